Background: an optimization exercise with open tools, aiming at small area, a short achievable clock period and few clock cycles per item. Do not read the settings as production practice.
At most, simulation tests tie the RTL to the original design; equivalence was not proved.
Order is by start time. A run may have started before the one above it ended, and the first run may already hold edits.
Some runs may be left out. An edit can pass the tests and still lose a function that they never use.
Function not checked in runs 1, 2 and 8 to 12: the RTL went through the layout flow alone.
No activity file was given, so power comes from the tool's default toggle rates.

==> flow/design.v <==
module fp32_round #(
    parameter W = 27
) (
    input  wire         sign,
    input  wire signed [11:0] exp,
    input  wire [W-1:0] sig,
    input  wire         sticky,
    output wire [31:0]  result
);
    wire [11:0] dshift_full = 12'sd1 - exp;
    wire        is_sub = (exp <= 0);
    wire [7:0]  dshift = (dshift_full > W + 1) ? (W + 1) : dshift_full[7:0];
    reg  [W-1:0] sig_d;
    reg          stk_d;
    integer i;
    always @(*) begin
        sig_d = sig;
        stk_d = sticky;
        if (is_sub) begin
            sig_d = sig >> dshift;
            for (i = 0; i < W; i = i + 1)
                if (i < dshift && sig[i]) stk_d = 1'b1;
        end
    end
    wire [8:0]  e_used = is_sub ? 9'd0 : ((exp > 255) ? 9'd255 : exp[8:0]);
    wire [23:0] mant   = sig_d[W-1:W-24];
    wire        guard  = sig_d[W-25];
    wire [W-1:0] low_mask = {W{1'b1}} >> 25;    
    wire        rest   = (|(sig_d & low_mask)) | stk_d;
    wire        rnd_up = guard & (rest | mant[0]);
    wire [31:0] pk = {e_used, mant[22:0]} + {31'd0, rnd_up};
    wire overflow = (e_used >= 9'd255) || (pk[31:23] >= 9'd255);
    assign result = overflow ? {sign, 8'hFF, 23'd0} : {sign, pk[30:0]};
endmodule
module fp32_mul (
    input  wire [31:0] a,
    input  wire [31:0] b,
    output wire [31:0] y
);
    wire       sa = a[31], sb = b[31];
    wire [7:0] ea = a[30:23], eb = b[30:23];
    wire [22:0] fa = a[22:0], fb = b[22:0];
    wire a_nan  = (ea == 8'hFF) && (fa != 0);
    wire b_nan  = (eb == 8'hFF) && (fb != 0);
    wire a_inf  = (ea == 8'hFF) && (fa == 0);
    wire b_inf  = (eb == 8'hFF) && (fb == 0);
    wire a_zero = (ea == 8'h00) && (fa == 0);
    wire b_zero = (eb == 8'h00) && (fb == 0);
    wire sy     = sa ^ sb;
    wire [23:0] ma = {ea != 0, fa};
    wire [23:0] mb = {eb != 0, fb};
    wire [8:0]  ea_e = (ea == 0) ? 9'd1 : {1'b0, ea};
    wire [8:0]  eb_e = (eb == 0) ? 9'd1 : {1'b0, eb};
    wire [47:0] p = ma * mb;
    reg [5:0] lz;
    integer i;
    always @(*) begin
        lz = 6'd48;
        for (i = 0; i < 48; i = i + 1)
            if (p[i]) lz = 6'd47 - i[5:0];
    end
    wire [47:0] p_norm = p << lz;
    wire signed [11:0] e_norm = $signed({3'b0, ea_e}) + $signed({3'b0, eb_e})
                              - 12'sd126 - $signed({6'b0, lz});
    wire [31:0] rounded;
    fp32_round #(.W(48)) u_round (
        .sign  (sy),
        .exp   (e_norm),
        .sig   (p_norm),
        .sticky(1'b0),
        .result(rounded)
    );
    assign y = (a_nan || b_nan || (a_inf && b_zero) || (b_inf && a_zero)) ? 32'h7FC00000 :
               (a_inf || b_inf)   ? {sy, 8'hFF, 23'd0} :
               (a_zero || b_zero) ? {sy, 31'd0} :
               rounded;
endmodule
module fp32_add (
    input  wire [31:0] a,
    input  wire [31:0] b,
    output wire [31:0] y
);
    wire a_nan = (a[30:23] == 8'hFF) && (a[22:0] != 0);
    wire b_nan = (b[30:23] == 8'hFF) && (b[22:0] != 0);
    wire a_inf = (a[30:23] == 8'hFF) && (a[22:0] == 0);
    wire b_inf = (b[30:23] == 8'hFF) && (b[22:0] == 0);
    wire        swap = (b[30:0] > a[30:0]);
    wire [31:0] x = swap ? b : a;
    wire [31:0] z = swap ? a : b;
    wire        sx = x[31], sz = z[31];
    wire [7:0]  ex = x[30:23], ez = z[30:23];
    wire [8:0]  ex_e = (ex == 0) ? 9'd1 : {1'b0, ex};
    wire [8:0]  ez_e = (ez == 0) ? 9'd1 : {1'b0, ez};
    wire [26:0] mx = {ex != 0, x[22:0], 3'b000};
    wire [26:0] mz = {ez != 0, z[22:0], 3'b000};
    wire [8:0]  d_full = ex_e - ez_e;
    wire [4:0]  d = (d_full > 9'd27) ? 5'd27 : d_full[4:0];
    reg  [26:0] mz_al;
    reg         stk;
    integer i;
    always @(*) begin
        mz_al = mz >> d;
        stk = 1'b0;
        for (i = 0; i < 27; i = i + 1)
            if (i < d && mz[i]) stk = 1'b1;
        mz_al[0] = mz_al[0] | stk;
    end
    wire        sub = sx ^ sz;
    wire [27:0] sum = sub ? ({1'b0, mx} - {1'b0, mz_al}) : ({1'b0, mx} + {1'b0, mz_al});
    reg [4:0] lz;
    always @(*) begin
        lz = 5'd27;
        for (i = 0; i < 27; i = i + 1)
            if (sum[i]) lz = 5'd26 - i[4:0];
    end
    wire [26:0] sig_n = sum[27] ? {sum[27:2], sum[1] | sum[0]} : (sum[26:0] << lz);
    wire signed [11:0] e_n = sum[27] ? $signed({3'b0, ex_e}) + 12'sd1
                                     : $signed({3'b0, ex_e}) - $signed({7'b0, lz});
    wire [31:0] rounded;
    fp32_round #(.W(27)) u_round (
        .sign  (sx),
        .exp   (e_n),
        .sig   (sig_n),
        .sticky(1'b0),
        .result(rounded)
    );
    wire zero_sum = (sum == 0);
    assign y = (a_nan || b_nan || (a_inf && b_inf && (a[31] != b[31]))) ? 32'h7FC00000 :
               a_inf    ? a :
               b_inf    ? b :
               zero_sum ? {(a[31] & b[31]), 31'd0} :
               rounded;
endmodule
module stereo_biquad (
    input  wire        clk,
    input  wire        rst,           
    input  wire        cfg_we,
    input  wire [2:0]  cfg_addr,
    input  wire [31:0] cfg_wdata,
    input  wire        in_valid,
    output wire        in_ready,
    input  wire [31:0] in_l,
    input  wire [31:0] in_r,
    output reg         out_valid,
    output reg  [31:0] out_l,
    output reg  [31:0] out_r
);
    localparam [31:0] B0_RST = 32'h3EF65ADD;
    localparam [31:0] B1_RST = 32'h3F765ADD;
    localparam [31:0] B2_RST = 32'h3EF65ADD;
    localparam [31:0] A1_RST = 32'h3F2C0CB9;
    localparam [31:0] A2_RST = 32'h3E815203;
    reg [31:0] b0, b1, b2, a1, a2;
    reg [31:0] x1 [0:1];
    reg [31:0] x2 [0:1];
    reg [31:0] y1 [0:1];
    reg [31:0] y2 [0:1];
    reg [31:0] xin [0:1];
    localparam S_IDLE = 1'b0;
    localparam S_RUN  = 1'b1;
    reg        state;
    reg        ch;        
    reg [2:0]  term;      
    reg        phase;     
    reg [31:0] prod;
    reg [31:0] acc;
    assign in_ready = (state == S_IDLE);
    reg [31:0] mul_a, mul_b;
    always @(*) begin
        case (term)
            3'd0:    begin mul_a = b0; mul_b = xin[ch]; end
            3'd1:    begin mul_a = b1; mul_b = x1[ch];  end
            3'd2:    begin mul_a = b2; mul_b = x2[ch];  end
            3'd3:    begin mul_a = a1; mul_b = y1[ch];  end
            default: begin mul_a = a2; mul_b = y2[ch];  end
        endcase
    end
    wire [31:0] mul_y;
    fp32_mul u_mul (.a(mul_a), .b(mul_b), .y(mul_y));
    wire [31:0] add_b = (term >= 3'd3) ? {~prod[31], prod[30:0]} : prod;
    wire [31:0] add_y;
    fp32_add u_add (.a(acc), .b(add_b), .y(add_y));
    wire last_op = (phase == 1'b1) && (term == 3'd4);
    always @(posedge clk) begin
        if (rst) begin
            state     <= S_IDLE;
            ch        <= 1'b0;
            term      <= 3'd0;
            phase     <= 1'b0;
            out_valid <= 1'b0;
            b0 <= B0_RST;
            b1 <= B1_RST;
            b2 <= B2_RST;
            a1 <= A1_RST;
            a2 <= A2_RST;
            x1[0] <= 32'd0; x1[1] <= 32'd0;
            x2[0] <= 32'd0; x2[1] <= 32'd0;
            y1[0] <= 32'd0; y1[1] <= 32'd0;
            y2[0] <= 32'd0; y2[1] <= 32'd0;
        end else begin
            out_valid <= 1'b0;
            if (cfg_we) begin
                case (cfg_addr)
                    3'd0: b0 <= cfg_wdata;
                    3'd1: b1 <= cfg_wdata;
                    3'd2: b2 <= cfg_wdata;
                    3'd3: a1 <= cfg_wdata;
                    3'd4: a2 <= cfg_wdata;
                    3'd5: begin
                        x1[0] <= 32'd0; x1[1] <= 32'd0;
                        x2[0] <= 32'd0; x2[1] <= 32'd0;
                        y1[0] <= 32'd0; y1[1] <= 32'd0;
                        y2[0] <= 32'd0; y2[1] <= 32'd0;
                    end
                    default: ;
                endcase
            end
            case (state)
                S_IDLE: begin
                    if (in_valid) begin
                        xin[0] <= in_l;
                        xin[1] <= in_r;
                        ch     <= 1'b0;
                        term   <= 3'd0;
                        phase  <= 1'b0;
                        state  <= S_RUN;
                    end
                end
                S_RUN: begin
                    if (phase == 1'b0) begin
                        prod  <= mul_y;
                        phase <= 1'b1;
                    end else begin
                        acc   <= (term == 3'd0) ? prod : add_y;
                        phase <= 1'b0;
                        term  <= term + 3'd1;
                    end
                    if (last_op) begin
                        x2[ch] <= x1[ch];
                        x1[ch] <= xin[ch];
                        y2[ch] <= y1[ch];
                        y1[ch] <= add_y;
                        if (ch == 1'b0) begin
                            out_l <= add_y;
                            ch    <= 1'b1;
                            term  <= 3'd0;
                        end else begin
                            out_r     <= add_y;
                            out_valid <= 1'b1;
                            state     <= S_IDLE;
                        end
                    end
                end
            endcase
        end
    end
endmodule
==> flow/run.sh <==
#!/bin/bash
# synth_recipe.tcl (not shown) runs the flow's synth.tcl, then flattens the netlist and writes it again
# the make line also repeats each setting of config.mk as NAME=value (left out here)
make -C /OpenROAD-flow-scripts/flow DESIGN_CONFIG=/design/flow/config.mk WORK_HOME=/design/flow/orfs CLKGATE_MAP_FILE= SYNTH_SCRIPT=/design/flow/synth_recipe.tcl finish
==> flow/config.mk <==
export PLATFORM = sky130hd
export DESIGN_NAME = stereo_biquad
export DESIGN_NICKNAME = stereo_biquad
export VERILOG_FILES = /design/flow/design.v
export SDC_FILE = /design/flow/constraint.sdc
export NUM_CORES = 4
export LEC_CHECK = 0
export CAP_MARGIN = 20
export CORE_MARGIN = 2
export CORE_UTILIZATION = 40
export SLEW_MARGIN = 20
==> flow/constraint.sdc <==
create_clock -name core_clock -period 19.0 [get_ports {clk}]
set_input_delay 3.8000 -clock core_clock [delete_from_list [all_inputs] [get_ports {clk}]]
set_output_delay 3.8000 -clock core_clock [all_outputs]
set_load 0.01 [all_outputs]
==> out/metrics.csv, run 1 <==
metric,value,unit
largest cells by area after synthesis,"edfxtp_1 19%, fa_1 14%, nand2_1 7.2%",
Slew Limit Fails,0,
post-synth top area cell,edfxtp_1,
ANT nets after route,0,
via total after detailed routing,70900,
Critical Path Sink Type,flop,
drt drc,0,
Worst path top cell family by delay,compound AO/OA/AOI/OAI gates,
Worst path depth,78,
"wirelength, routed",321000,um
status,finished clean,
WL/cell,28.5,um
PortBufs,168,
Peak Freq,0.0551,GHz
Worst slew margin,0.175,
dpl ws,-1050,ps
GRT Overall Usage,0.351,
CTS Buf Count,74,
Cells on Worst Hold Path,2,
num ports,169,
Buf/Inv on CP,12,
root buffer cell,clkbuf_16,
share of cells above drive strength 1,0.107,
Die Height,422,um
vias in the first global route,69600,
"Seq/Total Area, Yosys",0.241,
Worst R2R Path Depth,78,
setup_tns,0,ps
wire length of the first global-routing pass,473000,um
Layout Nets,9770,
Area Growth Syn to Fin,14.2,%
Die X,422,um
placement row count,153,
MaxCap Viol Count,0,
"Setup violations, final",0,
initial core utilization,0.402,
"EDFF count, synth",448,
largest net degree at the start of global routing,125,
Syn Inst Count,8629,
ys flop type,edfxtp_1,
syn_nets,9518,
period utilization,0.956,
worst-case clock buffer depth,3,
CTS tree,done,
antenna violations before repair,10,
final hold slack,454,ps
Max H-tree Level,3,
count of state elements after synthesis,616,
most numerous cell in the Yosys netlist,nand2_1,
Clock transition at path regs,60,ps
crit path kind,flop to flop,
Clock Sink Count,616,
worst hold path class,flop to flop,
Vias/cell,6.30,
Mapped Area,69800,um^2
Clock Skews,79.8,ps
Pre-antenna DRT Iters,9,
Ys Warns,6,
Fillers,17200,
fin crit period,18160,ps
CP Launch Type,flop,
core footprint,174000,um^2
CP Data Required Time,19390,ps
Crit Path Max Fanout,22,
actual slew at the worst max-slew pin,1230,ps
Worst path slowest cell,edfxtp_1,
Avg Inst Size Synth,8.08,um^2
CP arrival,18550,ps
area of the die,178000,um^2
CP max stage delay,570,ps
initial drt markers,7886,
final worst-path setup slack,836,ps
Clock Latency Late Sink,730,ps
Post-synth top cells,"1344 x nand2_1, 803 x nor2_1, 699 x inv_1",
dpl hpwl,248000,um
asr flop ratio synth,0,
Final Hold Viols,0,
routability cong.,1.06,
GRT overflow,0,
Cell variety after synth,123,
top cell type's share of synthesized area,0.193,
critical path's most frequent cell,buf_4,
[flip-flops by register name, summed over array words and instances, names as in the netlist, 64 cells and up, named ones only]
signal,count
x2,64
y2,64
xin,64
x1,64
y1,64
[routing by layer]
| metal | GRT usage | vias up | share of wire |
|---|---|---|---|
| met5 | 0 | - | 0.000084 |
| met4 | 0.189 | 4 | 0.064 |
| met3 | 0.0550 | 883 | 0.085 |
| met2 | 0.547 | 3867 | 0.44 |
| met1 | 0.468 | 35000 | 0.41 |
| li1 | - | 31200 | - |
[worst register-to-register path: cells and delay by family, from the launching register on]
family	cells	cell delay [ps]
DFF	1	570
and+or+nand+nor	23	4730
buffers and inverters	12	2100
AOI/OAI and AO/OA	39	8980
adders and majority gates	4	1570
[cells in the final DEF, fill, tap and decap left out, drive strengths merged, types with 90 or more instances in the layout]
master,instances
nand3,252
fa,487
a31oi,114
a21oi,504
a22oi,122
nor2,806
nand3b,101
o21ai,379
o22ai,126
nand2,1345
and2,123
dfxtp,168
a211oi,110
edfxtp,448
nor3,252
clkbuf,93
buf,552
xnor2,90
mux2i,245
inv,711
clkdlybuf4s50,167
ha,299
[cell families after synthesis]
group / share of synthesized area
fa+ha+maj: 0.194
compound gates: 0.210
mux: 0.0426
flops: 0.241
xor+xnor: 0.0184
buf+inv: 0.0698
simple gates: 0.225
[through the flow]
step                instances   util  cell area (um^2)
floorplan                8629      -             69800
global placement        11100  0.441             76500
detailed placement      11100  0.441             76600
CTS                     11200  0.456             79100
global route            11300  0.459             79600
finish                  11300  0.459             79600
[final timing paths]
kind | startpoint | to | slack (ps)
worst max-delay path | prod[26]$_SDFFCE_PP1P_ | out_r[4]$_DFFE_PP_ | 840
worst min-delay path | b0[1]$_SDFFE_PP0P_ | b0[1]$_SDFFE_PP0P_ | 450
worst max register to register | prod[26]$_SDFFCE_PP1P_ | out_r[4]$_DFFE_PP_ | 840
worst min register to register | b0[1]$_SDFFE_PP0P_ | b0[1]$_SDFFE_PP0P_ | 450
[area by class of cell]
class                   instances  area [um^2]  share of cell area
clock inverters                37          529             0.00665
inverters                     707         2650              0.0333
clock buffers                  92         1920              0.0241
flip-flops and latches        616        16800               0.211
multi-input cells            6762        48800               0.613
diodes                          3         7.51           0.0000943
repair buffers                720         6020              0.0756
well taps                    2325         2910              0.0365
[what timing repair did]
item	4_1_cts	5_1_grt
setup endpoints to repair	136	185
pin swaps	2	10
setup buffers	5	28
gates resized for setup	8	67
cloned	0	2
hold buffers	0	0
Power of run 1 is left out: the tool's default activity adds up to more than one toggle a clock period on the data nets, which glitch-free logic cannot reach.
==> run 2: changes to the inputs <==
==> flow/design.v (replaced) <==
module fp32_lzc24 (
    input  wire [23:0] v,
    output reg  [4:0]  n
);
    integer i;
    always @(*) begin
        n = 5'd24;
        for (i = 0; i < 24; i = i + 1)
            if (v[i]) n = 5'd23 - i[4:0];
    end
endmodule
module fp32_lzc27 (
    input  wire [26:0] v,
    output reg  [4:0]  n
);
    integer i;
    always @(*) begin
        n = 5'd27;
        for (i = 0; i < 27; i = i + 1)
            if (v[i]) n = 5'd26 - i[4:0];
    end
endmodule
module fp32_mul (
    input  wire        clk,
    input  wire [31:0] a,
    input  wire [31:0] b,
    output reg  [31:0] y
);
    wire       sa = a[31], sb = b[31];
    wire [7:0] ea = a[30:23], eb = b[30:23];
    wire a_zero = (a[30:0] == 31'd0);
    wire b_zero = (b[30:0] == 31'd0);
    wire a_max  = (ea == 8'hFF), b_max = (eb == 8'hFF);
    wire a_nan  = a_max & (a[22:0] != 0);
    wire b_nan  = b_max & (b[22:0] != 0);
    wire a_inf  = a_max & (a[22:0] == 0);
    wire b_inf  = b_max & (b[22:0] == 0);
    wire [23:0] ma = {ea != 8'd0, a[22:0]};
    wire [23:0] mb = {eb != 8'd0, b[22:0]};
    wire [4:0]  lza, lzb;
    fp32_lzc24 u_lza (.v(ma), .n(lza));
    fp32_lzc24 u_lzb (.v(mb), .n(lzb));
    wire [23:0] man = ma << lza;
    wire [23:0] mbn = mb << lzb;
    wire signed [9:0] e1 = $signed({2'b0, ea | {7'd0, ea == 8'd0}})
                         + $signed({2'b0, eb | {7'd0, eb == 8'd0}})
                         - $signed({5'd0, lza}) - $signed({5'd0, lzb}) - 10'sd127;
    wire r_nan  = a_nan | b_nan | (a_inf & b_zero) | (b_inf & a_zero);
    wire r_inf  = a_inf | b_inf;
    wire r_zero = a_zero | b_zero;
    reg  [22:0] s2_ma, s2_mb;
    reg  signed [9:0] s2_e;
    reg         s2_s, s2_nan, s2_inf, s2_zero;
    always @(posedge clk) begin
        s2_ma   <= man[22:0];
        s2_mb   <= mbn[22:0];
        s2_e    <= e1;
        s2_s    <= sa ^ sb;
        s2_nan  <= r_nan;
        s2_inf  <= r_inf;
        s2_zero <= r_zero;
    end
    wire [47:0] p = {1'b1, s2_ma} * {1'b1, s2_mb};
    reg  [25:0] s3_p;       
    reg         s3_st;      
    reg  signed [9:0] s3_e;
    reg         s3_s, s3_nan, s3_inf, s3_zero;
    always @(posedge clk) begin
        s3_p    <= p[47:22];
        s3_st   <= |p[21:0];
        s3_e    <= s2_e;
        s3_s    <= s2_s;
        s3_nan  <= s2_nan;
        s3_inf  <= s2_inf;
        s3_zero <= s2_zero;
    end
    wire        hi = s3_p[25];
    wire [24:0] m25 = hi ? s3_p[25:1] : s3_p[24:0];    
    wire        st  = s3_st | (hi & s3_p[0]);
    wire signed [9:0] en = s3_e + {9'd0, hi};
    wire        is_sub = (en < 10'sd1);
    wire [9:0]  dsh = 10'sd1 - en;                        
    wire [4:0]  dsc = (dsh > 10'd26) ? 5'd26 : dsh[4:0];
    wire [24:0] m_sh = is_sub ? (m25 >> dsc) : m25;
    reg         st_sh;
    integer i;
    always @(*) begin
        st_sh = 1'b0;
        for (i = 0; i < 25; i = i + 1)
            if (is_sub && (i < dsc) && m25[i]) st_sh = 1'b1;
    end
    wire        guard = m_sh[0];
    wire        lsb   = m_sh[1];
    wire        rnd   = guard & (lsb | st | st_sh);
    wire [7:0]  ef    = is_sub ? 8'd0 : en[7:0];
    wire        ovf   = !is_sub && (en > 10'sd254);
    wire [30:0] pk    = {ef, m_sh[23:1]} + {30'd0, rnd};
    always @(posedge clk) begin
        if (s3_nan)
            y <= 32'h7FC00000;
        else if (s3_inf)
            y <= {s3_s, 8'hFF, 23'd0};
        else if (s3_zero)
            y <= {s3_s, 31'd0};
        else if (ovf)
            y <= {s3_s, 8'hFF, 23'd0};
        else
            y <= {s3_s, pk};
    end
endmodule
module fp32_add (
    input  wire        clk,
    input  wire [31:0] a,
    input  wire [31:0] b,
    output wire [31:0] y
);
    wire a_max = (a[30:23] == 8'hFF), b_max = (b[30:23] == 8'hFF);
    wire a_nan = a_max & (a[22:0] != 0);
    wire b_nan = b_max & (b[22:0] != 0);
    wire a_inf = a_max & (a[22:0] == 0);
    wire b_inf = b_max & (b[22:0] == 0);
    wire        swap = (b[30:0] > a[30:0]);
    wire [31:0] x = swap ? b : a;
    wire [31:0] z = swap ? a : b;
    wire [7:0]  ex = x[30:23], ez = z[30:23];
    wire [7:0]  ex_e = ex | {7'd0, ex == 8'd0};
    wire [7:0]  ez_e = ez | {7'd0, ez == 8'd0};
    wire [7:0]  d_full = ex_e - ez_e;
    wire [4:0]  d = (d_full > 8'd26) ? 5'd26 : d_full[4:0];
    wire [26:0] mz = {ez != 8'd0, z[22:0], 3'b000};
    wire [26:0] mz_sh = mz >> d;
    reg         stk;
    integer i;
    always @(*) begin
        stk = 1'b0;
        for (i = 0; i < 27; i = i + 1)
            if ((i < d) && mz[i]) stk = 1'b1;
    end
    reg  [7:0]  s2_e;
    reg  [23:0] s2_mx;
    reg  [26:0] s2_mz;
    reg         s2_sx, s2_sub, s2_nan, s2_inf, s2_zs;
    always @(posedge clk) begin
        s2_e   <= ex_e;
        s2_mx  <= {ex != 8'd0, x[22:0]};
        s2_mz  <= {mz_sh[26:1], mz_sh[0] | stk};
        s2_sx  <= x[31];
        s2_sub <= x[31] ^ z[31];
        s2_nan <= a_nan | b_nan | (a_inf & b_inf & (a[31] ^ b[31]));
        s2_inf <= a_inf | b_inf;
        s2_zs  <= a[31] & b[31];
    end
    wire [27:0] sum = s2_sub ? ({1'b0, s2_mx, 3'b000} - {1'b0, s2_mz})
                             : ({1'b0, s2_mx, 3'b000} + {1'b0, s2_mz});
    wire [4:0]  lz;
    fp32_lzc27 u_lz (.v(sum[26:0]), .n(lz));
    wire [7:0]  em1 = s2_e - 8'd1;
    wire        lim = ({3'd0, lz} > em1);                
    wire [4:0]  sh  = lim ? em1[4:0] : lz;               
    wire [26:0] nsig = sum[26:0] << sh;
    wire [26:0] sig  = sum[27] ? {sum[27:2], sum[1] | sum[0]} : nsig;
    wire [8:0]  ee   = sum[27] ? {1'b0, s2_e} + 9'd1
                               : (sig[26] ? {1'b0, s2_e} - {4'd0, sh} : 9'd0);
    wire        rnd  = sig[2] & (sig[1] | sig[0] | sig[3]);
    wire [30:0] pk   = {ee[7:0], sig[25:3]} + {30'd0, rnd};
    wire        ovf  = (ee >= 9'd255);
    assign y = s2_nan ? 32'h7FC00000 :
               s2_inf ? {s2_sx, 8'hFF, 23'd0} :
               (sum == 28'd0) ? {s2_zs, 31'd0} :
               ovf ? {s2_sx, 8'hFF, 23'd0} :
               {s2_sx, pk};
endmodule
module stereo_biquad (
    input  wire        clk,
    input  wire        rst,           
    input  wire        cfg_we,
    input  wire [2:0]  cfg_addr,
    input  wire [31:0] cfg_wdata,
    input  wire        in_valid,
    output wire        in_ready,
    input  wire [31:0] in_l,
    input  wire [31:0] in_r,
    output reg         out_valid,
    output wire [31:0] out_l,
    output wire [31:0] out_r
);
    localparam [31:0] B0_RST = 32'h3EF65ADD;
    localparam [31:0] B1_RST = 32'h3F765ADD;
    localparam [31:0] B2_RST = 32'h3EF65ADD;
    localparam [31:0] A1_RST = 32'h3F2C0CB9;
    localparam [31:0] A2_RST = 32'h3E815203;
    reg        rst_q;
    reg [5:0]  cwe;         
    reg [31:0] cwd;
    always @(posedge clk) begin
        rst_q  <= rst;
        cwe[0] <= cfg_we & (cfg_addr == 3'd0);
        cwe[1] <= cfg_we & (cfg_addr == 3'd1);
        cwe[2] <= cfg_we & (cfg_addr == 3'd2);
        cwe[3] <= cfg_we & (cfg_addr == 3'd3);
        cwe[4] <= cfg_we & (cfg_addr == 3'd4);
        cwe[5] <= cfg_we & (cfg_addr == 3'd5);
        cwd    <= cfg_wdata;
    end
    reg [31:0] b0, b1, b2, a1, a2;
    always @(posedge clk) begin
        if (rst_q) begin
            b0 <= B0_RST;
            b1 <= B1_RST;
            b2 <= B2_RST;
            a1 <= A1_RST;
            a2 <= A2_RST;
        end else begin
            if (cwe[0]) b0 <= cwd;
            if (cwe[1]) b1 <= cwd;
            if (cwe[2]) b2 <= cwd;
            if (cwe[3]) a1 <= cwd;
            if (cwe[4]) a2 <= cwd;
        end
    end
    reg [13:0] slot;
    assign in_ready = !rst_q && !(|slot[8:0]);
    wire take = in_valid && in_ready;
    always @(posedge clk) begin
        if (rst_q) slot <= 14'd0;
        else       slot <= {slot[12:0], take};
    end
    reg [31:0] xl, xr;
    always @(posedge clk) begin
        if (in_ready) begin
            xl <= in_l;
            xr <= in_r;
        end
    end
    reg [31:0] x1l, x1r, x2l, x2r, y1l, y1r, y2l, y2r;
    assign out_l = y1l;
    assign out_r = y1r;
    wire [31:0] mul_a = ({32{slot[0] | slot[2]}} & b1)
                      | ({32{slot[1] | slot[3]}} & b0)
                      | ({32{slot[4] | slot[5]}} & b2)
                      | ({32{slot[6] | slot[7]}} & a1)
                      | ({32{slot[8] | slot[9]}} & a2);
    wire [31:0] mul_b = ({32{slot[0]}} & x1l) | ({32{slot[1]}} & xl)
                      | ({32{slot[2]}} & x1r) | ({32{slot[3]}} & xr)
                      | ({32{slot[4]}} & x2l) | ({32{slot[5]}} & x2r)
                      | ({32{slot[6]}} & y1l) | ({32{slot[7]}} & y1r)
                      | ({32{slot[8]}} & y2l) | ({32{slot[9]}} & y2r);
    wire [31:0] prod;
    fp32_mul u_mul (.clk(clk), .a(mul_a), .b(mul_b), .y(prod));
    reg [31:0] prod_d;
    always @(posedge clk) prod_d <= prod;
    reg  [31:0] acc;
    wire        neg   = slot[9] | slot[10] | slot[11] | slot[12];
    wire [31:0] add_a = (slot[4] | slot[6]) ? prod_d : acc;
    wire [31:0] add_b = {prod[31] ^ neg, prod[30:0]};
    wire [31:0] sum;
    fp32_add u_add (.clk(clk), .a(add_a), .b(add_b), .y(sum));
    always @(posedge clk) begin
        if (slot[5] | slot[7] | slot[8] | slot[9] | slot[10] | slot[11])
            acc <= sum;
    end
    always @(posedge clk) begin
        if (rst_q || cwe[5]) begin
            x1l <= 32'd0; x1r <= 32'd0; x2l <= 32'd0; x2r <= 32'd0;
            y1l <= 32'd0; y1r <= 32'd0; y2l <= 32'd0; y2r <= 32'd0;
        end else begin
            if (slot[5]) begin
                x2l <= x1l; x1l <= xl;
                x2r <= x1r; x1r <= xr;
            end
            if (slot[12]) begin
                y2l <= y1l; y1l <= sum;
            end
            if (slot[13]) begin
                y2r <= y1r; y1r <= sum;
            end
        end
    end
    always @(posedge clk) begin
        if (rst || rst_q) out_valid <= 1'b0;
        else              out_valid <= slot[13];
    end
endmodule
==> out/metrics.csv, run 2 <==
metric,value,unit,change
met3 Usage GRT,0.0329,,-0.0221
Avg Inst Size Synth,8.86,um^2,+9.7%
CP Launch Type,flop,,
MaxCap Viol Count,0,,unchanged
Clock Latency Late Sink,750,ps,+20 ps
Clock transition at path regs,70,ps,about the same
fin crit period,10750,ps,-7420 ps
timing startpoint of the critical path,u_add.s2_mx[0]$_DFF_P_,,
Static Leak,28.4,nW,
Max H-tree Level,3,,unchanged
most numerous cell in the Yosys netlist,dfxtp_1,,
Combinational Power Share,0.578,,
flop-to-flop setup slack,8250,ps,+7420 ps
Max VDD drop,0.0000725,V,
CP arrival,11360,ps,-7190 ps
final core utilization,0.446,,-0.0128
Psw,4.36,mW,
Power Dens Cells,133,nW/um^2,
CP Data Required Time,19610,ps,+220 ps
initial drt markers,4697,,-40%
status,finished clean,,
worst-case clock buffer depth,3,,unchanged
Ys Warns,5,,-1
Cell variety after synth,105,,-15%
Slew Limit Fails,0,,unchanged
asr flop ratio synth,0,,unchanged
ANT nets after route,0,,unchanged
top cell type's share of synthesized area,0.226,,+0.0327
post-CTS sizing,0,,-8
Die X,398,um,-5.6%
Pre-antenna DRT Iters,6,,-3
Sequential Power Share,0.230,,
GRT overflow,0,,unchanged
Worst slew margin,0.308,,+0.133
"Setup violations, final",0,,unchanged
Post-synth top cells,"699 x dfxtp_1, 694 x inv_1, 623 x nor2_1",,
ys flop type,dfxtp_1,,
Final Hold Viols,0,,unchanged
hold buffer count at CTS,0,,unchanged
Hold Crit Start,u_mul.s2_e[2]$_DFF_P_,,
routability cong.,0.938,,-12%
antenna violations before repair,6,,-4
Peak Freq,0.0930,GHz,+69%
largest net degree at the start of global routing,96,,-23%
"wirelength, routed",205000,um,-36%
placement row count,144,,-5.9%
most frequent cells in the layout,"694 x inv_1, 683 x dfxtp_1, 620 x nor2_1",,
Area Growth Syn to Fin,10.7,%,
Crit Path Max Fanout,20,,-9.1%
core footprint,154000,um^2,-11%
GRT Overall Usage,0.254,,-0.0975
setup_tns,0,ps,unchanged
actual slew at the worst max-slew pin,1030,ps,-202 ps
Clock Sink Count,795,,+29%
post-synth top area cell,dfxtp_1,,
Die Height,398,um,-5.6%
count of state elements after synthesis,795,,+29%
Mapped Area,62000,um^2,-11%
Syn Inst Count,6998,,-19%
"Seq/Total Area, Yosys",0.272,,+0.0310
CTS Buf Count,87,,+18%
GR Layer Usage met1,0.357,,-0.112
Critical Path Sink Type,flop,,
area of the die,158000,um^2,-11%
via total after detailed routing,52400,,-26%
Layout Nets,7838,,-20%
"most common cell after layout, fill and taps aside",inv_1,,
gr busiest metal,met2,,
crit path kind,flop to flop,,
period utilization,0.566,,-0.390
share of cells above drive strength 1,0.0588,,-0.0482
RSZ-0062 raised after global routing,no,,
final worst-path setup slack,8250,ps,+7420 ps
Vias/cell,5.77,,-8.3%
setup repair bufs after CTS,0,,-5
CP max stage delay,830,ps,+260 ps
initial core utilization,0.403,,+0.000926
vias in the first global route,51200,,-26%
Int Power,4.78,mW,
dpl hpwl,150000,um,-40%
largest cells by area after synthesis,"dfxtp_1 23%, fa_1 16%, mux2i_1 7.2%",,
GRT met2 Usage,0.408,,-0.140
PortBufs,168,,unchanged
Clock power frac,0.193,,
dpl ws,8440,ps,+9490 ps
Clock Skews,81.0,ps,+1.20 ps
FF-to-FF Start,u_add.s2_mx[0]$_DFF_P_,,
syn_nets,7884,,-17%
worst hold path class,flop to flop,,
"EDFF count, synth",96,,-79%
Net Sw Frac,0.477,,
num ports,169,,unchanged
root buffer cell,clkbuf_16,,
CTS tree,done,,
drt drc,0,,unchanged
Worst path slowest cell,a31oi_1,,
critical path's most frequent cell,nor2_1,,
WL/cell,22.6,um,-21%
wire length of the first global-routing pass,314000,um,-34%
## run 2: changes by cell type after synthesis, moves of 134 or more
cell,before,now
nor2_1,803,623
nand2_1,1344,619
mux2i_1,245,444
nand3_1,250,94
and2_1,121,255
dfxtp_1,168,699
nor3_1,245,92
a21oi_1,502,267
edfxtp_1,448,96
## run 2: metrics by stage
| step | hold WS [ps] | total power [mW] | cell area, um^2 | std cells |
|---|---|---|---|---|
| floorplan | 310 | 5.66 | 62000 | 6998 |
| global placement | 310 | 7.29 | 65700 | 8906 |
| detailed placement | 312 | 7.30 | 65700 | 8906 |
| CTS | 323 | 9.10 | 68700 | 9068 |
| global route | 328 | 9.77 | 68700 | 9069 |
| finish | 322 | 9.14 | 68700 | 9070 |
## run 2: cell type report
type	count	area [um^2]
Fill cell	15100	85400
Multi-Input combinational cell	5086	41100
Sequential cell	795	16900
Inverter	702	2640
Tap cell	2044	2560
Timing Repair Buffer	280	2550
Clock buffer	125	2470
Clock inverter	37	520
Antenna cell	1	2.50
## run 2: cells by family (layout without fill, tap and decap cells)
group	after synthesis	in the layout	share of synthesized area
AO/OA/AOI/OAI	1418	1418	0.161
AND/OR/NAND/NOR	2229	2229	0.175
flip-flops	795	795	0.272
other	0	1	0
adder cells (fa/ha/maj)	785	785	0.218
XOR/XNOR	154	154	0.0220
multiplexers	500	500	0.0840
buffers and inverters	1117	1144	0.0679
## run 2: worst max-delay path: cells and delay by family (launching register included)
family	cells	cell delay (ps)
buffers and inverters	2	340
flip-flops	1	350
adder cells (fa/ha/maj)	3	850
AND/OR/NAND/NOR	12	3830
AO/OA/AOI/OAI	14	5230
## run 2: final timing paths
check                               end  depth (start not counted)
setup reg to reg    y1l[6]$_SDFFE_PP0P_                         31
hold / removal    u_mul.s3_e[2]$_DFF_P_                          0
setup / recovery    y1l[6]$_SDFFE_PP0P_                         31
hold reg to reg   u_mul.s3_e[2]$_DFF_P_                          0
## run 2: per-layer routing
| metal | part of all wire | wire length (um) |
|---|---|---|
| met1 | 0.45 | 92700 |
| met2 | 0.46 | 93800 |
| met3 | 0.063 | 13000 |
| met4 | 0.027 | 5430 |
| met5 | 0 | 0 |
## run 2: power groups by stage
stage | logic (mW) | clock network (mW) | registers [mW]
final | 5.28 | 1.76 | 2.10
after global routing | 5.79 | 1.86 | 2.12
after CTS | 5.22 | 1.79 | 2.10
after detailed placement | 5.17 | 0 | 2.13
after global placement | 5.17 | 0 | 2.13
after floorplan | 3.61 | 0 | 2.05
==> run 3: too many edits to list; what changed since run 2 <==
flow/design.v: 283 -> 1850 lines; modules unchanged: 1
  fp32_norm24: new, 17 lines
  fp32_mul: edited, 88 -> 91 lines
  fp32_mul24: new, 1550 lines, shown in part
  fp32_add: edited, 62 -> 78 lines
  stereo_biquad: edited, 111 -> 103 lines
  removed: fp32_lzc24
==> module fp32_norm24 as of run 3 <==
module fp32_norm24 (
    input  wire [23:0] m,
    output wire [23:0] mn,
    output wire [4:0]  lz
);
    wire        s16 = ~|m[23:8];
    wire [23:0] m1  = s16 ? {m[7:0], 16'd0} : m;
    wire        s8  = ~|m1[23:16];
    wire [23:0] m2  = s8 ? {m1[15:0], 8'd0} : m1;
    wire        s4  = ~|m2[23:20];
    wire [23:0] m3  = s4 ? {m2[19:0], 4'd0} : m2;
    wire        s2  = ~|m3[23:22];
    wire [23:0] m4  = s2 ? {m3[21:0], 2'd0} : m3;
    wire        s1  = ~m4[23];
    assign mn = s1 ? {m4[22:0], 1'b0} : m4;
    assign lz = {s16, s8, s4, s2, s1};
endmodule
==> module fp32_mul as of run 3 <==
module fp32_mul (
    input  wire        clk,
    input  wire [31:0] a,
    input  wire [31:0] b,
    output reg  [31:0] y
);
    wire       sa = a[31], sb = b[31];
    wire [7:0] ea = a[30:23], eb = b[30:23];
    wire a_zero = (a[30:0] == 31'd0);
    wire b_zero = (b[30:0] == 31'd0);
    wire a_max  = (ea == 8'hFF), b_max = (eb == 8'hFF);
    wire a_nan  = a_max & (a[22:0] != 23'd0);
    wire b_nan  = b_max & (b[22:0] != 23'd0);
    wire a_inf  = a_max & (a[22:0] == 23'd0);
    wire b_inf  = b_max & (b[22:0] == 23'd0);
    wire [23:0] man, mbn;
    wire [4:0]  lza, lzb;
    fp32_norm24 u_na (.m({ea != 8'd0, a[22:0]}), .mn(man), .lz(lza));
    fp32_norm24 u_nb (.m({eb != 8'd0, b[22:0]}), .mn(mbn), .lz(lzb));
    wire [9:0]  esum = {2'b0, ea | {7'd0, ea == 8'd0}}
                     + {2'b0, eb | {7'd0, eb == 8'd0}} - 10'd127;
    reg  [22:0] s2_ma, s2_mb;
    reg  [9:0]  s2_esum;
    reg  [5:0]  s2_lz;
    reg         s2_s, s2_nan, s2_inf, s2_zero;
    always @(posedge clk) begin
        s2_ma   <= man[22:0];
        s2_mb   <= mbn[22:0];
        s2_esum <= esum;
        s2_lz   <= {1'b0, lza} + {1'b0, lzb};
        s2_s    <= sa ^ sb;
        s2_nan  <= a_nan | b_nan | (a_inf & b_zero) | (b_inf & a_zero);
        s2_inf  <= a_inf | b_inf;
        s2_zero <= a_zero | b_zero;
    end
    wire [47:0] r0, r1;
    fp32_mul24 u_m24 (.a({1'b1, s2_ma}), .b({1'b1, s2_mb}), .r0(r0), .r1(r1));
    reg  [47:0] s3_r0, s3_r1;
    reg  [9:0]  s3_e;        
    reg         s3_s, s3_nan, s3_inf, s3_zero;
    always @(posedge clk) begin
        s3_r0   <= r0;
        s3_r1   <= r1;
        s3_e    <= s2_esum - {4'd0, s2_lz};
        s3_s    <= s2_s;
        s3_nan  <= s2_nan;
        s3_inf  <= s2_inf;
        s3_zero <= s2_zero;
    end
    wire [47:0] p   = s3_r0 + s3_r1;
    wire        hi  = p[47];
    wire [24:0] m25 = hi ? p[47:23] : p[46:22];        
    wire        st  = (|p[21:0]) | (hi & p[22]);
    wire [9:0]  en  = s3_e + {9'd0, hi};
    wire        sub = en[9] | (en == 10'd0);           
    wire [9:0]  dsh = 10'd1 - en;                      
    wire [4:0]  dsc = (dsh[9:5] != 5'd0) ? 5'd31 : dsh[4:0];
    reg  [24:0] s4_m;
    reg         s4_st, s4_sub, s4_ovf;
    reg  [7:0]  s4_e;
    reg  [4:0]  s4_d;
    reg         s4_s, s4_nan, s4_inf, s4_zero;
    always @(posedge clk) begin
        s4_m    <= m25;
        s4_st   <= st;
        s4_sub  <= sub;
        s4_ovf  <= !sub && (en[8:0] > 9'd254);
        s4_e    <= en[7:0];
        s4_d    <= sub ? dsc : 5'd0;
        s4_s    <= s3_s;
        s4_nan  <= s3_nan;
        s4_inf  <= s3_inf;
        s4_zero <= s3_zero;
    end
    wire [24:0] m_sh = (s4_d > 5'd25) ? 25'd0 : (s4_m >> s4_d);
    wire [24:0] lost = (s4_d > 5'd25) ? s4_m : (s4_m & ~({25{1'b1}} << s4_d));
    wire        stk  = s4_st | (|lost);
    wire        rnd  = m_sh[0] & (m_sh[1] | stk);
    wire [7:0]  ef   = s4_sub ? 8'd0 : s4_e;
    wire [30:0] pk   = {ef, m_sh[23:1]} + {30'd0, rnd};
    always @(posedge clk) begin
        if (s4_nan)
            y <= 32'h7FC00000;
        else if (s4_inf | s4_ovf)
            y <= {s4_s, 8'hFF, 23'd0};
        else if (s4_zero)
            y <= {s4_s, 31'd0};
        else
            y <= {s4_s, pk};
    end
endmodule
==> module fp32_mul24 as of run 3, first 63 of 1550 lines <==
module fp32_mul24 (
    input  wire [23:0] a,
    input  wire [23:0] b,
    output wire [47:0] r0,
    output wire [47:0] r1
);
    wire pp1 = a[0] & b[0];
    wire pp2 = a[0] & b[1];
    wire pp3 = a[0] & b[2];
    wire pp4 = a[0] & b[3];
    wire pp5 = a[0] & b[4];
    wire pp6 = a[0] & b[5];
    wire pp7 = a[0] & b[6];
    wire pp8 = a[0] & b[7];
    wire pp9 = a[0] & b[8];
    wire pp10 = a[0] & b[9];
    wire pp11 = a[0] & b[10];
    wire pp12 = a[0] & b[11];
    wire pp13 = a[0] & b[12];
    wire pp14 = a[0] & b[13];
    wire pp15 = a[0] & b[14];
    wire pp16 = a[0] & b[15];
    wire pp17 = a[0] & b[16];
    wire pp18 = a[0] & b[17];
    wire pp19 = a[0] & b[18];
    wire pp20 = a[0] & b[19];
    wire pp21 = a[0] & b[20];
    wire pp22 = a[0] & b[21];
    wire pp23 = a[0] & b[22];
    wire pp24 = a[1] & b[0];
    wire pp25 = a[1] & b[1];
    wire pp26 = a[1] & b[2];
    wire pp27 = a[1] & b[3];
    wire pp28 = a[1] & b[4];
    wire pp29 = a[1] & b[5];
    wire pp30 = a[1] & b[6];
    wire pp31 = a[1] & b[7];
    wire pp32 = a[1] & b[8];
    wire pp33 = a[1] & b[9];
    wire pp34 = a[1] & b[10];
    wire pp35 = a[1] & b[11];
    wire pp36 = a[1] & b[12];
    wire pp37 = a[1] & b[13];
    wire pp38 = a[1] & b[14];
    wire pp39 = a[1] & b[15];
    wire pp40 = a[1] & b[16];
    wire pp41 = a[1] & b[17];
    wire pp42 = a[1] & b[18];
    wire pp43 = a[1] & b[19];
    wire pp44 = a[1] & b[20];
    wire pp45 = a[1] & b[21];
    wire pp46 = a[1] & b[22];
    wire pp47 = a[2] & b[0];
    wire pp48 = a[2] & b[1];
    wire pp49 = a[2] & b[2];
    wire pp50 = a[2] & b[3];
    wire pp51 = a[2] & b[4];
    wire pp52 = a[2] & b[5];
    wire pp53 = a[2] & b[6];
    wire pp54 = a[2] & b[7];
    wire pp55 = a[2] & b[8];
    wire pp56 = a[2] & b[9];
    wire pp57 = a[2] & b[10];
==> module fp32_add as of run 3 <==
module fp32_add (
    input  wire        clk,
    input  wire [31:0] a,
    input  wire [31:0] b,
    output wire [31:0] y
);
    wire [7:0] ea = a[30:23], eb = b[30:23];
    wire a_max = (ea == 8'hFF), b_max = (eb == 8'hFF);
    wire a_nan = a_max & (a[22:0] != 23'd0);
    wire b_nan = b_max & (b[22:0] != 23'd0);
    wire a_inf = a_max & (a[22:0] == 23'd0);
    wire b_inf = b_max & (b[22:0] == 23'd0);
    wire [7:0]  ea_e = ea | {7'd0, ea == 8'd0};
    wire [7:0]  eb_e = eb | {7'd0, eb == 8'd0};
    wire [7:0]  dab  = ea_e - eb_e;
    wire [7:0]  dba  = eb_e - ea_e;
    wire        swap = (b[30:0] > a[30:0]);
    wire [31:0] x    = swap ? b : a;
    wire [31:0] z    = swap ? a : b;
    wire [7:0]  df   = swap ? dba : dab;
    wire [4:0]  d    = (df > 8'd26) ? 5'd27 : df[4:0];
    wire [26:0] mz   = {z[30:23] != 8'd0, z[22:0], 3'b000};
    wire [26:0] mz_sh = mz >> d;
    wire        stk  = |(mz & ~({27{1'b1}} << d));
    reg  [7:0]  s2_e;
    reg  [23:0] s2_mx;
    reg  [26:0] s2_mz;
    reg         s2_sx, s2_sub, s2_nan, s2_inf, s2_zs;
    always @(posedge clk) begin
        s2_e   <= swap ? eb_e : ea_e;
        s2_mx  <= {x[30:23] != 8'd0, x[22:0]};
        s2_mz  <= {mz_sh[26:1], mz_sh[0] | stk};
        s2_sx  <= x[31];
        s2_sub <= a[31] ^ b[31];
        s2_nan <= a_nan | b_nan | (a_inf & b_inf & (a[31] ^ b[31]));
        s2_inf <= a_inf | b_inf;
        s2_zs  <= a[31] & b[31];
    end
    wire [27:0] sum = s2_sub ? ({1'b0, s2_mx, 3'b000} - {1'b0, s2_mz})
                             : ({1'b0, s2_mx, 3'b000} + {1'b0, s2_mz});
    wire [4:0]  lz;
    fp32_lzc27 u_lz (.v(sum[26:0]), .n(lz));
    reg  [27:0] s3_sum;
    reg  [4:0]  s3_lz;
    reg  [7:0]  s3_e;
    reg         s3_sx, s3_nan, s3_inf, s3_zs;
    always @(posedge clk) begin
        s3_sum <= sum;
        s3_lz  <= lz;
        s3_e   <= s2_e;
        s3_sx  <= s2_sx;
        s3_nan <= s2_nan;
        s3_inf <= s2_inf;
        s3_zs  <= s2_zs;
    end
    wire        c   = s3_sum[27];
    wire        l1  = !c && !s3_sum[26] && (s3_e != 8'd1);    
    wire [26:0] fs  = c  ? {s3_sum[27:2], s3_sum[1] | s3_sum[0]} :
                      l1 ? {s3_sum[25:0], 1'b0} : s3_sum[26:0];
    wire [8:0]  fe  = c ? {1'b0, s3_e} + 9'd1 :
                      l1 ? {1'b0, s3_e} - 9'd1 :
                      (s3_sum[26] ? {1'b0, s3_e} : 9'd0);
    wire        rnd = fs[2] & (fs[1] | fs[0] | fs[3]);
    wire [30:0] fpk = {fe[7:0], fs[25:3]} + {30'd0, rnd};
    wire        ovf = fe[8] | (fe[7:0] == 8'hFF);
    wire [7:0]  em1 = s3_e - 8'd1;
    wire        lim = ({3'd0, s3_lz} > em1);
    wire [4:0]  sh  = lim ? em1[4:0] : s3_lz;
    wire [26:0] ns  = s3_sum[26:0] << sh;
    wire [7:0]  ne  = ns[26] ? s3_e - {3'd0, sh} : 8'd0;
    wire        near = !c && (s3_lz > 5'd1);
    assign y = s3_nan ? 32'h7FC00000 :
               s3_inf ? {s3_sx, 8'hFF, 23'd0} :
               (s3_sum == 28'd0) ? {s3_zs, 31'd0} :
               near ? {s3_sx, ne, ns[25:3]} :
               ovf  ? {s3_sx, 8'hFF, 23'd0} :
               {s3_sx, fpk};
endmodule
==> module stereo_biquad as of run 3 <==
module stereo_biquad (
    input  wire        clk,
    input  wire        rst,           
    input  wire        cfg_we,
    input  wire [2:0]  cfg_addr,
    input  wire [31:0] cfg_wdata,
    input  wire        in_valid,
    output reg         in_ready,
    input  wire [31:0] in_l,
    input  wire [31:0] in_r,
    output reg         out_valid,
    output wire [31:0] out_l,
    output wire [31:0] out_r
);
    localparam [31:0] B0_RST = 32'h3EF65ADD;
    localparam [31:0] B1_RST = 32'h3F765ADD;
    localparam [31:0] B2_RST = 32'h3EF65ADD;
    localparam [31:0] A1_RST = 32'h3F2C0CB9;
    localparam [31:0] A2_RST = 32'h3E815203;
    reg [31:0] b0, b1, b2, a1, a2;
    always @(posedge clk) begin
        if (rst) begin
            b0 <= B0_RST;
            b1 <= B1_RST;
            b2 <= B2_RST;
            a1 <= A1_RST;
            a2 <= A2_RST;
        end else if (cfg_we) begin
            if (cfg_addr == 3'd0) b0 <= cfg_wdata;
            if (cfg_addr == 3'd1) b1 <= cfg_wdata;
            if (cfg_addr == 3'd2) b2 <= cfg_wdata;
            if (cfg_addr == 3'd3) a1 <= cfg_wdata;
            if (cfg_addr == 3'd4) a2 <= cfg_wdata;
        end
    end
    reg rst_q, clr_q;
    always @(posedge clk) begin
        rst_q <= rst;
        clr_q <= cfg_we && (cfg_addr == 3'd5);
    end
    reg  [18:0] slot;
    wire        start = in_valid && !(|slot[8:0]) && !slot[10] && !rst && !rst_q;
    always @(posedge clk) begin
        if (rst_q) slot <= 19'd0;
        else       slot <= {slot[17:0], start};
        in_ready  <= slot[5] && !rst && !rst_q;
        out_valid <= slot[18] && !rst && !rst_q;
    end
    reg [31:0] xl, xr;
    always @(posedge clk) begin
        xl <= in_l;
        xr <= in_r;
    end
    reg [31:0] x1l, x1r, x2l, x2r, y1l, y1r, y2l, y2r;
    assign out_l = y1l;
    assign out_r = y1r;
    wire pend_l = slot[15] | slot[16];    
    wire pend_r = slot[18];
    wire [31:0] mul_a = ({32{slot[0] | slot[2]}} & b0)
                      | ({32{slot[1] | slot[3]}} & b1)
                      | ({32{slot[4] | slot[6]}} & b2)
                      | ({32{slot[7] | slot[9]}} & a1)
                      | ({32{slot[5] | slot[8]}} & a2);
    wire [31:0] mul_b = ({32{slot[0]}} & xl)  | ({32{slot[1]}} & x1l)
                      | ({32{slot[2]}} & xr)  | ({32{slot[3]}} & x1r)
                      | ({32{slot[4]}} & x2l) | ({32{slot[6]}} & x2r)
                      | ({32{slot[7] | (slot[5] & pend_l)}} & y1l)
                      | ({32{slot[5] & !pend_l}} & y2l)
                      | ({32{slot[9] | (slot[8] & pend_r)}} & y1r)
                      | ({32{slot[8] & !pend_r}} & y2r);
    wire [31:0] prod;
    fp32_mul u_mul (.clk(clk), .a(mul_a), .b(mul_b), .y(prod));
    reg [31:0] prod_d, p4l, p4r;
    always @(posedge clk) begin
        prod_d <= prod;
        if (slot[9])  p4l <= prod;
        if (slot[12]) p4r <= prod;
    end
    reg  [31:0] sum_q;
    wire [31:0] add_a = (slot[5] | slot[7]) ? prod_d : sum_q;
    wire [31:0] add_p = slot[14] ? p4l : slot[16] ? p4r : prod;
    wire        neg   = slot[11] | slot[13] | slot[14] | slot[16];
    wire [31:0] sum;
    fp32_add u_add (.clk(clk), .a(add_a), .b({add_p[31] ^ neg, add_p[30:0]}), .y(sum));
    always @(posedge clk) sum_q <= sum;
    always @(posedge clk) begin
        if (rst_q || clr_q) begin
            x1l <= 32'd0; x1r <= 32'd0; x2l <= 32'd0; x2r <= 32'd0;
            y1l <= 32'd0; y1r <= 32'd0; y2l <= 32'd0; y2r <= 32'd0;
        end else begin
            if (slot[6]) begin
                x2l <= x1l; x1l <= xl;
                x2r <= x1r; x1r <= xr;
            end
            if (slot[16]) begin
                y2l <= y1l; y1l <= sum;
            end
            if (slot[18]) begin
                y2r <= y1r; y1r <= sum;
            end
        end
    end
endmodule
==> out/metrics.csv, run 3 <==
metric,value,unit,change
Clock Latency Late Sink,760,ps,about the same
Net Sw Frac,0.417,,-0.0601
syn_nets,8186,,+3.8%
asr flop ratio synth,0,,unchanged
worst hold path class,flop to flop,,
Die Height,408,um,+2.5%
Regs by FF count,"u_mul.s3_r0 (47), u_mul.s3_r1 (45)",,
wire length of the first global-routing pass,321000,um,+2.2%
period utilization,0.382,,-0.183
Combinational Power Share,0.430,,-0.148
actual slew at the worst max-slew pin,1180,ps,+153 ps
Slew Limit Fails,0,,unchanged
crit path kind,flop to flop,,
"Setup violations, final",0,,unchanged
Final Hold Viols,0,,unchanged
RSZ-0062 raised after global routing,no,,
Crit Path Max Fanout,52,,+160%
largest net degree at the start of global routing,102,,+6.3%
Psw,3.62,mW,-17%
CP Data Required Time,19610,ps,about the same
drt drc,0,,unchanged
CP Launch Type,flop,,
setup repair bufs after CTS,0,,unchanged
num ports,169,,unchanged
share of cells above drive strength 1,0.0620,,+0.00319
ANT nets after route,0,,unchanged
post-synth top area cell,dfxtp_1,,
"most common cell after layout, fill and taps aside",dfxtp_1,,
Ys Warns,4,,-1
hold buffer count at CTS,0,,unchanged
GRT overflow,0,,unchanged
CP max stage delay,930,ps,+100 ps
MaxCap Viol Count,0,,unchanged
number of flip-flops in the largest register,47,,
Reg with most FFs,u_mul.s3_r0,,
Final Power,8.69,mW,-4.9%
Worst slew margin,0.207,,-0.100
placement row count,148,,+2.8%
Cell variety after synth,119,,+13%
area of the die,166000,um^2,+5.1%
Clock Skews,72.2,ps,-8.74 ps
WL/cell,21.9,um,-3.2%
Layout Nets,8118,,+3.6%
"Seq/Total Area, Yosys",0.313,,+0.0412
CTS Buf Count,109,,+25%
largest cells by area after synthesis,"dfxtp_1 28%, fa_1 15%, mux2i_1 6.6%",,
fin crit period,7270,ps,-3480 ps
via total after detailed routing,53000,,+1.3%
CTS tree,done,,
"wirelength, routed",210000,um,+2.4%
most frequent cells in the layout,"917 x dfxtp_1, 831 x nand2_1, 798 x inv_1",,
root buffer cell,clkbuf_16,,
CP Cell Sequence,nor2_4 > buf_4 > mux2i_1 > inv_1 > ha_1 > a21oi_1 > o21ai_0 > a211oi_1 > nand4_1 > nand2_4 > mux2i_1 > xor2_2 > o211a_1 > nor2_1 > o211ai_1 > a211oi_1 > and3_1 > o2111ai_1,,
Critical Path Sink Type,flop,,
Pre-antenna DRT Iters,8,,+2
Area Growth Syn to Fin,11.1,%,
PortBufs,168,,unchanged
Clock transition at path regs,60,ps,about the same
Clock Sink Count,989,,+24%
dpl hpwl,152000,um,+1.3%
core footprint,162000,um^2,+5.4%
initial drt markers,4816,,+2.5%
Syn Inst Count,7396,,+5.7%
Int Power,5.07,mW,+6.0%
Clock power frac,0.261,,+0.068
Avg Inst Size Synth,8.82,um^2,-0.49%
Vias/cell,5.52,,-4.3%
ys flop type,dfxtp_1,,
Max VDD drop,0.0000859,V,+19%
Die X,408,um,+2.5%
CP arrival,7880,ps,-3480 ps
Post-synth top cells,"925 x dfxtp_1, 832 x nand2_1, 798 x inv_1",,
worst-case clock buffer depth,3,,unchanged
Power Dens Cells,120,nW/um^2,-9.9%
Worst path slowest cell,o211a_1,,
Sequential Power Share,0.309,,+0.079
post-CTS sizing,0,,unchanged
"EDFF count, synth",64,,-33%
vias in the first global route,52400,,+2.5%
Max H-tree Level,3,,unchanged
Peak Freq,0.138,GHz,+48%
top cell type's share of synthesized area,0.284,,+0.0583
setup_tns,0,ps,unchanged
most numerous cell in the Yosys netlist,dfxtp_1,,
Fillers,15700,,+4.1%
final core utilization,0.446,,about the same
routability cong.,0.915,,-2.4%
initial core utilization,0.402,,-0.000958
Mapped Area,65200,um^2,+5.2%
antenna violations before repair,9,,+3
GRT Overall Usage,0.247,,-0.00717
status,finished clean,,
Static Leak,30.7,nW,+8.1%
count of state elements after synthesis,989,,+24%
==> run 3: changes by cell type in the layout (fill, tap and decap cells not counted), sizes merged, moves of 97 or more <==
cell   previous run  this run
a211o           112        14
a21oi           267       413
and2            255       357
dfxtp           699       925
ha              293       196
inv             704       808
nand2           621       835
==> run 3: routing by layer <==
layer	vias up	wire, um	GRT usage
met5	-	26	0
li1	24600	-	-
met3	389	13100	0.0393
met1	26300	91500	0.328
met4	4	6880	0.0809
met2	1813	98400	0.409
==> run 3: critical path, delay by kind of cell (launching register included) <==
kind | cells | cell delay (ps)
adders and majority gates | 1 | 360
AOI/OAI and AO/OA | 7 | 2270
buffers and inverters | 2 | 670
and+or+nand+nor | 5 | 1510
DFF | 1 | 430
xor gates and xnor gates | 1 | 790
muxes | 2 | 1020
==> run 3: per-stage QoR <==
| stage | instances | setup WS (ps) | area, um^2 | hold WS, ps |
|---|---|---|---|---|
| after global placement | 9392 | 12070 | 68600 | 312 |
| after floorplan | 7396 | 13430 | 65200 | 310 |
| final | 9602 | 11730 | 72500 | 310 |
| after detailed placement | 9392 | 11940 | 68600 | 314 |
| after global routing | 9599 | 11290 | 72500 | 328 |
| after CTS | 9597 | 11820 | 72500 | 318 |
==> run 3: kinds of logic (layout without fill, tap and decap cells) <==
logic type	Yosys count	after routing	share of synthesized area
buffers and inverters	1254	1280	0.0758
muxes	523	523	0.0855
DFF	989	989	0.313
AOI/OAI and AO/OA	1280	1280	0.131
and+or+nand+nor	2498	2498	0.183
adders and majority gates	687	687	0.188
xor gates and xnor gates	165	165	0.0223
other	0	5	0
==> run 3: area by class of cell <==
| type | instances | area [um^2] | area share |
|---|---|---|---|
| multi-input cells | 5153 | 39900 | 0.551 |
| flip-flops and latches | 989 | 20500 | 0.282 |
| inverters | 810 | 3060 | 0.0422 |
| clock buffers | 137 | 3030 | 0.0417 |
| well taps | 2175 | 2720 | 0.0375 |
| repair buffers | 265 | 2420 | 0.0334 |
| clock inverters | 68 | 875 | 0.0121 |
| diodes | 5 | 12.5 | 0.000173 |
==> run 3: path summary, 6_finish.rpt <==
kind,startpoint,endpoint,slack [ps],depth (start not counted)
worst max-delay path,slot[7]$_SDFF_PP0_,u_add.s2_mz[0]$_DFF_P_,11730,18
worst min-delay path,u_add.s2_e[4]$_DFF_P_,u_add.s3_e[4]$_DFF_P_,310,0
worst max register to register,slot[7]$_SDFF_PP0_,u_add.s2_mz[0]$_DFF_P_,11730,18
worst min register to register,u_add.s2_e[4]$_DFF_P_,u_add.s3_e[4]$_DFF_P_,310,0
==> run 3: power by group through the flow <==
stage | Combinational (mW) | Sequential [mW] | Clock, mW
floorplan | 2.61 | 2.56 | 0
global placement | 3.65 | 2.72 | 0
detailed placement | 3.69 | 2.73 | 0
CTS | 3.70 | 2.68 | 2.30
global route | 4.13 | 2.72 | 2.39
finish | 3.74 | 2.69 | 2.26
Testbench counts for the RTL of run 3, summed over its fixed seeds: cycles 42,992, items 4,096.
==> run 4: changes to the inputs <==
--- a/flow/config.mk
+++ b/flow/config.mk
@@ -5,7 +5,7 @@
 export SDC_FILE = /design/flow/constraint.sdc
 export NUM_CORES = 4
 export LEC_CHECK = 0
-export CAP_MARGIN = 20
+export CAP_MARGIN = 85
 export CORE_MARGIN = 2
 export CORE_UTILIZATION = 40
-export SLEW_MARGIN = 20
+export SLEW_MARGIN = 85
==> out/metrics.csv, run 4 <==
metric,value,unit,change
GRT overflow,0,,unchanged
Area Growth Syn to Fin,39.4,%,
final cell count without fillers,10400,,+8.5%
"wirelength, routed",230000,um,+9.8%
vias in the first global route,58400,,+11%
root buffer cell,clkbuf_16,,
initial drt markers,4756,,-1.2%
Regs by FF count,"u_mul.s3_r0 (47), u_mul.s3_r1 (45)",,
number of flip-flops in the largest register,47,,unchanged
crit path kind,flop to flop,,
Reg with most FFs,u_mul.s3_r0,,
CP Data Required Time,19590,ps,-20 ps
worst hold path class,flop to flop,,
"most common cell after layout, fill and taps aside",nand2_1,,
worst-case clock buffer depth,3,,unchanged
Post-synth top cells,"925 x dfxtp_1, 832 x nand2_1, 798 x inv_1",,
Max VDD drop,0.000110,V,+28%
Critical Path Sink Type,flop,,
Fillers,13500,,-14%
RSZ-0062 raised after global routing,no,,
CP Launch Type,flop,,
largest net degree at the start of global routing,33,,-68%
placed cell count,10100,,+7.4%
final worst-path setup slack,7810,ps,-3920 ps
Vias/cell,5.58,,+1.1%
"Setup violations, final",0,,unchanged
share of cells above drive strength 1,0.277,,+0.215
Final Hold Viols,0,,unchanged
Max H-tree Level,3,,unchanged
"EDFF count, synth",64,,unchanged
CTS tree,done,,
setup repair bufs after CTS,0,,unchanged
Avg Inst Size Synth,8.82,um^2,unchanged
placement row count,148,,unchanged
Pre-antenna DRT Iters,8,,unchanged
MaxCap Viol Count,0,,unchanged
core footprint,162000,um^2,unchanged
Worst slew margin,0.782,,+0.574
Cell variety after synth,119,,unchanged
Ys Warns,4,,unchanged
Slew Limit Fails,0,,unchanged
"Seq/Total Area, Yosys",0.313,,unchanged
Final Cell Area,90900,um^2,+25%
wire length of the first global-routing pass,345000,um,+7.8%
antenna violations before repair,11,,+2
setup_tns,0,ps,unchanged
CP arrival,11780,ps,+3900 ps
Clock Latency Late Sink,740,ps,-20 ps
dpl ws,10480,ps,-1450 ps
period utilization,0.589,,+0.206
area post-placement,83500,um^2,+22%
routability cong.,0.915,,unchanged
syn_nets,8186,,unchanged
fin crit period,11190,ps,+3920 ps
via total after detailed routing,58200,,+9.7%
top cell type's share of synthesized area,0.284,,unchanged
largest cells by area after synthesis,"dfxtp_1 28%, fa_1 15%, mux2i_1 6.6%",,
Clock Sink Count,989,,unchanged
hold buffer count at CTS,0,,unchanged
drt drc,0,,unchanged
CP max stage delay,550,ps,-380 ps
asr flop ratio synth,0,,unchanged
ANT nets after route,0,,unchanged
CTS Buf Count,106,,-2.8%
most frequent cells in the layout,"809 x nand2_1, 758 x dfxtp_1, 757 x inv_1",,
Peak Freq,0.0894,GHz,-35%
post-CTS sizing,0,,unchanged
Crit Path Max Fanout,3,,-94%
Clock Skews,65.3,ps,-6.91 ps
Final Power,10.8,mW,+24%
Power Dens Cells,119,nW/um^2,-0.82%
Worst path slowest cell,clkdlybuf4s50_1,,
Multi-input gate area,50100,um^2,+26%
most numerous cell in the Yosys netlist,dfxtp_1,,
Clock transition at path regs,70,ps,about the same
Static Leak,36.2,nW,+18%
Die Height,408,um,unchanged
Syn Inst Count,7396,,unchanged
dpl hpwl,174000,um,+15%
Layout Nets,8945,,+10%
ys flop type,dfxtp_1,,
GRT Overall Usage,0.264,,+0.0172
status,finished clean,,
FF/Latch Area,20800,um^2,+1.9%
initial core utilization,0.402,,unchanged
post-synth top area cell,dfxtp_1,,
WL/cell,22.1,um,+1.2%
Die X,408,um,unchanged
num ports,169,,unchanged
critical path's most frequent cell,clkdlybuf4s50_1,,
area of the die,166000,um^2,unchanged
Mapped Area,65200,um^2,unchanged
PortBufs,168,,unchanged
actual slew at the worst max-slew pin,328,ps,-851 ps
count of state elements after synthesis,989,,unchanged
run 4: cell families (layout without fill, tap and decap cells):
logic type,Yosys count,count (layout),synth area share
simple gates,2498,2498,0.183
buf+inv,1254,2101,0.0758
compound gates,1280,1280,0.131
other cells,0,3,0
xor+xnor,165,165,0.0223
flops,989,989,0.313
fa+ha+maj,687,687,0.188
mux,523,523,0.0855
run 4: report_power, final:
part	total [mW]	leakage, nW	switching [mW]	internal, mW
clock	2.16	1.80	0.931	1.23
combinational	5.88	26.2	3.36	2.52
sequential	2.77	8.24	0.355	2.42
total	10.8	36.2	4.65	6.16
run 4: layout make-up:
| class | instances | area share |
|---|---|---|
| inverter | 810 | 0.0349 |
| clock buffer | 148 | 0.0339 |
| tap | 2175 | 0.0299 |
| timing repair buffer | 1095 | 0.115 |
| sequential | 989 | 0.229 |
| multi-input combinational | 5153 | 0.551 |
| antenna | 3 | 0.0000826 |
| clock inverter | 48 | 0.00644 |
run 4: path summary, 6_finish.rpt:
kind | depth (start not counted) | slack [ps] | start | endpoint
worst max-delay path | 32 | 7810 | u_add.s2_mz[3]$_DFF_P_ | u_add.s3_sum[27]$_DFF_P_
worst min-delay path | 0 | 310 | u_add.s2_e[1]$_DFF_P_ | u_add.s3_e[1]$_DFF_P_
worst max register to register | 32 | 7810 | u_add.s2_mz[3]$_DFF_P_ | u_add.s3_sum[27]$_DFF_P_
worst min register to register | 0 | 310 | u_add.s2_e[1]$_DFF_P_ | u_add.s3_e[1]$_DFF_P_
run 4: critical path, delay by kind of cell (launching register included):
kind | cells | cell delay (ps)
AOI/OAI and AO/OA | 9 | 1760
adders and majority gates | 1 | 420
DFF | 1 | 370
buffers and inverters | 20 | 8230
and+or+nand+nor | 2 | 290
run 4: routing by layer:
metal	part of all wire	wire [um]	vias to the layer above	track usage
met5	0.00012	27	-	0
met4	0.049	11300	4	0.105
met3	0.064	14800	659	0.0408
met2	0.48	110000	2218	0.443
met1	0.41	94200	28900	0.339
li1	-	-	26400	-
run 4: metrics by stage:
step	hold slack (ps)	util
2_1_floorplan	310	-
3_3_place_gp	312	0.422
3_5_place_dp	313	0.514
4_1_cts	319	0.537
5_1_grt	327	0.560
6_report	315	0.560
==> run 5: changes to the inputs <==
--- a/flow/config.mk
+++ b/flow/config.mk
@@ -5,7 +5,7 @@
 export SDC_FILE = /design/flow/constraint.sdc
 export NUM_CORES = 4
 export LEC_CHECK = 0
-export CAP_MARGIN = 85
+export CAP_MARGIN = 60
 export CORE_MARGIN = 2
 export CORE_UTILIZATION = 40
-export SLEW_MARGIN = 85
+export SLEW_MARGIN = 60
==> out/metrics.csv, run 5 <==
metric,value,unit,change
drt drc,0,,unchanged
number of flip-flops in the largest register,47,,unchanged
most numerous cell in the Yosys netlist,dfxtp_1,,
WL/cell,21.9,um,-1.0%
num ports,169,,unchanged
Vias/cell,5.54,,-0.77%
hold buffer count at CTS,0,,unchanged
post-CTS sizing,0,,unchanged
CP max stage delay,570,ps,+20 ps
Slew Limit Fails,0,,unchanged
core footprint,162000,um^2,unchanged
CTS tree,done,,
Multi-input gate area,40300,um^2,-20%
post-synth top area cell,dfxtp_1,,
Clock transition at path regs,60,ps,about the same
Regs by FF count,"u_mul.s3_r0 (47), u_mul.s3_r1 (45)",,
Critical Path Sink Type,flop,,
Ys Warns,4,,unchanged
"wirelength, routed",211000,um,-8.6%
final worst-path setup slack,12150,ps,+4340 ps
largest cells by area after synthesis,"dfxtp_1 28%, fa_1 15%, mux2i_1 6.6%",,
initial core utilization,0.402,,unchanged
"Setup violations, final",0,,unchanged
worst-case clock buffer depth,3,,unchanged
root buffer cell,clkbuf_16,,
Clock Skews,59.9,ps,-5.41 ps
status,finished clean,,
Clock Sink Count,989,,unchanged
syn_nets,8186,,unchanged
Final Hold Viols,0,,unchanged
Cell variety after synth,119,,unchanged
Pre-antenna DRT Iters,7,,-1
Clock Latency Late Sink,750,ps,about the same
Die X,408,um,unchanged
MaxCap Viol Count,0,,unchanged
Avg Inst Size Synth,8.82,um^2,unchanged
CP Launch Type,flop,,
Post-synth top cells,"925 x dfxtp_1, 832 x nand2_1, 798 x inv_1",,
Hold Crit Start,u_add.s2_sx$_DFF_P_,,
dpl ws,12270,ps,+1780 ps
Max VDD drop,0.0000971,V,-12%
Mapped Area,65200,um^2,unchanged
CTS Buf Count,107,,+0.94%
crit path kind,flop to flop,,
CP Data Required Time,19570,ps,-20 ps
critical path's most frequent cell,mux2i_1,,
Worst path slowest cell,a211oi_1,,
ys flop type,dfxtp_1,,
share of cells above drive strength 1,0.0767,,-0.201
"Seq/Total Area, Yosys",0.313,,unchanged
Peak Freq,0.146,GHz,+63%
Die Height,408,um,unchanged
setup repair bufs after CTS,0,,unchanged
Reg with most FFs,u_mul.s3_r0,,
Final Power,8.82,mW,-18%
antenna violations before repair,9,,-2
worst hold path class,flop to flop,,
asr flop ratio synth,0,,unchanged
Static Leak,31.0,nW,-14%
Power Dens Cells,120,nW/um^2,+1.2%
CP endpoint,u_add.s2_mz[4]$_DFF_P_,,
largest net degree at the start of global routing,98,,+200%
area of the die,166000,um^2,unchanged
routability cong.,0.915,,unchanged
timing startpoint of the critical path,slot[7]$_SDFF_PP0_,,
count of state elements after synthesis,989,,unchanged
initial drt markers,4755,,-0.021%
CP arrival,7420,ps,-4360 ps
RSZ-0062 raised after global routing,no,,
"EDFF count, synth",64,,unchanged
Syn Inst Count,7396,,unchanged
Crit Path Max Fanout,52,,+49
GRT Overall Usage,0.248,,-0.0163
vias in the first global route,52900,,-9.4%
placement row count,148,,unchanged
dpl hpwl,153000,um,-12%
GRT overflow,0,,unchanged
wire length of the first global-routing pass,322000,um,-6.8%
Worst R2R Path Depth,20,,-38%
"most common cell after layout, fill and taps aside",dfxtp_1,,
ANT nets after route,0,,unchanged
via total after detailed routing,53300,,-8.4%
Max H-tree Level,3,,unchanged
Worst slew margin,0.579,,-0.202
actual slew at the worst max-slew pin,631,ps,+304 ps
CP Cell Sequence,nor2_4 > buf_6 > mux2i_1 > inv_1 > ha_1 > a21oi_1 > o21ai_0 > a211oi_1 > nand4_1 > nand2_8 > mux2i_1 > xor2_4 > buf_6 > o311ai_4 > buf_4 > mux2i_1 > mux2i_1 > mux2_2 > a2bb2oi_1 > o21ai_1,,
Fillers,15600,,+16%
flop-to-flop setup slack,12150,ps,+4340 ps
worst r2r dst,u_add.s2_mz[4]$_DFF_P_,,
FF-to-FF Start,slot[7]$_SDFF_PP0_,,
PortBufs,168,,unchanged
setup_tns,0,ps,unchanged
top cell type's share of synthesized area,0.284,,unchanged
Layout Nets,8143,,-9.0%
Area Growth Syn to Fin,12.4,%,
FF/Latch Area,20500,um^2,-1.8%
fin crit period,6850,ps,-4340 ps
most frequent cells in the layout,"905 x dfxtp_1, 829 x nand2_1, 791 x inv_1",,
period utilization,0.361,,-0.228
[run 5: cell counts after synthesis]
Identical to the previous run, type by type.
[run 5: stage by stage]
stage / cell area (um^2) / utilization / std cells / hold slack (ps)
6_report: 73300 / 0.452 / 9624 / 321
5_1_grt: 73300 / 0.451 / 9623 / 336
4_1_cts: 73100 / 0.450 / 9614 / 321
3_5_place_dp: 69100 / 0.426 / 9411 / 314
3_3_place_gp: 68600 / 0.422 / 9392 / 312
2_1_floorplan: 65200 / - / 7396 / 310
[run 5: logic make-up after synthesis]
kind of cell,synth area share
AO/OA/AOI/OAI,0.131
AND/OR/NAND/NOR,0.183
adder cells (fa/ha/maj),0.188
buffers and inverters,0.0758
flip-flops,0.313
multiplexers,0.0855
XOR/XNOR,0.0223
[run 5: worst min path at each step]
stage / endpoint / cells after the start
after floorplan: u_add.s3_e[0]$_DFF_P_ / 0
after global placement: u_mul.s3_zero$_DFF_P_ / 0
after detailed placement: u_add.s3_e[6]$_DFF_P_ / 0
after CTS: u_add.s3_sx$_DFF_P_ / 0
after global routing: u_add.s3_sx$_DFF_P_ / 0
final: u_add.s3_sx$_DFF_P_ / 0
[run 5: per-layer routing]
metal  routed length [um]  global-route usage  vias up
met5                   27                   0        -
li1                     -                   -    24600
met1                91500               0.330    26500
met4                 6820              0.0777        4
met3                12900              0.0355      398
met2                99400               0.413     1748
[run 5: final cells by class]
class / count / share of cell area
clock buffer: 136 / 0.0411
antenna: 2 / 0.0000683
clock inverter: 67 / 0.0132
sequential: 989 / 0.279
timing repair buffer: 292 / 0.0381
inverter: 810 / 0.0417
tap: 2175 / 0.0371
multi-input combinational: 5153 / 0.549
[run 5: where the power goes]
part           internal (mW)  leakage [nW]  switching (mW)
Clock                   1.38          1.94           0.934
Combinational           1.39          20.9            2.43
Sequential              2.39          8.17           0.295
[run 5: worst max-delay path, delay by kind of cell, from the launching register on]
kind	cells	cell delay, ps
buffers and inverters	4	1090
adders and majority gates	1	450
muxes	5	1830
xor gates and xnor gates	1	220
AOI/OAI and AO/OA	6	1570
DFF	1	430
and+or+nand+nor	3	1020
==> run 6: changes to the inputs <==
==> flow/flow/run.sh (new file) <==
#!/bin/bash
# Standard ORFS layout; repair_timing aims for extra setup slack so the
# design runs faster than the fixed clock constraint requires.
set -euo pipefail
bash standard.sh SETUP_SLACK_MARGIN=12.5 SLEW_MARGIN=60 CAP_MARGIN=60 finish > orfs_make.log 2>&1
==> flow/standard.sh (new file) <==
#!/bin/bash
# synth_recipe.tcl (not shown) runs the flow's synth.tcl, then flattens the netlist and writes it again
# the make line also repeats each setting of config.mk as NAME=value (left out here)
make -C /OpenROAD-flow-scripts/flow DESIGN_CONFIG=/design/flow/config.mk WORK_HOME=/design/flow/orfs CLKGATE_MAP_FILE= SYNTH_SCRIPT=/design/flow/synth_recipe.tcl "${@:-finish}"
--- a/flow/config.mk
+++ b/flow/config.mk
@@ -5,7 +5,7 @@
 export SDC_FILE = /design/flow/constraint.sdc
 export NUM_CORES = 4
 export LEC_CHECK = 0
-export CAP_MARGIN = 60
+export CAP_MARGIN = 20
 export CORE_MARGIN = 2
 export CORE_UTILIZATION = 40
-export SLEW_MARGIN = 60
+export SLEW_MARGIN = 20
removed: flow/run.sh
==> out/metrics.csv, run 6 <==
metric,value,unit,change
antenna violations before repair,8,,-1
Max H-tree Level,3,,unchanged
Clock Latency Late Sink,750,ps,about the same
Final Power,8.85,mW,+0.33%
Static Leak,31.0,nW,about the same
area post-placement,69100,um^2,unchanged
Final Hold Viols,0,,unchanged
area of the die,166000,um^2,unchanged
GRT Overall Usage,0.248,,about the same
Syn Inst Count,7396,,unchanged
num ports,169,,unchanged
most numerous cell in the Yosys netlist,dfxtp_1,,
Post-synth top cells,"925 x dfxtp_1, 832 x nand2_1, 798 x inv_1",,
ys flop type,dfxtp_1,,
CTS Buf Count,107,,unchanged
drt drc,0,,unchanged
status,finished clean,,
Die Height,408,um,unchanged
Critical Path Sink Type,flop,,
syn_nets,8186,,unchanged
Area Growth Syn to Fin,12.6,%,
period utilization,0.327,,-0.0335
Crit Path Max Fanout,33,,-37%
CP arrival,6880,ps,-540 ps
via total after detailed routing,53200,,-0.24%
fin crit period,6210,ps,-637 ps
Pre-antenna DRT Iters,9,,+2
Slew Limit Fails,0,,unchanged
setup_tns,0,ps,unchanged
initial core utilization,0.402,,unchanged
number of flip-flops in the largest register,47,,unchanged
MaxCap Viol Count,0,,unchanged
Peak Freq,0.161,GHz,+10%
top cell type's share of synthesized area,0.284,,unchanged
WL/cell,21.9,um,about the same
largest net degree at the start of global routing,98,,unchanged
RSZ-0062 raised after global routing,no,,
"most common cell after layout, fill and taps aside",dfxtp_1,,
"EDFF count, synth",64,,unchanged
initial drt markers,4642,,-2.4%
Regs by FF count,"u_mul.s3_r0 (47), u_mul.s3_r1 (45)",,
Power Dens Cells,120,nW/um^2,+0.16%
Vias/cell,5.52,,-0.30%
final cell count without fillers,9630,,+0.062%
routability cong.,0.915,,unchanged
final hold slack,318,ps,-3.72 ps
CTS tree,done,,
Avg Inst Size Synth,8.82,um^2,unchanged
Ys Warns,4,,unchanged
dpl hpwl,153000,um,unchanged
Mapped Area,65200,um^2,unchanged
dpl ws,12270,ps,unchanged
CP Data Required Time,19670,ps,+100 ps
Clock Skews,62.6,ps,+2.72 ps
Cell variety after synth,119,,unchanged
placement row count,148,,unchanged
Final Cell Area,73400,um^2,+0.16%
"wirelength, routed",211000,um,+0.13%
post-synth top area cell,dfxtp_1,,
"Setup violations, final",0,,unchanged
worst-case clock buffer depth,3,,unchanged
"Seq/Total Area, Yosys",0.313,,unchanged
asr flop ratio synth,0,,unchanged
final core utilization,0.452,,+0.000732
crit path kind,flop to flop,,
worst hold path class,flop to flop,,
final worst-path setup slack,12790,ps,+637 ps
most frequent cells in the layout,"905 x dfxtp_1, 829 x nand2_1, 791 x inv_1",,
PortBufs,168,,unchanged
Worst slew margin,0.580,,about the same
flop-to-flop setup slack,12790,ps,+640 ps
root buffer cell,clkbuf_16,,
hold buffer count at CTS,0,,unchanged
share of cells above drive strength 1,0.0787,,+0.00207
actual slew at the worst max-slew pin,631,ps,-0.619 ps
wire length of the first global-routing pass,322000,um,+0.10%
Clock transition at path regs,60,ps,about the same
largest cells by area after synthesis,"dfxtp_1 28%, fa_1 15%, mux2i_1 6.6%",,
Layout Nets,8150,,+0.086%
vias in the first global route,53000,,+0.11%
Reg with most FFs,u_mul.s3_r0,,
Die X,408,um,unchanged
ANT nets after route,0,,unchanged
core footprint,162000,um^2,unchanged
Clock Sink Count,989,,unchanged
Max VDD drop,0.0000974,V,+0.23%
GRT overflow,0,,unchanged
count of state elements after synthesis,989,,unchanged
CP Launch Type,flop,,
placed cell count,9411,,unchanged
## run 6: cell types whose count changed in the layout (fill, tap and decap cells not counted), moves of 2 or more
cell     before  now
buf_4        90   93
mux2i_1     430  427
ha_1        196  194
ha_2          0    2
mux2i_2       3    5
## run 6: area by class of cell
cell class / instances / area (um^2)
Timing Repair inverter: 1 / 5.00
Clock buffer: 136 / 3010
Antenna cell: 1 / 2.50
Clock inverter: 67 / 971
Timing Repair Buffer: 297 / 2850
Inverter: 810 / 3060
Tap cell: 2175 / 2720
Multi-Input combinational cell: 5154 / 40300
Fill cell: 15600 / 89000
Sequential cell: 989 / 20500
## run 6: cell families after synthesis
logic type               after synthesis  synth area share
AO/OA/AOI/OAI                       1280             0.131
XOR/XNOR                             165            0.0223
adder cells (fa/ha/maj)              687             0.188
buffers and inverters               1254            0.0758
flip-flops                           989             0.313
multiplexers                         523            0.0855
AND/OR/NAND/NOR                     2498             0.183
## run 6: final timing paths
| kind | startpoint | to | cells after the start |
|---|---|---|---|
| min reg2reg | u_add.s2_sx$_DFF_P_ | u_add.s3_sx$_DFF_P_ | 0 |
| max reg2reg | slot[16]$_SDFF_PP0_ | u_mul.s2_lz[4]$_DFF_P_ | 19 |
| min | u_add.s2_sx$_DFF_P_ | u_add.s3_sx$_DFF_P_ | 0 |
| max | slot[16]$_SDFF_PP0_ | u_mul.s2_lz[4]$_DFF_P_ | 19 |
## run 6: what timing repair did
action                     CTS  global route
setup buffers                3             2
gates cloned                 1             1
setup endpoints to repair   18            25
resized for setup            3            13
pin swaps                    2             0
## run 6: where the power goes
part / leakage (nW) / total [mW] / switching (mW) / internal [mW]
clock: 1.94 / 2.31 / 0.933 / 1.38
combinational: 20.9 / 3.85 / 2.44 / 1.41
sequential: 8.17 / 2.69 / 0.296 / 2.39
## run 6: layer usage
metal / GRT usage / part of all wire / up-vias
met5: 0 / 0.00013 / -
met4: 0.0781 / 0.033 / 4
met3: 0.0344 / 0.059 / 393
met2: 0.413 / 0.47 / 1753
met1: 0.331 / 0.44 / 26400
li1: - / - / 24600
## run 6: critical path, cell delays in order (launching register included)
cell,delay (ps)
dfxtp_4,490
buf_4,460
inv_1,230
buf_4,330
a32oi_1,300
nand4_1,140
nor4_1,550
nand3_1,360
o21ai_2,540
inv_2,220
a221o_1,390
a31oi_2,380
and2_1,270
nor2_2,40
buf_4,240
ha_1,270
fa_1,400
a21o_1,180
a21oi_1,170
xnor2_1,140
==> run 7: changes to the inputs <==
==> flow/flow/run.sh (replaced) <==
#!/bin/bash
# Standard ORFS layout; repair_timing aims for extra setup slack so the
# design runs faster than the fixed clock constraint requires.
set -euo pipefail
bash standard.sh SETUP_SLACK_MARGIN=14 SLEW_MARGIN=60 CAP_MARGIN=60 finish > orfs_make.log 2>&1
==> out/metrics.csv, run 7 <==
metric,value,unit,change
Layout Nets,8364,,+2.6%
core footprint,162000,um^2,unchanged
Area Growth Syn to Fin,18.2,%,
Buf/Inv on CP,5,,unchanged
actual slew at the worst max-slew pin,640,ps,+9.26 ps
Max VDD drop,0.0000851,V,-13%
syn_nets,8186,,unchanged
Ys Warns,4,,unchanged
"Seq/Total Area, Yosys",0.313,,unchanged
number of flip-flops in the largest register,47,,unchanged
"Setup violations, final",0,,unchanged
CTS tree,done,,
Power Dens Cells,115,nW/um^2,-4.2%
status,finished clean,,
fin crit period,5170,ps,-1040 ps
placement row count,148,,unchanged
"wirelength, routed",216000,um,+2.2%
met3 Usage GRT,0.0373,,+0.00285
FF/Latch Area,20800,um^2,+1.4%
CP Launch Type,flop,,
Multi-input gate area,41800,um^2,+3.6%
GR Layer Usage met1,0.335,,+0.00347
Mapped Area,65200,um^2,unchanged
drt drc,0,,unchanged
placed cell count,9414,,+0.032%
period utilization,0.272,,-0.0548
Worst path top cell family by delay,multiplexers,,
final cell count without fillers,9831,,+2.1%
RSZ-0062 raised after global routing,yes,,
PortBufs,168,,unchanged
antenna violations before repair,13,,+5
initial core utilization,0.402,,unchanged
Worst slew margin,0.569,,-0.0107
via total after detailed routing,54600,,+2.7%
CP max stage delay,410,ps,-140 ps
gr busiest metal,met2,,
"EDFF count, synth",64,,unchanged
routability cong.,0.962,,+5.2%
num ports,169,,unchanged
Pre-antenna DRT Iters,11,,+2
Final Hold Viols,0,,unchanged
n_diodes,0,,-1
Clock Sink Count,989,,unchanged
GRT Overall Usage,0.250,,+0.00260
initial drt markers,5090,,+9.7%
dpl hpwl,152000,um,-0.62%
count of state elements after synthesis,989,,unchanged
Crit Path Max Fanout,7,,-79%
largest net degree at the start of global routing,99,,+1.0%
Static Leak,32.6,nW,+5.0%
"most common cell after layout, fill and taps aside",dfxtp_1,,
Cell variety after synth,119,,unchanged
Peak Freq,0.193,GHz,+20%
Regs by FF count,"u_mul.s3_r0 (47), u_mul.s3_r1 (45)",,
CP arrival,5770,ps,-1110 ps
Die X,408,um,unchanged
Fillers,15400,,-1.7%
wire length of the first global-routing pass,326000,um,+0.97%
Post-synth top cells,"925 x dfxtp_1, 832 x nand2_1, 798 x inv_1",,
Vias/cell,5.56,,+0.61%
share of cells above drive strength 1,0.144,,+0.0653
worst hold path class,flop to flop,,
Clock Skews,84.1,ps,+21.5 ps
setup_tns,0,ps,unchanged
Syn Inst Count,7396,,unchanged
asr flop ratio synth,0,,unchanged
largest cells by area after synthesis,"dfxtp_1 28%, fa_1 15%, mux2i_1 6.6%",,
top cell type's share of synthesized area,0.284,,unchanged
Worst path slowest cell,dfxtp_4,,
most numerous cell in the Yosys netlist,dfxtp_1,,
area of the die,166000,um^2,unchanged
ys flop type,dfxtp_1,,
Reg with most FFs,u_mul.s3_r0,,
Clock Latency Late Sink,760,ps,about the same
worst-case clock buffer depth,3,,unchanged
Slew Limit Fails,0,,unchanged
GRT overflow,0,,unchanged
post-synth top area cell,dfxtp_1,,
most frequent cells in the layout,"831 x dfxtp_1, 828 x nand2_1, 776 x inv_1",,
CP Data Required Time,19600,ps,-70 ps
GRT met2 Usage,0.412,,-0.00158
crit path kind,flop to flop,,
root buffer cell,clkbuf_16,,
CTS Buf Count,105,,-1.9%
Clock transition at path regs,60,ps,about the same
WL/cell,21.9,um,+0.14%
vias in the first global route,53600,,+1.2%
Critical Path Sink Type,flop,,
ANT nets after route,0,,unchanged
MaxCap Viol Count,0,,unchanged
Die Height,408,um,unchanged
Avg Inst Size Synth,8.82,um^2,unchanged
Max H-tree Level,3,,unchanged
## run 7: cell counts after synthesis
Identical to the previous run, type by type.
## run 7: final timing paths
check / startpoint / endpoint / slack, ps / depth (start not counted)
max: slot[16]$_SDFF_PP0_ / u_add.s2_mz[3]$_DFF_P_ / 13830 / 25
min: u_add.s2_zs$_DFF_P_ / u_add.s3_zs$_DFF_P_ / 310 / 0
max reg2reg: slot[16]$_SDFF_PP0_ / u_add.s2_mz[3]$_DFF_P_ / 13830 / 25
min reg2reg: u_add.s2_zs$_DFF_P_ / u_add.s3_zs$_DFF_P_ / 310 / 0
## run 7: power by group
group	internal (mW)	switching [mW]	total, mW	leakage, nW
logic	1.55	2.53	4.08	22.6
registers	2.38	0.310	2.69	8.23
clock network	1.22	0.902	2.12	1.74
total	5.15	3.74	8.90	32.6
## run 7: timing repair
action	in CTS	in global routing
gates cloned	7	6
setup buffers	143	67
gates resized for setup	727	159
endpoints found under the setup margin	255	206
pin swaps	57	60
hold buffers	0	0
## run 7: per-stage QoR
step	setup WS (ps)	area [um^2]	util	hold slack (ps)	total power, mW
after floorplan	13970	65300	-	310	5.17
after global placement	11900	68600	0.422	312	6.39
after detailed placement	12460	69200	0.426	312	6.48
after CTS	13860	75600	0.465	301	8.74
after global routing	13700	77100	0.475	311	9.43
final	13830	77100	0.475	308	8.90
## run 7: layout make-up
class / instances / area share
inverter: 810 / 0.0404
timing repair buffer: 514 / 0.0665
tap: 2175 / 0.0353
multi-input combinational: 5154 / 0.542
sequential: 989 / 0.269
clock inverter: 38 / 0.00716
clock buffer: 151 / 0.0396
## run 7: cells by family (layout without fill, tap and decap cells)
kind of cell	count (synthesis)	count (layout)	share of synthesized area
AND/OR/NAND/NOR	2498	2499	0.183
AO/OA/AOI/OAI	1280	1280	0.131
buffers and inverters	1254	1513	0.0758
flip-flops	989	989	0.313
adder cells (fa/ha/maj)	687	687	0.188
multiplexers	523	523	0.0855
XOR/XNOR	165	165	0.0223
## run 7: metal layers
layer	wire, um	up-vias
met3	15300	461
met5	27	-
met4	8510	4
met2	100000	2097
met1	91400	27000
li1	-	25100
==> run 8: changes to the inputs <==
--- a/flow/design.v
+++ b/flow/design.v
@@ -49,13 +49,14 @@
                      + {2'b0, eb | {7'd0, eb == 8'd0}} - 10'd127;
     reg  [22:0] s2_ma, s2_mb;
     reg  [9:0]  s2_esum;
-    reg  [5:0]  s2_lz;
+    reg  [4:0]  s2_lza, s2_lzb;
     reg         s2_s, s2_nan, s2_inf, s2_zero;
     always @(posedge clk) begin
         s2_ma   <= man[22:0];
         s2_mb   <= mbn[22:0];
         s2_esum <= esum;
-        s2_lz   <= {1'b0, lza} + {1'b0, lzb};
+        s2_lza  <= lza;
+        s2_lzb  <= lzb;
         s2_s    <= sa ^ sb;
         s2_nan  <= a_nan | b_nan | (a_inf & b_zero) | (b_inf & a_zero);
         s2_inf  <= a_inf | b_inf;
@@ -69,7 +70,7 @@
     always @(posedge clk) begin
         s3_r0   <= r0;
         s3_r1   <= r1;
-        s3_e    <= s2_esum - {4'd0, s2_lz};
+        s3_e    <= s2_esum - {5'd0, s2_lza} - {5'd0, s2_lzb};
         s3_s    <= s2_s;
         s3_nan  <= s2_nan;
         s3_inf  <= s2_inf;
@@ -79,10 +80,20 @@
     wire        hi  = p[47];
     wire [24:0] m25 = hi ? p[47:23] : p[46:22];        
     wire        st  = (|p[21:0]) | (hi & p[22]);
-    wire [9:0]  en  = s3_e + {9'd0, hi};
-    wire        sub = en[9] | (en == 10'd0);           
-    wire [9:0]  dsh = 10'd1 - en;                      
-    wire [4:0]  dsc = (dsh[9:5] != 5'd0) ? 5'd31 : dsh[4:0];
+    wire [9:0]  en0  = s3_e;
+    wire [9:0]  en1  = s3_e + 10'd1;
+    wire        sub0 = en0[9] | (en0 == 10'd0);
+    wire        sub1 = en1[9] | (en1 == 10'd0);
+    wire [9:0]  dsh0 = 10'd1 - en0;
+    wire [9:0]  dsh1 = 10'd0 - en0;
+    wire [4:0]  dsc0 = (dsh0[9:5] != 5'd0) ? 5'd31 : dsh0[4:0];
+    wire [4:0]  dsc1 = (dsh1[9:5] != 5'd0) ? 5'd31 : dsh1[4:0];
+    wire        ovf0 = !sub0 && (en0[8:0] > 9'd254);
+    wire        ovf1 = !sub1 && (en1[8:0] > 9'd254);
+    wire [9:0]  en   = hi ? en1 : en0;
+    wire        sub  = hi ? sub1 : sub0;
+    wire [4:0]  dsc  = hi ? (sub1 ? dsc1 : 5'd0) : (sub0 ? dsc0 : 5'd0);
+    wire        ovf  = hi ? ovf1 : ovf0;
     reg  [24:0] s4_m;
     reg         s4_st, s4_sub, s4_ovf;
     reg  [7:0]  s4_e;
@@ -92,9 +103,9 @@
         s4_m    <= m25;
         s4_st   <= st;
         s4_sub  <= sub;
-        s4_ovf  <= !sub && (en[8:0] > 9'd254);
+        s4_ovf  <= ovf;
         s4_e    <= en[7:0];
-        s4_d    <= sub ? dsc : 5'd0;
+        s4_d    <= dsc;
         s4_s    <= s3_s;
         s4_nan  <= s3_nan;
         s4_inf  <= s3_inf;
@@ -1685,12 +1696,15 @@
     wire [7:0]  dba  = eb_e - ea_e;
     wire        swap = (b[30:0] > a[30:0]);
     wire [31:0] x    = swap ? b : a;
-    wire [31:0] z    = swap ? a : b;
-    wire [7:0]  df   = swap ? dba : dab;
-    wire [4:0]  d    = (df > 8'd26) ? 5'd27 : df[4:0];
-    wire [26:0] mz   = {z[30:23] != 8'd0, z[22:0], 3'b000};
-    wire [26:0] mz_sh = mz >> d;
-    wire        stk  = |(mz & ~({27{1'b1}} << d));
+    wire        bigA = (dba > 8'd26);                       
+    wire        bigB = (dab > 8'd26);
+    wire [26:0] mA   = {ea != 8'd0, a[22:0], 3'b000};
+    wire [26:0] mB   = {eb != 8'd0, b[22:0], 3'b000};
+    wire [26:0] shA  = bigA ? 27'd0 : (mA >> dba[4:0]);
+    wire [26:0] shB  = bigB ? 27'd0 : (mB >> dab[4:0]);
+    wire        stA  = bigA ? (|mA) : (|(mA & ~({27{1'b1}} << dba[4:0])));
+    wire        stB  = bigB ? (|mB) : (|(mB & ~({27{1'b1}} << dab[4:0])));
+    wire [26:0] mz_al = swap ? {shA[26:1], shA[0] | stA} : {shB[26:1], shB[0] | stB};
     reg  [7:0]  s2_e;
     reg  [23:0] s2_mx;
     reg  [26:0] s2_mz;
@@ -1698,7 +1712,7 @@
     always @(posedge clk) begin
         s2_e   <= swap ? eb_e : ea_e;
         s2_mx  <= {x[30:23] != 8'd0, x[22:0]};
-        s2_mz  <= {mz_sh[26:1], mz_sh[0] | stk};
+        s2_mz  <= mz_al;
         s2_sx  <= x[31];
         s2_sub <= a[31] ^ b[31];
         s2_nan <= a_nan | b_nan | (a_inf & b_inf & (a[31] ^ b[31]));
==> out/metrics.csv, run 8 <==
metric,value,unit,change
status,finished clean,,
Worst path slowest cell,dfxtp_4,,
antenna violations before repair,16,,+3
GRT Overall Usage,0.260,,+0.00934
num ports,169,,unchanged
asr flop ratio synth,0,,unchanged
dpl hpwl,160000,um,+5.4%
Hold Crit Start,u_add.s2_e[5]$_DFF_P_,,
period utilization,0.271,,-0.00141
crit path kind,flop to primary output,,
largest cells by area after synthesis,"dfxtp_1 28%, fa_1 15%, mux2i_1 6.6%",,
CP Cell Sequence,buf_6,,
metal2 WL,107000,um,+6.4%
placement row count,150,,+1.4%
fin crit period,5140,ps,-26.7 ps
wire length of the first global-routing pass,349000,um,+7.1%
RSZ-0062 raised after global routing,yes,,
"most common cell after layout, fill and taps aside",nand2_1,,
Post-synth top cells,"929 x dfxtp_1, 910 x nand2_1, 780 x inv_1",,
Combinational Power Share,0.468,,+0.009
Int Power,5.38,mW,+4.3%
Worst path depth,1,,-96%
area of the die,172000,um^2,+3.2%
WL/cell,22.9,um,+4.3%
Power Dens Cells,124,nW/um^2,+7.4%
MaxCap Viol Count,0,,unchanged
Worst path top cell family by delay,flip-flops,,
worst-case clock buffer depth,3,,unchanged
syn_nets,8480,,+3.6%
Die Height,414,um,+1.6%
Psw,4.19,mW,+12%
final hold slack,325,ps,+16.9 ps
"Setup violations, final",0,,unchanged
Buf/Inv on CP,1,,-4
Crit Path Max Fanout,4,,-3
Ys Warns,4,,unchanged
largest family of logic cells by synthesized area,simple AND/OR/NAND/NOR gates,,
post-synthesis compound-gate area fraction,0.146,,+0.0141
Net Sw Frac,0.438,,+0.0175
core footprint,167000,um^2,+3.0%
Layout Nets,8525,,+1.9%
"EDFF count, synth",64,,unchanged
setup_tns,0,ps,unchanged
Worst R2R Path Depth,14,,-44%
count of state elements after synthesis,993,,+0.40%
Clock power frac,0.240,,about the same
Max VDD drop,0.0000830,V,-2.5%
Reg with most FFs,u_mul.s3_r0,,
top cell type's share of synthesized area,0.276,,-0.00780
Vias/cell,5.71,,+2.7%
Peak Freq,0.194,GHz,+0.52%
share of cells above drive strength 1,0.114,,-0.0301
Clock Sink Count,993,,+0.40%
initial core utilization,0.403,,+0.00118
Syn Inst Count,7689,,+4.0%
final core utilization,0.462,,-0.0129
Worst slew margin,0.571,,+0.00232
Fillers,15900,,+3.6%
wl on met1,93200,um,+1.9%
worst hold path class,flop to flop,,
adder-cell area share of the yosys netlist,0.183,,-0.00500
drt drc,0,,unchanged
Avg Inst Size Synth,8.76,um^2,-0.66%
Pre-antenna DRT Iters,7,,-4
CP max stage delay,460,ps,+50 ps
via total after detailed routing,57300,,+4.8%
timing startpoint of the critical path,y1r[25]$_SDFFE_PP0P_,,
root buffer cell,clkbuf_16,,
ys flop type,dfxtp_1,,
PortBufs,168,,unchanged
post-synth top area cell,dfxtp_1,,
CP Data Required Time,15200,ps,-4400 ps
routability cong.,0.946,,-1.7%
GRT overflow,0,,unchanged
Clock Latency Late Sink,750,ps,about the same
Area Growth Syn to Fin,14.6,%,
Static Leak,32.9,nW,+0.90%
Clock transition at path regs,60,ps,about the same
most frequent cells in the layout,"907 x nand2_1, 837 x dfxtp_1, 771 x inv_1",,
ANT nets after route,0,,unchanged
most numerous cell in the Yosys netlist,dfxtp_1,,
XOR/XNOR Fraction of Synth Area,0.0227,,+0.000483
Max H-tree Level,3,,unchanged
top layer in use,met5,,
largest net degree at the start of global routing,115,,+16%
Mapped Area,67400,um^2,+3.3%
number of flip-flops in the largest register,47,,unchanged
"Seq/Total Area, Yosys",0.305,,-0.00874
Slew Limit Fails,0,,unchanged
Regs by FF count,"u_mul.s3_r0 (47), u_mul.s3_r1 (45)",,
vias in the first global route,57200,,+6.6%
post-synthesis simple-gate area fraction,0.184,,+0.000762
CTS tree,done,,
CP arrival,1340,ps,-4430 ps
Cell variety after synth,110,,-7.6%
CTS Buf Count,109,,+3.8%
Clock Skews,44.2,ps,-39.9 ps
hold buffer count at CTS,0,,unchanged
multiplexer share of the synthesized area,0.0857,,+0.000207
CP Launch Type,flop,,
"wirelength, routed",229000,um,+6.4%
met3 wire length,17100,um,+11%
initial drt markers,5552,,+9.1%
Cells on Worst Hold Path,0,,unchanged
Sequential Power Share,0.292,,-0.011
Final Hold Viols,0,,unchanged
actual slew at the worst max-slew pin,631,ps,-9.20 ps
FF-to-FF Start,u_mul.s2_mb[18]$_DFF_P_,,
Critical Path Sink Type,primary output,,
Die X,414,um,+1.6%
[run 8: area by class of cell]
cell class | instances | area, um^2 | area share
Multi-Input combinational cell | 5430 | 42800 | 0.554
Sequential cell | 993 | 20800 | 0.269
Timing Repair Buffer | 404 | 3890 | 0.0504
Clock buffer | 151 | 3220 | 0.0417
Inverter | 795 | 3030 | 0.0392
Tap cell | 2204 | 2760 | 0.0357
Clock inverter | 52 | 753 | 0.00975
Timing Repair inverter | 1 | 5.00 | 0.0000648
Antenna cell | 2 | 5.00 | 0.0000648
[run 8: cells by family after synthesis]
| group | Yosys count |
|---|---|
| flip-flops | 993 |
| adder cells (fa/ha/maj) | 691 |
| buffers and inverters | 1267 |
| multiplexers | 521 |
| AND/OR/NAND/NOR | 2578 |
| AO/OA/AOI/OAI | 1464 |
| XOR/XNOR | 175 |
[run 8: power groups by stage]
stage | logic, mW | clock network, mW | registers (mW)
after CTS | 4.36 | 2.34 | 2.78
after detailed placement | 4.32 | 0 | 2.83
after floorplan | 3.09 | 0 | 2.59
final | 4.47 | 2.30 | 2.79
after global placement | 4.24 | 0 | 2.82
after global routing | 4.89 | 2.42 | 2.82
[run 8: worst paths after layout]
| check | end | slack [ps] |
|---|---|---|
| worst max-delay path | out_r[25] | 13860 |
| worst min-delay path | u_add.s3_e[5]$_DFF_P_ | 330 |
| worst max register to register | u_mul.s3_r0[24]$_DFF_P_ | 14120 |
| worst min register to register | u_add.s3_e[5]$_DFF_P_ | 330 |
[run 8: layer usage]
layer / vias to the layer above / GRT usage
li1: 26100 / -
met1: 28200 / 0.329
met2: 2315 / 0.430
met3: 609 / 0.0435
met4: 10 / 0.125
met5: - / 0
[run 8: timing repair]
item,4_1_cts,5_1_grt
pin swaps,3,5
setup endpoints to repair,210,188
gates cloned,1,3
setup buffers,72,20
resized for setup,519,61
[run 8: per-stage QoR]
stage | area [um^2] | cells | setup WS (ps) | power (mW)
2_1_floorplan | 67400 | 7689 | 14020 | 5.68
3_3_place_gp | 70900 | 9709 | 12450 | 7.06
3_5_place_dp | 71400 | 9726 | 12980 | 7.15
4_1_cts | 76500 | 10000 | 13830 | 9.47
5_1_grt | 77200 | 10000 | 13820 | 10.1
6_report | 77200 | 10000 | 13860 | 9.57
==> run 9: changes to the inputs <==
==> flow/design.v (replaced) <==
module fp32_norm24 (
    input  wire [23:0] m,
    output wire [23:0] mn,
    output wire [4:0]  lz
);
    wire        s16 = ~|m[23:8];
    wire [23:0] m1  = s16 ? {m[7:0], 16'd0} : m;
    wire        s8  = ~|m1[23:16];
    wire [23:0] m2  = s8 ? {m1[15:0], 8'd0} : m1;
    wire        s4  = ~|m2[23:20];
    wire [23:0] m3  = s4 ? {m2[19:0], 4'd0} : m2;
    wire        s2  = ~|m3[23:22];
    wire [23:0] m4  = s2 ? {m3[21:0], 2'd0} : m3;
    wire        s1  = ~m4[23];
    assign mn = s1 ? {m4[22:0], 1'b0} : m4;
    assign lz = {s16, s8, s4, s2, s1};
endmodule
module fp32_lzc27 (
    input  wire [26:0] v,
    output reg  [4:0]  n
);
    integer i;
    always @(*) begin
        n = 5'd27;
        for (i = 0; i < 27; i = i + 1)
            if (v[i]) n = 5'd26 - i[4:0];
    end
endmodule
module fp32_mul (
    input  wire        clk,
    input  wire [31:0] a,
    input  wire [31:0] b,
    output reg  [31:0] y
);
    wire       sa = a[31], sb = b[31];
    wire [7:0] ea = a[30:23], eb = b[30:23];
    wire a_zero = (a[30:0] == 31'd0);
    wire b_zero = (b[30:0] == 31'd0);
    wire a_max  = (ea == 8'hFF), b_max = (eb == 8'hFF);
    wire a_nan  = a_max & (a[22:0] != 23'd0);
    wire b_nan  = b_max & (b[22:0] != 23'd0);
    wire a_inf  = a_max & (a[22:0] == 23'd0);
    wire b_inf  = b_max & (b[22:0] == 23'd0);
    wire [23:0] man, mbn;
    wire [4:0]  lza, lzb;
    fp32_norm24 u_na (.m({ea != 8'd0, a[22:0]}), .mn(man), .lz(lza));
    fp32_norm24 u_nb (.m({eb != 8'd0, b[22:0]}), .mn(mbn), .lz(lzb));
    wire [9:0]  esum = {2'b0, ea | {7'd0, ea == 8'd0}}
                     + {2'b0, eb | {7'd0, eb == 8'd0}} - 10'd127;
    reg  [22:0] s2_ma, s2_mb;
    reg  [9:0]  s2_esum;
    reg  [5:0]  s2_lz;
    reg         s2_s, s2_nan, s2_inf, s2_zero;
    always @(posedge clk) begin
        s2_ma   <= man[22:0];
        s2_mb   <= mbn[22:0];
        s2_esum <= esum;
        s2_lz   <= {1'b0, lza} + {1'b0, lzb};
        s2_s    <= sa ^ sb;
        s2_nan  <= a_nan | b_nan | (a_inf & b_zero) | (b_inf & a_zero);
        s2_inf  <= a_inf | b_inf;
        s2_zero <= a_zero | b_zero;
    end
    wire [47:0] r0, r1;
    fp32_mul24 u_m24 (.a({1'b1, s2_ma}), .b({1'b1, s2_mb}), .r0(r0), .r1(r1));
    reg  [47:0] s3_r0, s3_r1;
    reg  [9:0]  s3_e;        
    reg         s3_s, s3_nan, s3_inf, s3_zero;
    always @(posedge clk) begin
        s3_r0   <= r0;
        s3_r1   <= r1;
        s3_e    <= s2_esum - {4'd0, s2_lz};
        s3_s    <= s2_s;
        s3_nan  <= s2_nan;
        s3_inf  <= s2_inf;
        s3_zero <= s2_zero;
    end
    wire [47:0] p   = s3_r0 + s3_r1;
    wire        hi  = p[47];
    wire [24:0] m25 = hi ? p[47:23] : p[46:22];        
    wire        st  = (|p[21:0]) | (hi & p[22]);
    wire [9:0]  en  = s3_e + {9'd0, hi};
    wire        sub = en[9] | (en == 10'd0);           
    wire [9:0]  dsh = 10'd1 - en;                      
    wire [4:0]  dsc = (dsh[9:5] != 5'd0) ? 5'd31 : dsh[4:0];
    reg  [24:0] s4_m;
    reg         s4_st, s4_sub, s4_ovf;
    reg  [7:0]  s4_e;
    reg  [4:0]  s4_d;
    reg         s4_s, s4_nan, s4_inf, s4_zero;
    always @(posedge clk) begin
        s4_m    <= m25;
        s4_st   <= st;
        s4_sub  <= sub;
        s4_ovf  <= !sub && (en[8:0] > 9'd254);
        s4_e    <= en[7:0];
        s4_d    <= sub ? dsc : 5'd0;
        s4_s    <= s3_s;
        s4_nan  <= s3_nan;
        s4_inf  <= s3_inf;
        s4_zero <= s3_zero;
    end
    wire [24:0] m_sh = (s4_d > 5'd25) ? 25'd0 : (s4_m >> s4_d);
    wire [24:0] lost = (s4_d > 5'd25) ? s4_m : (s4_m & ~({25{1'b1}} << s4_d));
    wire        stk  = s4_st | (|lost);
    wire        rnd  = m_sh[0] & (m_sh[1] | stk);
    wire [7:0]  ef   = s4_sub ? 8'd0 : s4_e;
    wire [30:0] pk   = {ef, m_sh[23:1]} + {30'd0, rnd};
    always @(posedge clk) begin
        if (s4_nan)
            y <= 32'h7FC00000;
        else if (s4_inf | s4_ovf)
            y <= {s4_s, 8'hFF, 23'd0};
        else if (s4_zero)
            y <= {s4_s, 31'd0};
        else
            y <= {s4_s, pk};
    end
endmodule
module fp32_mul24 (
    input  wire [23:0] a,
    input  wire [23:0] b,
    output wire [47:0] r0,
    output wire [47:0] r1
);
    wire one1 = b[0] ^ 1'b0;
    wire two2 = (b[1] & ~b[0] & ~1'b0) | (~b[1] & b[0] & 1'b0);
    wire neg3 = b[1] & ~(b[0] & 1'b0);
    wire pp4 = ((one1 & a[0]) | (two2 & 1'b0)) ^ neg3;
    wire pp5 = ((one1 & a[1]) | (two2 & a[0])) ^ neg3;
    wire pp6 = ((one1 & a[2]) | (two2 & a[1])) ^ neg3;
    wire pp7 = ((one1 & a[3]) | (two2 & a[2])) ^ neg3;
    wire pp8 = ((one1 & a[4]) | (two2 & a[3])) ^ neg3;
    wire pp9 = ((one1 & a[5]) | (two2 & a[4])) ^ neg3;
    wire pp10 = ((one1 & a[6]) | (two2 & a[5])) ^ neg3;
    wire pp11 = ((one1 & a[7]) | (two2 & a[6])) ^ neg3;
    wire pp12 = ((one1 & a[8]) | (two2 & a[7])) ^ neg3;
    wire pp13 = ((one1 & a[9]) | (two2 & a[8])) ^ neg3;
    wire pp14 = ((one1 & a[10]) | (two2 & a[9])) ^ neg3;
    wire pp15 = ((one1 & a[11]) | (two2 & a[10])) ^ neg3;
    wire pp16 = ((one1 & a[12]) | (two2 & a[11])) ^ neg3;
    wire pp17 = ((one1 & a[13]) | (two2 & a[12])) ^ neg3;
    wire pp18 = ((one1 & a[14]) | (two2 & a[13])) ^ neg3;
    wire pp19 = ((one1 & a[15]) | (two2 & a[14])) ^ neg3;
    wire pp20 = ((one1 & a[16]) | (two2 & a[15])) ^ neg3;
    wire pp21 = ((one1 & a[17]) | (two2 & a[16])) ^ neg3;
    wire pp22 = ((one1 & a[18]) | (two2 & a[17])) ^ neg3;
    wire pp23 = ((one1 & a[19]) | (two2 & a[18])) ^ neg3;
    wire pp24 = ((one1 & a[20]) | (two2 & a[19])) ^ neg3;
    wire pp25 = ((one1 & a[21]) | (two2 & a[20])) ^ neg3;
    wire pp26 = ((one1 & a[22]) | (two2 & a[21])) ^ neg3;
    wire pp27 = ((one1 & 1'b1) | (two2 & a[22])) ^ neg3;
    wire pp28 = ((one1 & 1'b0) | (two2 & 1'b1)) ^ neg3;
    wire sg29 = ~neg3;
    wire one30 = b[2] ^ b[1];
    wire two31 = (b[3] & ~b[2] & ~b[1]) | (~b[3] & b[2] & b[1]);
    wire neg32 = b[3] & ~(b[2] & b[1]);
    wire pp33 = ((one30 & a[0]) | (two31 & 1'b0)) ^ neg32;
    wire pp34 = ((one30 & a[1]) | (two31 & a[0])) ^ neg32;
    wire pp35 = ((one30 & a[2]) | (two31 & a[1])) ^ neg32;
    wire pp36 = ((one30 & a[3]) | (two31 & a[2])) ^ neg32;
    wire pp37 = ((one30 & a[4]) | (two31 & a[3])) ^ neg32;
    wire pp38 = ((one30 & a[5]) | (two31 & a[4])) ^ neg32;
    wire pp39 = ((one30 & a[6]) | (two31 & a[5])) ^ neg32;
    wire pp40 = ((one30 & a[7]) | (two31 & a[6])) ^ neg32;
    wire pp41 = ((one30 & a[8]) | (two31 & a[7])) ^ neg32;
    wire pp42 = ((one30 & a[9]) | (two31 & a[8])) ^ neg32;
    wire pp43 = ((one30 & a[10]) | (two31 & a[9])) ^ neg32;
    wire pp44 = ((one30 & a[11]) | (two31 & a[10])) ^ neg32;
    wire pp45 = ((one30 & a[12]) | (two31 & a[11])) ^ neg32;
    wire pp46 = ((one30 & a[13]) | (two31 & a[12])) ^ neg32;
    wire pp47 = ((one30 & a[14]) | (two31 & a[13])) ^ neg32;
    wire pp48 = ((one30 & a[15]) | (two31 & a[14])) ^ neg32;
    wire pp49 = ((one30 & a[16]) | (two31 & a[15])) ^ neg32;
    wire pp50 = ((one30 & a[17]) | (two31 & a[16])) ^ neg32;
    wire pp51 = ((one30 & a[18]) | (two31 & a[17])) ^ neg32;
    wire pp52 = ((one30 & a[19]) | (two31 & a[18])) ^ neg32;
    wire pp53 = ((one30 & a[20]) | (two31 & a[19])) ^ neg32;
    wire pp54 = ((one30 & a[21]) | (two31 & a[20])) ^ neg32;
    wire pp55 = ((one30 & a[22]) | (two31 & a[21])) ^ neg32;
    wire pp56 = ((one30 & 1'b1) | (two31 & a[22])) ^ neg32;
    wire pp57 = ((one30 & 1'b0) | (two31 & 1'b1)) ^ neg32;
    wire sg58 = ~neg32;
    wire one59 = b[4] ^ b[3];
    wire two60 = (b[5] & ~b[4] & ~b[3]) | (~b[5] & b[4] & b[3]);
    wire neg61 = b[5] & ~(b[4] & b[3]);
    wire pp62 = ((one59 & a[0]) | (two60 & 1'b0)) ^ neg61;
    wire pp63 = ((one59 & a[1]) | (two60 & a[0])) ^ neg61;
    wire pp64 = ((one59 & a[2]) | (two60 & a[1])) ^ neg61;
    wire pp65 = ((one59 & a[3]) | (two60 & a[2])) ^ neg61;
    wire pp66 = ((one59 & a[4]) | (two60 & a[3])) ^ neg61;
    wire pp67 = ((one59 & a[5]) | (two60 & a[4])) ^ neg61;
    wire pp68 = ((one59 & a[6]) | (two60 & a[5])) ^ neg61;
    wire pp69 = ((one59 & a[7]) | (two60 & a[6])) ^ neg61;
    wire pp70 = ((one59 & a[8]) | (two60 & a[7])) ^ neg61;
    wire pp71 = ((one59 & a[9]) | (two60 & a[8])) ^ neg61;
    wire pp72 = ((one59 & a[10]) | (two60 & a[9])) ^ neg61;
    wire pp73 = ((one59 & a[11]) | (two60 & a[10])) ^ neg61;
    wire pp74 = ((one59 & a[12]) | (two60 & a[11])) ^ neg61;
    wire pp75 = ((one59 & a[13]) | (two60 & a[12])) ^ neg61;
    wire pp76 = ((one59 & a[14]) | (two60 & a[13])) ^ neg61;
    wire pp77 = ((one59 & a[15]) | (two60 & a[14])) ^ neg61;
    wire pp78 = ((one59 & a[16]) | (two60 & a[15])) ^ neg61;
    wire pp79 = ((one59 & a[17]) | (two60 & a[16])) ^ neg61;
    wire pp80 = ((one59 & a[18]) | (two60 & a[17])) ^ neg61;
    wire pp81 = ((one59 & a[19]) | (two60 & a[18])) ^ neg61;
    wire pp82 = ((one59 & a[20]) | (two60 & a[19])) ^ neg61;
    wire pp83 = ((one59 & a[21]) | (two60 & a[20])) ^ neg61;
    wire pp84 = ((one59 & a[22]) | (two60 & a[21])) ^ neg61;
    wire pp85 = ((one59 & 1'b1) | (two60 & a[22])) ^ neg61;
    wire pp86 = ((one59 & 1'b0) | (two60 & 1'b1)) ^ neg61;
    wire sg87 = ~neg61;
    wire one88 = b[6] ^ b[5];
    wire two89 = (b[7] & ~b[6] & ~b[5]) | (~b[7] & b[6] & b[5]);
    wire neg90 = b[7] & ~(b[6] & b[5]);
    wire pp91 = ((one88 & a[0]) | (two89 & 1'b0)) ^ neg90;
    wire pp92 = ((one88 & a[1]) | (two89 & a[0])) ^ neg90;
    wire pp93 = ((one88 & a[2]) | (two89 & a[1])) ^ neg90;
    wire pp94 = ((one88 & a[3]) | (two89 & a[2])) ^ neg90;
    wire pp95 = ((one88 & a[4]) | (two89 & a[3])) ^ neg90;
    wire pp96 = ((one88 & a[5]) | (two89 & a[4])) ^ neg90;
    wire pp97 = ((one88 & a[6]) | (two89 & a[5])) ^ neg90;
    wire pp98 = ((one88 & a[7]) | (two89 & a[6])) ^ neg90;
    wire pp99 = ((one88 & a[8]) | (two89 & a[7])) ^ neg90;
    wire pp100 = ((one88 & a[9]) | (two89 & a[8])) ^ neg90;
    wire pp101 = ((one88 & a[10]) | (two89 & a[9])) ^ neg90;
    wire pp102 = ((one88 & a[11]) | (two89 & a[10])) ^ neg90;
    wire pp103 = ((one88 & a[12]) | (two89 & a[11])) ^ neg90;
    wire pp104 = ((one88 & a[13]) | (two89 & a[12])) ^ neg90;
    wire pp105 = ((one88 & a[14]) | (two89 & a[13])) ^ neg90;
    wire pp106 = ((one88 & a[15]) | (two89 & a[14])) ^ neg90;
    wire pp107 = ((one88 & a[16]) | (two89 & a[15])) ^ neg90;
    wire pp108 = ((one88 & a[17]) | (two89 & a[16])) ^ neg90;
    wire pp109 = ((one88 & a[18]) | (two89 & a[17])) ^ neg90;
    wire pp110 = ((one88 & a[19]) | (two89 & a[18])) ^ neg90;
    wire pp111 = ((one88 & a[20]) | (two89 & a[19])) ^ neg90;
    wire pp112 = ((one88 & a[21]) | (two89 & a[20])) ^ neg90;
    wire pp113 = ((one88 & a[22]) | (two89 & a[21])) ^ neg90;
    wire pp114 = ((one88 & 1'b1) | (two89 & a[22])) ^ neg90;
    wire pp115 = ((one88 & 1'b0) | (two89 & 1'b1)) ^ neg90;
    wire sg116 = ~neg90;
    wire one117 = b[8] ^ b[7];
    wire two118 = (b[9] & ~b[8] & ~b[7]) | (~b[9] & b[8] & b[7]);
    wire neg119 = b[9] & ~(b[8] & b[7]);
    wire pp120 = ((one117 & a[0]) | (two118 & 1'b0)) ^ neg119;
    wire pp121 = ((one117 & a[1]) | (two118 & a[0])) ^ neg119;
    wire pp122 = ((one117 & a[2]) | (two118 & a[1])) ^ neg119;
    wire pp123 = ((one117 & a[3]) | (two118 & a[2])) ^ neg119;
    wire pp124 = ((one117 & a[4]) | (two118 & a[3])) ^ neg119;
    wire pp125 = ((one117 & a[5]) | (two118 & a[4])) ^ neg119;
    wire pp126 = ((one117 & a[6]) | (two118 & a[5])) ^ neg119;
    wire pp127 = ((one117 & a[7]) | (two118 & a[6])) ^ neg119;
    wire pp128 = ((one117 & a[8]) | (two118 & a[7])) ^ neg119;
    wire pp129 = ((one117 & a[9]) | (two118 & a[8])) ^ neg119;
    wire pp130 = ((one117 & a[10]) | (two118 & a[9])) ^ neg119;
    wire pp131 = ((one117 & a[11]) | (two118 & a[10])) ^ neg119;
    wire pp132 = ((one117 & a[12]) | (two118 & a[11])) ^ neg119;
    wire pp133 = ((one117 & a[13]) | (two118 & a[12])) ^ neg119;
    wire pp134 = ((one117 & a[14]) | (two118 & a[13])) ^ neg119;
    wire pp135 = ((one117 & a[15]) | (two118 & a[14])) ^ neg119;
    wire pp136 = ((one117 & a[16]) | (two118 & a[15])) ^ neg119;
    wire pp137 = ((one117 & a[17]) | (two118 & a[16])) ^ neg119;
    wire pp138 = ((one117 & a[18]) | (two118 & a[17])) ^ neg119;
    wire pp139 = ((one117 & a[19]) | (two118 & a[18])) ^ neg119;
    wire pp140 = ((one117 & a[20]) | (two118 & a[19])) ^ neg119;
    wire pp141 = ((one117 & a[21]) | (two118 & a[20])) ^ neg119;
    wire pp142 = ((one117 & a[22]) | (two118 & a[21])) ^ neg119;
    wire pp143 = ((one117 & 1'b1) | (two118 & a[22])) ^ neg119;
    wire pp144 = ((one117 & 1'b0) | (two118 & 1'b1)) ^ neg119;
    wire sg145 = ~neg119;
    wire one146 = b[10] ^ b[9];
    wire two147 = (b[11] & ~b[10] & ~b[9]) | (~b[11] & b[10] & b[9]);
    wire neg148 = b[11] & ~(b[10] & b[9]);
    wire pp149 = ((one146 & a[0]) | (two147 & 1'b0)) ^ neg148;
    wire pp150 = ((one146 & a[1]) | (two147 & a[0])) ^ neg148;
    wire pp151 = ((one146 & a[2]) | (two147 & a[1])) ^ neg148;
    wire pp152 = ((one146 & a[3]) | (two147 & a[2])) ^ neg148;
    wire pp153 = ((one146 & a[4]) | (two147 & a[3])) ^ neg148;
    wire pp154 = ((one146 & a[5]) | (two147 & a[4])) ^ neg148;
    wire pp155 = ((one146 & a[6]) | (two147 & a[5])) ^ neg148;
    wire pp156 = ((one146 & a[7]) | (two147 & a[6])) ^ neg148;
    wire pp157 = ((one146 & a[8]) | (two147 & a[7])) ^ neg148;
    wire pp158 = ((one146 & a[9]) | (two147 & a[8])) ^ neg148;
    wire pp159 = ((one146 & a[10]) | (two147 & a[9])) ^ neg148;
    wire pp160 = ((one146 & a[11]) | (two147 & a[10])) ^ neg148;
    wire pp161 = ((one146 & a[12]) | (two147 & a[11])) ^ neg148;
    wire pp162 = ((one146 & a[13]) | (two147 & a[12])) ^ neg148;
    wire pp163 = ((one146 & a[14]) | (two147 & a[13])) ^ neg148;
    wire pp164 = ((one146 & a[15]) | (two147 & a[14])) ^ neg148;
    wire pp165 = ((one146 & a[16]) | (two147 & a[15])) ^ neg148;
    wire pp166 = ((one146 & a[17]) | (two147 & a[16])) ^ neg148;
    wire pp167 = ((one146 & a[18]) | (two147 & a[17])) ^ neg148;
    wire pp168 = ((one146 & a[19]) | (two147 & a[18])) ^ neg148;
    wire pp169 = ((one146 & a[20]) | (two147 & a[19])) ^ neg148;
    wire pp170 = ((one146 & a[21]) | (two147 & a[20])) ^ neg148;
    wire pp171 = ((one146 & a[22]) | (two147 & a[21])) ^ neg148;
    wire pp172 = ((one146 & 1'b1) | (two147 & a[22])) ^ neg148;
    wire pp173 = ((one146 & 1'b0) | (two147 & 1'b1)) ^ neg148;
    wire sg174 = ~neg148;
    wire one175 = b[12] ^ b[11];
    wire two176 = (b[13] & ~b[12] & ~b[11]) | (~b[13] & b[12] & b[11]);
    wire neg177 = b[13] & ~(b[12] & b[11]);
    wire pp178 = ((one175 & a[0]) | (two176 & 1'b0)) ^ neg177;
    wire pp179 = ((one175 & a[1]) | (two176 & a[0])) ^ neg177;
    wire pp180 = ((one175 & a[2]) | (two176 & a[1])) ^ neg177;
    wire pp181 = ((one175 & a[3]) | (two176 & a[2])) ^ neg177;
    wire pp182 = ((one175 & a[4]) | (two176 & a[3])) ^ neg177;
    wire pp183 = ((one175 & a[5]) | (two176 & a[4])) ^ neg177;
    wire pp184 = ((one175 & a[6]) | (two176 & a[5])) ^ neg177;
    wire pp185 = ((one175 & a[7]) | (two176 & a[6])) ^ neg177;
    wire pp186 = ((one175 & a[8]) | (two176 & a[7])) ^ neg177;
    wire pp187 = ((one175 & a[9]) | (two176 & a[8])) ^ neg177;
    wire pp188 = ((one175 & a[10]) | (two176 & a[9])) ^ neg177;
    wire pp189 = ((one175 & a[11]) | (two176 & a[10])) ^ neg177;
    wire pp190 = ((one175 & a[12]) | (two176 & a[11])) ^ neg177;
    wire pp191 = ((one175 & a[13]) | (two176 & a[12])) ^ neg177;
    wire pp192 = ((one175 & a[14]) | (two176 & a[13])) ^ neg177;
    wire pp193 = ((one175 & a[15]) | (two176 & a[14])) ^ neg177;
    wire pp194 = ((one175 & a[16]) | (two176 & a[15])) ^ neg177;
    wire pp195 = ((one175 & a[17]) | (two176 & a[16])) ^ neg177;
    wire pp196 = ((one175 & a[18]) | (two176 & a[17])) ^ neg177;
    wire pp197 = ((one175 & a[19]) | (two176 & a[18])) ^ neg177;
    wire pp198 = ((one175 & a[20]) | (two176 & a[19])) ^ neg177;
    wire pp199 = ((one175 & a[21]) | (two176 & a[20])) ^ neg177;
    wire pp200 = ((one175 & a[22]) | (two176 & a[21])) ^ neg177;
    wire pp201 = ((one175 & 1'b1) | (two176 & a[22])) ^ neg177;
    wire pp202 = ((one175 & 1'b0) | (two176 & 1'b1)) ^ neg177;
    wire sg203 = ~neg177;
    wire one204 = b[14] ^ b[13];
    wire two205 = (b[15] & ~b[14] & ~b[13]) | (~b[15] & b[14] & b[13]);
    wire neg206 = b[15] & ~(b[14] & b[13]);
    wire pp207 = ((one204 & a[0]) | (two205 & 1'b0)) ^ neg206;
    wire pp208 = ((one204 & a[1]) | (two205 & a[0])) ^ neg206;
    wire pp209 = ((one204 & a[2]) | (two205 & a[1])) ^ neg206;
    wire pp210 = ((one204 & a[3]) | (two205 & a[2])) ^ neg206;
    wire pp211 = ((one204 & a[4]) | (two205 & a[3])) ^ neg206;
    wire pp212 = ((one204 & a[5]) | (two205 & a[4])) ^ neg206;
    wire pp213 = ((one204 & a[6]) | (two205 & a[5])) ^ neg206;
    wire pp214 = ((one204 & a[7]) | (two205 & a[6])) ^ neg206;
    wire pp215 = ((one204 & a[8]) | (two205 & a[7])) ^ neg206;
    wire pp216 = ((one204 & a[9]) | (two205 & a[8])) ^ neg206;
    wire pp217 = ((one204 & a[10]) | (two205 & a[9])) ^ neg206;
    wire pp218 = ((one204 & a[11]) | (two205 & a[10])) ^ neg206;
    wire pp219 = ((one204 & a[12]) | (two205 & a[11])) ^ neg206;
    wire pp220 = ((one204 & a[13]) | (two205 & a[12])) ^ neg206;
    wire pp221 = ((one204 & a[14]) | (two205 & a[13])) ^ neg206;
    wire pp222 = ((one204 & a[15]) | (two205 & a[14])) ^ neg206;
    wire pp223 = ((one204 & a[16]) | (two205 & a[15])) ^ neg206;
    wire pp224 = ((one204 & a[17]) | (two205 & a[16])) ^ neg206;
    wire pp225 = ((one204 & a[18]) | (two205 & a[17])) ^ neg206;
    wire pp226 = ((one204 & a[19]) | (two205 & a[18])) ^ neg206;
    wire pp227 = ((one204 & a[20]) | (two205 & a[19])) ^ neg206;
    wire pp228 = ((one204 & a[21]) | (two205 & a[20])) ^ neg206;
    wire pp229 = ((one204 & a[22]) | (two205 & a[21])) ^ neg206;
    wire pp230 = ((one204 & 1'b1) | (two205 & a[22])) ^ neg206;
    wire pp231 = ((one204 & 1'b0) | (two205 & 1'b1)) ^ neg206;
    wire sg232 = ~neg206;
    wire one233 = b[16] ^ b[15];
    wire two234 = (b[17] & ~b[16] & ~b[15]) | (~b[17] & b[16] & b[15]);
    wire neg235 = b[17] & ~(b[16] & b[15]);
    wire pp236 = ((one233 & a[0]) | (two234 & 1'b0)) ^ neg235;
    wire pp237 = ((one233 & a[1]) | (two234 & a[0])) ^ neg235;
    wire pp238 = ((one233 & a[2]) | (two234 & a[1])) ^ neg235;
    wire pp239 = ((one233 & a[3]) | (two234 & a[2])) ^ neg235;
    wire pp240 = ((one233 & a[4]) | (two234 & a[3])) ^ neg235;
    wire pp241 = ((one233 & a[5]) | (two234 & a[4])) ^ neg235;
    wire pp242 = ((one233 & a[6]) | (two234 & a[5])) ^ neg235;
    wire pp243 = ((one233 & a[7]) | (two234 & a[6])) ^ neg235;
    wire pp244 = ((one233 & a[8]) | (two234 & a[7])) ^ neg235;
    wire pp245 = ((one233 & a[9]) | (two234 & a[8])) ^ neg235;
    wire pp246 = ((one233 & a[10]) | (two234 & a[9])) ^ neg235;
    wire pp247 = ((one233 & a[11]) | (two234 & a[10])) ^ neg235;
    wire pp248 = ((one233 & a[12]) | (two234 & a[11])) ^ neg235;
    wire pp249 = ((one233 & a[13]) | (two234 & a[12])) ^ neg235;
    wire pp250 = ((one233 & a[14]) | (two234 & a[13])) ^ neg235;
    wire pp251 = ((one233 & a[15]) | (two234 & a[14])) ^ neg235;
    wire pp252 = ((one233 & a[16]) | (two234 & a[15])) ^ neg235;
    wire pp253 = ((one233 & a[17]) | (two234 & a[16])) ^ neg235;
    wire pp254 = ((one233 & a[18]) | (two234 & a[17])) ^ neg235;
    wire pp255 = ((one233 & a[19]) | (two234 & a[18])) ^ neg235;
    wire pp256 = ((one233 & a[20]) | (two234 & a[19])) ^ neg235;
    wire pp257 = ((one233 & a[21]) | (two234 & a[20])) ^ neg235;
    wire pp258 = ((one233 & a[22]) | (two234 & a[21])) ^ neg235;
    wire pp259 = ((one233 & 1'b1) | (two234 & a[22])) ^ neg235;
    wire pp260 = ((one233 & 1'b0) | (two234 & 1'b1)) ^ neg235;
    wire sg261 = ~neg235;
    wire one262 = b[18] ^ b[17];
    wire two263 = (b[19] & ~b[18] & ~b[17]) | (~b[19] & b[18] & b[17]);
    wire neg264 = b[19] & ~(b[18] & b[17]);
    wire pp265 = ((one262 & a[0]) | (two263 & 1'b0)) ^ neg264;
    wire pp266 = ((one262 & a[1]) | (two263 & a[0])) ^ neg264;
    wire pp267 = ((one262 & a[2]) | (two263 & a[1])) ^ neg264;
    wire pp268 = ((one262 & a[3]) | (two263 & a[2])) ^ neg264;
    wire pp269 = ((one262 & a[4]) | (two263 & a[3])) ^ neg264;
    wire pp270 = ((one262 & a[5]) | (two263 & a[4])) ^ neg264;
    wire pp271 = ((one262 & a[6]) | (two263 & a[5])) ^ neg264;
    wire pp272 = ((one262 & a[7]) | (two263 & a[6])) ^ neg264;
    wire pp273 = ((one262 & a[8]) | (two263 & a[7])) ^ neg264;
    wire pp274 = ((one262 & a[9]) | (two263 & a[8])) ^ neg264;
    wire pp275 = ((one262 & a[10]) | (two263 & a[9])) ^ neg264;
    wire pp276 = ((one262 & a[11]) | (two263 & a[10])) ^ neg264;
    wire pp277 = ((one262 & a[12]) | (two263 & a[11])) ^ neg264;
    wire pp278 = ((one262 & a[13]) | (two263 & a[12])) ^ neg264;
    wire pp279 = ((one262 & a[14]) | (two263 & a[13])) ^ neg264;
    wire pp280 = ((one262 & a[15]) | (two263 & a[14])) ^ neg264;
    wire pp281 = ((one262 & a[16]) | (two263 & a[15])) ^ neg264;
    wire pp282 = ((one262 & a[17]) | (two263 & a[16])) ^ neg264;
    wire pp283 = ((one262 & a[18]) | (two263 & a[17])) ^ neg264;
    wire pp284 = ((one262 & a[19]) | (two263 & a[18])) ^ neg264;
    wire pp285 = ((one262 & a[20]) | (two263 & a[19])) ^ neg264;
    wire pp286 = ((one262 & a[21]) | (two263 & a[20])) ^ neg264;
    wire pp287 = ((one262 & a[22]) | (two263 & a[21])) ^ neg264;
    wire pp288 = ((one262 & 1'b1) | (two263 & a[22])) ^ neg264;
    wire pp289 = ((one262 & 1'b0) | (two263 & 1'b1)) ^ neg264;
    wire sg290 = ~neg264;
    wire one291 = b[20] ^ b[19];
    wire two292 = (b[21] & ~b[20] & ~b[19]) | (~b[21] & b[20] & b[19]);
    wire neg293 = b[21] & ~(b[20] & b[19]);
    wire pp294 = ((one291 & a[0]) | (two292 & 1'b0)) ^ neg293;
    wire pp295 = ((one291 & a[1]) | (two292 & a[0])) ^ neg293;
    wire pp296 = ((one291 & a[2]) | (two292 & a[1])) ^ neg293;
    wire pp297 = ((one291 & a[3]) | (two292 & a[2])) ^ neg293;
    wire pp298 = ((one291 & a[4]) | (two292 & a[3])) ^ neg293;
    wire pp299 = ((one291 & a[5]) | (two292 & a[4])) ^ neg293;
    wire pp300 = ((one291 & a[6]) | (two292 & a[5])) ^ neg293;
    wire pp301 = ((one291 & a[7]) | (two292 & a[6])) ^ neg293;
    wire pp302 = ((one291 & a[8]) | (two292 & a[7])) ^ neg293;
    wire pp303 = ((one291 & a[9]) | (two292 & a[8])) ^ neg293;
    wire pp304 = ((one291 & a[10]) | (two292 & a[9])) ^ neg293;
    wire pp305 = ((one291 & a[11]) | (two292 & a[10])) ^ neg293;
    wire pp306 = ((one291 & a[12]) | (two292 & a[11])) ^ neg293;
    wire pp307 = ((one291 & a[13]) | (two292 & a[12])) ^ neg293;
    wire pp308 = ((one291 & a[14]) | (two292 & a[13])) ^ neg293;
    wire pp309 = ((one291 & a[15]) | (two292 & a[14])) ^ neg293;
    wire pp310 = ((one291 & a[16]) | (two292 & a[15])) ^ neg293;
    wire pp311 = ((one291 & a[17]) | (two292 & a[16])) ^ neg293;
    wire pp312 = ((one291 & a[18]) | (two292 & a[17])) ^ neg293;
    wire pp313 = ((one291 & a[19]) | (two292 & a[18])) ^ neg293;
    wire pp314 = ((one291 & a[20]) | (two292 & a[19])) ^ neg293;
    wire pp315 = ((one291 & a[21]) | (two292 & a[20])) ^ neg293;
    wire pp316 = ((one291 & a[22]) | (two292 & a[21])) ^ neg293;
    wire pp317 = ((one291 & 1'b1) | (two292 & a[22])) ^ neg293;
    wire pp318 = ((one291 & 1'b0) | (two292 & 1'b1)) ^ neg293;
    wire sg319 = ~neg293;
    wire one320 = b[22] ^ b[21];
    wire two321 = (1 & ~b[22] & ~b[21]) | (~1 & b[22] & b[21]);
    wire neg322 = 1 & ~(b[22] & b[21]);
    wire pp323 = ((one320 & a[0]) | (two321 & 1'b0)) ^ neg322;
    wire pp324 = ((one320 & a[1]) | (two321 & a[0])) ^ neg322;
    wire pp325 = ((one320 & a[2]) | (two321 & a[1])) ^ neg322;
    wire pp326 = ((one320 & a[3]) | (two321 & a[2])) ^ neg322;
    wire pp327 = ((one320 & a[4]) | (two321 & a[3])) ^ neg322;
    wire pp328 = ((one320 & a[5]) | (two321 & a[4])) ^ neg322;
    wire pp329 = ((one320 & a[6]) | (two321 & a[5])) ^ neg322;
    wire pp330 = ((one320 & a[7]) | (two321 & a[6])) ^ neg322;
    wire pp331 = ((one320 & a[8]) | (two321 & a[7])) ^ neg322;
    wire pp332 = ((one320 & a[9]) | (two321 & a[8])) ^ neg322;
    wire pp333 = ((one320 & a[10]) | (two321 & a[9])) ^ neg322;
    wire pp334 = ((one320 & a[11]) | (two321 & a[10])) ^ neg322;
    wire pp335 = ((one320 & a[12]) | (two321 & a[11])) ^ neg322;
    wire pp336 = ((one320 & a[13]) | (two321 & a[12])) ^ neg322;
    wire pp337 = ((one320 & a[14]) | (two321 & a[13])) ^ neg322;
    wire pp338 = ((one320 & a[15]) | (two321 & a[14])) ^ neg322;
    wire pp339 = ((one320 & a[16]) | (two321 & a[15])) ^ neg322;
    wire pp340 = ((one320 & a[17]) | (two321 & a[16])) ^ neg322;
    wire pp341 = ((one320 & a[18]) | (two321 & a[17])) ^ neg322;
    wire pp342 = ((one320 & a[19]) | (two321 & a[18])) ^ neg322;
    wire pp343 = ((one320 & a[20]) | (two321 & a[19])) ^ neg322;
    wire pp344 = ((one320 & a[21]) | (two321 & a[20])) ^ neg322;
    wire pp345 = ((one320 & a[22]) | (two321 & a[21])) ^ neg322;
    wire pp346 = ((one320 & 1'b1) | (two321 & a[22])) ^ neg322;
    wire pp347 = ((one320 & 1'b0) | (two321 & 1'b1)) ^ neg322;
    wire sg348 = ~neg322;
    wire s349 = sg29 ^ pp56;
    wire c350 = sg29 & pp56;
    wire s351 = pp57 ^ pp84;
    wire c352 = pp57 & pp84;
    wire s353 = pp20 ^ pp47;
    wire c354 = pp20 & pp47;
    wire s355 = pp21 ^ pp48;
    wire c356 = pp21 & pp48;
    wire s357 = pp22 ^ pp49 ^ pp76;
    wire c358 = (pp22 & pp49) | (pp22 & pp76) | (pp49 & pp76);
    wire s359 = pp103 ^ pp130;
    wire c360 = pp103 & pp130;
    wire s361 = pp23 ^ pp50 ^ pp77;
    wire c362 = (pp23 & pp50) | (pp23 & pp77) | (pp50 & pp77);
    wire s363 = pp104 ^ pp131;
    wire c364 = pp104 & pp131;
    wire s365 = pp24 ^ pp51 ^ pp78;
    wire c366 = (pp24 & pp51) | (pp24 & pp78) | (pp51 & pp78);
    wire s367 = pp105 ^ pp132 ^ pp159;
    wire c368 = (pp105 & pp132) | (pp105 & pp159) | (pp132 & pp159);
    wire s369 = pp186 ^ pp213;
    wire c370 = pp186 & pp213;
    wire s371 = pp25 ^ pp52 ^ pp79;
    wire c372 = (pp25 & pp52) | (pp25 & pp79) | (pp52 & pp79);
    wire s373 = pp106 ^ pp133 ^ pp160;
    wire c374 = (pp106 & pp133) | (pp106 & pp160) | (pp133 & pp160);
    wire s375 = pp187 ^ pp214;
    wire c376 = pp187 & pp214;
    wire s377 = pp26 ^ pp53 ^ pp80;
    wire c378 = (pp26 & pp53) | (pp26 & pp80) | (pp53 & pp80);
    wire s379 = pp107 ^ pp134 ^ pp161;
    wire c380 = (pp107 & pp134) | (pp107 & pp161) | (pp134 & pp161);
    wire s381 = pp188 ^ pp215 ^ pp242;
    wire c382 = (pp188 & pp215) | (pp188 & pp242) | (pp215 & pp242);
    wire s383 = pp269 ^ pp296;
    wire c384 = pp269 & pp296;
    wire s385 = pp27 ^ pp54 ^ pp81;
    wire c386 = (pp27 & pp54) | (pp27 & pp81) | (pp54 & pp81);
    wire s387 = pp108 ^ pp135 ^ pp162;
    wire c388 = (pp108 & pp135) | (pp108 & pp162) | (pp135 & pp162);
    wire s389 = pp189 ^ pp216 ^ pp243;
    wire c390 = (pp189 & pp216) | (pp189 & pp243) | (pp216 & pp243);
    wire s391 = pp270 ^ pp297;
    wire c392 = pp270 & pp297;
    wire s393 = pp28 ^ pp55 ^ pp82;
    wire c394 = (pp28 & pp55) | (pp28 & pp82) | (pp55 & pp82);
    wire s395 = pp109 ^ pp136 ^ pp163;
    wire c396 = (pp109 & pp136) | (pp109 & pp163) | (pp136 & pp163);
    wire s397 = pp190 ^ pp217 ^ pp244;
    wire c398 = (pp190 & pp217) | (pp190 & pp244) | (pp217 & pp244);
    wire s399 = pp271 ^ pp298 ^ pp325;
    wire c400 = (pp271 & pp298) | (pp271 & pp325) | (pp298 & pp325);
    wire s401 = s349 ^ pp83 ^ pp110;
    wire c402 = (s349 & pp83) | (s349 & pp110) | (pp83 & pp110);
    wire s403 = pp137 ^ pp164 ^ pp191;
    wire c404 = (pp137 & pp164) | (pp137 & pp191) | (pp164 & pp191);
    wire s405 = pp218 ^ pp245 ^ pp272;
    wire c406 = (pp218 & pp245) | (pp218 & pp272) | (pp245 & pp272);
    wire s407 = pp299 ^ pp326 ^ a[1];
    wire c408 = (pp299 & pp326) | (pp299 & a[1]) | (pp326 & a[1]);
    wire s409 = c350 ^ s351 ^ pp111;
    wire c410 = (c350 & s351) | (c350 & pp111) | (s351 & pp111);
    wire s411 = pp138 ^ pp165 ^ pp192;
    wire c412 = (pp138 & pp165) | (pp138 & pp192) | (pp165 & pp192);
    wire s413 = pp219 ^ pp246 ^ pp273;
    wire c414 = (pp219 & pp246) | (pp219 & pp273) | (pp246 & pp273);
    wire s415 = pp300 ^ pp327 ^ a[2];
    wire c416 = (pp300 & pp327) | (pp300 & a[2]) | (pp327 & a[2]);
    wire s417 = c352 ^ sg58 ^ pp85;
    wire c418 = (c352 & sg58) | (c352 & pp85) | (sg58 & pp85);
    wire s419 = pp112 ^ pp139 ^ pp166;
    wire c420 = (pp112 & pp139) | (pp112 & pp166) | (pp139 & pp166);
    wire s421 = pp193 ^ pp220 ^ pp247;
    wire c422 = (pp193 & pp220) | (pp193 & pp247) | (pp220 & pp247);
    wire s423 = pp274 ^ pp301 ^ pp328;
    wire c424 = (pp274 & pp301) | (pp274 & pp328) | (pp301 & pp328);
    wire s425 = pp86 ^ pp113 ^ pp140;
    wire c426 = (pp86 & pp113) | (pp86 & pp140) | (pp113 & pp140);
    wire s427 = pp167 ^ pp194 ^ pp221;
    wire c428 = (pp167 & pp194) | (pp167 & pp221) | (pp194 & pp221);
    wire s429 = pp248 ^ pp275 ^ pp302;
    wire c430 = (pp248 & pp275) | (pp248 & pp302) | (pp275 & pp302);
    wire s431 = pp329 ^ a[4];
    wire c432 = pp329 & a[4];
    wire s433 = sg87 ^ pp114 ^ pp141;
    wire c434 = (sg87 & pp114) | (sg87 & pp141) | (pp114 & pp141);
    wire s435 = pp168 ^ pp195 ^ pp222;
    wire c436 = (pp168 & pp195) | (pp168 & pp222) | (pp195 & pp222);
    wire s437 = pp249 ^ pp276 ^ pp303;
    wire c438 = (pp249 & pp276) | (pp249 & pp303) | (pp276 & pp303);
    wire s439 = pp115 ^ pp142 ^ pp169;
    wire c440 = (pp115 & pp142) | (pp115 & pp169) | (pp142 & pp169);
    wire s441 = pp196 ^ pp223 ^ pp250;
    wire c442 = (pp196 & pp223) | (pp196 & pp250) | (pp223 & pp250);
    wire s443 = pp277 ^ pp304;
    wire c444 = pp277 & pp304;
    wire s445 = sg116 ^ pp143 ^ pp170;
    wire c446 = (sg116 & pp143) | (sg116 & pp170) | (pp143 & pp170);
    wire s447 = pp197 ^ pp224 ^ pp251;
    wire c448 = (pp197 & pp224) | (pp197 & pp251) | (pp224 & pp251);
    wire s449 = pp144 ^ pp171 ^ pp198;
    wire c450 = (pp144 & pp171) | (pp144 & pp198) | (pp171 & pp198);
    wire s451 = pp225 ^ pp252;
    wire c452 = pp225 & pp252;
    wire s453 = sg145 ^ pp172 ^ pp199;
    wire c454 = (sg145 & pp172) | (sg145 & pp199) | (pp172 & pp199);
    wire s455 = pp173 ^ pp200;
    wire c456 = pp173 & pp200;
    wire s457 = pp14 ^ pp41;
    wire c458 = pp14 & pp41;
    wire s459 = pp15 ^ pp42;
    wire c460 = pp15 & pp42;
    wire s461 = pp16 ^ pp43 ^ pp70;
    wire c462 = (pp16 & pp43) | (pp16 & pp70) | (pp43 & pp70);
    wire s463 = pp97 ^ pp124;
    wire c464 = pp97 & pp124;
    wire s465 = pp17 ^ pp44 ^ pp71;
    wire c466 = (pp17 & pp44) | (pp17 & pp71) | (pp44 & pp71);
    wire s467 = pp98 ^ pp125;
    wire c468 = pp98 & pp125;
    wire s469 = pp18 ^ pp45 ^ pp72;
    wire c470 = (pp18 & pp45) | (pp18 & pp72) | (pp45 & pp72);
    wire s471 = pp99 ^ pp126 ^ pp153;
    wire c472 = (pp99 & pp126) | (pp99 & pp153) | (pp126 & pp153);
    wire s473 = pp180 ^ pp207;
    wire c474 = pp180 & pp207;
    wire s475 = pp19 ^ pp46 ^ pp73;
    wire c476 = (pp19 & pp46) | (pp19 & pp73) | (pp46 & pp73);
    wire s477 = pp100 ^ pp127 ^ pp154;
    wire c478 = (pp100 & pp127) | (pp100 & pp154) | (pp127 & pp154);
    wire s479 = pp181 ^ pp208;
    wire c480 = pp181 & pp208;
    wire s481 = s353 ^ pp74 ^ pp101;
    wire c482 = (s353 & pp74) | (s353 & pp101) | (pp74 & pp101);
    wire s483 = pp128 ^ pp155 ^ pp182;
    wire c484 = (pp128 & pp155) | (pp128 & pp182) | (pp155 & pp182);
    wire s485 = pp209 ^ pp236 ^ neg235;
    wire c486 = (pp209 & pp236) | (pp209 & neg235) | (pp236 & neg235);
    wire s487 = c354 ^ s355 ^ pp75;
    wire c488 = (c354 & s355) | (c354 & pp75) | (s355 & pp75);
    wire s489 = pp102 ^ pp129 ^ pp156;
    wire c490 = (pp102 & pp129) | (pp102 & pp156) | (pp129 & pp156);
    wire s491 = pp183 ^ pp210 ^ pp237;
    wire c492 = (pp183 & pp210) | (pp183 & pp237) | (pp210 & pp237);
    wire s493 = c356 ^ s357 ^ s359;
    wire c494 = (c356 & s357) | (c356 & s359) | (s357 & s359);
    wire s495 = pp157 ^ pp184 ^ pp211;
    wire c496 = (pp157 & pp184) | (pp157 & pp211) | (pp184 & pp211);
    wire s497 = pp238 ^ pp265 ^ neg264;
    wire c498 = (pp238 & pp265) | (pp238 & neg264) | (pp265 & neg264);
    wire s499 = c358 ^ c360 ^ s361;
    wire c500 = (c358 & c360) | (c358 & s361) | (c360 & s361);
    wire s501 = s363 ^ pp158 ^ pp185;
    wire c502 = (s363 & pp158) | (s363 & pp185) | (pp158 & pp185);
    wire s503 = pp212 ^ pp239 ^ pp266;
    wire c504 = (pp212 & pp239) | (pp212 & pp266) | (pp239 & pp266);
    wire s505 = c362 ^ c364 ^ s365;
    wire c506 = (c362 & c364) | (c362 & s365) | (c364 & s365);
    wire s507 = s367 ^ s369 ^ pp240;
    wire c508 = (s367 & s369) | (s367 & pp240) | (s369 & pp240);
    wire s509 = pp267 ^ pp294 ^ neg293;
    wire c510 = (pp267 & pp294) | (pp267 & neg293) | (pp294 & neg293);
    wire s511 = c366 ^ c368 ^ c370;
    wire c512 = (c366 & c368) | (c366 & c370) | (c368 & c370);
    wire s513 = s371 ^ s373 ^ s375;
    wire c514 = (s371 & s373) | (s371 & s375) | (s373 & s375);
    wire s515 = pp241 ^ pp268 ^ pp295;
    wire c516 = (pp241 & pp268) | (pp241 & pp295) | (pp268 & pp295);
    wire s517 = c372 ^ c374 ^ c376;
    wire c518 = (c372 & c374) | (c372 & c376) | (c374 & c376);
    wire s519 = s377 ^ s379 ^ s381;
    wire c520 = (s377 & s379) | (s377 & s381) | (s379 & s381);
    wire s521 = s383 ^ pp323 ^ neg322;
    wire c522 = (s383 & pp323) | (s383 & neg322) | (pp323 & neg322);
    wire s523 = c378 ^ c380 ^ c382;
    wire c524 = (c378 & c380) | (c378 & c382) | (c380 & c382);
    wire s525 = c384 ^ s385 ^ s387;
    wire c526 = (c384 & s385) | (c384 & s387) | (s385 & s387);
    wire s527 = s389 ^ s391 ^ pp324;
    wire c528 = (s389 & s391) | (s389 & pp324) | (s391 & pp324);
    wire s529 = c386 ^ c388 ^ c390;
    wire c530 = (c386 & c388) | (c386 & c390) | (c388 & c390);
    wire s531 = c392 ^ s393 ^ s395;
    wire c532 = (c392 & s393) | (c392 & s395) | (s393 & s395);
    wire s533 = s397 ^ s399 ^ a[0];
    wire c534 = (s397 & s399) | (s397 & a[0]) | (s399 & a[0]);
    wire s535 = c394 ^ c396 ^ c398;
    wire c536 = (c394 & c396) | (c394 & c398) | (c396 & c398);
    wire s537 = c400 ^ s401 ^ s403;
    wire c538 = (c400 & s401) | (c400 & s403) | (s401 & s403);
    wire s539 = s405 ^ s407 ^ 1'b1;
    wire c540 = (s405 & s407) | (s405 & 1'b1) | (s407 & 1'b1);
    wire s541 = c402 ^ c404 ^ c406;
    wire c542 = (c402 & c404) | (c402 & c406) | (c404 & c406);
    wire s543 = c408 ^ s409 ^ s411;
    wire c544 = (c408 & s409) | (c408 & s411) | (s409 & s411);
    wire s545 = s413 ^ s415 ^ 1'b1;
    wire c546 = (s413 & s415) | (s413 & 1'b1) | (s415 & 1'b1);
    wire s547 = c410 ^ c412 ^ c414;
    wire c548 = (c410 & c412) | (c410 & c414) | (c412 & c414);
    wire s549 = c416 ^ s417 ^ s419;
    wire c550 = (c416 & s417) | (c416 & s419) | (s417 & s419);
    wire s551 = s421 ^ s423 ^ a[3];
    wire c552 = (s421 & s423) | (s421 & a[3]) | (s423 & a[3]);
    wire s553 = c418 ^ c420 ^ c422;
    wire c554 = (c418 & c420) | (c418 & c422) | (c420 & c422);
    wire s555 = c424 ^ s425 ^ s427;
    wire c556 = (c424 & s425) | (c424 & s427) | (s425 & s427);
    wire s557 = s429 ^ s431 ^ 1'b1;
    wire c558 = (s429 & s431) | (s429 & 1'b1) | (s431 & 1'b1);
    wire s559 = c426 ^ c428 ^ c430;
    wire c560 = (c426 & c428) | (c426 & c430) | (c428 & c430);
    wire s561 = c432 ^ s433 ^ s435;
    wire c562 = (c432 & s433) | (c432 & s435) | (s433 & s435);
    wire s563 = s437 ^ pp330 ^ a[5];
    wire c564 = (s437 & pp330) | (s437 & a[5]) | (pp330 & a[5]);
    wire s565 = c434 ^ c436 ^ c438;
    wire c566 = (c434 & c436) | (c434 & c438) | (c436 & c438);
    wire s567 = s439 ^ s441 ^ s443;
    wire c568 = (s439 & s441) | (s439 & s443) | (s441 & s443);
    wire s569 = pp331 ^ a[6] ^ 1'b1;
    wire c570 = (pp331 & a[6]) | (pp331 & 1'b1) | (a[6] & 1'b1);
    wire s571 = c440 ^ c442 ^ c444;
    wire c572 = (c440 & c442) | (c440 & c444) | (c442 & c444);
    wire s573 = s445 ^ s447 ^ pp278;
    wire c574 = (s445 & s447) | (s445 & pp278) | (s447 & pp278);
    wire s575 = pp305 ^ pp332 ^ a[7];
    wire c576 = (pp305 & pp332) | (pp305 & a[7]) | (pp332 & a[7]);
    wire s577 = c446 ^ c448 ^ s449;
    wire c578 = (c446 & c448) | (c446 & s449) | (c448 & s449);
    wire s579 = s451 ^ pp279 ^ pp306;
    wire c580 = (s451 & pp279) | (s451 & pp306) | (pp279 & pp306);
    wire s581 = pp333 ^ a[8] ^ 1'b1;
    wire c582 = (pp333 & a[8]) | (pp333 & 1'b1) | (a[8] & 1'b1);
    wire s583 = c450 ^ c452 ^ s453;
    wire c584 = (c450 & c452) | (c450 & s453) | (c452 & s453);
    wire s585 = pp226 ^ pp253 ^ pp280;
    wire c586 = (pp226 & pp253) | (pp226 & pp280) | (pp253 & pp280);
    wire s587 = pp307 ^ pp334 ^ a[9];
    wire c588 = (pp307 & pp334) | (pp307 & a[9]) | (pp334 & a[9]);
    wire s589 = c454 ^ s455 ^ pp227;
    wire c590 = (c454 & s455) | (c454 & pp227) | (s455 & pp227);
    wire s591 = pp254 ^ pp281 ^ pp308;
    wire c592 = (pp254 & pp281) | (pp254 & pp308) | (pp281 & pp308);
    wire s593 = pp335 ^ a[10] ^ 1'b1;
    wire c594 = (pp335 & a[10]) | (pp335 & 1'b1) | (a[10] & 1'b1);
    wire s595 = c456 ^ sg174 ^ pp201;
    wire c596 = (c456 & sg174) | (c456 & pp201) | (sg174 & pp201);
    wire s597 = pp228 ^ pp255 ^ pp282;
    wire c598 = (pp228 & pp255) | (pp228 & pp282) | (pp255 & pp282);
    wire s599 = pp309 ^ pp336 ^ a[11];
    wire c600 = (pp309 & pp336) | (pp309 & a[11]) | (pp336 & a[11]);
    wire s601 = pp202 ^ pp229 ^ pp256;
    wire c602 = (pp202 & pp229) | (pp202 & pp256) | (pp229 & pp256);
    wire s603 = pp283 ^ pp310 ^ pp337;
    wire c604 = (pp283 & pp310) | (pp283 & pp337) | (pp310 & pp337);
    wire s605 = a[12] ^ 1'b1;
    wire c606 = a[12] & 1'b1;
    wire s607 = sg203 ^ pp230 ^ pp257;
    wire c608 = (sg203 & pp230) | (sg203 & pp257) | (pp230 & pp257);
    wire s609 = pp284 ^ pp311 ^ pp338;
    wire c610 = (pp284 & pp311) | (pp284 & pp338) | (pp311 & pp338);
    wire s611 = pp231 ^ pp258 ^ pp285;
    wire c612 = (pp231 & pp258) | (pp231 & pp285) | (pp258 & pp285);
    wire s613 = pp312 ^ pp339;
    wire c614 = pp312 & pp339;
    wire s615 = sg232 ^ pp259 ^ pp286;
    wire c616 = (sg232 & pp259) | (sg232 & pp286) | (pp259 & pp286);
    wire s617 = pp260 ^ pp287;
    wire c618 = pp260 & pp287;
    wire s619 = pp10 ^ pp37;
    wire c620 = pp10 & pp37;
    wire s621 = pp11 ^ pp38;
    wire c622 = pp11 & pp38;
    wire s623 = pp12 ^ pp39 ^ pp66;
    wire c624 = (pp12 & pp39) | (pp12 & pp66) | (pp39 & pp66);
    wire s625 = pp93 ^ pp120;
    wire c626 = pp93 & pp120;
    wire s627 = pp13 ^ pp40 ^ pp67;
    wire c628 = (pp13 & pp40) | (pp13 & pp67) | (pp40 & pp67);
    wire s629 = pp94 ^ pp121;
    wire c630 = pp94 & pp121;
    wire s631 = s457 ^ pp68 ^ pp95;
    wire c632 = (s457 & pp68) | (s457 & pp95) | (pp68 & pp95);
    wire s633 = pp122 ^ pp149 ^ neg148;
    wire c634 = (pp122 & pp149) | (pp122 & neg148) | (pp149 & neg148);
    wire s635 = c458 ^ s459 ^ pp69;
    wire c636 = (c458 & s459) | (c458 & pp69) | (s459 & pp69);
    wire s637 = pp96 ^ pp123 ^ pp150;
    wire c638 = (pp96 & pp123) | (pp96 & pp150) | (pp123 & pp150);
    wire s639 = c460 ^ s461 ^ s463;
    wire c640 = (c460 & s461) | (c460 & s463) | (s461 & s463);
    wire s641 = pp151 ^ pp178 ^ neg177;
    wire c642 = (pp151 & pp178) | (pp151 & neg177) | (pp178 & neg177);
    wire s643 = c462 ^ c464 ^ s465;
    wire c644 = (c462 & c464) | (c462 & s465) | (c464 & s465);
    wire s645 = s467 ^ pp152 ^ pp179;
    wire c646 = (s467 & pp152) | (s467 & pp179) | (pp152 & pp179);
    wire s647 = c466 ^ c468 ^ s469;
    wire c648 = (c466 & c468) | (c466 & s469) | (c468 & s469);
    wire s649 = s471 ^ s473 ^ neg206;
    wire c650 = (s471 & s473) | (s471 & neg206) | (s473 & neg206);
    wire s651 = c470 ^ c472 ^ c474;
    wire c652 = (c470 & c472) | (c470 & c474) | (c472 & c474);
    wire s653 = s475 ^ s477 ^ s479;
    wire c654 = (s475 & s477) | (s475 & s479) | (s477 & s479);
    wire s655 = c476 ^ c478 ^ c480;
    wire c656 = (c476 & c478) | (c476 & c480) | (c478 & c480);
    wire s657 = s481 ^ s483 ^ s485;
    wire c658 = (s481 & s483) | (s481 & s485) | (s483 & s485);
    wire s659 = c482 ^ c484 ^ c486;
    wire c660 = (c482 & c484) | (c482 & c486) | (c484 & c486);
    wire s661 = s487 ^ s489 ^ s491;
    wire c662 = (s487 & s489) | (s487 & s491) | (s489 & s491);
    wire s663 = c488 ^ c490 ^ c492;
    wire c664 = (c488 & c490) | (c488 & c492) | (c490 & c492);
    wire s665 = s493 ^ s495 ^ s497;
    wire c666 = (s493 & s495) | (s493 & s497) | (s495 & s497);
    wire s667 = c494 ^ c496 ^ c498;
    wire c668 = (c494 & c496) | (c494 & c498) | (c496 & c498);
    wire s669 = s499 ^ s501 ^ s503;
    wire c670 = (s499 & s501) | (s499 & s503) | (s501 & s503);
    wire s671 = c500 ^ c502 ^ c504;
    wire c672 = (c500 & c502) | (c500 & c504) | (c502 & c504);
    wire s673 = s505 ^ s507 ^ s509;
    wire c674 = (s505 & s507) | (s505 & s509) | (s507 & s509);
    wire s675 = c506 ^ c508 ^ c510;
    wire c676 = (c506 & c508) | (c506 & c510) | (c508 & c510);
    wire s677 = s511 ^ s513 ^ s515;
    wire c678 = (s511 & s513) | (s511 & s515) | (s513 & s515);
    wire s679 = c512 ^ c514 ^ c516;
    wire c680 = (c512 & c514) | (c512 & c516) | (c514 & c516);
    wire s681 = s517 ^ s519 ^ s521;
    wire c682 = (s517 & s519) | (s517 & s521) | (s519 & s521);
    wire s683 = c518 ^ c520 ^ c522;
    wire c684 = (c518 & c520) | (c518 & c522) | (c520 & c522);
    wire s685 = s523 ^ s525 ^ s527;
    wire c686 = (s523 & s525) | (s523 & s527) | (s525 & s527);
    wire s687 = c524 ^ c526 ^ c528;
    wire c688 = (c524 & c526) | (c524 & c528) | (c526 & c528);
    wire s689 = s529 ^ s531 ^ s533;
    wire c690 = (s529 & s531) | (s529 & s533) | (s531 & s533);
    wire s691 = c530 ^ c532 ^ c534;
    wire c692 = (c530 & c532) | (c530 & c534) | (c532 & c534);
    wire s693 = s535 ^ s537 ^ s539;
    wire c694 = (s535 & s537) | (s535 & s539) | (s537 & s539);
    wire s695 = c536 ^ c538 ^ c540;
    wire c696 = (c536 & c538) | (c536 & c540) | (c538 & c540);
    wire s697 = s541 ^ s543 ^ s545;
    wire c698 = (s541 & s543) | (s541 & s545) | (s543 & s545);
    wire s699 = c542 ^ c544 ^ c546;
    wire c700 = (c542 & c544) | (c542 & c546) | (c544 & c546);
    wire s701 = s547 ^ s549 ^ s551;
    wire c702 = (s547 & s549) | (s547 & s551) | (s549 & s551);
    wire s703 = c548 ^ c550 ^ c552;
    wire c704 = (c548 & c550) | (c548 & c552) | (c550 & c552);
    wire s705 = s553 ^ s555 ^ s557;
    wire c706 = (s553 & s555) | (s553 & s557) | (s555 & s557);
    wire s707 = c554 ^ c556 ^ c558;
    wire c708 = (c554 & c556) | (c554 & c558) | (c556 & c558);
    wire s709 = s559 ^ s561 ^ s563;
    wire c710 = (s559 & s561) | (s559 & s563) | (s561 & s563);
    wire s711 = c560 ^ c562 ^ c564;
    wire c712 = (c560 & c562) | (c560 & c564) | (c562 & c564);
    wire s713 = s565 ^ s567 ^ s569;
    wire c714 = (s565 & s567) | (s565 & s569) | (s567 & s569);
    wire s715 = c566 ^ c568 ^ c570;
    wire c716 = (c566 & c568) | (c566 & c570) | (c568 & c570);
    wire s717 = s571 ^ s573 ^ s575;
    wire c718 = (s571 & s573) | (s571 & s575) | (s573 & s575);
    wire s719 = c572 ^ c574 ^ c576;
    wire c720 = (c572 & c574) | (c572 & c576) | (c574 & c576);
    wire s721 = s577 ^ s579 ^ s581;
    wire c722 = (s577 & s579) | (s577 & s581) | (s579 & s581);
    wire s723 = c578 ^ c580 ^ c582;
    wire c724 = (c578 & c580) | (c578 & c582) | (c580 & c582);
    wire s725 = s583 ^ s585 ^ s587;
    wire c726 = (s583 & s585) | (s583 & s587) | (s585 & s587);
    wire s727 = c584 ^ c586 ^ c588;
    wire c728 = (c584 & c586) | (c584 & c588) | (c586 & c588);
    wire s729 = s589 ^ s591 ^ s593;
    wire c730 = (s589 & s591) | (s589 & s593) | (s591 & s593);
    wire s731 = c590 ^ c592 ^ c594;
    wire c732 = (c590 & c592) | (c590 & c594) | (c592 & c594);
    wire s733 = s595 ^ s597 ^ s599;
    wire c734 = (s595 & s597) | (s595 & s599) | (s597 & s599);
    wire s735 = c596 ^ c598 ^ c600;
    wire c736 = (c596 & c598) | (c596 & c600) | (c598 & c600);
    wire s737 = s601 ^ s603 ^ s605;
    wire c738 = (s601 & s603) | (s601 & s605) | (s603 & s605);
    wire s739 = c602 ^ c604 ^ c606;
    wire c740 = (c602 & c604) | (c602 & c606) | (c604 & c606);
    wire s741 = s607 ^ s609 ^ a[13];
    wire c742 = (s607 & s609) | (s607 & a[13]) | (s609 & a[13]);
    wire s743 = c608 ^ c610 ^ s611;
    wire c744 = (c608 & c610) | (c608 & s611) | (c610 & s611);
    wire s745 = s613 ^ a[14] ^ 1'b1;
    wire c746 = (s613 & a[14]) | (s613 & 1'b1) | (a[14] & 1'b1);
    wire s747 = c612 ^ c614 ^ s615;
    wire c748 = (c612 & c614) | (c612 & s615) | (c614 & s615);
    wire s749 = pp313 ^ pp340 ^ a[15];
    wire c750 = (pp313 & pp340) | (pp313 & a[15]) | (pp340 & a[15]);
    wire s751 = c616 ^ s617 ^ pp314;
    wire c752 = (c616 & s617) | (c616 & pp314) | (s617 & pp314);
    wire s753 = pp341 ^ a[16] ^ 1'b1;
    wire c754 = (pp341 & a[16]) | (pp341 & 1'b1) | (a[16] & 1'b1);
    wire s755 = c618 ^ sg261 ^ pp288;
    wire c756 = (c618 & sg261) | (c618 & pp288) | (sg261 & pp288);
    wire s757 = pp315 ^ pp342 ^ a[17];
    wire c758 = (pp315 & pp342) | (pp315 & a[17]) | (pp342 & a[17]);
    wire s759 = pp289 ^ pp316 ^ pp343;
    wire c760 = (pp289 & pp316) | (pp289 & pp343) | (pp316 & pp343);
    wire s761 = a[18] ^ 1'b1;
    wire c762 = a[18] & 1'b1;
    wire s763 = sg290 ^ pp317 ^ pp344;
    wire c764 = (sg290 & pp317) | (sg290 & pp344) | (pp317 & pp344);
    wire s765 = pp318 ^ pp345;
    wire c766 = pp318 & pp345;
    wire s767 = pp8 ^ pp35;
    wire c768 = pp8 & pp35;
    wire s769 = pp9 ^ pp36;
    wire c770 = pp9 & pp36;
    wire s771 = s619 ^ pp64 ^ pp91;
    wire c772 = (s619 & pp64) | (s619 & pp91) | (pp64 & pp91);
    wire s773 = c620 ^ s621 ^ pp65;
    wire c774 = (c620 & s621) | (c620 & pp65) | (s621 & pp65);
    wire s775 = c622 ^ s623 ^ s625;
    wire c776 = (c622 & s623) | (c622 & s625) | (s623 & s625);
    wire s777 = c624 ^ c626 ^ s627;
    wire c778 = (c624 & c626) | (c624 & s627) | (c626 & s627);
    wire s779 = c628 ^ c630 ^ s631;
    wire c780 = (c628 & c630) | (c628 & s631) | (c630 & s631);
    wire s781 = c632 ^ c634 ^ s635;
    wire c782 = (c632 & c634) | (c632 & s635) | (c634 & s635);
    wire s783 = c636 ^ c638 ^ s639;
    wire c784 = (c636 & c638) | (c636 & s639) | (c638 & s639);
    wire s785 = c640 ^ c642 ^ s643;
    wire c786 = (c640 & c642) | (c640 & s643) | (c642 & s643);
    wire s787 = c644 ^ c646 ^ s647;
    wire c788 = (c644 & c646) | (c644 & s647) | (c646 & s647);
    wire s789 = c648 ^ c650 ^ s651;
    wire c790 = (c648 & c650) | (c648 & s651) | (c650 & s651);
    wire s791 = c652 ^ c654 ^ s655;
    wire c792 = (c652 & c654) | (c652 & s655) | (c654 & s655);
    wire s793 = c656 ^ c658 ^ s659;
    wire c794 = (c656 & c658) | (c656 & s659) | (c658 & s659);
    wire s795 = c660 ^ c662 ^ s663;
    wire c796 = (c660 & c662) | (c660 & s663) | (c662 & s663);
    wire s797 = c664 ^ c666 ^ s667;
    wire c798 = (c664 & c666) | (c664 & s667) | (c666 & s667);
    wire s799 = c668 ^ c670 ^ s671;
    wire c800 = (c668 & c670) | (c668 & s671) | (c670 & s671);
    wire s801 = c672 ^ c674 ^ s675;
    wire c802 = (c672 & c674) | (c672 & s675) | (c674 & s675);
    wire s803 = c676 ^ c678 ^ s679;
    wire c804 = (c676 & c678) | (c676 & s679) | (c678 & s679);
    wire s805 = c680 ^ c682 ^ s683;
    wire c806 = (c680 & c682) | (c680 & s683) | (c682 & s683);
    wire s807 = c684 ^ c686 ^ s687;
    wire c808 = (c684 & c686) | (c684 & s687) | (c686 & s687);
    wire s809 = c688 ^ c690 ^ s691;
    wire c810 = (c688 & c690) | (c688 & s691) | (c690 & s691);
    wire s811 = c692 ^ c694 ^ s695;
    wire c812 = (c692 & c694) | (c692 & s695) | (c694 & s695);
    wire s813 = c696 ^ c698 ^ s699;
    wire c814 = (c696 & c698) | (c696 & s699) | (c698 & s699);
    wire s815 = c700 ^ c702 ^ s703;
    wire c816 = (c700 & c702) | (c700 & s703) | (c702 & s703);
    wire s817 = c704 ^ c706 ^ s707;
    wire c818 = (c704 & c706) | (c704 & s707) | (c706 & s707);
    wire s819 = c708 ^ c710 ^ s711;
    wire c820 = (c708 & c710) | (c708 & s711) | (c710 & s711);
    wire s821 = c712 ^ c714 ^ s715;
    wire c822 = (c712 & c714) | (c712 & s715) | (c714 & s715);
    wire s823 = c716 ^ c718 ^ s719;
    wire c824 = (c716 & c718) | (c716 & s719) | (c718 & s719);
    wire s825 = c720 ^ c722 ^ s723;
    wire c826 = (c720 & c722) | (c720 & s723) | (c722 & s723);
    wire s827 = c724 ^ c726 ^ s727;
    wire c828 = (c724 & c726) | (c724 & s727) | (c726 & s727);
    wire s829 = c728 ^ c730 ^ s731;
    wire c830 = (c728 & c730) | (c728 & s731) | (c730 & s731);
    wire s831 = c732 ^ c734 ^ s735;
    wire c832 = (c732 & c734) | (c732 & s735) | (c734 & s735);
    wire s833 = c736 ^ c738 ^ s739;
    wire c834 = (c736 & c738) | (c736 & s739) | (c738 & s739);
    wire s835 = c740 ^ c742 ^ s743;
    wire c836 = (c740 & c742) | (c740 & s743) | (c742 & s743);
    wire s837 = c744 ^ c746 ^ s747;
    wire c838 = (c744 & c746) | (c744 & s747) | (c746 & s747);
    wire s839 = c748 ^ c750 ^ s751;
    wire c840 = (c748 & c750) | (c748 & s751) | (c750 & s751);
    wire s841 = c752 ^ c754 ^ s755;
    wire c842 = (c752 & c754) | (c752 & s755) | (c754 & s755);
    wire s843 = c756 ^ c758 ^ s759;
    wire c844 = (c756 & c758) | (c756 & s759) | (c758 & s759);
    wire s845 = c760 ^ c762 ^ s763;
    wire c846 = (c760 & c762) | (c760 & s763) | (c762 & s763);
    wire s847 = c764 ^ s765 ^ a[20];
    wire c848 = (c764 & s765) | (c764 & a[20]) | (s765 & a[20]);
    wire s849 = c766 ^ sg319 ^ pp346;
    wire c850 = (c766 & sg319) | (c766 & pp346) | (sg319 & pp346);
    wire s851 = pp347 ^ a[22];
    wire c852 = pp347 & a[22];
    wire s853 = pp6 ^ pp33;
    wire c854 = pp6 & pp33;
    wire s855 = pp7 ^ pp34;
    wire c856 = pp7 & pp34;
    wire s857 = s767 ^ pp62 ^ neg61;
    wire c858 = (s767 & pp62) | (s767 & neg61) | (pp62 & neg61);
    wire s859 = c768 ^ s769 ^ pp63;
    wire c860 = (c768 & s769) | (c768 & pp63) | (s769 & pp63);
    wire s861 = c770 ^ s771 ^ neg90;
    wire c862 = (c770 & s771) | (c770 & neg90) | (s771 & neg90);
    wire s863 = c772 ^ s773 ^ pp92;
    wire c864 = (c772 & s773) | (c772 & pp92) | (s773 & pp92);
    wire s865 = c774 ^ s775 ^ neg119;
    wire c866 = (c774 & s775) | (c774 & neg119) | (s775 & neg119);
    wire s867 = c776 ^ s777 ^ s629;
    wire c868 = (c776 & s777) | (c776 & s629) | (s777 & s629);
    wire s869 = c778 ^ s779 ^ s633;
    wire c870 = (c778 & s779) | (c778 & s633) | (s779 & s633);
    wire s871 = c780 ^ s781 ^ s637;
    wire c872 = (c780 & s781) | (c780 & s637) | (s781 & s637);
    wire s873 = c782 ^ s783 ^ s641;
    wire c874 = (c782 & s783) | (c782 & s641) | (s783 & s641);
    wire s875 = c784 ^ s785 ^ s645;
    wire c876 = (c784 & s785) | (c784 & s645) | (s785 & s645);
    wire s877 = c786 ^ s787 ^ s649;
    wire c878 = (c786 & s787) | (c786 & s649) | (s787 & s649);
    wire s879 = c788 ^ s789 ^ s653;
    wire c880 = (c788 & s789) | (c788 & s653) | (s789 & s653);
    wire s881 = c790 ^ s791 ^ s657;
    wire c882 = (c790 & s791) | (c790 & s657) | (s791 & s657);
    wire s883 = c792 ^ s793 ^ s661;
    wire c884 = (c792 & s793) | (c792 & s661) | (s793 & s661);
    wire s885 = c794 ^ s795 ^ s665;
    wire c886 = (c794 & s795) | (c794 & s665) | (s795 & s665);
    wire s887 = c796 ^ s797 ^ s669;
    wire c888 = (c796 & s797) | (c796 & s669) | (s797 & s669);
    wire s889 = c798 ^ s799 ^ s673;
    wire c890 = (c798 & s799) | (c798 & s673) | (s799 & s673);
    wire s891 = c800 ^ s801 ^ s677;
    wire c892 = (c800 & s801) | (c800 & s677) | (s801 & s677);
    wire s893 = c802 ^ s803 ^ s681;
    wire c894 = (c802 & s803) | (c802 & s681) | (s803 & s681);
    wire s895 = c804 ^ s805 ^ s685;
    wire c896 = (c804 & s805) | (c804 & s685) | (s805 & s685);
    wire s897 = c806 ^ s807 ^ s689;
    wire c898 = (c806 & s807) | (c806 & s689) | (s807 & s689);
    wire s899 = c808 ^ s809 ^ s693;
    wire c900 = (c808 & s809) | (c808 & s693) | (s809 & s693);
    wire s901 = c810 ^ s811 ^ s697;
    wire c902 = (c810 & s811) | (c810 & s697) | (s811 & s697);
    wire s903 = c812 ^ s813 ^ s701;
    wire c904 = (c812 & s813) | (c812 & s701) | (s813 & s701);
    wire s905 = c814 ^ s815 ^ s705;
    wire c906 = (c814 & s815) | (c814 & s705) | (s815 & s705);
    wire s907 = c816 ^ s817 ^ s709;
    wire c908 = (c816 & s817) | (c816 & s709) | (s817 & s709);
    wire s909 = c818 ^ s819 ^ s713;
    wire c910 = (c818 & s819) | (c818 & s713) | (s819 & s713);
    wire s911 = c820 ^ s821 ^ s717;
    wire c912 = (c820 & s821) | (c820 & s717) | (s821 & s717);
    wire s913 = c822 ^ s823 ^ s721;
    wire c914 = (c822 & s823) | (c822 & s721) | (s823 & s721);
    wire s915 = c824 ^ s825 ^ s725;
    wire c916 = (c824 & s825) | (c824 & s725) | (s825 & s725);
    wire s917 = c826 ^ s827 ^ s729;
    wire c918 = (c826 & s827) | (c826 & s729) | (s827 & s729);
    wire s919 = c828 ^ s829 ^ s733;
    wire c920 = (c828 & s829) | (c828 & s733) | (s829 & s733);
    wire s921 = c830 ^ s831 ^ s737;
    wire c922 = (c830 & s831) | (c830 & s737) | (s831 & s737);
    wire s923 = c832 ^ s833 ^ s741;
    wire c924 = (c832 & s833) | (c832 & s741) | (s833 & s741);
    wire s925 = c834 ^ s835 ^ s745;
    wire c926 = (c834 & s835) | (c834 & s745) | (s835 & s745);
    wire s927 = c836 ^ s837 ^ s749;
    wire c928 = (c836 & s837) | (c836 & s749) | (s837 & s749);
    wire s929 = c838 ^ s839 ^ s753;
    wire c930 = (c838 & s839) | (c838 & s753) | (s839 & s753);
    wire s931 = c840 ^ s841 ^ s757;
    wire c932 = (c840 & s841) | (c840 & s757) | (s841 & s757);
    wire s933 = c842 ^ s843 ^ s761;
    wire c934 = (c842 & s843) | (c842 & s761) | (s843 & s761);
    wire s935 = c844 ^ s845 ^ a[19];
    wire c936 = (c844 & s845) | (c844 & a[19]) | (s845 & a[19]);
    wire s937 = c846 ^ s847 ^ 1'b1;
    wire c938 = (c846 & s847) | (c846 & 1'b1) | (s847 & 1'b1);
    wire s939 = c848 ^ s849 ^ a[21];
    wire c940 = (c848 & s849) | (c848 & a[21]) | (s849 & a[21]);
    wire s941 = c850 ^ s851 ^ 1'b1;
    wire c942 = (c850 & s851) | (c850 & 1'b1) | (s851 & 1'b1);
    wire s943 = c852 ^ sg348 ^ 1'b1;
    wire c944 = (c852 & sg348) | (c852 & 1'b1) | (sg348 & 1'b1);
    assign r0 = {c942, c940, c938, c936, c934, c932, c930, c928, c926, c924, c922, c920, c918, c916, c914, c912, c910, c908, c906, c904, c902, c900, c898, c896, c894, c892, c890, c888, c886, c884, c882, c880, c878, c876, c874, c872, c870, c868, c866, c864, c862, c860, c858, c856, c854, s853, pp5, pp4};
    assign r1 = {s943, s941, s939, s937, s935, s933, s931, s929, s927, s925, s923, s921, s919, s917, s915, s913, s911, s909, s907, s905, s903, s901, s899, s897, s895, s893, s891, s889, s887, s885, s883, s881, s879, s877, s875, s873, s871, s869, s867, s865, s863, s861, s859, s857, s855, neg32, 1'b0, neg3};
endmodule
module fp32_add (
    input  wire        clk,
    input  wire [31:0] a,
    input  wire [31:0] b,
    output wire [31:0] y
);
    wire [7:0] ea = a[30:23], eb = b[30:23];
    wire a_max = (ea == 8'hFF), b_max = (eb == 8'hFF);
    wire a_nan = a_max & (a[22:0] != 23'd0);
    wire b_nan = b_max & (b[22:0] != 23'd0);
    wire a_inf = a_max & (a[22:0] == 23'd0);
    wire b_inf = b_max & (b[22:0] == 23'd0);
    wire [7:0]  ea_e = ea | {7'd0, ea == 8'd0};
    wire [7:0]  eb_e = eb | {7'd0, eb == 8'd0};
    wire [7:0]  dab  = ea_e - eb_e;
    wire [7:0]  dba  = eb_e - ea_e;
    wire        swap = (b[30:0] > a[30:0]);
    wire [31:0] x    = swap ? b : a;
    wire        bigA = (dba > 8'd26);                       
    wire        bigB = (dab > 8'd26);
    wire [26:0] mA   = {ea != 8'd0, a[22:0], 3'b000};
    wire [26:0] mB   = {eb != 8'd0, b[22:0], 3'b000};
    wire [26:0] shA  = bigA ? 27'd0 : (mA >> dba[4:0]);
    wire [26:0] shB  = bigB ? 27'd0 : (mB >> dab[4:0]);
    wire        stA  = bigA ? (|mA) : (|(mA & ~({27{1'b1}} << dba[4:0])));
    wire        stB  = bigB ? (|mB) : (|(mB & ~({27{1'b1}} << dab[4:0])));
    wire [26:0] mz_al = swap ? {shA[26:1], shA[0] | stA} : {shB[26:1], shB[0] | stB};
    reg  [7:0]  s2_e;
    reg  [23:0] s2_mx;
    reg  [26:0] s2_mz;
    reg         s2_sx, s2_sub, s2_nan, s2_inf, s2_zs;
    always @(posedge clk) begin
        s2_e   <= swap ? eb_e : ea_e;
        s2_mx  <= {x[30:23] != 8'd0, x[22:0]};
        s2_mz  <= mz_al;
        s2_sx  <= x[31];
        s2_sub <= a[31] ^ b[31];
        s2_nan <= a_nan | b_nan | (a_inf & b_inf & (a[31] ^ b[31]));
        s2_inf <= a_inf | b_inf;
        s2_zs  <= a[31] & b[31];
    end
    wire [27:0] sum = s2_sub ? ({1'b0, s2_mx, 3'b000} - {1'b0, s2_mz})
                             : ({1'b0, s2_mx, 3'b000} + {1'b0, s2_mz});
    wire [4:0]  lz;
    fp32_lzc27 u_lz (.v(sum[26:0]), .n(lz));
    reg  [27:0] s3_sum;
    reg  [4:0]  s3_lz;
    reg  [7:0]  s3_e;
    reg         s3_sx, s3_nan, s3_inf, s3_zs;
    always @(posedge clk) begin
        s3_sum <= sum;
        s3_lz  <= lz;
        s3_e   <= s2_e;
        s3_sx  <= s2_sx;
        s3_nan <= s2_nan;
        s3_inf <= s2_inf;
        s3_zs  <= s2_zs;
    end
    wire        c   = s3_sum[27];
    wire        l1  = !c && !s3_sum[26] && (s3_e != 8'd1);    
    wire [26:0] fs  = c  ? {s3_sum[27:2], s3_sum[1] | s3_sum[0]} :
                      l1 ? {s3_sum[25:0], 1'b0} : s3_sum[26:0];
    wire [8:0]  fe  = c ? {1'b0, s3_e} + 9'd1 :
                      l1 ? {1'b0, s3_e} - 9'd1 :
                      (s3_sum[26] ? {1'b0, s3_e} : 9'd0);
    wire        rnd = fs[2] & (fs[1] | fs[0] | fs[3]);
    wire [30:0] fpk = {fe[7:0], fs[25:3]} + {30'd0, rnd};
    wire        ovf = fe[8] | (fe[7:0] == 8'hFF);
    wire [7:0]  em1 = s3_e - 8'd1;
    wire        lim = ({3'd0, s3_lz} > em1);
    wire [4:0]  sh  = lim ? em1[4:0] : s3_lz;
    wire [26:0] ns  = s3_sum[26:0] << sh;
    wire [7:0]  ne  = ns[26] ? s3_e - {3'd0, sh} : 8'd0;
    wire        near = !c && (s3_lz > 5'd1);
    assign y = s3_nan ? 32'h7FC00000 :
               s3_inf ? {s3_sx, 8'hFF, 23'd0} :
               (s3_sum == 28'd0) ? {s3_zs, 31'd0} :
               near ? {s3_sx, ne, ns[25:3]} :
               ovf  ? {s3_sx, 8'hFF, 23'd0} :
               {s3_sx, fpk};
endmodule
module stereo_biquad (
    input  wire        clk,
    input  wire        rst,           
    input  wire        cfg_we,
    input  wire [2:0]  cfg_addr,
    input  wire [31:0] cfg_wdata,
    input  wire        in_valid,
    output reg         in_ready,
    input  wire [31:0] in_l,
    input  wire [31:0] in_r,
    output reg         out_valid,
    output wire [31:0] out_l,
    output wire [31:0] out_r
);
    localparam [31:0] B0_RST = 32'h3EF65ADD;
    localparam [31:0] B1_RST = 32'h3F765ADD;
    localparam [31:0] B2_RST = 32'h3EF65ADD;
    localparam [31:0] A1_RST = 32'h3F2C0CB9;
    localparam [31:0] A2_RST = 32'h3E815203;
    reg [31:0] b0, b1, b2, a1, a2;
    always @(posedge clk) begin
        if (rst) begin
            b0 <= B0_RST;
            b1 <= B1_RST;
            b2 <= B2_RST;
            a1 <= A1_RST;
            a2 <= A2_RST;
        end else if (cfg_we) begin
            if (cfg_addr == 3'd0) b0 <= cfg_wdata;
            if (cfg_addr == 3'd1) b1 <= cfg_wdata;
            if (cfg_addr == 3'd2) b2 <= cfg_wdata;
            if (cfg_addr == 3'd3) a1 <= cfg_wdata;
            if (cfg_addr == 3'd4) a2 <= cfg_wdata;
        end
    end
    reg rst_q, clr_q;
    always @(posedge clk) begin
        rst_q <= rst;
        clr_q <= cfg_we && (cfg_addr == 3'd5);
    end
    reg  [18:0] slot;
    wire        start = in_valid && !(|slot[8:0]) && !slot[10] && !rst && !rst_q;
    always @(posedge clk) begin
        if (rst_q) slot <= 19'd0;
        else       slot <= {slot[17:0], start};
        in_ready  <= slot[5] && !rst && !rst_q;
        out_valid <= slot[18] && !rst && !rst_q;
    end
    reg [31:0] xl, xr;
    always @(posedge clk) begin
        xl <= in_l;
        xr <= in_r;
    end
    reg [31:0] x1l, x1r, x2l, x2r, y1l, y1r, y2l, y2r;
    assign out_l = y1l;
    assign out_r = y1r;
    wire pend_l = slot[15] | slot[16];    
    wire pend_r = slot[18];
    wire [31:0] mul_a = ({32{slot[0] | slot[2]}} & b0)
                      | ({32{slot[1] | slot[3]}} & b1)
                      | ({32{slot[4] | slot[6]}} & b2)
                      | ({32{slot[7] | slot[9]}} & a1)
                      | ({32{slot[5] | slot[8]}} & a2);
    wire [31:0] mul_b = ({32{slot[0]}} & xl)  | ({32{slot[1]}} & x1l)
                      | ({32{slot[2]}} & xr)  | ({32{slot[3]}} & x1r)
                      | ({32{slot[4]}} & x2l) | ({32{slot[6]}} & x2r)
                      | ({32{slot[7] | (slot[5] & pend_l)}} & y1l)
                      | ({32{slot[5] & !pend_l}} & y2l)
                      | ({32{slot[9] | (slot[8] & pend_r)}} & y1r)
                      | ({32{slot[8] & !pend_r}} & y2r);
    wire [31:0] prod;
    fp32_mul u_mul (.clk(clk), .a(mul_a), .b(mul_b), .y(prod));
    reg [31:0] prod_d, p4l, p4r;
    always @(posedge clk) begin
        prod_d <= prod;
        if (slot[9])  p4l <= prod;
        if (slot[12]) p4r <= prod;
    end
    reg  [31:0] sum_q;
    wire [31:0] add_a = (slot[5] | slot[7]) ? prod_d : sum_q;
    wire [31:0] add_p = slot[14] ? p4l : slot[16] ? p4r : prod;
    wire        neg   = slot[11] | slot[13] | slot[14] | slot[16];
    wire [31:0] sum;
    fp32_add u_add (.clk(clk), .a(add_a), .b({add_p[31] ^ neg, add_p[30:0]}), .y(sum));
    always @(posedge clk) sum_q <= sum;
    always @(posedge clk) begin
        if (rst_q || clr_q) begin
            x1l <= 32'd0; x1r <= 32'd0; x2l <= 32'd0; x2r <= 32'd0;
            y1l <= 32'd0; y1r <= 32'd0; y2l <= 32'd0; y2r <= 32'd0;
        end else begin
            if (slot[6]) begin
                x2l <= x1l; x1l <= xl;
                x2r <= x1r; x1r <= xr;
            end
            if (slot[16]) begin
                y2l <= y1l; y1l <= sum;
            end
            if (slot[18]) begin
                y2r <= y1r; y1r <= sum;
            end
        end
    end
endmodule
==> out/metrics.csv, run 9 <==
metric,value,unit,change
GRT Overall Usage,0.271,,+0.0110
"Seq/Total Area, Yosys",0.320,,+0.0158
timing startpoint of the critical path,y1r[28]$_SDFFE_PP0P_,,
Die Height,404,um,-2.5%
Worst path slowest cell,dfxtp_4,,
Power Dens Cells,170,nW/um^2,+37%
largest cells by area after synthesis,"dfxtp_1 29%, mux2i_1 7.9%, fa_1 7.8%",,
Clock power frac,0.175,,-0.065
root buffer cell,clkbuf_16,,
syn_nets,7902,,-6.8%
flop-to-flop setup slack,14030,ps,-90 ps
CP Launch Type,flop,,
Hold Crit Start,u_add.s2_e[4]$_DFF_P_,,
Fillers,15000,,-5.5%
Post-synth top cells,"928 x dfxtp_1, 751 x nand2_1, 546 x nor2_1",,
most numerous cell in the Yosys netlist,dfxtp_1,,
"EDFF count, synth",64,,unchanged
Avg Inst Size Synth,8.74,um^2,-0.26%
initial drt markers,5710,,+2.8%
Clock Latency Late Sink,760,ps,about the same
Net Sw Frac,0.462,,+0.0238
via total after detailed routing,56800,,-0.88%
Clock transition at path regs,70,ps,about the same
period utilization,0.267,,-0.00398
CTS tree,done,,
adder-cell area share of the yosys netlist,0.123,,-0.0598
Sequential Power Share,0.225,,-0.067
Die X,404,um,-2.5%
area of the die,163000,um^2,-5.0%
Max VDD drop,0.000132,V,+59%
Area Growth Syn to Fin,17.8,%,
largest family of logic cells by synthesized area,compound AO/OA/AOI/OAI gates,,
placement row count,146,,-2.7%
CP Data Required Time,15200,ps,about the same
ANT nets after route,0,,unchanged
CTS Buf Count,104,,-4.6%
Int Power,6.89,mW,+28%
drt drc,0,,unchanged
Final Cell Area,75400,um^2,-2.4%
Mapped Area,64000,um^2,-5.0%
num ports,169,,unchanged
share of cells above drive strength 1,0.140,,+0.0256
PortBufs,168,,unchanged
hold buffer count at CTS,0,,unchanged
XOR/XNOR Fraction of Synth Area,0.0650,,+0.0423
CP Cell Sequence,buf_6,,
Ys Warns,4,,unchanged
"most common cell after layout, fill and taps aside",dfxtp_1,,
CP max stage delay,400,ps,-60 ps
fin crit period,5070,ps,-75.6 ps
final core utilization,0.475,,+0.0136
"wirelength, routed",229000,um,-0.12%
actual slew at the worst max-slew pin,623,ps,-8.03 ps
Pre-antenna DRT Iters,9,,+2
Slew Limit Fails,0,,unchanged
largest net degree at the start of global routing,78,,-32%
Worst slew margin,0.582,,+0.0107
wire length of the first global-routing pass,344000,um,-1.3%
most frequent cells in the layout,"847 x dfxtp_1, 746 x nand2_1, 525 x nor2_1",,
Crit Path Max Fanout,2,,-2
core footprint,159000,um^2,-5.2%
Clock Skews,95.2,ps,+51.0 ps
ys flop type,dfxtp_1,,
Syn Inst Count,7321,,-4.8%
Regs by FF count,"u_mul.s3_r0 (48), u_mul.s3_r1 (47)",,
initial core utilization,0.404,,+0.000631
routability cong.,0.952,,+0.59%
n_diodes,0,,-2
GRT overflow,0,,unchanged
post-synthesis simple-gate area fraction,0.149,,-0.0355
Peak Freq,0.197,GHz,+1.5%
worst hold path class,flop to flop,,
worst-case clock buffer depth,3,,unchanged
Static Leak,30.3,nW,-7.7%
setup_tns,0,ps,unchanged
dpl ws,12400,ps,-583 ps
Final Hold Viols,0,,unchanged
top cell type's share of synthesized area,0.290,,+0.0143
count of state elements after synthesis,992,,-0.10%
antenna violations before repair,5,,-11
Vias/cell,5.91,,+3.6%
placed cell count,9219,,-5.2%
Psw,5.91,mW,+41%
Worst path top cell family by delay,flip-flops,,
WL/cell,23.9,um,+4.4%
post-synth top area cell,dfxtp_1,,
FF-to-FF Start,u_mul.s3_r1[4]$_DFF_P_,,
Buf/Inv on CP,1,,unchanged
Clock Sink Count,992,,-0.10%
CP arrival,1270,ps,-70 ps
status,finished clean,,
Cells on Worst Hold Path,0,,unchanged
multiplexer share of the synthesized area,0.0983,,+0.0126
worst r2r dst,u_mul.s4_d[1]$_SDFF_PP0_,,
asr flop ratio synth,0,,unchanged
Reg with most FFs,u_mul.s3_r0,,
RSZ-0062 raised after global routing,yes,,
Critical Path Sink Type,primary output,,
MaxCap Viol Count,0,,unchanged
area post-placement,68400,um^2,-4.2%
crit path kind,flop to primary output,,
Worst R2R Path Depth,23,,+9
Max H-tree Level,3,,unchanged
"Setup violations, final",0,,unchanged
Layout Nets,8017,,-6.0%
post-synthesis compound-gate area fraction,0.181,,+0.0352
final cell count without fillers,9596,,-4.3%
Combinational Power Share,0.601,,+0.133
number of flip-flops in the largest register,48,,+2.1%
dpl hpwl,158000,um,-1.1%
vias in the first global route,55400,,-3.1%
worst hold endpoint,u_add.s3_e[4]$_DFF_P_,,
final worst-path setup slack,13930,ps,+75.6 ps
Cell variety after synth,107,,-2.7%
## run 9: cell types whose count changed after synthesis, moves of 62 or more
cell	previous run	this run
fa_1	494	249
and2_1	358	23
nor2_1	615	546
xor2_1	68	195
nand2_1	910	751
mux2i_1	443	505
inv_1	780	527
xnor2_1	107	280
a22oi_1	29	282
## run 9: worst max path at each step
stage	to	slack, ps	depth (start not counted)
global route	u_mul.s4_d[3]$_SDFF_PP0_	13860	23
global placement	u_add.s2_mz[2]$_DFF_P_	12230	18
floorplan	u_add.s2_mz[11]$_DFF_P_	14010	21
CTS	out_r[28]	13900	1
finish	out_r[28]	13930	1
detailed placement	u_add.s2_mz[12]$_DFF_P_	12400	18
## run 9: layout make-up
type | instances | area [um^2] | share of cell area
repair inverters | 2 | 10.0 | 0.000133
multi-input cells | 5281 | 41300 | 0.547
repair buffers | 511 | 4850 | 0.0643
inverters | 544 | 2100 | 0.0278
clock buffers | 142 | 3030 | 0.0402
clock inverters | 52 | 783 | 0.0104
well taps | 2072 | 2590 | 0.0344
flip-flops and latches | 992 | 20800 | 0.276
## run 9: power by group through the flow
stage	clock, mW	combinational [mW]	sequential, mW
global route	2.35	8.59	2.91
detailed placement	0	7.30	2.92
global placement	0	7.16	2.91
CTS	2.27	7.52	2.87
finish	2.23	7.69	2.88
floorplan	0	5.26	2.73
## run 9: cell families after synthesis
family	after synthesis
adders and majority gates	483
and+or+nand+nor	2041
xor gates and xnor gates	475
DFF	992
buffers and inverters	1050
AOI/OAI and AO/OA	1695
muxes	585
## run 9: what timing repair did
action,in CTS,in global routing
setup buffers,100,66
pin swaps,37,41
resized for setup,614,96
gates cloned,7,6
setup endpoints to repair,232,173
## run 9: metrics by stage
step	hold WS (ps)	power (mW)
after detailed placement	312	10.2
after global routing	331	13.8
after CTS	327	12.7
after floorplan	310	8.00
final	328	12.8
after global placement	312	10.1
## run 9: per-layer routing
layer  GRT usage  routed length, um  part of all wire
met1       0.352              94800              0.41
met2       0.445             107000              0.47
met3      0.0434              16800             0.073
met4       0.116              10700             0.047
met5           0                 24           0.00010
==> run 10: changes to the inputs <==
--- a/flow/config.mk
+++ b/flow/config.mk
@@ -7,5 +7,5 @@
 export LEC_CHECK = 0
 export CAP_MARGIN = 20
 export CORE_MARGIN = 2
-export CORE_UTILIZATION = 40
+export CORE_UTILIZATION = 60
 export SLEW_MARGIN = 20
==> out/metrics.csv, run 10 <==
metric,value,unit,change
syn_nets,7902,,unchanged
Peak Freq,0.198,GHz,+0.37%
Worst path slowest cell,dfxtp_4,,
GRT Overall Usage,0.389,,+0.119
GRT overflow,0,,unchanged
Reg with most FFs,u_mul.s3_r0,,
Net Sw Frac,0.466,,+0.00397
antenna violations before repair,5,,unchanged
initial drt markers,6900,,+21%
PortBufs,168,,unchanged
wire length of the first global-routing pass,330000,um,-4.1%
CP max stage delay,400,ps,about the same
CTS tree,done,,
"Seq/Total Area, Yosys",0.320,,unchanged
Max VDD drop,0.000217,V,+64%
Die X,331,um,-18%
Die Height,331,um,-18%
Pre-antenna DRT Iters,8,,-1
Final Cell Area,73900,um^2,-1.9%
Combinational Power Share,0.608,,+0.007
ANT nets after route,0,,unchanged
period utilization,0.266,,-0.000979
CP Data Required Time,15200,ps,about the same
vias in the first global route,55400,,-0.025%
status,finished clean,,
initial core utilization,0.606,,+0.203
"EDFF count, synth",64,,unchanged
CP Launch Type,flop,,
"wirelength, routed",221000,um,-3.5%
Static Leak,30.1,nW,-0.65%
setup_tns,0,ps,unchanged
top cell type's share of synthesized area,0.290,,unchanged
Regs by FF count,"u_mul.s3_r0 (48), u_mul.s3_r1 (47)",,
most numerous cell in the Yosys netlist,dfxtp_1,,
worst hold path class,flop to flop,,
Int Power,6.78,mW,-1.5%
core footprint,106000,um^2,-33%
Ys Warns,4,,unchanged
Avg Inst Size Synth,8.74,um^2,unchanged
largest net degree at the start of global routing,100,,+28%
CP arrival,1250,ps,-20 ps
via total after detailed routing,57700,,+1.7%
actual slew at the worst max-slew pin,629,ps,+6.19 ps
Clock Sink Count,992,,unchanged
worst-case clock buffer depth,3,,unchanged
WL/cell,24.8,um,+4.0%
Fillers,8392,,-44%
fin crit period,5050,ps,-18.6 ps
Slew Limit Fails,0,,unchanged
dpl hpwl,151000,um,-4.7%
ys flop type,dfxtp_1,,
Clock Latency Late Sink,730,ps,-30 ps
num ports,169,,unchanged
Crit Path Max Fanout,2,,unchanged
Power Dens Cells,172,nW/um^2,+1.1%
Clock power frac,0.168,,-0.007
Buf/Inv on CP,1,,unchanged
placement row count,119,,-18%
Vias/cell,6.49,,+9.7%
Post-synth top cells,"928 x dfxtp_1, 751 x nand2_1, 546 x nor2_1",,
largest cells by area after synthesis,"dfxtp_1 29%, mux2i_1 7.9%, fa_1 7.8%",,
area post-placement,67400,um^2,-1.5%
Worst slew margin,0.578,,-0.00416
Final Hold Viols,0,,unchanged
RSZ-0062 raised after global routing,yes,,
post-synth top area cell,dfxtp_1,,
Layout Nets,8000,,-0.21%
MaxCap Viol Count,0,,unchanged
share of cells above drive strength 1,0.136,,-0.00383
Sequential Power Share,0.224,,about the same
Area Growth Syn to Fin,15.6,%,
root buffer cell,clkbuf_16,,
most frequent cells in the layout,"842 x dfxtp_1, 749 x nand2_1, 526 x nor2_1",,
Worst path top cell family by delay,flip-flops,,
Final Power,12.7,mW,-0.81%
Mapped Area,64000,um^2,unchanged
asr flop ratio synth,0,,unchanged
routability cong.,1.03,,+8.5%
drt drc,0,,unchanged
crit path kind,flop to primary output,,
Psw,5.91,mW,about the same
Cell variety after synth,107,,unchanged
area of the die,109000,um^2,-33%
number of flip-flops in the largest register,48,,unchanged
Syn Inst Count,7321,,unchanged
CP Cell Sequence,buf_6,,
CTS Buf Count,107,,+2.9%
"Setup violations, final",0,,unchanged
"most common cell after layout, fill and taps aside",dfxtp_1,,
Clock transition at path regs,60,ps,about the same
Clock Skews,41.1,ps,-54.1 ps
Max H-tree Level,3,,unchanged
count of state elements after synthesis,992,,unchanged
Critical Path Sink Type,primary output,,
==> run 10: cell counts after synthesis <==
No cell type changed its count.
==> run 10: final timing paths <==
kind	from	endpoint	slack, ps	cells past startpoint
worst max-delay path	y1r[30]$_SDFFE_PP0P_	out_r[30]	13950	1
worst min-delay path	u_mul.s3_inf$_DFF_P_	u_mul.s4_inf$_DFF_P_	300	0
worst max register to register	u_mul.s3_r1[3]$_DFF_P_	u_mul.s4_d[0]$_SDFF_PP0_	14020	23
worst min register to register	u_mul.s3_inf$_DFF_P_	u_mul.s4_inf$_DFF_P_	300	0
==> run 10: per-stage QoR <==
step / hold slack [ps] / setup slack, ps / utilization / std cells
floorplan: 310 / 14010 / - / 7321
global route: 303 / 13810 / 0.700 / 8899
finish: 304 / 13950 / 0.701 / 8901
CTS: 292 / 13870 / 0.690 / 8825
global placement: 311 / 12640 / 0.632 / 8509
detailed placement: 312 / 12490 / 0.638 / 8524
==> run 10: repair_timing <==
item                                    4_1_cts  5_1_grt
cloned                                        7        6
pin swaps                                    39       45
hold buffers                                  0        0
endpoints found under the setup margin      229      184
setup buffers                                96       61
gates resized for setup                     607       82
==> run 10: logic make-up (layout without fill, tap and decap cells) <==
| family | Yosys count | after routing | synth area share |
|---|---|---|---|
| and+or+nand+nor | 2041 | 2042 | 0.149 |
| AOI/OAI and AO/OA | 1695 | 1696 | 0.181 |
| buffers and inverters | 1050 | 1235 | 0.0634 |
| DFF | 992 | 992 | 0.320 |
| muxes | 585 | 585 | 0.0983 |
| adders and majority gates | 483 | 483 | 0.123 |
| xor gates and xnor gates | 475 | 475 | 0.0650 |
| other | 0 | 2 | 0 |
==> run 10: power by group through the flow <==
stage / logic (mW) / registers (mW) / clock network, mW
detailed placement: 7.26 / 2.89 / 0
global placement: 7.00 / 2.88 / 0
floorplan: 5.26 / 2.73 / 0
CTS: 7.47 / 2.84 / 2.16
finish: 7.71 / 2.85 / 2.14
global route: 8.50 / 2.87 / 2.24
==> run 10: layout make-up <==
cell class	count	area, um^2	share of cell area
clock buffer	140	2980	0.0403
tap	1391	1740	0.0235
multi-input combinational	5281	41000	0.554
antenna	2	5.00	0.0000677
inverter	544	2100	0.0283
sequential	992	20800	0.281
timing repair buffer	490	4700	0.0636
clock inverter	58	657	0.00888
timing repair inverter	3	16.3	0.000220
==> run 10: layer usage <==
metal,track usage,vias up,part of all wire
met5,0,-,0.00019
met4,0.200,6,0.060
met3,0.0786,828,0.10
met2,0.628,3380,0.46
met1,0.495,27600,0.38
li1,-,25900,-
==> run 11: changes to the inputs <==
--- a/flow/design.v
+++ b/flow/design.v
@@ -1223,15 +1223,14 @@
                       | ({32{slot[8] & !pend_r}} & y2r);
     wire [31:0] prod;
     fp32_mul u_mul (.clk(clk), .a(mul_a), .b(mul_b), .y(prod));
-    reg [31:0] prod_d, p4l, p4r;
+    reg [31:0] hold, p4r;
     always @(posedge clk) begin
-        prod_d <= prod;
-        if (slot[9])  p4l <= prod;
+        if (slot[4] | slot[6] | slot[9]) hold <= prod;
         if (slot[12]) p4r <= prod;
     end
     reg  [31:0] sum_q;
-    wire [31:0] add_a = (slot[5] | slot[7]) ? prod_d : sum_q;
-    wire [31:0] add_p = slot[14] ? p4l : slot[16] ? p4r : prod;
+    wire [31:0] add_a = (slot[5] | slot[7]) ? hold : sum_q;
+    wire [31:0] add_p = slot[14] ? hold : slot[16] ? p4r : prod;
     wire        neg   = slot[11] | slot[13] | slot[14] | slot[16];
     wire [31:0] sum;
     fp32_add u_add (.clk(clk), .a(add_a), .b({add_p[31] ^ neg, add_p[30:0]}), .y(sum));
--- a/flow/config.mk
+++ b/flow/config.mk
@@ -7,5 +7,5 @@
 export LEC_CHECK = 0
 export CAP_MARGIN = 20
 export CORE_MARGIN = 2
-export CORE_UTILIZATION = 60
+export CORE_UTILIZATION = 40
 export SLEW_MARGIN = 20
==> out/metrics.csv, run 11 <==
metric,value,unit,change
status,finished clean,,
fin crit period,5080,ps,+26.7 ps
Power Dens Cells,156,nW/um^2,-9.1%
Net Sw Frac,0.454,,-0.0117
Clock Skews,72.7,ps,+31.6 ps
metal2 WL,109000,um,+7.7%
routability cong.,0.958,,-7.2%
area of the die,163000,um^2,+50%
Worst R2R Path Depth,19,,-17%
FF/Latch Area,20100,um^2,-3.1%
Int Power,6.34,mW,-6.5%
XOR/XNOR Fraction of Synth Area,0.0644,,-0.000636
Static Leak,29.9,nW,-0.74%
"most common cell after layout, fill and taps aside",dfxtp_1,,
dpl hpwl,165000,um,+9.8%
CP Cell Sequence,buf_6,,
CP Launch Type,flop,,
placement row count,146,,+23%
Clock Sink Count,960,,-3.2%
Slew Limit Fails,0,,unchanged
Avg Inst Size Synth,8.57,um^2,-1.9%
setup_tns,0,ps,unchanged
Post-synth top cells,"896 x dfxtp_1, 768 x nand2_1, 572 x nor2_1",,
Pre-antenna DRT Iters,7,,-1
CP Data Required Time,15200,ps,about the same
post-synthesis compound-gate area fraction,0.187,,+0.00590
root buffer cell,clkbuf_16,,
share of cells above drive strength 1,0.132,,-0.00383
Max VDD drop,0.000151,V,-30%
"Setup violations, final",0,,unchanged
FF-to-FF Start,slot[8]$_SDFF_PP0_,,
Cells on Worst Hold Path,0,,unchanged
Syn Inst Count,7474,,+2.1%
multiplexer share of the synthesized area,0.0869,,-0.0114
Cell variety after synth,109,,+1.9%
adder-cell area share of the yosys netlist,0.123,,-0.000637
antenna violations before repair,1,,-4
final worst-path setup slack,13920,ps,-26.7 ps
worst-case clock buffer depth,3,,unchanged
Final Power,11.6,mW,-8.5%
Critical Path Sink Type,primary output,,
Mapped Area,64100,um^2,+0.14%
dpl ws,12720,ps,+226 ps
Regs by FF count,"u_mul.s3_r0 (48), u_mul.s3_r1 (47)",,
most frequent cells in the layout,"805 x dfxtp_1, 766 x nand2_1, 556 x nor2_1",,
Final Hold Viols,0,,unchanged
initial drt markers,5923,,-14%
asr flop ratio synth,0,,unchanged
Vias/cell,6.00,,-7.5%
largest net degree at the start of global routing,97,,-3.0%
period utilization,0.267,,+0.00141
MaxCap Viol Count,0,,unchanged
Psw,5.28,mW,-11%
Peak Freq,0.197,GHz,-0.53%
flop-to-flop setup slack,14080,ps,+60 ps
Sequential Power Share,0.222,,-0.002
count of state elements after synthesis,960,,-3.2%
largest family of logic cells by synthesized area,compound AO/OA/AOI/OAI gates,,
Die X,404,um,+22%
via total after detailed routing,58200,,+0.85%
initial core utilization,0.404,,-0.203
GRT Overall Usage,0.277,,-0.113
ys flop type,dfxtp_1,,
placed cell count,9362,,+9.8%
Combinational Power Share,0.603,,-0.005
wl on met1,93800,um,+11%
final cell count without fillers,9709,,+9.1%
top layer in use,met5,,
wire length of the first global-routing pass,351000,um,+6.4%
"Seq/Total Area, Yosys",0.310,,-0.0104
worst hold endpoint,u_mul.s4_zero$_DFF_P_,,
crit path kind,flop to primary output,,
post-synth top area cell,dfxtp_1,,
Clock transition at path regs,60,ps,about the same
actual slew at the worst max-slew pin,684,ps,+55.0 ps
CP max stage delay,410,ps,about the same
core footprint,159000,um^2,+50%
Crit Path Max Fanout,2,,unchanged
top cell type's share of synthesized area,0.280,,-0.0104
Max H-tree Level,3,,unchanged
vias in the first global route,56300,,+1.7%
num ports,169,,unchanged
Buf/Inv on CP,1,,unchanged
PortBufs,168,,unchanged
Fillers,15200,,+82%
GRT overflow,0,,unchanged
met3 wire length,20900,um,-6.5%
Layout Nets,8132,,+1.7%
drt drc,0,,unchanged
post-synthesis simple-gate area fraction,0.166,,+0.0173
Clock Latency Late Sink,740,ps,about the same
most numerous cell in the Yosys netlist,dfxtp_1,,
worst r2r dst,u_mul.s2_lz[4]$_DFF_P_,,
"EDFF count, synth",64,,unchanged
Multi-input gate area,41800,um^2,+1.9%
Worst slew margin,0.544,,-0.0336
Clock power frac,0.175,,+0.007
Die Height,404,um,+22%
RSZ-0062 raised after global routing,yes,,
number of flip-flops in the largest register,48,,unchanged
CP arrival,1280,ps,+30 ps
Ys Warns,4,,unchanged
syn_nets,8055,,+1.9%
Area Growth Syn to Fin,16.2,%,
largest cells by area after synthesis,"dfxtp_1 28%, fa_1 7.8%, mux2i_1 6.7%",,
CTS tree,done,,
Worst path top cell family by delay,flip-flops,,
"wirelength, routed",234000,um,+5.9%
final hold slack,327,ps,+22.8 ps
ANT nets after route,0,,unchanged
worst hold path class,flop to flop,,
Reg with most FFs,u_mul.s3_r0,,
WL/cell,24.1,um,-3.0%
CTS Buf Count,103,,-3.7%
Hold Crit Start,u_mul.s3_zero$_DFF_P_,,
Worst path slowest cell,dfxtp_4,,
hold buffer count at CTS,0,,unchanged
==> run 11: per-layer routing <==
layer	vias up	track usage
li1	26500	-
met2	2706	0.454
met4	2	0.114
met3	599	0.0586
met1	28400	0.352
met5	-	0
==> run 11: cell type report <==
cell class                      count  area share
Inverter                          533      0.0277
Antenna cell                        2   0.0000672
Sequential cell                   960       0.271
Clock buffer                      133      0.0377
Tap cell                         2072      0.0348
Multi-Input combinational cell   5464       0.561
Clock inverter                     56     0.00837
Timing Repair Buffer              489      0.0602
==> run 11: timing repair <==
action	CTS	global route
pin swaps	12	38
gates cloned	2	4
setup buffers	87	53
endpoints found under the setup margin	176	119
gates resized for setup	569	94
hold endpoints to repair	0	0
==> run 11: cell families (layout without fill, tap and decap cells) <==
kind of cell    Yosys count  count (layout)
other cells               0               2
mux                     504             504
compound gates         1763            1766
buf+inv                1053            1211
fa+ha+maj               480             480
simple gates           2243            2243
xor+xnor                471             471
flops                   960             960
==> run 11: power groups by stage <==
stage	logic, mW	clock network, mW	registers [mW]
3_5_place_dp	6.89	0	2.63
3_3_place_gp	6.77	0	2.62
5_1_grt	7.97	2.15	2.60
6_report	7.01	2.03	2.58
4_1_cts	6.95	2.07	2.57
2_1_floorplan	4.92	0	2.57
==> run 11: worst max-delay path by stage <==
stage,from,end,slack [ps],depth (start not counted)
6_report,y1l[12]$_SDFFE_PP0P_,out_l[12],13920,1
5_1_grt,y1l[12]$_SDFFE_PP0P_,out_l[12],13870,1
4_1_cts,y1r[13]$_SDFFE_PP0P_,out_r[13],13870,1
3_5_place_dp,slot[16]$_SDFF_PP0_,u_mul.s2_lz[4]$_DFF_P_,12720,19
3_3_place_gp,slot[16]$_SDFF_PP0_,u_mul.s2_lz[4]$_DFF_P_,12390,19
2_1_floorplan,u_add.s3_e[0]$_DFF_P_,y1l[27]$_SDFFE_PP0P_,14010,25
==> run 11: per-stage QoR <==
step | cell area [um^2] | util
after floorplan | 64200 | -
after global placement | 67600 | 0.426
after detailed placement | 68400 | 0.431
after CTS | 73300 | 0.461
after global routing | 74500 | 0.469
final | 74500 | 0.469
==> run 11: worst reg2reg max path, delay by kind of cell, from the launching register on <==
| kind | cells | cell delay (ps) |
|---|---|---|
| AO/OA/AOI/OAI | 7 | 1870 |
| XOR/XNOR | 1 | 120 |
| adder cells (fa/ha/maj) | 2 | 640 |
| buffers and inverters | 6 | 980 |
| flip-flops | 1 | 310 |
| AND/OR/NAND/NOR | 3 | 900 |
==> run 12: changes to the inputs <==
==> flow/flow/run.sh (replaced) <==
#!/bin/bash
# Standard ORFS layout; repair_timing aims for extra setup slack so the
# design runs faster than the fixed clock constraint requires.
set -euo pipefail
bash standard.sh SETUP_SLACK_MARGIN=13.7 SLEW_MARGIN=60 CAP_MARGIN=60 finish > orfs_make.log 2>&1
--- a/flow/config.mk
+++ b/flow/config.mk
@@ -7,5 +7,5 @@
 export LEC_CHECK = 0
 export CAP_MARGIN = 20
 export CORE_MARGIN = 2
-export CORE_UTILIZATION = 40
+export CORE_UTILIZATION = 60
 export SLEW_MARGIN = 20
==> out/metrics.csv, run 12 <==
metric,value,unit,change
status,finished clean,,
Hold Crit Start,u_add.s2_e[1]$_DFF_P_,,
FF-to-FF Start,u_add.s3_e[1]$_DFF_P_,,
fin crit period,5290,ps,+213 ps
CTS Buf Count,98,,-4.9%
"wirelength, routed",218000,um,-6.7%
Clock transition at path regs,70,ps,about the same
Area Growth Syn to Fin,12.6,%,
share of cells above drive strength 1,0.106,,-0.0263
placement row count,119,,-18%
final hold slack,320,ps,-7.77 ps
flop-to-flop setup slack,13860,ps,-220 ps
Int Power,6.57,mW,+3.7%
worst-case clock buffer depth,3,,unchanged
WL/cell,24.5,um,+1.7%
CP Cell Sequence,clkdlybuf4s15_1,,
Combinational Power Share,0.616,,+0.013
"Seq/Total Area, Yosys",0.310,,unchanged
asr flop ratio synth,0,,unchanged
CP max stage delay,480,ps,+70 ps
num ports,169,,unchanged
hold buffer count at CTS,0,,unchanged
dpl ws,12620,ps,-99.3 ps
antenna violations before repair,11,,+10
"Setup violations, final",0,,unchanged
drt drc,0,,unchanged
setup_tns,0,ps,unchanged
count of state elements after synthesis,960,,unchanged
dpl hpwl,154000,um,-6.8%
syn_nets,8055,,unchanged
Max H-tree Level,3,,unchanged
Worst R2R Path Depth,25,,+6
Peak Freq,0.189,GHz,-4.0%
Vias/cell,6.55,,+9.2%
RSZ-0062 raised after global routing,no,,
Ys Warns,4,,unchanged
Post-synth top cells,"896 x dfxtp_1, 768 x nand2_1, 572 x nor2_1",,
"most common cell after layout, fill and taps aside",dfxtp_1,,
Final Hold Viols,0,,unchanged
largest cells by area after synthesis,"dfxtp_1 28%, fa_1 7.8%, mux2i_1 6.7%",,
Buf/Inv on CP,1,,unchanged
vias in the first global route,56000,,-0.45%
Regs by FF count,"u_mul.s3_r0 (48), u_mul.s3_r1 (47)",,
Clock Latency Late Sink,700,ps,-40 ps
Final Power,12.2,mW,+4.6%
Layout Nets,8017,,-1.4%
via total after detailed routing,58400,,+0.24%
"EDFF count, synth",64,,unchanged
largest net degree at the start of global routing,102,,+5.2%
initial drt markers,6793,,+15%
Static Leak,29.4,nW,-1.7%
GRT Overall Usage,0.389,,+0.112
area of the die,109000,um^2,-33%
most frequent cells in the layout,"824 x dfxtp_1, 767 x nand2_1, 555 x nor2_1",,
ys flop type,dfxtp_1,,
CTS tree,done,,
Worst slew margin,0.543,,-0.00104
ANT nets after route,0,,unchanged
Mapped Area,64100,um^2,unchanged
Die X,331,um,-18%
Reg with most FFs,u_mul.s3_r0,,
Crit Path Max Fanout,5,,+3
worst hold endpoint,u_add.s3_e[1]$_DFF_P_,,
actual slew at the worst max-slew pin,684,ps,+0.631 ps
Power Dens Cells,169,nW/um^2,+8.0%
Worst path top cell family by delay,flip-flops,,
worst r2r dst,y1r[30]$_SDFFE_PP0P_,,
Sequential Power Share,0.214,,-0.008
MaxCap Viol Count,0,,unchanged
Pre-antenna DRT Iters,8,,+1
Cell variety after synth,109,,unchanged
top cell type's share of synthesized area,0.280,,unchanged
CP Data Required Time,15200,ps,about the same
most numerous cell in the Yosys netlist,dfxtp_1,,
PortBufs,168,,unchanged
Clock Skews,23.4,ps,-49.2 ps
Syn Inst Count,7474,,unchanged
final worst-path setup slack,13710,ps,-213 ps
Slew Limit Fails,0,,unchanged
root buffer cell,clkbuf_16,,
routability cong.,1.03,,+7.6%
Net Sw Frac,0.459,,+0.00493
CP arrival,1490,ps,+210 ps
CP Launch Type,flop,,
Avg Inst Size Synth,8.57,um^2,unchanged
Critical Path Sink Type,primary output,,
Max VDD drop,0.000209,V,+38%
Clock power frac,0.170,,-0.005
crit path kind,flop to primary output,,
Fillers,8612,,-44%
Psw,5.58,mW,+5.7%
number of flip-flops in the largest register,48,,unchanged
Cells on Worst Hold Path,0,,unchanged
Worst path slowest cell,dfxtp_2,,
period utilization,0.278,,+0.0112
core footprint,106000,um^2,-34%
GRT overflow,0,,unchanged
Clock Sink Count,960,,unchanged
initial core utilization,0.607,,+0.203
Die Height,331,um,-18%
worst hold path class,flop to flop,,
wire length of the first global-routing pass,331000,um,-5.7%
post-synth top area cell,dfxtp_1,,
-- run 12: cell counts after synthesis --
Identical to the previous run, type by type.
-- run 12: layer usage --
metal	GRT usage	vias to the layer above	part of all wire
met2	0.635	3259	0.46
met4	0.214	10	0.065
li1	-	26300	-
met3	0.0730	824	0.092
met1	0.486	28000	0.38
met5	0	-	0.00030
-- run 12: cell type report --
cell class,instances,area (um^2),area share
flip-flops and latches,960,20000,0.278
repair buffers,380,3490,0.0483
multi-input cells,5463,41300,0.573
clock inverters,52,693,0.00961
diodes,2,5.00,0.0000694
inverters,533,2040,0.0282
well taps,1391,1740,0.0241
clock buffers,132,2790,0.0387
-- run 12: logic make-up (layout without fill, tap and decap cells) --
logic type                 after synthesis  after routing  synth area share
and+or+nand+nor                       2243           2243             0.166
AOI/OAI and AO/OA                     1763           1765             0.187
buffers and inverters                 1053           1097            0.0632
DFF                                    960            960             0.310
muxes                                  504            504            0.0869
adders and majority gates              480            480             0.123
xor gates and xnor gates               471            471            0.0644
other                                    0              2                 0
-- run 12: how the worst max path moves through the flow --
stage / from / slack [ps] / depth (start not counted) / to
2_1_floorplan: u_add.s3_e[0]$_DFF_P_ / 13720 / 28 / y1l[30]$_SDFFE_PP0P_
3_3_place_gp: slot[16]$_SDFF_PP0_ / 12330 / 17 / u_add.s2_mz[0]$_DFF_P_
3_5_place_dp: slot[16]$_SDFF_PP0_ / 12620 / 17 / u_add.s2_mz[12]$_DFF_P_
4_1_cts: slot[5]$_SDFF_PP0_ / 13700 / 19 / u_add.s2_mz[20]$_DFF_P_
5_1_grt: u_mul.s3_r0[5]$_DFF_P_ / 13600 / 23 / u_mul.s4_d[4]$_SDFF_PP0_
6_report: y1l[13]$_SDFFE_PP0P_ / 13710 / 1 / out_l[13]
-- run 12: per-stage QoR --
step,area [um^2],util,std cells
final,72100,0.683,8913
after global placement,66700,0.632,8654
after global routing,72100,0.683,8913
after detailed placement,67400,0.638,8667
after CTS,71400,0.676,8875
after floorplan,64100,-,7474
-- run 12: power by group through the flow --
stage	registers [mW]	clock network (mW)	logic (mW)
floorplan	2.57	0	4.92
global placement	2.63	0	7.03
detailed placement	2.64	0	7.27
CTS	2.59	2.09	7.32
global route	2.62	2.17	8.24
finish	2.60	2.07	7.48
-- run 12: repair_timing --
item	in CTS	in global routing
setup buffers	21	29
endpoints found under the setup margin	142	53
pin swaps	10	17
gates cloned	3	1
resized for setup	213	66
==> run 13: changes to the inputs <==
--- a/flow/design.v
+++ b/flow/design.v
@@ -1170,27 +1170,35 @@
     localparam [31:0] B2_RST = 32'h3EF65ADD;
     localparam [31:0] A1_RST = 32'h3F2C0CB9;
     localparam [31:0] A2_RST = 32'h3E815203;
+    reg        rst_q;
+    reg [5:0]  cwe;         
+    reg [31:0] cwd;
+    always @(posedge clk) begin
+        rst_q  <= rst;
+        cwe[0] <= cfg_we && (cfg_addr == 3'd0);
+        cwe[1] <= cfg_we && (cfg_addr == 3'd1);
+        cwe[2] <= cfg_we && (cfg_addr == 3'd2);
+        cwe[3] <= cfg_we && (cfg_addr == 3'd3);
+        cwe[4] <= cfg_we && (cfg_addr == 3'd4);
+        cwe[5] <= cfg_we && (cfg_addr == 3'd5);
+        cwd    <= cfg_wdata;
+    end
     reg [31:0] b0, b1, b2, a1, a2;
     always @(posedge clk) begin
-        if (rst) begin
+        if (rst_q) begin
             b0 <= B0_RST;
             b1 <= B1_RST;
             b2 <= B2_RST;
             a1 <= A1_RST;
             a2 <= A2_RST;
-        end else if (cfg_we) begin
-            if (cfg_addr == 3'd0) b0 <= cfg_wdata;
-            if (cfg_addr == 3'd1) b1 <= cfg_wdata;
-            if (cfg_addr == 3'd2) b2 <= cfg_wdata;
-            if (cfg_addr == 3'd3) a1 <= cfg_wdata;
-            if (cfg_addr == 3'd4) a2 <= cfg_wdata;
+        end else begin
+            if (cwe[0]) b0 <= cwd;
+            if (cwe[1]) b1 <= cwd;
+            if (cwe[2]) b2 <= cwd;
+            if (cwe[3]) a1 <= cwd;
+            if (cwe[4]) a2 <= cwd;
         end
     end
-    reg rst_q, clr_q;
-    always @(posedge clk) begin
-        rst_q <= rst;
-        clr_q <= cfg_we && (cfg_addr == 3'd5);
-    end
     reg  [18:0] slot;
     wire        start = in_valid && !(|slot[8:0]) && !slot[10] && !rst && !rst_q;
     always @(posedge clk) begin
@@ -1236,7 +1244,7 @@
     fp32_add u_add (.clk(clk), .a(add_a), .b({add_p[31] ^ neg, add_p[30:0]}), .y(sum));
     always @(posedge clk) sum_q <= sum;
     always @(posedge clk) begin
-        if (rst_q || clr_q) begin
+        if (rst_q || cwe[5]) begin
             x1l <= 32'd0; x1r <= 32'd0; x2l <= 32'd0; x2r <= 32'd0;
             y1l <= 32'd0; y1r <= 32'd0; y2l <= 32'd0; y2r <= 32'd0;
         end else begin
==> flow/flow/run.sh (replaced) <==
#!/bin/bash
# Standard ORFS layout; repair_timing aims for extra setup slack so the
# design runs faster than the fixed clock constraint requires.
set -euo pipefail
bash standard.sh SETUP_SLACK_MARGIN=14 SLEW_MARGIN=20 CAP_MARGIN=20 finish > orfs_make.log 2>&1
==> out/metrics.csv, run 13 <==
metric,value,unit,change
CTS Buf Count,104,,+6.1%
Clock transition at path regs,70,ps,about the same
Cell variety after synth,108,,-0.92%
Die Height,331,um,+0.15%
Max VDD drop,0.000317,V,+52%
Int Power,7.35,mW,+12%
largest family of logic cells by synthesized area,compound AO/OA/AOI/OAI gates,,
initial drt markers,6800,,+0.10%
Slew Limit Fails,0,,unchanged
via total after detailed routing,57000,,-2.4%
crit path kind,flop to primary output,,
Fillers,8595,,-0.20%
root buffer cell,clkbuf_16,,
met3 Usage GRT,0.0665,,-0.00647
adder-cell area share of the yosys netlist,0.123,,about the same
final worst-path setup slack,13920,ps,+214 ps
Worst path slowest cell,dfxtp_4,,
Ys Warns,4,,unchanged
wire length of the first global-routing pass,327000,um,-1.4%
share of cells above drive strength 1,0.123,,+0.0174
worst-case clock buffer depth,3,,unchanged
post-synthesis simple-gate area fraction,0.134,,-0.0319
CP arrival,1280,ps,-210 ps
Layout Nets,7827,,-2.4%
top cell type's share of synthesized area,0.291,,+0.0107
RSZ-0062 raised after global routing,yes,,
Net Sw Frac,0.474,,+0.0150
drt drc,0,,unchanged
ys flop type,dfxtp_1,,
Post-synth top cells,"933 x dfxtp_1, 625 x nor2_1, 513 x inv_1",,
final cell count without fillers,8738,,-2.0%
CTS tree,done,,
vias in the first global route,54900,,-2.1%
"wirelength, routed",216000,um,-1.0%
asr flop ratio synth,0,,unchanged
MaxCap Viol Count,0,,unchanged
Static Leak,29.7,nW,+1.2%
placed cell count,8398,,-3.1%
Psw,6.62,mW,+19%
Clock Skews,86.6,ps,+63.2 ps
Combinational Power Share,0.641,,+0.025
Vias/cell,6.52,,-0.45%
Final Power,14.0,mW,+15%
post-synth top area cell,dfxtp_1,,
CP Cell Sequence,buf_6,,
WL/cell,24.7,um,+0.94%
Max H-tree Level,3,,unchanged
"EDFF count, synth",64,,unchanged
num ports,169,,unchanged
area of the die,110000,um^2,+0.31%
Regs by FF count,"u_mul.s3_r0 (48), u_mul.s3_r1 (47)",,
CP max stage delay,440,ps,-40 ps
Syn Inst Count,7192,,-3.8%
CP Launch Type,flop,,
gr busiest metal,met2,,
Critical Path Sink Type,primary output,,
"most common cell after layout, fill and taps aside",dfxtp_1,,
Area Growth Syn to Fin,13.5,%,
Worst path top cell family by delay,flip-flops,,
CP Data Required Time,15200,ps,about the same
multiplexer share of the synthesized area,0.101,,+0.0142
Mapped Area,64300,um^2,+0.31%
ANT nets after route,0,,unchanged
status,finished clean,,
Final Cell Area,72900,um^2,+1.2%
worst hold path class,flop to flop,,
"Setup violations, final",0,,unchanged
syn_nets,7773,,-3.5%
GRT met2 Usage,0.610,,-0.0241
Clock Sink Count,997,,+3.9%
initial core utilization,0.603,,-0.00403
Clock Latency Late Sink,740,ps,+40 ps
PortBufs,168,,unchanged
GRT Overall Usage,0.378,,-0.0113
Final Hold Viols,0,,unchanged
placement row count,120,,+0.84%
Sequential Power Share,0.207,,-0.007
routability cong.,1.02,,-1.1%
largest cells by area after synthesis,"dfxtp_1 29%, mux2i_1 7.8%, fa_1 7.8%",,
most frequent cells in the layout,"849 x dfxtp_1, 618 x nor2_1, 507 x inv_1",,
Avg Inst Size Synth,8.94,um^2,+4.2%
Peak Freq,0.197,GHz,+4.2%
actual slew at the worst max-slew pin,1270,ps,+582 ps
core footprint,107000,um^2,+0.98%
period utilization,0.267,,-0.0113
dpl hpwl,150000,um,-3.0%
Power Dens Cells,191,nW/um^2,+14%
fin crit period,5080,ps,-214 ps
GRT overflow,0,,unchanged
Reg with most FFs,u_mul.s3_r0,,
most numerous cell in the Yosys netlist,dfxtp_1,,
Worst slew margin,0.152,,-0.391
number of flip-flops in the largest register,48,,unchanged
area post-placement,66900,um^2,-0.62%
setup_tns,0,ps,unchanged
final core utilization,0.684,,+0.00115
Pre-antenna DRT Iters,11,,+3
antenna violations before repair,12,,+1
count of state elements after synthesis,997,,+3.9%
XOR/XNOR Fraction of Synth Area,0.0645,,+0.0000720
final hold slack,315,ps,-4.65 ps
GR Layer Usage met1,0.490,,+0.00357
Buf/Inv on CP,1,,unchanged
dpl ws,12570,ps,-44.0 ps
Crit Path Max Fanout,4,,-1
largest net degree at the start of global routing,98,,-3.9%
Clock power frac,0.152,,-0.018
Die X,331,um,+0.15%
"Seq/Total Area, Yosys",0.320,,+0.0106
post-synthesis compound-gate area fraction,0.194,,+0.00771
hold buffer count at CTS,0,,unchanged
run 13: per-layer routing:
layer / wire [um] / vias to the layer above
met5: 130 / -
met2: 98800 / 3074
li1: - / 25600
met4: 11500 / 22
met3: 19200 / 726
met1: 86500 / 27500
run 13: path summary, 6_finish.rpt:
kind / startpoint / to / slack (ps) / cells past startpoint
worst max register to register: slot[16]$_SDFF_PP0_ / u_add.s2_mz[0]$_DFF_P_ / 14040 / 20
worst min register to register: u_add.s2_e[1]$_DFF_P_ / u_add.s3_e[1]$_DFF_P_ / 310 / 0
worst min-delay path: u_add.s2_e[1]$_DFF_P_ / u_add.s3_e[1]$_DFF_P_ / 310 / 0
worst max-delay path: y1r[26]$_SDFFE_PP0P_ / out_r[26] / 13920 / 1
run 13: layout make-up:
cell class / count / area (um^2) / area share
Multi-Input combinational cell: 5164 / 40500 / 0.555
Sequential cell: 997 / 20900 / 0.286
Timing Repair Buffer: 447 / 4130 / 0.0566
Clock buffer: 146 / 2970 / 0.0407
Inverter: 531 / 2040 / 0.0280
Tap cell: 1403 / 1760 / 0.0241
Clock inverter: 47 / 652 / 0.00894
Timing Repair inverter: 1 / 7.51 / 0.000103
Antenna cell: 2 / 5.00 / 0.0000686
run 13: repair_timing:
action / in CTS / in global routing
pin swaps: 15 / 40
resized for setup: 581 / 113
cloned: 3 / 7
setup endpoints to repair: 267 / 147
setup buffers: 82 / 52
run 13: power groups by stage:
stage	clock (mW)	combinational, mW	sequential, mW
CTS	2.15	8.69	2.87
detailed placement	0	8.51	2.92
finish	2.13	8.95	2.89
global route	2.23	9.98	2.92
global placement	0	8.25	2.92
floorplan	0	6.11	2.79
run 13: cells by family after synthesis:
logic type | Yosys count
buf+inv | 1033
compound gates | 1802
mux | 599
simple gates | 1806
fa+ha+maj | 482
xor+xnor | 473
flops | 997
Testbench counts for the RTL of run 13, summed over its fixed seeds: cycles 42,992, items 4,096.
==> run 14: changes to the inputs <==
==> flow/flow/run.sh (replaced) <==
#!/bin/bash
# Standard ORFS layout; repair_timing aims for extra setup slack so the
# design runs faster than the fixed clock constraint requires.
set -euo pipefail
bash standard.sh SETUP_SLACK_MARGIN=14 SLEW_MARGIN=60 CAP_MARGIN=60 finish > orfs_make.log 2>&1
==> out/metrics.csv, run 14 <==
metric,value,unit,change
Vias/cell,6.48,,-0.62%
worst hold endpoint,u_add.s3_e[1]$_DFF_P_,,
post-synthesis simple-gate area fraction,0.134,,unchanged
adder-cell area share of the yosys netlist,0.123,,unchanged
GRT Overall Usage,0.378,,about the same
asr flop ratio synth,0,,unchanged
Hold Crit Start,u_add.s2_e[1]$_DFF_P_,,
status,finished clean,,
CTS Buf Count,101,,-2.9%
final core utilization,0.689,,+0.00481
via total after detailed routing,56700,,-0.44%
Clock transition at path regs,60,ps,about the same
Buf/Inv on CP,1,,unchanged
drt drc,0,,unchanged
Final Hold Viols,0,,unchanged
crit path kind,flop to primary output,,
CP arrival,1260,ps,-20 ps
Layout Nets,7843,,+0.20%
Die X,331,um,unchanged
FF/Latch Area,20900,um^2,about the same
GRT overflow,0,,unchanged
final hold slack,317,ps,+1.98 ps
Avg Inst Size Synth,8.94,um^2,unchanged
"wirelength, routed",216000,um,about the same
Ys Warns,4,,unchanged
Clock Skews,74.8,ps,-11.9 ps
number of flip-flops in the largest register,48,,unchanged
"most common cell after layout, fill and taps aside",dfxtp_1,,
Worst slew margin,0.541,,+0.390
largest net degree at the start of global routing,98,,unchanged
area of the die,110000,um^2,unchanged
ANT nets after route,0,,unchanged
period utilization,0.266,,-0.000753
PortBufs,168,,unchanged
final cell count without fillers,8754,,+0.18%
most frequent cells in the layout,"845 x dfxtp_1, 611 x nor2_1, 505 x inv_1",,
area post-placement,67600,um^2,+0.93%
Crit Path Max Fanout,2,,-2
Fillers,8455,,-1.6%
Cells on Worst Hold Path,0,,unchanged
Mapped Area,64300,um^2,unchanged
multiplexer share of the synthesized area,0.101,,unchanged
"Seq/Total Area, Yosys",0.320,,unchanged
initial drt markers,6861,,+0.90%
placement row count,120,,unchanged
actual slew at the worst max-slew pin,683,ps,-584 ps
"EDFF count, synth",64,,unchanged
Syn Inst Count,7192,,unchanged
Post-synth top cells,"933 x dfxtp_1, 625 x nor2_1, 513 x inv_1",,
setup_tns,0,ps,unchanged
CP Launch Type,flop,,
Multi-input gate area,40900,um^2,+0.85%
largest family of logic cells by synthesized area,compound AO/OA/AOI/OAI gates,,
root buffer cell,clkbuf_16,,
dpl ws,12890,ps,+319 ps
final worst-path setup slack,13940,ps,+14.3 ps
"Setup violations, final",0,,unchanged
largest cells by area after synthesis,"dfxtp_1 29%, mux2i_1 7.8%, fa_1 7.8%",,
WL/cell,24.7,um,-0.22%
Regs by FF count,"u_mul.s3_r0 (48), u_mul.s3_r1 (47)",,
RSZ-0062 raised after global routing,yes,,
placed cell count,8419,,+0.25%
CP Data Required Time,15200,ps,about the same
Reg with most FFs,u_mul.s3_r0,,
vias in the first global route,54700,,-0.27%
Slew Limit Fails,0,,unchanged
CP Cell Sequence,buf_6,,
antenna violations before repair,10,,-2
worst-case clock buffer depth,3,,unchanged
Clock Latency Late Sink,740,ps,about the same
core footprint,107000,um^2,unchanged
Final Power,13.9,mW,-0.23%
fin crit period,5060,ps,-14.3 ps
XOR/XNOR Fraction of Synth Area,0.0645,,unchanged
Max VDD drop,0.000334,V,+5.3%
Final Cell Area,73500,um^2,+0.70%
num ports,169,,unchanged
Cell variety after synth,108,,unchanged
Worst path top cell family by delay,flip-flops,,
Clock Sink Count,997,,unchanged
Worst path slowest cell,dfxtp_4,,
most numerous cell in the Yosys netlist,dfxtp_1,,
worst hold path class,flop to flop,,
Critical Path Sink Type,primary output,,
worst r2r dst,u_mul.s4_d[1]$_SDFF_PP0_,,
CTS tree,done,,
FF-to-FF Start,u_mul.s3_r1[10]$_DFF_P_,,
timing startpoint of the critical path,y1r[26]$_SDFFE_PP0P_,,
Static Leak,29.8,nW,+0.31%
wire length of the first global-routing pass,326000,um,about the same
Power Dens Cells,190,nW/um^2,-0.93%
top cell type's share of synthesized area,0.291,,unchanged
Area Growth Syn to Fin,14.3,%,
flop-to-flop setup slack,14090,ps,+50 ps
Die Height,331,um,unchanged
MaxCap Viol Count,0,,unchanged
ys flop type,dfxtp_1,,
count of state elements after synthesis,997,,unchanged
routability cong.,1.02,,unchanged
Worst R2R Path Depth,20,,unchanged
post-synthesis compound-gate area fraction,0.194,,unchanged
initial core utilization,0.603,,unchanged
Max H-tree Level,3,,unchanged
CP max stage delay,420,ps,-20 ps
share of cells above drive strength 1,0.133,,+0.0103
Pre-antenna DRT Iters,9,,-2
Peak Freq,0.198,GHz,+0.28%
dpl hpwl,151000,um,+0.80%
post-synth top area cell,dfxtp_1,,
syn_nets,7773,,unchanged
==> run 14: worst reg2reg max path: cells and delay by family, from the launching register on <==
kind / cells / cell delay, ps
AOI/OAI and AO/OA: 8 / 1880
and+or+nand+nor: 5 / 1280
adders and majority gates: 3 / 630
xor gates and xnor gates: 2 / 390
DFF: 1 / 330
buffers and inverters: 2 / 300
==> run 14: worst max path at each step <==
stage | slack (ps) | cells after the start | endpoint
after global placement | 12680 | 19 | u_add.s2_mz[0]$_DFF_P_
after floorplan | 14020 | 19 | u_mul.s4_d[0]$_SDFF_PP0_
final | 13940 | 1 | out_r[26]
after global routing | 13930 | 1 | out_r[28]
after detailed placement | 12890 | 18 | u_add.s2_mz[0]$_DFF_P_
after CTS | 13920 | 1 | out_r[26]
==> run 14: logic make-up (layout without fill, tap and decap cells) <==
| logic type | Yosys count | in the layout |
|---|---|---|
| adder cells (fa/ha/maj) | 482 | 482 |
| AO/OA/AOI/OAI | 1802 | 1802 |
| multiplexers | 599 | 599 |
| flip-flops | 997 | 997 |
| other | 0 | 2 |
| XOR/XNOR | 473 | 473 |
| AND/OR/NAND/NOR | 1806 | 1806 |
| buffers and inverters | 1033 | 1190 |
==> run 14: final cells by class <==
cell class              count  area share
clock buffers             146      0.0396
diodes                      2   0.0000681
flip-flops and latches    997       0.284
clock inverters            44     0.00768
repair buffers            469      0.0606
well taps                1403      0.0239
inverters                 531      0.0278
multi-input cells        5162       0.556
==> run 14: where the power goes <==
part | leakage (nW) | total (mW) | internal, mW | switching, mW
Combinational | 19.8 | 8.99 | 3.56 | 5.43
Clock | 1.69 | 2.05 | 1.16 | 0.890
Sequential | 8.36 | 2.89 | 2.59 | 0.300
Total | 29.8 | 13.9 | 7.31 | 6.62
==> run 14: layer usage <==
layer  vias to the layer above  global-route usage  part of all wire
met3                       670              0.0640             0.090
li1                      25600                   -                 -
met2                      3010               0.610              0.46
met4                        12               0.182             0.052
met1                     27400               0.494              0.40
met5                         -                   0           0.00043
==> run 14: repair_timing <==
item,in CTS,in global routing
gates cloned,3,4
pin swaps,15,36
hold buffers,0,0
setup endpoints to repair,164,92
resized for setup,582,94
setup buffers,82,50
==> run 15: changes to the inputs <==
--- a/flow/config.mk
+++ b/flow/config.mk
@@ -7,5 +7,5 @@
 export LEC_CHECK = 0
 export CAP_MARGIN = 20
 export CORE_MARGIN = 2
-export CORE_UTILIZATION = 60
+export CORE_UTILIZATION = 72
 export SLEW_MARGIN = 20
==> out/metrics.csv, run 15 <==
metric,value,unit,change
Clock Skews,44.0,ps,-30.7 ps
"EDFF count, synth",64,,unchanged
number of flip-flops in the largest register,48,,unchanged
Clock Sink Count,997,,unchanged
Die Height,303,um,-8.6%
routability cong.,1.04,,+2.3%
initial drt markers,9558,,+39%
wire length of the first global-routing pass,334000,um,+2.2%
asr flop ratio synth,0,,unchanged
Cell variety after synth,108,,unchanged
Mapped Area,64300,um^2,unchanged
worst-case clock buffer depth,3,,unchanged
Ys Warns,4,,unchanged
setup_tns,0,ps,unchanged
Clock transition at path regs,60,ps,about the same
WL/cell,26.7,um,+8.2%
status,finished clean,,
Regs by FF count,"u_mul.s3_r0 (48), u_mul.s3_r1 (47)",,
CP arrival,5730,ps,+4470 ps
Peak Freq,0.194,GHz,-1.6%
FF-to-FF Start,u_mul.s3_r0[3]$_DFF_P_,,
top cell type's share of synthesized area,0.291,,unchanged
dpl hpwl,146000,um,-3.5%
Pre-antenna DRT Iters,22,,+13
Hold Crit Start,u_add.s2_e[1]$_DFF_P_,,
"Setup violations, final",0,,unchanged
fin crit period,5150,ps,+84.6 ps
Slew Limit Fails,0,,unchanged
CTS tree,done,,
placed cell count,8162,,-3.1%
ys flop type,dfxtp_1,,
syn_nets,7773,,unchanged
root buffer cell,clkbuf_16,,
area of the die,91700,um^2,-16%
count of state elements after synthesis,997,,unchanged
Clock Latency Late Sink,730,ps,about the same
Crit Path Max Fanout,6,,+4
Avg Inst Size Synth,8.94,um^2,unchanged
Vias/cell,7.12,,+9.9%
vias in the first global route,58200,,+6.3%
antenna violations before repair,10,,unchanged
"Seq/Total Area, Yosys",0.320,,unchanged
drt drc,0,,unchanged
PortBufs,168,,unchanged
worst hold endpoint,u_add.s3_e[1]$_DFF_P_,,
Final Cell Area,73300,um^2,-0.18%
placement row count,109,,-9.2%
CP Launch Type,flop,,
worst hold path class,flop to flop,,
Worst R2R Path Depth,22,,+10%
CTS Buf Count,99,,-2.0%
Cells on Worst Hold Path,0,,unchanged
worst r2r dst,u_mul.s4_ovf$_DFF_P_,,
"wirelength, routed",227000,um,+5.2%
largest cells by area after synthesis,"dfxtp_1 29%, mux2i_1 7.8%, fa_1 7.8%",,
Layout Nets,7836,,-0.089%
share of cells above drive strength 1,0.135,,+0.00195
MaxCap Viol Count,0,,unchanged
final cell count without fillers,8508,,-2.8%
area post-placement,67200,um^2,-0.59%
post-synth top area cell,dfxtp_1,,
core footprint,88400,um^2,-17%
Die X,303,um,-8.6%
most frequent cells in the layout,"844 x dfxtp_1, 610 x nor2_1, 506 x inv_1",,
most numerous cell in the Yosys netlist,dfxtp_1,,
CP Data Required Time,19590,ps,+4390 ps
crit path kind,flop to flop,,
largest net degree at the start of global routing,90,,-8.2%
Max H-tree Level,3,,unchanged
Area Growth Syn to Fin,14.1,%,
period utilization,0.271,,+0.00445
Syn Inst Count,7192,,unchanged
GRT overflow,0,,unchanged
RSZ-0062 raised after global routing,yes,,
actual slew at the worst max-slew pin,646,ps,-37.1 ps
initial core utilization,0.727,,+0.124
num ports,169,,unchanged
Post-synth top cells,"933 x dfxtp_1, 625 x nor2_1, 513 x inv_1",,
"most common cell after layout, fill and taps aside",dfxtp_1,,
Final Hold Viols,0,,unchanged
ANT nets after route,0,,unchanged
Reg with most FFs,u_mul.s3_r0,,
Critical Path Sink Type,flop,,
Worst slew margin,0.565,,+0.0237
GRT Overall Usage,0.467,,+0.0897
flop-to-flop setup slack,13850,ps,-240 ps
via total after detailed routing,60600,,+6.8%
## run 15: cell counts after synthesis
Identical to the previous run, type by type.
## run 15: timing repair
item / in CTS / in global routing
cloned: 3 / 6
setup endpoints to repair: 183 / 131
gates resized for setup: 558 / 119
setup buffers: 86 / 52
pin swaps: 19 / 43
hold buffers: 0 / 0
## run 15: critical path: stages (launching register included)
cell and delay, ps:
dfxtp_2 330, ha_4 290, nand4_1 160, a211oi_2 340, o31a_1 250, a311oi_2 130
nand4b_1 310, a211oi_4 390, a31oi_4 130, o21ai_2 180, xnor2_2 170, buf_12 150
clkinvlp_4 190, ha_4 240, ha_4 170, xor2_2 200, or3_4 450, nor3_4 150
nor3b_4 260, nand2_1 80, o21a_2 260, inv_1 100, nor2_1 50
## run 15: logic make-up after synthesis
group	synth area share
DFF	0.320
muxes	0.101
buffers and inverters	0.0626
xor gates and xnor gates	0.0645
and+or+nand+nor	0.134
AOI/OAI and AO/OA	0.194
adders and majority gates	0.123
## run 15: cell type report
| cell class | instances | area (um^2) |
|---|---|---|
| tap | 1165 | 1460 |
| antenna | 4 | 10.0 |
| multi-input combinational | 5162 | 41000 |
| fill | 5094 | 15000 |
| clock buffer | 131 | 2800 |
| timing repair buffer | 464 | 4460 |
| clock inverter | 54 | 711 |
| inverter | 531 | 2050 |
| sequential | 997 | 20900 |
## run 15: per-stage QoR
| stage | setup slack [ps] | util | hold slack (ps) |
|---|---|---|---|
| final | 13850 | 0.830 | 325 |
| after global routing | 13720 | 0.830 | 328 |
| after CTS | 13930 | 0.815 | 325 |
| after detailed placement | 12620 | 0.760 | 312 |
| after global placement | 12520 | 0.752 | 310 |
| after floorplan | 14020 | - | 310 |
## run 15: per-layer routing
layer,global-route usage,up-vias,part of all wire
met5,0,-,0.00053
met4,0.326,18,0.088
met3,0.131,1579,0.12
met2,0.737,4983,0.44
met1,0.553,28300,0.34
li1,-,25600,-
## run 15: how the worst max path moves through the flow
stage                                  from                        to  slack, ps  depth (start not counted)
global placement        slot[16]$_SDFF_PP0_    u_add.s2_mz[6]$_DFF_P_      12520                         16
global route         u_mul.s3_r1[3]$_DFF_P_      u_mul.s4_ovf$_DFF_P_      13720                         22
detailed placement      slot[16]$_SDFF_PP0_    u_mul.s2_lz[4]$_DFF_P_      12620                         20
floorplan           u_mul.s3_r1[10]$_DFF_P_  u_mul.s4_d[0]$_SDFF_PP0_      14020                         19
finish               u_mul.s3_r0[3]$_DFF_P_      u_mul.s4_ovf$_DFF_P_      13850                         22
CTS                      slot[4]$_SDFF_PP0_    u_mul.s2_lz[4]$_DFF_P_      13930                         20
Power of run 15 is not shown: the default activity estimate is doubtful for this run.
==> run 16: changes to the inputs <==
--- a/flow/config.mk
+++ b/flow/config.mk
@@ -7,5 +7,8 @@
 export LEC_CHECK = 0
 export CAP_MARGIN = 20
 export CORE_MARGIN = 2
-export CORE_UTILIZATION = 72
+export CORE_UTILIZATION = 60
+export CTS_BUF_LIST = sky130_fd_sc_hd__clkbuf_16
+export CTS_CLUSTER_DIAMETER = 120
+export CTS_CLUSTER_SIZE = 28
 export SLEW_MARGIN = 20
==> out/metrics.csv, run 16 <==
metric,value,unit,change
Post-synth top cells,"933 x dfxtp_1, 625 x nor2_1, 513 x inv_1",,
Worst R2R Path Depth,20,,-9.1%
Mapped Area,64300,um^2,unchanged
Die Height,331,um,+9.4%
FF/Latch Area,20900,um^2,about the same
Reg with most FFs,u_mul.s3_r0,,
routability cong.,1.02,,-2.3%
"Setup violations, final",0,,unchanged
CP arrival,1270,ps,-4460 ps
WL/cell,24.9,um,-6.9%
drt drc,0,,unchanged
GRT Overall Usage,0.373,,-0.0939
"most common cell after layout, fill and taps aside",dfxtp_1,,
actual slew at the worst max-slew pin,640,ps,-6.24 ps
Worst slew margin,0.565,,about the same
CP Data Required Time,15200,ps,-4390 ps
FF-to-FF Start,u_mul.s3_r1[10]$_DFF_P_,,
Area Growth Syn to Fin,11.3,%,
vias in the first global route,53800,,-7.6%
Clock Latency Late Sink,710,ps,-20 ps
asr flop ratio synth,0,,unchanged
count of state elements after synthesis,997,,unchanged
number of flip-flops in the largest register,48,,unchanged
Regs by FF count,"u_mul.s3_r0 (48), u_mul.s3_r1 (47)",,
"wirelength, routed",215000,um,-5.5%
"EDFF count, synth",64,,unchanged
most numerous cell in the Yosys netlist,dfxtp_1,,
PortBufs,168,,unchanged
largest cells by area after synthesis,"dfxtp_1 29%, mux2i_1 7.8%, fa_1 7.8%",,
worst hold path class,flop to flop,,
Clock Sink Count,997,,unchanged
ANT nets after route,0,,unchanged
Final Hold Viols,0,,unchanged
syn_nets,7773,,unchanged
hold buffer count at CTS,0,,unchanged
antenna violations before repair,10,,unchanged
initial drt markers,6611,,-31%
Peak Freq,0.197,GHz,+1.5%
ys flop type,dfxtp_1,,
CTS Buf Count,45,,-55%
Power Dens Cells,183,nW/um^2,
crit path kind,flop to primary output,,
fin crit period,5070,ps,-77.2 ps
CTS tree,done,,
Hold Crit Start,u_add.s2_e[1]$_DFF_P_,,
Clock transition at path regs,110,ps,+50 ps
GRT overflow,0,,unchanged
core footprint,107000,um^2,+21%
placement row count,120,,+10%
CP max stage delay,450,ps,about the same
status,finished clean,,
root buffer cell,clkbuf_16,,
Pre-antenna DRT Iters,8,,-64%
setup_tns,0,ps,unchanged
initial core utilization,0.603,,-0.124
Die X,331,um,+9.4%
Vias/cell,6.51,,-8.5%
wire length of the first global-routing pass,323000,um,-3.2%
Ys Warns,4,,unchanged
Static Leak,28.9,nW,
Worst path top cell family by delay,flip-flops,,
Clock Skews,37.7,ps,-6.32 ps
MaxCap Viol Count,0,,unchanged
share of cells above drive strength 1,0.121,,-0.0140
Slew Limit Fails,0,,unchanged
period utilization,0.267,,-0.00406
area of the die,110000,um^2,+20%
Avg Inst Size Synth,8.94,um^2,unchanged
worst-case clock buffer depth,3,,unchanged
Max VDD drop,0.000323,V,
Worst path slowest cell,dfxtp_4,,
Crit Path Max Fanout,4,,-2
RSZ-0062 raised after global routing,yes,,
Multi-input gate area,40800,um^2,-0.28%
Buf/Inv on CP,1,,-2
flop-to-flop setup slack,14090,ps,+240 ps
via total after detailed routing,56200,,-7.2%
Syn Inst Count,7192,,unchanged
Fillers,8709,,+71%
Critical Path Sink Type,primary output,,
dpl hpwl,151000,um,+3.6%
post-synth top area cell,dfxtp_1,,
Cell variety after synth,108,,unchanged
final hold slack,322,ps,-2.81 ps
"Seq/Total Area, Yosys",0.320,,unchanged
most frequent cells in the layout,"847 x dfxtp_1, 610 x nor2_1, 512 x inv_1",,
worst r2r dst,u_mul.s4_d[3]$_SDFF_PP0_,,
worst hold endpoint,u_add.s3_e[1]$_DFF_P_,,
Cells on Worst Hold Path,0,,unchanged
num ports,169,,unchanged
CP Cell Sequence,buf_6,,
top cell type's share of synthesized area,0.291,,unchanged
Max H-tree Level,2,,-1
Layout Nets,7791,,-0.57%
largest net degree at the start of global routing,98,,+8.9%
CP Launch Type,flop,,
[run 16: cell counts after synthesis]
No cell type changed its count.
[run 16: per-stage QoR]
step | setup WS [ps] | power, mW | util | instance area (um^2) | cells
finish | 13930 | 13.1 | 0.671 | 71500 | 8636
global route | 13910 | 14.3 | 0.671 | 71500 | 8634
CTS | 13910 | 12.9 | 0.659 | 70300 | 8571
detailed placement | 12890 | 11.5 | 0.634 | 67600 | 8419
global placement | 12680 | 11.2 | 0.628 | 66900 | 8397
floorplan | 14020 | 8.90 | - | 64300 | 7192
[run 16: worst max path at each step]
stage | startpoint | endpoint | depth (start not counted)
after floorplan | u_mul.s3_r1[10]$_DFF_P_ | u_mul.s4_d[0]$_SDFF_PP0_ | 19
after global placement | slot[16]$_SDFF_PP0_ | u_add.s2_mz[0]$_DFF_P_ | 19
after detailed placement | slot[7]$_SDFF_PP0_ | u_add.s2_mz[0]$_DFF_P_ | 18
after CTS | y1r[26]$_SDFFE_PP0P_ | out_r[26] | 1
after global routing | u_mul.s3_r1[10]$_DFF_P_ | u_mul.s4_d[3]$_SDFF_PP0_ | 20
final | y1r[28]$_SDFFE_PP0P_ | out_r[28] | 1
[run 16: timing repair]
item / CTS / global route
pin swaps: 15 / 40
setup endpoints to repair: 168 / 106
setup buffers: 81 / 52
gates resized for setup: 583 / 99
gates cloned: 3 / 7
[run 16: metal layers]
metal / vias to the layer above / part of all wire / wire length (um) / global-route usage
li1: 25500 / - / - / -
met1: 27100 / 0.40 / 86000 / 0.489
met2: 2987 / 0.45 / 97600 / 0.604
met3: 655 / 0.091 / 19600 / 0.0671
met4: 12 / 0.053 / 11300 / 0.167
met5: - / 0.00041 / 88 / 0
[run 16: final cells by class]
class	count	area share
clock buffer	45	0.0157
tap	1403	0.0245
sequential	997	0.292
antenna	2	0.0000700
clock inverter	23	0.00422
multi-input combinational	5162	0.571
inverter	531	0.0286
timing repair buffer	473	0.0637
[run 16: report_power, final]
part / switching, mW / total (mW) / internal [mW] / leakage (nW)
Sequential: 0.301 / 2.89 / 2.59 / 8.36
Combinational: 5.44 / 9.02 / 3.58 / 19.8
Clock: 0.723 / 1.20 / 0.481 / 0.719
[run 16: cells by family after synthesis]
family                   Yosys count  share of synthesized area
flip-flops                       997                      0.320
AO/OA/AOI/OAI                   1802                      0.194
XOR/XNOR                         473                     0.0645
buffers and inverters           1033                     0.0626
AND/OR/NAND/NOR                 1806                      0.134
adder cells (fa/ha/maj)          482                      0.123
multiplexers                     599                      0.101
==> run 17: changes to the inputs <==
--- a/flow/config.mk
+++ b/flow/config.mk
@@ -9,6 +9,6 @@
 export CORE_MARGIN = 2
 export CORE_UTILIZATION = 60
 export CTS_BUF_LIST = sky130_fd_sc_hd__clkbuf_16
-export CTS_CLUSTER_DIAMETER = 120
-export CTS_CLUSTER_SIZE = 28
+export CTS_CLUSTER_DIAMETER = 100
+export CTS_CLUSTER_SIZE = 22
 export SLEW_MARGIN = 20
==> out/metrics.csv, run 17 <==
metric,value,unit,change
final core utilization,0.671,,about the same
Worst path top cell family by delay,flip-flops,,
GRT Overall Usage,0.373,,about the same
Mapped Area,64300,um^2,unchanged
Combinational Power Share,0.684,,-0.004
Regs by FF count,"u_mul.s3_r0 (48), u_mul.s3_r1 (47)",,
Syn Inst Count,7192,,unchanged
GR Layer Usage met1,0.491,,+0.00187
Max H-tree Level,2,,unchanged
CP Data Required Time,15200,ps,about the same
asr flop ratio synth,0,,unchanged
ANT nets after route,0,,unchanged
Buf/Inv on CP,1,,unchanged
RSZ-0062 raised after global routing,yes,,
CP Cell Sequence,buf_6,,
"wirelength, routed",214000,um,-0.11%
wire length of the first global-routing pass,323000,um,about the same
Cell variety after synth,108,,unchanged
area post-placement,67600,um^2,unchanged
count of state elements after synthesis,997,,unchanged
placed cell count,8419,,unchanged
area of the die,110000,um^2,unchanged
CTS Buf Count,54,,+20%
Clock power frac,0.096,,+0.004
most numerous cell in the Yosys netlist,dfxtp_1,,
share of cells above drive strength 1,0.122,,+0.000540
core footprint,107000,um^2,unchanged
setup_tns,0,ps,unchanged
Reg with most FFs,u_mul.s3_r0,,
MaxCap Viol Count,0,,unchanged
Worst path slowest cell,dfxtp_4,,
CTS tree,done,,
hold buffer count at CTS,0,,unchanged
worst hold path class,flop to flop,,
number of flip-flops in the largest register,48,,unchanged
largest net degree at the start of global routing,98,,unchanged
PortBufs,168,,unchanged
placement row count,120,,unchanged
Clock Skews,47.9,ps,+10.2 ps
syn_nets,7773,,unchanged
Static Leak,28.9,nW,+0.18%
CP max stage delay,440,ps,about the same
"most common cell after layout, fill and taps aside",dfxtp_1,,
Crit Path Max Fanout,4,,unchanged
num ports,169,,unchanged
fin crit period,5070,ps,+3.60 ps
top cell type's share of synthesized area,0.291,,unchanged
largest cells by area after synthesis,"dfxtp_1 29%, mux2i_1 7.8%, fa_1 7.8%",,
post-synth top area cell,dfxtp_1,,
gr busiest metal,met2,,
Max VDD drop,0.000323,V,about the same
Die X,331,um,unchanged
GRT overflow,0,,unchanged
Area Growth Syn to Fin,11.4,%,about the same
Die Height,331,um,unchanged
dpl hpwl,151000,um,unchanged
initial core utilization,0.603,,unchanged
Fillers,8708,,-0.011%
final cell count without fillers,8643,,+0.081%
Net Sw Frac,0.491,,-0.00135
root buffer cell,clkbuf_16,,
Post-synth top cells,"933 x dfxtp_1, 625 x nor2_1, 513 x inv_1",,
Power Dens Cells,183,nW/um^2,about the same
"EDFF count, synth",64,,unchanged
Peak Freq,0.197,GHz,about the same
initial drt markers,6803,,+2.9%
status,finished clean,,
"Seq/Total Area, Yosys",0.320,,unchanged
most frequent cells in the layout,"848 x dfxtp_1, 610 x nor2_1, 515 x inv_1",,
Final Hold Viols,0,,unchanged
via total after detailed routing,56400,,+0.34%
Ys Warns,4,,unchanged
Vias/cell,6.53,,+0.26%
Pre-antenna DRT Iters,9,,+1
Avg Inst Size Synth,8.94,um^2,unchanged
CP Launch Type,flop,,
dpl ws,12890,ps,unchanged
CP arrival,1270,ps,about the same
Final Cell Area,71600,um^2,about the same
worst-case clock buffer depth,3,,unchanged
WL/cell,24.8,um,-0.19%
crit path kind,flop to primary output,,
vias in the first global route,53800,,+0.14%
Psw,6.45,mW,-0.20%
period utilization,0.267,,about the same
routability cong.,1.02,,unchanged
final worst-path setup slack,13930,ps,-3.60 ps
drt drc,0,,unchanged
Clock Latency Late Sink,730,ps,+20 ps
Slew Limit Fails,0,,unchanged
GRT met2 Usage,0.606,,+0.00192
Layout Nets,7798,,+0.090%
"Setup violations, final",0,,unchanged
antenna violations before repair,9,,-1
met3 Usage GRT,0.0628,,-0.00427
actual slew at the worst max-slew pin,665,ps,+25.0 ps
Final Power,13.1,mW,about the same
n_diodes,0,,-2
Int Power,6.67,mW,+0.35%
Sequential Power Share,0.220,,about the same
final hold slack,330,ps,+7.18 ps
Clock Sink Count,997,,unchanged
Critical Path Sink Type,primary output,,
Worst slew margin,0.557,,-0.00823
ys flop type,dfxtp_1,,
Clock transition at path regs,90,ps,-20 ps
[run 17: cell counts after synthesis]
Identical to the previous run, type by type.
[run 17: final cells by class]
cell class                 instances  area (um^2)  share of cell area
tap                             1403         1760              0.0245
clock buffer                      54         1350              0.0189
inverter                         531         2050              0.0286
sequential                       997        20900               0.292
clock inverter                    25          231             0.00323
timing repair buffer             471         4470              0.0625
multi-input combinational       5162        40800               0.571
[run 17: path summary, 6_finish.rpt]
check	startpoint	end	slack [ps]	cells past startpoint
worst min register to register	u_add.s2_e[1]$_DFF_P_	u_add.s3_e[1]$_DFF_P_	330	0
worst min-delay path	u_add.s2_e[1]$_DFF_P_	u_add.s3_e[1]$_DFF_P_	330	0
worst max register to register	u_mul.s3_r1[10]$_DFF_P_	u_mul.s4_d[3]$_SDFF_PP0_	14070	20
worst max-delay path	y1r[28]$_SDFFE_PP0P_	out_r[28]	13930	1
[run 17: repair_timing]
action                     in CTS  in global routing
cloned                          3                  4
pin swaps                      17                 41
setup endpoints to repair     168                113
resized for setup             585                 94
hold endpoints to repair        0                  0
setup buffers                  80                 55
[run 17: per-layer routing]
| layer | wire length (um) | part of all wire |
|---|---|---|
| met1 | 85900 | 0.40 |
| met3 | 19500 | 0.091 |
| met4 | 11000 | 0.051 |
| met5 | 98 | 0.00046 |
| met2 | 97900 | 0.46 |
[run 17: kinds of logic after synthesis]
| kind of cell | Yosys count | share of synthesized area |
|---|---|---|
| AOI/OAI and AO/OA | 1802 | 0.194 |
| and+or+nand+nor | 1806 | 0.134 |
| xor gates and xnor gates | 473 | 0.0645 |
| DFF | 997 | 0.320 |
| adders and majority gates | 482 | 0.123 |
| muxes | 599 | 0.101 |
| buffers and inverters | 1033 | 0.0626 |
[run 17: power groups by stage]
stage	combinational, mW	sequential (mW)	clock [mW]
floorplan	6.11	2.79	0
global placement	8.25	2.92	0
detailed placement	8.58	2.92	0
CTS	8.75	2.87	1.28
global route	10.0	2.92	1.35
finish	8.98	2.89	1.26

what the ideal ports hide:
How much do the figures lean on ideal ports? The routed layouts below were timed once more, with nothing changed but the port constraints.
Step 1 sets driving cells, clkbuf_16 on the clock port and buf_2 on the other inputs (assumed; they add their load-dependent delay and slew).
Step 2 moves the port delays by t, midway between the first and last clock arrival at a register: inputs arrive t later, outputs are due t later. That takes back most of the time a late clock gives input paths.
Three values: ideal ports, drivers, drivers and shift; two values: the first two.
| run | t (ns) | setup WS [ns] | hold slack, ns | slew at the worst register clock pin (ns) | cell pins on the clock port's net |
|---|---|---|---|---|---|
| run 1 | 0.780 | 0.836 / 0.836 / 0.836 | 0.454 / 0.454 / 0.454 | 0.07 / 0.07 | 1 |
| run 2 | 0.786 | 8.252 / 8.252 / 8.252 | 0.322 / 0.322 / 0.322 | 0.07 / 0.07 | 1 |
| run 3 | 0.811 | 11.733 / 11.733 / 11.733 | 0.310 / 0.310 / 0.310 | 0.08 / 0.08 | 1 |
| run 4 | 0.796 | 7.811 / 7.811 / 7.811 | 0.315 / 0.315 / 0.315 | 0.08 / 0.08 | 1 |
| run 5 | 0.818 | 12.150 / 12.150 / 12.150 | 0.321 / 0.321 / 0.321 | 0.07 / 0.07 | 1 |
| run 6 | 0.814 | 12.788 / 12.788 / 12.788 | 0.318 / 0.318 / 0.318 | 0.07 / 0.07 | 1 |
| run 7 | 0.800 | 13.829 / 13.820 / 13.361 | 0.308 / 0.308 / 0.308 | 0.07 / 0.07 | 1 |
| run 8 | 0.816 | 13.856 / 13.777 / 13.308 | 0.325 / 0.325 / 0.325 | 0.07 / 0.07 | 1 |
| run 9 | 0.796 | 13.932 / 13.851 / 13.357 | 0.328 / 0.328 / 0.328 | 0.08 / 0.08 | 1 |
| run 10 | 0.788 | 13.950 / 13.871 / 13.438 | 0.304 / 0.304 / 0.304 | 0.07 / 0.07 | 1 |
| run 11 | 0.788 | 13.923 / 13.846 / 13.331 | 0.327 / 0.327 / 0.327 | 0.08 / 0.08 | 1 |
| run 12 | 0.767 | 13.711 / 13.632 / 13.198 | 0.320 / 0.320 / 0.320 | 0.07 / 0.07 | 1 |
| run 13 | 0.777 | 13.925 / 13.845 / 14.036 | 0.315 / 0.315 / 0.315 | 0.07 / 0.07 | 1 |
| run 14 | 0.778 | 13.939 / 13.861 / 14.091 | 0.317 / 0.317 / 0.317 | 0.08 / 0.08 | 1 |
| run 15 | 0.782 | 13.854 / 13.854 / 13.854 | 0.325 / 0.325 / 0.325 | 0.07 / 0.07 | 1 |
| run 16 | 0.766 | 13.931 / 13.853 / 14.086 | 0.322 / 0.322 / 0.322 | 0.12 / 0.12 | 1 |
| run 17 | 0.781 | 13.928 / 13.851 / 14.074 | 0.330 / 0.330 / 0.330 | 0.09 / 0.09 | 1 |
After both steps setup and hold are still met in every run listed. For run 11, which loses most, drivers alone change the setup slack by -0.077 ns; drivers and shift together by -0.592 ns.
